From an optimization exercise on the open Yosys and OpenROAD flow, aimed at small area, a short achievable clock period and few clock cycles per item; shortcuts taken in it are not production practice. Where RTL was checked, it was by simulation tests only, not by an equivalence proof against the original. The runs stand in the order in which they began. Some may have run side by side, so a run need not build on the results above it, and the first need not be the original design. Not every run is shown, and edits may drop behaviour that the tests do not exercise. Function not checked in runs 10 and 11: the RTL went through the layout flow alone.

`flow/constraint.sdc`:
```
create_clock -name core_clock -period 28.0 [get_ports {clk}]
set_input_delay 5.6000 -clock core_clock [delete_from_list [all_inputs] [get_ports {clk}]]
set_output_delay 5.6000 -clock core_clock [all_outputs]
set_load 0.01 [all_outputs]
```
`flow/run.sh`:
```
#!/bin/bash
# synth_recipe.tcl (not shown) runs the flow's synth.tcl, then flattens the netlist and writes it again
# the make line also repeats each setting of config.mk as NAME=value (left out here)
make -C /OpenROAD-flow-scripts/flow DESIGN_CONFIG=/design/flow/config.mk WORK_HOME=/design/flow/orfs CLKGATE_MAP_FILE= SYNTH_SCRIPT=/design/flow/synth_recipe.tcl finish
```
`flow/design.v`:
```
module grayscale_rasterizer (
    input  wire        clk,
    input  wire        rst,
    input  wire        cmd_valid,
    output wire        cmd_ready,
    input  wire [39:0] cmd_word,
    input  wire        cmd_dec_ok,
    input  wire [7:0]  cmd_w,
    input  wire [7:0]  cmd_h,
    output wire [12:0] pix_addr,
    input  wire [7:0]  pix_rdata,
    output wire        tx_valid,
    output wire [7:0]  tx_data,
    output wire        tx_last,
    input  wire        tx_ready,
    input  wire        tx_err,
    output reg         log_valid,
    output wire [31:0] log_rec
);
    localparam [3:0] S_IDLE  = 4'd0,
                     S_CHECK = 4'd1,
                     S_H0    = 4'd2,
                     S_H1    = 4'd3,
                     S_H2    = 4'd4,
                     S_AH    = 4'd5,
                     S_AL    = 4'd6,
                     S_CH    = 4'd7,
                     S_CL    = 4'd8,
                     S_TXP   = 4'd9;
    localparam [2:0] KIND_UNREADABLE = 3'h1,
                     KIND_OOB        = 3'h2,
                     KIND_IOERR      = 3'h3,
                     KIND_ILLEGAL    = 3'h5;
    localparam [2:0] ST_ACCEPT    = 3'h0,
                     ST_RASTERIZE = 3'h1,
                     ST_XMIT      = 3'h6;
    reg  [2:0]  log_kind_q;
    reg  [2:0]  log_stage_q;
    reg  [7:0]  log_panel_q;
    reg  [3:0]  log_index_q;
    assign log_rec = {5'd0, log_kind_q, 5'd0, log_stage_q, log_panel_q, 4'd0, log_index_q};
    reg  [3:0]  state;
    reg  [7:0]  base_q;
    reg         fv_q, fh_q;
    reg         dec_ok_q;
    reg  [7:0]  w_q, h_q;
    reg  [3:0]  seg_q;       
    reg  [7:0]  bidx_q;      
    reg  [12:0] addr_q;
    reg         hi_ok_q, lo_ok_q;
    reg  [3:0]  hi_nib_q;
    reg  [7:0]  byte_q;
    wire        cmd_fire  = cmd_valid && cmd_ready;
    wire        cmd_legal = (cmd_word[39:32] == 8'h01) && (cmd_word[31:10] == 22'd0);
    wire [11:0] m      = {seg_q, bidx_q};           
    wire [5:0]  q      = m[11:6];
    wire [5:0]  n      = m[5:0];
    wire [12:0] i_hi   = {q, 1'b1, n};              
    wire [12:0] i_lo   = {q, 1'b0, n};              
    wire [12:0] i_cur  = (state == S_AH) ? i_hi : i_lo;
    wire [15:0] n_pix  = w_q * h_q;                 
    wire [15:0] n_even = {n_pix[15:1], 1'b0};       
    wire        i_ok   = {3'd0, i_cur} < n_even;
    wire [12:0] r_cur  = i_cur / w_q[6:0];          
    wire [12:0] c_cur  = i_cur % w_q[6:0];          
    wire [7:0]  rs     = fv_q ? r_cur[7:0] : (h_q - 8'd1 - r_cur[7:0]);
    wire [7:0]  cs     = fh_q ? (w_q - 8'd1 - c_cur[7:0]) : c_cur[7:0];
    wire [12:0] addr_cur = {rs[6:0], cs[5:0]};
    assign pix_addr = addr_q;
    wire [7:0] chunk_idx = base_q + {6'd0, seg_q[3:2]};
    wire [7:0] block_idx = {6'd0, seg_q[1:0]};
    assign cmd_ready = (state == S_IDLE);
    assign tx_valid  = (state == S_H0) || (state == S_H1) || (state == S_H2) || (state == S_TXP);
    assign tx_data   = (state == S_H0) ? 8'h23 :
                       (state == S_H1) ? chunk_idx :
                       (state == S_H2) ? block_idx :
                       (state == S_TXP) ? byte_q : 8'h00;
    assign tx_last   = (state == S_TXP) && (bidx_q == 8'd255);
    wire tx_fire = tx_valid && tx_ready;
    always @(posedge clk) begin
        if (rst) begin
            state     <= S_IDLE;
            addr_q    <= 13'd0;
            log_valid <= 1'b0;
        end else begin
            log_valid <= 1'b0;
            case (state)
                S_IDLE: begin
                    if (cmd_fire) begin
                        if (cmd_legal) begin
                            base_q   <= cmd_word[7:0];
                            fv_q     <= cmd_word[8];
                            fh_q     <= cmd_word[9];
                            dec_ok_q <= cmd_dec_ok;
                            w_q      <= cmd_w;
                            h_q      <= cmd_h;
                            state    <= S_CHECK;
                        end else begin
                            log_valid <= 1'b1;
                            log_kind_q  <= KIND_ILLEGAL;
                            log_stage_q <= ST_ACCEPT;
                            log_panel_q <= 8'd0;
                            log_index_q <= 4'd0;
                        end
                    end
                end
                S_CHECK: begin
                    seg_q  <= 4'd0;
                    bidx_q <= 8'd0;
                    if (!dec_ok_q) begin
                        log_valid <= 1'b1;
                        log_kind_q  <= KIND_UNREADABLE;
                        log_stage_q <= ST_RASTERIZE;
                        log_panel_q <= base_q;
                        log_index_q <= 4'd0;
                        state     <= S_IDLE;
                    end else if (w_q == 8'd0 || h_q == 8'd0 || w_q > 8'd64 || h_q > 8'd128) begin
                        log_valid <= 1'b1;
                        log_kind_q  <= KIND_OOB;
                        log_stage_q <= ST_RASTERIZE;
                        log_panel_q <= base_q;
                        log_index_q <= 4'd0;
                        state     <= S_IDLE;
                    end else begin
                        state <= S_H0;
                    end
                end
                S_H0: if (tx_fire) state <= S_H1;
                S_H1: if (tx_fire) state <= S_H2;
                S_H2: if (tx_fire) state <= S_AH;
                S_AH: begin
                    addr_q  <= addr_cur;
                    hi_ok_q <= i_ok;
                    state   <= S_AL;
                end
                S_AL: begin
                    addr_q  <= addr_cur;
                    lo_ok_q <= i_ok;
                    state   <= S_CH;
                end
                S_CH: begin
                    hi_nib_q <= hi_ok_q ? pix_rdata[7:4] : 4'd0;
                    state    <= S_CL;
                end
                S_CL: begin
                    byte_q <= {hi_nib_q, lo_ok_q ? pix_rdata[7:4] : 4'd0};
                    state  <= S_TXP;
                end
                S_TXP: begin
                    if (tx_fire) begin
                        if (bidx_q == 8'd255) begin
                            bidx_q <= 8'd0;
                            if (tx_err) begin
                                log_valid <= 1'b1;
                                log_kind_q  <= KIND_IOERR;
                                log_stage_q <= ST_XMIT;
                                log_panel_q <= base_q;
                                log_index_q <= seg_q;
                                state     <= S_IDLE;
                            end else if (seg_q == 4'd15) begin
                                state <= S_IDLE;
                            end else begin
                                seg_q <= seg_q + 4'd1;
                                state <= S_H0;
                            end
                        end else begin
                            bidx_q <= bidx_q + 8'd1;
                            state  <= S_AH;
                        end
                    end
                end
                default: state <= S_IDLE;
            endcase
        end
    end
endmodule
```
`flow/config.mk`:
```
export PLATFORM = sky130hd
export DESIGN_NAME = grayscale_rasterizer
export DESIGN_NICKNAME = grayscale_rasterizer
export VERILOG_FILES = /design/flow/design.v
export SDC_FILE = /design/flow/constraint.sdc
export NUM_CORES = 4
export LEC_CHECK = 0
export CAP_MARGIN = 20
export CORE_MARGIN = 2
export CORE_UTILIZATION = 40
export SLEW_MARGIN = 20
```
==> results.cfg, run 1 <==
[yosys]
synth.distinct_cells = 91
yosys_register_bits = 88
async_flop_share = 0
seq_area_frac_synth = 0.2320
synth_cells = 1214
syn_area_per_cell_um2 = 8.744
yosysWarnings = 1
synth_area_um2 = 10620
yosys_most_used_dff = edfxtp_1
yosys.area.top_type = edfxtp_1
yosysTopAreaCellShare = 0.1980
synth_edf_count = 70
synth_area_leaders = edfxtp_1 20%, ha_1 16%, fa_1 7.5%

[timing]
finalWorstSetupSlack_ps = 1658
tns_ps = 0
slew_violations = 0
worstMarginPinSlew_ps = 783.1
slew_headroom = 0.4780
layout_min_cycle_time_ps = 26340
setup_viol = 0
timing.fmax_mhz = 37.96
holdWs_ps = 420.6
period_share = 0.9408
hold_violations = 0
skew_ps = 8.501

[placed_design]
dp_hpwl_mm = 22.15
place_congestion = 0.8555
port_buffers = 108
pre_cts_ws_ps = 1164
placed_area_um2 = 12060

[layout]
final.fill_count = 2482
final_cell_mix = 134 x ha_1, 108 x clkdlybuf4s50_1, 102 x nor2_1
syn_to_final_growth_pct = 17.09
drive_above_1_share = 0.06792
nets = 1564
final_common_cell = ha_1
antenna_cells = 0
fin_area_um2 = 12430
multiInputGateArea_um2 = 7591
seqCellArea_um2 = 2462

[die]
core_region_area_um2 = 26060
die_w_um = 166.9
row_count = 59
dieArea_um2 = 27860
design.portCount = 127
die_h_um = 166.9
start_util = 0.4074

[worst_hold_path]
whs_path_depth = 0
min_path_type = flop to flop

[setup_path]
slowest_stage = a311oi_4
start_kind = flop
cp.depth = 109
r2r_cells = 109
arrival_ps = 26580
required_ps = 28240
endpoint_kind = flop
worst-setup-path-type = flop to flop
cp_common_cell = ha_1
path_max_fanout = 17
slowest_delay_ps = 500
critical_path.top_delay_family = compound AO/OA/AOI/OAI gates
crit_buf_inv = 9

[clocking]
htree_levels = 3
cts_tree = built
clock_latency_ps = 360
clk_pin_slew_ps = 70
clock_path_buffers = 2
hold_buffers = 0
cts-root-buf = clkbuf_16
cts_buffers = 9
clock-sinks = 88

[global_routing]
grtUsageMet3 = 0.02281
grtUsageMet1 = 0.2790
grtUsageTotal = 0.2016
grt_max_degree = 21
grt_first_pass_wirelength_mm = 45.20
met2_usage = 0.3339
top_usage_layer = met2
grt_antenna_before_repair = 0
grt.overflow.total = 0
grt_pass1_vias = 8748

[outcome]
status = complete, no violations

[job]
drv_cap = 0

[detailed_routing]
vias_per_cell = 5.534
drt-initial-drc-count = 521
dr.pass1.iters = 7
antenna_left = 0
post_drt_wl_per_cell_um = 16.89
drc = 0
via_count = 9186
wl_mm = 28.03
-- final timing paths --
kind	startpoint	endpoint	slack [ps]
worst max-delay path	w_q[3]	addr_q[5]	1660
worst min-delay path	hi_nib_q[3]	byte_q[7]	420
worst max register to register	w_q[3]	addr_q[5]	1660
worst min register to register	hi_nib_q[3]	byte_q[7]	420
-- state kept, by name (all words and copies together), names as in the netlist, 2 cells and up --
name / cells
addr_q: 13
base_q: 8
bidx_q: 8
byte_q: 8
h_q: 8
log_panel_q: 8
w_q: 8
hi_nib_q: 4
log_index_q: 4
seg_q: 4
state: 4
log_kind_q: 3
log_stage_q: 2
-- kinds of logic (layout without fill, tap and decap cells) --
logic type      Yosys count  in the layout  synth area share
compound gates          290            290            0.1891
xor+xnor                 57             57           0.04703
fa+ha+maj               175            175            0.2343
buf+inv                 153            251           0.06235
flops                    88             88            0.2320
mux                      33             33           0.03465
other cells               1             14         0.0003533
simple gates            417            417            0.2003
-- Yosys cell counts (10+ instances only) --
cell      number
a211oi_1      11
a21o_1        25
a21oi_1       61
a31oi_1       10
and2_1        49
buf_4         15
clkbuf_1      27
dfxtp_1       18
edfxtp_1      70
fa_1          40
ha_1         134
inv_1         99
mux2_2        14
mux2i_1       15
nand2_1       92
nand2b_1      13
nand3_1       32
nand4_1       10
nor2_1       103
nor2b_1       13
nor3_1        35
nor4_1        15
o211ai_1      15
o21a_1        31
o21ai_0       54
o31ai_1       11
or3_1         17
xnor2_1       38
xor2_1        19
-- what timing repair did --
| item | in CTS | in global routing |
|---|---|---|
| setup endpoints to repair | 0 | 12 |
| gates resized for setup | 0 | 8 |
| setup buffers | 0 | 3 |
-- per-stage QoR --
stage | util | std cells
2_1_floorplan | - | 1227
3_3_place_gp | 0.4628 | 1641
3_5_place_dp | 0.4628 | 1641
4_1_cts | 0.4743 | 1657
5_1_grt | 0.4770 | 1660
6_report | 0.4770 | 1660
-- cell type report --
cell class / instances / area share
repair buffers: 133 / 0.1021
well taps: 335 / 0.03372
flip-flops and latches: 88 / 0.1981
clock inverters: 7 / 0.006040
inverters: 102 / 0.03121
clock buffers: 9 / 0.01812
multi-input cells: 986 / 0.6107
-- layer usage --
layer,share of wire,routed length [um]
met4,0.017,480
met5,0,0
met3,0.034,941
met2,0.47,13180
met1,0.48,13430
Testbench counts, summed over its fixed seeds: cycles 985,440, frames 768.
Power of run 1 is not shown: the default activity estimate is doubtful for this run.
==> run 2: changes to the inputs <==
==> flow/design.v (replaced) <==
module grayscale_rasterizer (
    input  wire        clk,
    input  wire        rst,
    input  wire        cmd_valid,
    output wire        cmd_ready,
    input  wire [39:0] cmd_word,
    input  wire        cmd_dec_ok,
    input  wire [7:0]  cmd_w,
    input  wire [7:0]  cmd_h,
    output wire [12:0] pix_addr,
    input  wire [7:0]  pix_rdata,
    output wire        tx_valid,
    output wire [7:0]  tx_data,
    output wire        tx_last,
    input  wire        tx_ready,
    input  wire        tx_err,
    output reg         log_valid,
    output wire [31:0] log_rec
);
    localparam [3:0] S_IDLE = 4'd0,
                     S_CHK  = 4'd1,
                     S_DIV  = 4'd2,
                     S_H0   = 4'd3,
                     S_H1   = 4'd4,
                     S_H2   = 4'd5,
                     S_P    = 4'd6,
                     S_PB   = 4'd7,
                     S_DONE = 4'd8;
    localparam [1:0] C_OK = 2'd0, C_ILL = 2'd1, C_UNR = 2'd2, C_OOB = 2'd3;
    localparam [2:0] T_NONE  = 3'b000,
                     T_HDR   = 3'b001,
                     T_ZERO  = 3'b010,    
                     T_FULL  = 3'b100,    
                     T_FULLZ = 3'b110;    
    reg  [3:0]  state;
    reg  [7:0]  base_q;
    reg         fv_q, fh_q;
    reg  [6:0]  w_q;
    reg  [7:0]  h_q;
    reg  [1:0]  code_q;
    reg  [6:0]  dq_q;
    reg  [5:0]  dr_q;
    reg  [7:0]  ra_q, rb_q;
    reg  [5:0]  ca_q, cb_q;
    reg  [3:0]  seg_q;
    reg  [7:0]  bidx_q;
    reg  [12:0] addr_q;
    reg  [2:0]  t1_q, t2_q;
    reg  [3:0]  lo_q;
    reg  [1:0]  hidx_q;
    reg  [1:0]  cnt_q;
    reg         tv_q, tl_q, hv_q, hl_q;
    reg  [7:0]  td_q, hd_q;
    reg         lk24_q, lk25_q, lk26_q, ls16_q, ls17_q;
    reg  [3:0]  lidx_q;
    assign log_rec = {5'd0, lk26_q, lk25_q, lk24_q, 5'd0, ls17_q, ls17_q, ls16_q,
                      base_q, 4'd0, lidx_q};
    assign cmd_ready = (state == S_IDLE);
    assign pix_addr  = addr_q;
    assign tx_valid  = tv_q;
    assign tx_data   = td_q;
    assign tx_last   = tl_q;
    wire cmd_legal = (cmd_word[39:32] == 8'h01) && (cmd_word[31:10] == 22'd0);
    wire cmd_oob   = (cmd_w == 8'd0) || (cmd_w > 8'd64) || (cmd_h == 8'd0) || (cmd_h > 8'd128);
    wire [1:0] cmd_code = !cmd_legal  ? C_ILL :
                          !cmd_dec_ok ? C_UNR :
                          cmd_oob     ? C_OOB : C_OK;
    wire chunk_start = (bidx_q[5:0] == 6'd0);
    wire use_b  = (state == S_PB) || chunk_start;
    wire [7:0] rc = use_b ? rb_q : ra_q;
    wire [5:0] cc = use_b ? cb_q : ca_q;
    wire frz = rc[7];
    wire [6:0] cc1   = {1'b0, cc} + 7'd1;
    wire       cwrap = (cc1 == w_q);
    wire [7:0] inc_r = (cwrap && !frz) ? rc + 8'd1 : rc;
    wire [5:0] inc_c = cwrap ? 6'd0 : cc1[5:0];
    wire [6:0] js    = {1'b0, cc} + {1'b0, dr_q};
    wire [7:0] jt    = {1'b0, js} - {1'b0, w_q};
    wire       jcy   = !jt[7];
    wire [5:0] jmp_c = jcy ? jt[5:0] : js[5:0];
    wire [7:0] jsum  = rc + {1'b0, dq_q} + {7'd0, jcy};
    wire [7:0] jmp_r = frz ? rc : jsum;
    wire       odd_n = w_q[0] & h_q[0];
    wire [7:0] vrow  = odd_n ? inc_r : rc;
    wire       cvld  = (vrow < h_q);
    wire [6:0] img_r = fv_q ? rc[6:0] : (h_q[6:0] + ~rc[6:0]);
    wire [5:0] img_c = fh_q ? (w_q[5:0] + ~cc) : cc;
    wire take  = tv_q & tx_ready;
    wire freet = ~tv_q | tx_ready;
    wire kill  = take & tl_q & tx_err;
    wire arr     = (t2_q != T_NONE);
    wire arr_hdr = (t2_q == T_HDR);
    wire arr_lst = t2_q[0] & (t2_q[2] | t2_q[1]);
    wire [3:0] hi_n = (t2_q[2] & ~t2_q[1]) ? pix_rdata[7:4] : 4'd0;
    wire [7:0] hdr_b = (hidx_q == 2'd0) ? 8'h23 :
                       (hidx_q == 2'd1) ? (base_q + {6'd0, seg_q[3:2]}) :
                                          {6'd0, seg_q[1:0]};
    wire [7:0] arr_b = arr_hdr ? hdr_b : {hi_n, lo_q};
    wire go = ~cnt_q[1] | take;
    wire last_b = (bidx_q == 8'd255);
    wire [3:0] st_after = (seg_q == 4'd15) ? S_DONE : S_H0;
    reg  [3:0] st_n;
    reg  [2:0] tag;
    reg        iss;       
    reg        adv;       
    reg        upd_a, upd_b, jmp_b;
    always @(*) begin
        st_n  = state;
        tag   = T_NONE;
        iss   = 1'b0;
        adv   = 1'b0;
        upd_a = 1'b0;
        upd_b = 1'b0;
        jmp_b = 1'b0;
        case (state)
            S_IDLE: if (cmd_valid) st_n = S_CHK;
            S_CHK:  st_n = (code_q == C_OK) ? S_DIV : S_IDLE;
            S_DIV:  if (!jcy) st_n = S_H0;
            S_H0: if (go) begin tag = T_HDR; iss = 1'b1; st_n = S_H1; end
            S_H1: if (go) begin tag = T_HDR; iss = 1'b1; st_n = S_H2; end
            S_H2: if (go) begin tag = T_HDR; iss = 1'b1; st_n = S_P;  end
            S_P: if (go) begin
                iss   = 1'b1;
                upd_a = 1'b1;
                jmp_b = chunk_start;
                if (cvld) begin
                    st_n = S_PB;
                end else begin
                    tag = {2'b01, last_b};
                    adv = 1'b1;
                    if (last_b) st_n = st_after;
                end
            end
            S_PB: begin
                upd_b = 1'b1;
                tag   = {1'b1, ~cvld, last_b};
                adv   = 1'b1;
                st_n  = last_b ? st_after : S_P;
            end
            S_DONE: if (cnt_q == 2'd0) st_n = S_IDLE;
            default: st_n = S_IDLE;
        endcase
    end
    always @(posedge clk) begin
        if (state == S_IDLE) begin
            base_q <= cmd_word[7:0];
            fv_q   <= cmd_word[8];
            fh_q   <= cmd_word[9];
            w_q    <= cmd_w[6:0];
            h_q    <= cmd_h;
            code_q <= cmd_code;
        end else if (state == S_CHK && code_q == C_ILL) begin
            base_q <= 8'd0;
        end
        if (state == S_CHK) begin
            dq_q   <= 7'd1;
            dr_q   <= -w_q[5:0];
            rb_q   <= 8'd0;
            cb_q   <= 6'd0;
            seg_q  <= 4'd0;
            bidx_q <= 8'd0;
        end else begin
            if (state == S_DIV && jcy) begin
                dq_q <= jsum[6:0];
                dr_q <= jt[5:0];
            end
            if (upd_a) begin
                ra_q <= inc_r;
                ca_q <= inc_c;
            end
            if (jmp_b) begin
                rb_q <= jmp_r;
                cb_q <= jmp_c;
            end else if (upd_b) begin
                rb_q <= inc_r;
                cb_q <= inc_c;
            end
            if (adv) begin
                bidx_q <= bidx_q + 8'd1;
                if (last_b) seg_q <= seg_q + 4'd1;
            end
        end
        addr_q <= {img_r, img_c};
        lo_q   <= t1_q[2] ? pix_rdata[7:4] : 4'd0;
        if (arr) begin
            hd_q <= arr_b;
            hl_q <= arr_lst;
        end
        if (freet) begin
            td_q <= hv_q ? hd_q : arr_b;
            tl_q <= hv_q ? hl_q : arr_lst;
        end
        lk24_q <= (state == S_CHK) ? (code_q == C_ILL || code_q == C_UNR) : 1'b1;
        lk25_q <= (state == S_CHK) ? (code_q == C_OOB) : 1'b1;
        lk26_q <= (state == S_CHK) ? (code_q == C_ILL) : 1'b0;
        ls16_q <= (state == S_CHK) ? (code_q != C_ILL) : 1'b0;
        ls17_q <= (state != S_CHK);
        lidx_q <= (state == S_CHK) ? 4'd0 : seg_q - 4'd1;
        if (rst) begin
            state     <= S_IDLE;
            t1_q      <= T_NONE;
            t2_q      <= T_NONE;
            cnt_q     <= 2'd0;
            tv_q      <= 1'b0;
            hv_q      <= 1'b0;
            hidx_q    <= 2'd0;
            log_valid <= 1'b0;
        end else if (kill) begin
            state     <= S_IDLE;
            t1_q      <= T_NONE;
            t2_q      <= T_NONE;
            cnt_q     <= 2'd0;
            tv_q      <= 1'b0;
            hv_q      <= 1'b0;
            hidx_q    <= 2'd0;
            log_valid <= 1'b1;
        end else begin
            state     <= st_n;
            t1_q      <= tag;
            t2_q      <= t1_q;
            cnt_q     <= cnt_q + {1'b0, iss} - {1'b0, take};
            if (freet) tv_q <= hv_q | arr;
            hv_q      <= hv_q ? (~freet | arr) : (arr & ~freet);
            if (arr_hdr) hidx_q <= (hidx_q == 2'd2) ? 2'd0 : hidx_q + 2'd1;
            log_valid <= (state == S_CHK) && (code_q != C_OK);
        end
    end
endmodule
==> run 2 against run 1 <==
Synthesized cell count decreased by 27%. Die area decreased by 21%. Cell count decreased by 24%. Critical path depth decreased by 100. Flip-flop and latch count increased by 53. Worst setup slack improved by 18000 ps.
==> results.cfg, run 2 <==
[clocking]
clock-sinks = 141
clock_latency_ps = 440
cts_buffers = 17
cts_tree = built
post_cts_buffers = 0
ctsResizeCount = 0
clock_path_buffers = 2
cts-root-buf = clkbuf_16
htree_levels = 4
hold_buffers = 0
clk_pin_slew_ps = 70

[setup_path]
path_max_fanout = 19
endpoint_kind = flop
worst-setup-path-type = primary input to flop
crit_buf_inv = 2
cp_common_cell = nand2_1
critical_path.top_delay_family = simple AND/OR/NAND/NOR gates
cp_cell_sequence = clkdlybuf4s50_1 > and2_1 > nand2b_1 > nand2_1 > inv_1 > nand3_1 > nand2_1 > o221ai_1 > o211a_1
arrival_ps = 8670
start_kind = primary input
slowest_delay_ps = 660
required_ps = 28320
slowest_stage = inv_1

[timing]
rsz0062_at_grt = no
slew_violations = 0
tns_ps = 0
skew_ps = 13.83
setup_viol = 0
hold_violations = 0
worstMarginPinSlew_ps = 1034
timing.fmax_mhz = 119.8
period_share = 0.2980
layout_min_cycle_time_ps = 8345
slew_headroom = 0.3054
finalWorstSetupSlack_ps = 19650

[layout]
largest_reg_flops = 13
drive_above_1_share = 0.06734
registers.top_by_ff_count = addr_q
final_common_cell = clkdlybuf4s50_1
antenna_cells = 0
syn_to_final_growth_pct = 22.30
final_cell_mix = 108 x clkdlybuf4s50_1, 82 x nand2_1, 76 x dfxtp_1
nets = 1109

[yosys]
synth_edf_count = 65
synth_area_um2 = 8305
synth_area_leaders = edfxtp_1 24%, dfxtp_1 18%, ha_1 7.7%
yosysMostFrequentCell = nand2_1
yosysTopAreaCellShare = 0.2350
yosys.area.top_type = edfxtp_1
synthTopCellsByCount = 82 x nand2_1, 76 x dfxtp_1, 73 x nor2_1
synth_cells = 884
syn_area_per_cell_um2 = 9.395
yosys_register_bits = 141
synth.distinct_cells = 64
seq_area_frac_synth = 0.4182
yosysWarnings = 1
async_flop_share = 0
yosys_most_used_dff = dfxtp_1

[detailed_routing]
post_drt_wl_per_cell_um = 15.54
antenna_left = 0
dr.pass1.iters = 4
via_count = 6519
routed.top_layer = met4
vias_per_cell = 5.153
wl_mm = 19.66
drt-initial-drc-count = 363
drc = 0
met1_length_mm = 9.353
dr_wl_met3_um = 988
route.met2.wl_mm = 8.987

[outcome]
status = complete, no violations

[worst_hold_path]
min_path_type = flop to flop

[die]
design.portCount = 127
die_w_um = 148.1
row_count = 52
die_h_um = 148.1
dieArea_um2 = 21930
start_util = 0.4091
core_region_area_um2 = 20300

[placed_design]
port_buffers = 108
dp_hpwl_mm = 14.17
place_congestion = 0.8639
pre_cts_ws_ps = 19220

[global_routing]
grt_pass1_vias = 6420
grt_first_pass_wirelength_mm = 32.51
grt.overflow.total = 0
grt_antenna_before_repair = 0
grtUsageTotal = 0.1864
grt_max_degree = 36

[job]
drv_cap = 0
run 2: changes by cell type after synthesis, moves of 11 or more:
cell,previous run,this run
ha_1,134,51
dfxtp_1,18,76
inv_1,99,61
fa_1,40,6
nor2_1,103,73
o21a_1,31,3
and2_1,49,22
mux2i_1,15,33
a21o_1,25,8
nor3_1,35,19
or3_1,17,4
o21ai_0,54,42
nand3_1,32,21
run 2: path summary, 6_finish.rpt:
kind,from,endpoint,slack [ps],cells past startpoint
max reg2reg,state[2],rb_q[6],21230,25
min,t1_q[1],t2_q[1],420,1
max,tx_ready,cb_q[2],19650,9
min reg2reg,t1_q[1],t2_q[1],420,1
run 2: metrics by stage:
| step | instances | area, um2 | util | hold slack [ps] |
|---|---|---|---|---|
| after floorplan | 897 | 8354 | - | 405.7 |
| after global placement | 1233 | 9560 | 0.4710 | 413.3 |
| after detailed placement | 1233 | 9560 | 0.4710 | 415.7 |
| after CTS | 1265 | 10160 | 0.5004 | 423.5 |
| after global routing | 1265 | 10160 | 0.5004 | 447.4 |
| final | 1265 | 10160 | 0.5004 | 420.1 |
run 2: layout make-up:
| type | instances | area (um2) |
|---|---|---|
| clock buffer | 17 | 425.4 |
| clock inverter | 15 | 171.4 |
| fill | 1924 | 10140 |
| inverter | 62 | 232.7 |
| multi-input combinational | 645 | 4383 |
| sequential | 141 | 3473 |
| tap | 270 | 337.8 |
| timing repair buffer | 115 | 1134 |
run 2: cells by family after synthesis:
logic type / count (synthesis) / synth area share
AND/OR/NAND/NOR: 292 / 0.1717
adder cells (fa/ha/maj): 58 / 0.09250
flip-flops: 141 / 0.4182
buffers and inverters: 111 / 0.06191
other: 1 / 0.0004515
XOR/XNOR: 59 / 0.06387
multiplexers: 45 / 0.05740
AO/OA/AOI/OAI: 177 / 0.1339
run 2: worst reg2reg max path, stage by stage (launching register included):
cell      delay (ps)
dfxtp_1          680
and4b_1          800
a21oi_2          100
buf_4            280
nand2_1          110
nand2_1          170
ha_1             280
fa_1             410
xor2_1           210
ha_1             340
o21ai_0          120
a21boi_0         260
o21ai_0          170
a21oi_1          450
nor2_1           270
fa_1             470
fa_1             430
nor2b_1          140
o21ai_0          100
nand2b_1         130
a21oi_1           80
nor2_1           110
nor2_1            60
xnor2_1          130
a211oi_1         240
a211oi_1          70
run 2: metal layers:
metal	vias up	global-route usage
met5	-	0
met4	0	0.06381
met3	22	0.03589
met2	178	0.2914
met1	3036	0.2596
li1	3283	-
Testbench counts for the RTL of run 2, summed over its fixed seeds: cycles 375,338, frames 768.
Power of run 2 is not shown: the default activity estimate is doubtful for this run.
==> run 3: changes to the inputs <==
--- a/flow/design.v
+++ b/flow/design.v
@@ -49,13 +49,15 @@
     reg  [3:0]  lo_q;
     reg  [1:0]  hidx_q;
     reg  [1:0]  cnt_q;
-    reg         tv_q, tl_q, hv_q, hl_q;
-    reg  [7:0]  td_q, hd_q;
+    reg         idle_q;      
+    reg         ub_q;        
+    reg         tv_q, tl_q, hv_q, hl_q, gv_q, gl_q;
+    reg  [7:0]  td_q, hd_q, gd_q;
     reg         lk24_q, lk25_q, lk26_q, ls16_q, ls17_q;
     reg  [3:0]  lidx_q;
     assign log_rec = {5'd0, lk26_q, lk25_q, lk24_q, 5'd0, ls17_q, ls17_q, ls16_q,
                       base_q, 4'd0, lidx_q};
-    assign cmd_ready = (state == S_IDLE);
+    assign cmd_ready = idle_q;
     assign pix_addr  = addr_q;
     assign tx_valid  = tv_q;
     assign tx_data   = td_q;
@@ -66,7 +68,7 @@
                           !cmd_dec_ok ? C_UNR :
                           cmd_oob     ? C_OOB : C_OK;
     wire chunk_start = (bidx_q[5:0] == 6'd0);
-    wire use_b  = (state == S_PB) || chunk_start;
+    wire use_b  = ub_q;
     wire [7:0] rc = use_b ? rb_q : ra_q;
     wire [5:0] cc = use_b ? cb_q : ca_q;
     wire frz = rc[7];
@@ -96,7 +98,7 @@
                        (hidx_q == 2'd1) ? (base_q + {6'd0, seg_q[3:2]}) :
                                           {6'd0, seg_q[1:0]};
     wire [7:0] arr_b = arr_hdr ? hdr_b : {hi_n, lo_q};
-    wire go = ~cnt_q[1] | take;
+    wire go = ~(cnt_q[1] & cnt_q[0]);
     wire last_b = (bidx_q == 8'd255);
     wire [3:0] st_after = (seg_q == 4'd15) ? S_DONE : S_H0;
     reg  [3:0] st_n;
@@ -183,13 +185,19 @@
         addr_q <= {img_r, img_c};
         lo_q   <= t1_q[2] ? pix_rdata[7:4] : 4'd0;
         if (arr) begin
-            hd_q <= arr_b;
-            hl_q <= arr_lst;
+            gd_q <= arr_b;
+            gl_q <= arr_lst;
+        end
+        if (freet ? 1'b1 : (~hv_q & arr)) begin
+            hd_q <= (freet & gv_q) ? gd_q : (freet | ~hv_q) ? arr_b : hd_q;
+            hl_q <= (freet & gv_q) ? gl_q : (freet | ~hv_q) ? arr_lst : hl_q;
         end
         if (freet) begin
             td_q <= hv_q ? hd_q : arr_b;
             tl_q <= hv_q ? hl_q : arr_lst;
         end
+        ub_q <= (st_n == S_PB) ||
+                ((state == S_CHK) ? 1'b1 : adv ? (bidx_q[5:0] == 6'd63) : chunk_start);
         lk24_q <= (state == S_CHK) ? (code_q == C_ILL || code_q == C_UNR) : 1'b1;
         lk25_q <= (state == S_CHK) ? (code_q == C_OOB) : 1'b1;
         lk26_q <= (state == S_CHK) ? (code_q == C_ILL) : 1'b0;
@@ -203,7 +211,9 @@
             cnt_q     <= 2'd0;
             tv_q      <= 1'b0;
             hv_q      <= 1'b0;
+            gv_q      <= 1'b0;
             hidx_q    <= 2'd0;
+            idle_q    <= 1'b1;
             log_valid <= 1'b0;
         end else if (kill) begin
             state     <= S_IDLE;
@@ -212,7 +222,9 @@
             cnt_q     <= 2'd0;
             tv_q      <= 1'b0;
             hv_q      <= 1'b0;
+            gv_q      <= 1'b0;
             hidx_q    <= 2'd0;
+            idle_q    <= 1'b1;
             log_valid <= 1'b1;
         end else begin
             state     <= st_n;
@@ -220,7 +232,9 @@
             t2_q      <= t1_q;
             cnt_q     <= cnt_q + {1'b0, iss} - {1'b0, take};
             if (freet) tv_q <= hv_q | arr;
-            hv_q      <= hv_q ? (~freet | arr) : (arr & ~freet);
+            hv_q      <= freet ? (gv_q | (hv_q & arr)) : (hv_q | arr);
+            gv_q      <= freet ? (gv_q & arr) : (gv_q | (hv_q & arr));
+            idle_q    <= (st_n == S_IDLE);
             if (arr_hdr) hidx_q <= (hidx_q == 2'd2) ? 2'd0 : hidx_q + 2'd1;
             log_valid <= (state == S_CHK) && (code_q != C_OK);
         end
==> run 3 against run 2 <==
Clock skew fell by 3.5 ps. Non-clock buffer count rose by 2. Maximum frequency rose by 18%. Register-to-register slack improved by 1200 ps. Via count fell by 4.0%. Flip-flop and latch count rose by 12. Critical endpoint is now code_q[1]. Largest cell class unchanged. Highest routed layer unchanged.
==> results.cfg, run 3 <==
[job]
drv_cap = 0

[timing]
tns_ps = 0
timing.fmax_mhz = 140.8
period_share = 0.2536
skew_ps = 10.38
worstMarginPinSlew_ps = 729.9
slew_headroom = 0.4994
hold_violations = 0
rsz0062_at_grt = no
setup_viol = 0
slew_violations = 0
layout_min_cycle_time_ps = 7102

[worst_hold_path]
whs_path_depth = 1
whs_endpoint = t2_q[0]
min_path_type = flop to flop
hold_start = t1_q[0]

[clocking]
cts-root-buf = clkbuf_16
clk_pin_slew_ps = 70
post_cts_buffers = 0
ctsResizeCount = 0
htree_levels = 4
clock-sinks = 153
clock_path_buffers = 2
cts_tree = built
cts_buffers = 17
hold_buffers = 0
clock_latency_ps = 440

[yosys]
synthTopCellsByCount = 84 x nor2_1, 79 x dfxtp_1, 74 x edfxtp_1
yosys_most_used_dff = dfxtp_1
yosysWarnings = 1
async_flop_share = 0
synth_cells = 844
synth_area_leaders = edfxtp_1 26%, dfxtp_1 19%, ha_1 7.5%
yosys_register_bits = 153
yosysTopAreaCellShare = 0.2617
synth_edf_count = 74
yosysMostFrequentCell = nor2_1
yosys.area.top_type = edfxtp_1
syn_area_per_cell_um2 = 10.06
synth_area_um2 = 8492
synth.distinct_cells = 69
seq_area_frac_synth = 0.4479

[die]
die_w_um = 149.7
start_util = 0.4052
core_region_area_um2 = 20960
die_h_um = 149.7
row_count = 53
dieArea_um2 = 22410
design.portCount = 127

[global_routing]
grt.overflow.total = 0
grt_max_degree = 38
grt_antenna_before_repair = 0
grtUsageTotal = 0.1751
grt_first_pass_wirelength_mm = 30.89
grt_pass1_vias = 5947

[setup_path]
arrival_ps = 7270
worst-setup-path-type = primary input to flop
r2r-end = rb_q[6]
timing.rr.start = ub_q
endpoint_kind = flop
required_ps = 28170
regToRegSetupSlack_ps = 22460
start_kind = primary input
path_max_fanout = 2
r2r_cells = 25

[layout]
antenna_cells = 0
registers.top_by_ff_count = addr_q
stdcell_count = 1238
fin_area_um2 = 10400
seqCellArea_um2 = 3804
final_common_cell = clkdlybuf4s50_1
final.fill_count = 1967
final_cell_mix = 108 x clkdlybuf4s50_1, 83 x nor2_1, 79 x dfxtp_1
multiInputGateArea_um2 = 4304
syn_to_final_growth_pct = 22.50
largest_reg_flops = 13
drive_above_1_share = 0.08827
nets = 1078

[placed_design]
dp_hpwl_mm = 14.08
port_buffers = 108
placed_area_um2 = 9803
place_congestion = 0.8402
dp.cells = 1206

[detailed_routing]
via_count = 6258
drc = 0
drt-initial-drc-count = 363
post_drt_wl_per_cell_um = 15.12
vias_per_cell = 5.055
wl_mm = 18.72
dr.pass1.iters = 6
antenna_left = 0

[outcome]
status = complete, no violations
-- run 3: cell types whose count changed after synthesis, moves of 7 or more --
cell | previous run | this run
nand2_1 | 82 | 49
mux2_2 | 11 | 25
nor2_1 | 73 | 84
a21oi_1 | 62 | 52
edfxtp_1 | 65 | 74
inv_1 | 61 | 52
mux2i_1 | 33 | 24
xnor2_1 | 40 | 48
nor3_1 | 19 | 12
o21ai_0 | 42 | 49
-- run 3: logic make-up (layout without fill, tap and decap cells) --
family,Yosys count,after routing,synth area share
AOI/OAI and AO/OA,159,159,0.1146
buffers and inverters,97,203,0.05275
adders and majority gates,58,58,0.09165
xor gates and xnor gates,66,66,0.07072
muxes,51,51,0.06674
other,1,14,0.0004416
DFF,153,153,0.4479
and+or+nand+nor,259,259,0.1552
-- run 3: routing by layer --
layer / wire length [um] / global-route usage / up-vias
met5: 0 / 0 / -
met4: 231 / 0.04906 / 0
met3: 524 / 0.03140 / 20
met2: 8875 / 0.2842 / 114
met1: 9085 / 0.2407 / 2949
li1: - / - / 3175
-- run 3: stage by stage --
| stage | utilization | worst slack, ps | hold WS (ps) |
|---|---|---|---|
| floorplan | - | 21070 | 405.7 |
| finish | 0.4964 | 20900 | 426.0 |
| CTS | 0.4964 | 20870 | 429.1 |
| global route | 0.4964 | 20700 | 439.2 |
| detailed placement | 0.4678 | 20420 | 412.9 |
| global placement | 0.4678 | 20430 | 411.3 |
-- run 3: critical path: stages --
cell and delay (ps):
clkdlybuf4s50_1 420, or4_1 540, nor4_1 260, xor2_1 160
nor3_1 180, a21boi_0 110
-- run 3: area by class of cell --
cell class,instances,share of cell area
Timing Repair Buffer,117,0.1104
Multi-Input combinational cell,607,0.4138
Sequential cell,153,0.3656
Clock inverter,15,0.01672
Inverter,54,0.01949
Tap cell,275,0.03308
Clock buffer,17,0.04089
-- run 3: worst max path at each step --
stage | startpoint | end | slack [ps] | cells past startpoint
5_1_grt | tx_ready | hd_q[1] | 20700 | 5
4_1_cts | cmd_h[2] | code_q[1] | 20870 | 6
6_report | cmd_h[2] | code_q[1] | 20900 | 6
3_5_place_dp | cmd_h[2] | code_q[1] | 20420 | 6
3_3_place_gp | cmd_h[2] | code_q[1] | 20430 | 6
2_1_floorplan | cmd_h[2] | code_q[1] | 21070 | 5
Testbench counts for the RTL of run 3, summed over its fixed seeds: cycles 367,388, frames 768.
Power of run 3 is not shown: the default activity estimate is doubtful for this run.
==> run 4: changes to the inputs <==
==> flow/flow/run.sh (new file) <==
#!/bin/bash
set -euo pipefail
export BUFFER_PORTS_ARGS="-buffer_cell sky130_fd_sc_hd__buf_1"
bash standard.sh > standard.log 2>&1
==> flow/standard.sh (new file) <==
#!/bin/bash
# synth_recipe.tcl (not shown) runs the flow's synth.tcl, then flattens the netlist and writes it again
# the make line also repeats each setting of config.mk as NAME=value (left out here)
make -C /OpenROAD-flow-scripts/flow DESIGN_CONFIG=/design/flow/config.mk WORK_HOME=/design/flow/orfs CLKGATE_MAP_FILE= SYNTH_SCRIPT=/design/flow/synth_recipe.tcl "${@:-finish}"
removed: flow/run.sh
==> run 4 against run 3 <==
Area after synthesis did not move. Flip-flop and latch count unchanged. Non-clock buffer count unchanged. Global-route usage decreased by 0.19 points. Clock-buffer cell count did not move. First-iteration DRC count grew 5.2%. Worst hold slack better by 3.7 ps. Worst setup slack better by 310 ps. Die area is the same. Core utilization is 3.1 points lower. Wire length up 1.2%. Maximum frequency increased by 4.6%. Critical endpoint unchanged. Highest routed layer unchanged.
==> results.cfg, run 4 <==
[die]
row_count = 53
start_util = 0.4052
core_region_area_um2 = 20960
die_w_um = 149.7
die_h_um = 149.7
design.portCount = 127
dieArea_um2 = 22410

[timing]
timing.fmax_mhz = 147.3
slew_headroom = 0.4269
hold_violations = 0
finalWorstSetupSlack_ps = 21210
setup_viol = 0
worstMarginPinSlew_ps = 858.6
skew_ps = 15.80
period_share = 0.2425
tns_ps = 0
slew_violations = 0
layout_min_cycle_time_ps = 6791
rsz0062_at_grt = no

[detailed_routing]
drc = 0
via_count = 6342
drt-initial-drc-count = 382
post_drt_wl_per_cell_um = 15.29
antenna_left = 0
wl_mm = 18.93
vias_per_cell = 5.123
dr.pass1.iters = 5

[setup_path]
cp_cell_sequence = buf_1 > or4_1 > nor4_1 > xor2_1 > nor3_1 > a21boi_0
required_ps = 28180
worst-setup-path-type = primary input to flop
slowest_delay_ps = 520
critical_path.top_delay_family = simple AND/OR/NAND/NOR gates
start_kind = primary input
path_max_fanout = 2
endpoint_kind = flop
regToRegSetupSlack_ps = 22550
arrival_ps = 6970
slowest_stage = or4_1
crit_buf_inv = 1

[layout]
final_common_cell = buf_1
largest_reg_flops = 13
final_cell_mix = 108 x buf_1, 83 x nor2_1, 79 x dfxtp_1
syn_to_final_growth_pct = 14.75
registers.top_by_ff_count = addr_q
nets = 1078
antenna_cells = 0
drive_above_1_share = 0.08827

[yosys]
yosysTopAreaCellShare = 0.2617
synth_area_leaders = edfxtp_1 26%, dfxtp_1 19%, ha_1 7.5%
yosysMostFrequentCell = nor2_1
async_flop_share = 0
synthTopCellsByCount = 84 x nor2_1, 79 x dfxtp_1, 74 x edfxtp_1
yosys_register_bits = 153
synth.distinct_cells = 69
seq_area_frac_synth = 0.4479
yosys_most_used_dff = dfxtp_1
yosysWarnings = 1
synth_area_um2 = 8492
syn_area_per_cell_um2 = 10.06
synth_cells = 844
yosys.area.top_type = edfxtp_1
synth_edf_count = 74

[clocking]
ctsResizeCount = 0
clock_path_buffers = 2
post_cts_buffers = 0
cts_buffers = 17
clock-sinks = 153
cts_tree = built
clk_pin_slew_ps = 70
cts-root-buf = clkbuf_16
htree_levels = 4
hold_buffers = 0
clock_latency_ps = 440

[global_routing]
grt_antenna_before_repair = 0
grt_max_degree = 38
grt_pass1_vias = 5959
grtUsageTotal = 0.1733
grt_first_pass_wirelength_mm = 30.45
grt.overflow.total = 0

[placed_design]
dp_hpwl_mm = 13.84
place_congestion = 0.8215
port_buffers = 108
pre_cts_ws_ps = 20720

[job]
drv_cap = 0

[outcome]
status = complete, no violations

[worst_hold_path]
min_path_type = flop to flop
run 4: cell count changes in the layout (fill, tap and decap cells not counted):
cell,previous run,this run
inv_12,0,1
clkinv_8,4,5
buf_1,0,108
inv_6,3,1
clkdlybuf4s50_1,108,0
clkinv_4,0,2
clkinvlp_4,2,0
run 4: worst reg2reg max path: stages (launching register included):
cell      delay (ps)
dfxtp_1          310
buf_4            320
mux2_2           460
ha_1             230
fa_1             420
a21oi_1          180
nor2_1            50
nor2_1           170
nor2b_1           60
o21ai_0          150
nand2b_1          80
ha_1             200
or3_1            360
o21ai_0           80
a21oi_1           60
buf_4            210
fa_1             440
fa_1             420
a21oi_1          160
nor2_1            50
nor2_1           160
o21bai_1         100
a21oi_1          240
xnor2_1          110
a211oi_1         240
nor3_1            80
run 4: cell families (layout without fill, tap and decap cells):
kind of cell,count (synthesis),count (layout),synth area share
XOR/XNOR,66,66,0.07072
other,1,14,0.0004416
AO/OA/AOI/OAI,159,159,0.1146
AND/OR/NAND/NOR,259,259,0.1552
flip-flops,153,153,0.4479
adder cells (fa/ha/maj),58,58,0.09165
buffers and inverters,97,203,0.05275
multiplexers,51,51,0.06674
run 4: worst paths after layout:
check / from / endpoint / cells past startpoint
max: cmd_h[2] / code_q[1] / 6
min: t1_q[1] / t2_q[1] / 1
max reg2reg: ub_q / rb_q[6] / 25
min reg2reg: t1_q[1] / t2_q[1] / 1
run 4: through the flow:
step                  util  instance area, um2  instances  hold WS [ps]
floorplan                -                8541        857         405.7
global placement    0.4356                9128       1206         411.0
detailed placement  0.4356                9128       1206         413.5
CTS                 0.4650                9744       1238         434.5
global route        0.4650                9744       1238         444.2
finish              0.4650                9744       1238         429.7
run 4: layout make-up:
| class | count | area [um2] |
|---|---|---|
| timing repair buffer | 117 | 473.0 |
| sequential | 153 | 3804 |
| clock inverter | 15 | 191.4 |
| multi-input combinational | 607 | 4304 |
| fill | 2045 | 11210 |
| tap | 275 | 344.1 |
| inverter | 54 | 202.7 |
| clock buffer | 17 | 425.4 |
run 4: metal layers:
metal	track usage	wire [um]	up-vias
li1	-	-	3184
met1	0.2349	9051	3004
met2	0.2796	8910	125
met3	0.03201	657	29
met4	0.05802	314	0
met5	0	0	-
Power of run 4 is not shown: the default activity estimate is doubtful for this run.
==> run 5: changes to the inputs <==
--- a/flow/config.mk
+++ b/flow/config.mk
@@ -7,5 +7,7 @@
 export LEC_CHECK = 0
 export CAP_MARGIN = 20
 export CORE_MARGIN = 2
-export CORE_UTILIZATION = 40
+export CORE_UTILIZATION = 60
+export CTS_BUF_LIST = sky130_fd_sc_hd__clkbuf_8
+export CTS_CLUSTER_SIZE = 30
 export SLEW_MARGIN = 20
==> run 5 against run 4 <==
Clock skew down 0.53 ps. First-iteration DRC count grew 21%. Die area fell by 33%. Flip-flop and latch count stayed put. Worst setup slack got worse by 57 ps. Clock-buffer cell count unchanged. Core utilization up 21 points.
==> results.cfg, run 5 <==
[timing]
period_share = 0.2445
slew_headroom = 0.3510
holdWs_ps = 427.1
timing.fmax_mhz = 146.0
hold_violations = 0
worstMarginPinSlew_ps = 946.4
setup_viol = 0
rsz0062_at_grt = no
tns_ps = 0
finalWorstSetupSlack_ps = 21150
layout_min_cycle_time_ps = 6847
skew_ps = 15.28
slew_violations = 0

[die]
die_h_um = 123.0
design.portCount = 127
die_w_um = 123.0
dieArea_um2 = 15120
core_region_area_um2 = 13830
start_util = 0.6142
row_count = 43

[layout]
antenna_cells = 0
final.fill_count = 1120
seqCellArea_um2 = 3805
drive_above_1_share = 0.08342
nets = 1074
registers.top_by_ff_count = addr_q
multiInputGateArea_um2 = 4304
final_cell_mix = 108 x buf_1, 83 x nor2_1, 78 x dfxtp_1
final_common_cell = buf_1
syn_to_final_growth_pct = 10.27
largest_reg_flops = 13

[yosys]
synth_cells = 844
async_flop_share = 0
yosysWarnings = 1
yosysMostFrequentCell = nor2_1
syn_area_per_cell_um2 = 10.06
synth_area_leaders = edfxtp_1 26%, dfxtp_1 19%, ha_1 7.5%
yosys.area.top_type = edfxtp_1
yosys_register_bits = 153
synth.distinct_cells = 69
synth_area_um2 = 8492
synth_edf_count = 74
yosysTopAreaCellShare = 0.2617
synthTopCellsByCount = 84 x nor2_1, 79 x dfxtp_1, 74 x edfxtp_1
yosys_most_used_dff = dfxtp_1
seq_area_frac_synth = 0.4479

[setup_path]
r2r_cells = 23
r2r-end = rb_q[6]
worst-setup-path-type = primary input to flop
timing.rr.start = ub_q
endpoint_kind = flop
slowest_stage = or4_1
start_kind = primary input
cp_cell_sequence = buf_1 > or4_1 > nor4_1 > xor2_1 > nor3_1 > a21boi_0
arrival_ps = 7030
worstSetupStartpoint = cmd_h[2]
slowest_delay_ps = 530
path_max_fanout = 2
crit_end = code_q[1]
regToRegSetupSlack_ps = 22380
required_ps = 28180

[worst_hold_path]
hold_start = t1_q[1]
min_path_type = flop to flop

[clocking]
cts_buffers = 17
cts-root-buf = clkbuf_8
clock-sinks = 153
cts_tree = built
post_cts_buffers = 0
clock_path_buffers = 2
clk_pin_slew_ps = 80
ctsResizeCount = 0
clock_latency_ps = 460
hold_buffers = 0
htree_levels = 4

[detailed_routing]
drc = 0
drt-initial-drc-count = 464
routed.top_layer = met4
vias_per_cell = 5.606
wl_mm = 19.00
dr.pass1.iters = 5
antenna_left = 0
route.met2.wl_mm = 9.497
via_count = 6385
dr_wl_met3_um = 889
met1_length_mm = 8.416
post_drt_wl_per_cell_um = 16.68

[placed_design]
port_buffers = 108
dp_hpwl_mm = 14.27
pre_cts_ws_ps = 20660
place_congestion = 0.9227

[global_routing]
grt_pass1_vias = 6031
grt_max_degree = 32
grt.overflow.total = 0
grt_first_pass_wirelength_mm = 30.14
grtUsageTotal = 0.2594
grt_antenna_before_repair = 0

[outcome]
status = complete, no violations

[job]
drv_cap = 0
run 5: cells by family (layout without fill, tap and decap cells):
kind of cell / after synthesis / count (layout) / synth area share
AOI/OAI and AO/OA: 159 / 159 / 0.1146
xor gates and xnor gates: 66 / 66 / 0.07072
adders and majority gates: 58 / 58 / 0.09165
buffers and inverters: 97 / 199 / 0.05275
DFF: 153 / 153 / 0.4479
muxes: 51 / 51 / 0.06674
other: 1 / 14 / 0.0004416
and+or+nand+nor: 259 / 259 / 0.1552
run 5: worst min-delay path by stage:
stage          endpoint  slack (ps)  cells after the start
4_1_cts         t2_q[1]         430                      1
2_1_floorplan   t2_q[0]         410                      1
6_report        t2_q[1]         430                      1
3_3_place_gp    t2_q[1]         410                      1
5_1_grt         t2_q[1]         440                      1
3_5_place_dp    t2_q[1]         410                      1
run 5: worst max-delay path: cells and delay by family:
family	cells	cell delay [ps]
AO/OA/AOI/OAI	1	140
XOR/XNOR	1	110
buffers and inverters	1	80
AND/OR/NAND/NOR	3	1100
run 5: cell type report:
cell class | instances | area share
flip-flops and latches | 153 | 0.4063
repair buffers | 113 | 0.04730
multi-input cells | 607 | 0.4596
inverters | 54 | 0.02165
clock buffers | 17 | 0.02499
clock inverters | 15 | 0.01603
well taps | 180 | 0.02405
run 5: routing by layer:
layer  GRT usage  vias up
met5           0        -
met4     0.06466        0
met3     0.05212       17
met1      0.3426     3015
li1            -     3166
met2      0.4382      187
run 5: through the flow:
step                      utilization  instance area [um2]  instances
after detailed placement       0.6494                 8979       1107
after CTS                      0.6771                 9363       1139
after floorplan                     -                 8541        857
after global placement         0.6494                 8979       1107
after global routing           0.6772                 9364       1139
final                          0.6772                 9364       1139
Power of run 5 is not shown: the default activity estimate is doubtful for this run.
==> run 6: changes to the inputs <==
--- a/flow/config.mk
+++ b/flow/config.mk
@@ -7,7 +7,6 @@
 export LEC_CHECK = 0
 export CAP_MARGIN = 20
 export CORE_MARGIN = 2
-export CORE_UTILIZATION = 60
+export CORE_UTILIZATION = 70
 export CTS_BUF_LIST = sky130_fd_sc_hd__clkbuf_8
-export CTS_CLUSTER_SIZE = 30
 export SLEW_MARGIN = 20
==> run 6 against run 5 <==
Still clean. Register-to-register slack gained 90 ps. Non-clock buffer count grew 3. Critical path type unchanged. Critical path depth is the same. Clock skew shrank 1.1 ps. Die area shrank 14%. Highest routed layer unchanged. Synthesized cell count is the same. Critical endpoint unchanged. First-iteration DRC count is the same. Largest cell class unchanged.
==> results.cfg, run 6 <==
[timing]
setup_viol = 0
hold_violations = 0
worstMarginPinSlew_ps = 808.1
slew_headroom = 0.4607
tns_ps = 0
layout_min_cycle_time_ps = 6833
skew_ps = 14.15
slew_violations = 0
period_share = 0.2440
timing.fmax_mhz = 146.3
rsz0062_at_grt = no

[yosys]
synth_area_um2 = 8492
yosysTopAreaCellShare = 0.2617
yosys_register_bits = 153
yosys_most_used_dff = dfxtp_1
synth_comb_area_leader = simple AND/OR/NAND/NOR gates
synthTopCellsByCount = 84 x nor2_1, 79 x dfxtp_1, 74 x edfxtp_1
seq_area_frac_synth = 0.4479
async_flop_share = 0
synth_edf_count = 74
synth_cells = 844
yosys.area.top_type = edfxtp_1
yosysMostFrequentCell = nor2_1
synth_xor_area_frac = 0.07072
synth-simple-area-share = 0.1551
synth_area_leaders = edfxtp_1 26%, dfxtp_1 19%, ha_1 7.5%
yosysWarnings = 1
synth_compound_area_frac = 0.1146
synth.distinct_cells = 69
synth_fa_ha_area_frac = 0.09165
syn_area_per_cell_um2 = 10.06
muxShareOfSynthArea = 0.06675

[setup_path]
endpoint_kind = flop
arrival_ps = 7030
required_ps = 28190
worst-setup-path-type = primary input to flop
start_kind = primary input
path_max_fanout = 2
regToRegSetupSlack_ps = 22470

[die]
dieArea_um2 = 13030
die_w_um = 114.1
start_util = 0.7129
die_h_um = 114.1
row_count = 40
design.portCount = 127
core_region_area_um2 = 11910

[layout]
syn_to_final_growth_pct = 9.621
registers.top_by_ff_count = addr_q
nets = 1077
antenna_cells = 0
final_cell_mix = 108 x buf_1, 83 x nor2_1, 78 x dfxtp_1
largest_reg_flops = 13
final_common_cell = buf_1
drive_above_1_share = 0.08316

[global_routing]
grt.overflow.total = 0
grt_first_pass_wirelength_mm = 30.10
grt_antenna_before_repair = 0
grt_pass1_vias = 6250
grtUsageTotal = 0.2975
grt_max_degree = 32

[job]
drv_cap = 0

[detailed_routing]
drc = 0
via_count = 6425
wl_mm = 18.84
post_drt_wl_per_cell_um = 16.99
dr.pass1.iters = 8
drt-initial-drc-count = 464
vias_per_cell = 5.794
antenna_left = 0

[clocking]
clock_latency_ps = 470
clock-sinks = 153
ctsResizeCount = 0
htree_levels = 4
clock_path_buffers = 2
cts_tree = built
post_cts_buffers = 0
clk_pin_slew_ps = 90
cts_buffers = 17
hold_buffers = 0
cts-root-buf = clkbuf_8

[placed_design]
dp_hpwl_mm = 14.25
place_congestion = 0.9157
port_buffers = 108

[outcome]
status = complete, no violations

[worst_hold_path]
min_path_type = flop to flop
## run 6: changes by cell type in the layout (fill, tap and decap cells not counted)
cell        before  now
inv_1           53   57
buf_4            5    8
clkinvlp_4       2    0
bufinv_16        2    1
clkinv_1         3    2
clkinv_4         2    1
inv_4            0    1
## run 6: per-stage QoR
step / std cells / setup slack [ps] / util / area (um2) / hold WS [ps]
global route: 1109 / 21090 / 0.7815 / 9309 / 450.7
detailed placement: 1077 / 20690 / 0.7522 / 8960 / 419.1
global placement: 1077 / 20730 / 0.7522 / 8960 / 413.1
finish: 1109 / 21170 / 0.7815 / 9309 / 436.7
CTS: 1109 / 21180 / 0.7814 / 9308 / 439.4
floorplan: 857 / 21070 / - / 8541 / 405.7
## run 6: critical path: stages
cell      delay [ps]
buf_1             80
or4_1            530
nor4_1           250
xor2_1           120
nor3_1           290
a21boi_0         170
## run 6: routing by layer
metal	wire, um	vias up	global-route usage
met5	0	-	0
met4	344	0	0.1041
met3	1051	41	0.07147
met2	9301	189	0.4988
met1	8141	3027	0.3787
li1	-	3168	-
## run 6: area by class of cell
type	count	area, um2
Sequential cell	153	3805
Timing Repair Buffer	116	465.4
Clock inverter	15	113.9
Fill cell	821	2603
Clock buffer	17	234.0
Tap cell	147	183.9
Multi-Input combinational cell	607	4304
Inverter	54	202.7
## run 6: cells by family (layout without fill, tap and decap cells)
| kind of cell | Yosys count | after routing |
|---|---|---|
| AND/OR/NAND/NOR | 259 | 259 |
| AO/OA/AOI/OAI | 159 | 159 |
| flip-flops | 153 | 153 |
| buffers and inverters | 97 | 202 |
| XOR/XNOR | 66 | 66 |
| adder cells (fa/ha/maj) | 58 | 58 |
| multiplexers | 51 | 51 |
| other | 1 | 14 |
## run 6: worst paths after layout
kind / start / to / cells after the start
hold reg to reg: t1_q[0] / t2_q[0] / 1
setup reg to reg: ub_q / rb_q[6] / 23
hold / removal: t1_q[0] / t2_q[0] / 1
setup / recovery: cmd_h[2] / code_q[1] / 6
Power of run 6 is not shown: the default activity estimate is doubtful for this run.
==> run 7: changes to the inputs <==
--- a/flow/config.mk
+++ b/flow/config.mk
@@ -8,5 +8,6 @@
 export CAP_MARGIN = 20
 export CORE_MARGIN = 2
 export CORE_UTILIZATION = 70
-export CTS_BUF_LIST = sky130_fd_sc_hd__clkbuf_8
+export CTS_BUF_LIST = sky130_fd_sc_hd__clkbuf_4 sky130_fd_sc_hd__clkbuf_8
+export CTS_CLUSTER_DIAMETER = 60
 export SLEW_MARGIN = 20
==> run 7 against run 6 <==
Register-to-register slack worse by 20 ps. Global-route usage decreased by 0.14 points. Highest routed layer unchanged. Critical endpoint unchanged. Clock-buffer cell count grew 5. Flip-flop and latch count unchanged. Non-clock buffer count unchanged. Still clean. Sequential share of layout area fell by 0.082 points. Critical path depth stayed put. Via count increased by 0.17%.
==> results.cfg, run 7 <==
[die]
dieArea_um2 = 13030
design.portCount = 127
die_h_um = 114.1
die_w_um = 114.1
start_util = 0.7129
core_region_area_um2 = 11910
row_count = 40

[global_routing]
top_usage_layer = met2
met2_usage = 0.4980
grtUsageMet1 = 0.3753
grt_pass1_vias = 6234
grt.overflow.total = 0
grtUsageTotal = 0.2960
grt_antenna_before_repair = 0
grt_max_degree = 32
grtUsageMet3 = 0.06511
grt_first_pass_wirelength_mm = 29.99

[clocking]
htree_levels = 4
ctsResizeCount = 0
cts_tree = built
clock_latency_ps = 460
cts_buffers = 17
hold_buffers = 0
clk_pin_slew_ps = 90
post_cts_buffers = 0
clock_path_buffers = 2
cts-root-buf = clkbuf_8
clock-sinks = 153

[worst_hold_path]
whs_path_depth = 1
min_path_type = flop to flop
hold_start = t1_q[0]
whs_endpoint = t2_q[0]

[yosys]
synth_fa_ha_area_frac = 0.09165
muxShareOfSynthArea = 0.06675
syn_area_per_cell_um2 = 10.06
yosys.area.top_type = edfxtp_1
yosys_register_bits = 153
yosysWarnings = 1
synth_comb_area_leader = simple AND/OR/NAND/NOR gates
synthTopCellsByCount = 84 x nor2_1, 79 x dfxtp_1, 74 x edfxtp_1
synth_edf_count = 74
synth_cells = 844
synth_compound_area_frac = 0.1146
async_flop_share = 0
synth_area_leaders = edfxtp_1 26%, dfxtp_1 19%, ha_1 7.5%
yosys_most_used_dff = dfxtp_1
synth.distinct_cells = 69
synth-simple-area-share = 0.1551
yosysMostFrequentCell = nor2_1
synth_xor_area_frac = 0.07072
yosysTopAreaCellShare = 0.2617
synth_area_um2 = 8492
seq_area_frac_synth = 0.4479

[detailed_routing]
antenna_left = 0
via_count = 6436
post_drt_wl_per_cell_um = 16.95
drc = 0
dr.pass1.iters = 5
wl_mm = 18.80
drt-initial-drc-count = 510
vias_per_cell = 5.803

[layout]
registers.top_by_ff_count = addr_q
syn_to_final_growth_pct = 9.842
largest_reg_flops = 13
final_common_cell = buf_1
antenna_cells = 0
nets = 1077
final_cell_mix = 108 x buf_1, 83 x nor2_1, 78 x dfxtp_1
drive_above_1_share = 0.08836
stdcell_count = 1109

[placed_design]
dp_hpwl_mm = 14.25
dp.cells = 1077
pre_cts_ws_ps = 20690
port_buffers = 108
place_congestion = 0.9157

[setup_path]
cp_cell_sequence = buf_1 > or4_1 > nor4_1 > xor2_1 > nor3_1 > a21boi_0
arrival_ps = 7020
slowest_stage = or4_1
slowest_delay_ps = 530
start_kind = primary input
timing.rr.start = ub_q
required_ps = 28190
regToRegSetupSlack_ps = 22450
endpoint_kind = flop
worst-setup-path-type = primary input to flop
r2r-end = rb_q[6]
path_max_fanout = 2
r2r_cells = 23

[timing]
layout_min_cycle_time_ps = 6836
slew_headroom = 0.4451
period_share = 0.2441
skew_ps = 13.98
finalWorstSetupSlack_ps = 21160
slew_violations = 0
tns_ps = 0
rsz0062_at_grt = no
setup_viol = 0
holdWs_ps = 436.8
hold_violations = 0
worstMarginPinSlew_ps = 831.4
timing.fmax_mhz = 146.3

[outcome]
status = complete, no violations

[job]
drv_cap = 0
[run 7: cell counts after synthesis]
Identical to the previous run, type by type.
[run 7: routing by layer]
metal | share of wire | wire (um) | up-vias
met5 | 0 | 0 | -
met4 | 0.021 | 395 | 0
met3 | 0.054 | 1019 | 36
met2 | 0.49 | 9279 | 189
met1 | 0.43 | 8103 | 3039
li1 | - | - | 3172
[run 7: worst max-delay path, delay by kind of cell]
family	cells	cell delay, ps
xor gates and xnor gates	1	120
AOI/OAI and AO/OA	1	170
and+or+nand+nor	3	1070
buffers and inverters	1	80
[run 7: worst max-delay path by stage]
stage,startpoint,to,cells after the start
after floorplan,cmd_h[2],code_q[1],5
after global placement,cmd_w[3],code_q[1],6
after detailed placement,cmd_w[3],code_q[1],6
after CTS,cmd_w[3],code_q[1],6
after global routing,cmd_w[3],code_q[1],6
final,cmd_h[2],code_q[1],6
[run 7: cell families after synthesis]
| group | after synthesis |
|---|---|
| buf+inv | 97 |
| fa+ha+maj | 58 |
| simple gates | 259 |
| flops | 153 |
| compound gates | 159 |
| mux | 51 |
| xor+xnor | 66 |
| other cells | 1 |
[run 7: layout make-up]
cell class / count / area, um2
Multi-Input combinational cell: 607 / 4304
Clock buffer: 22 / 271.5
Sequential cell: 153 / 3805
Clock inverter: 10 / 95.09
Inverter: 54 / 202.7
Timing Repair Buffer: 116 / 465.4
Tap cell: 147 / 183.9
Fill cell: 816 / 2584
[run 7: metrics by stage]
step / instance area (um2) / util
global route: 9328 / 0.7831
global placement: 8960 / 0.7522
floorplan: 8541 / -
finish: 9328 / 0.7831
CTS: 9326 / 0.7830
detailed placement: 8960 / 0.7522
Power of run 7 is not shown: the default activity estimate is doubtful for this run.
==> run 8: changes to the inputs <==
--- a/flow/design.v
+++ b/flow/design.v
@@ -35,9 +35,8 @@
     reg  [3:0]  state;
     reg  [7:0]  base_q;
     reg         fv_q, fh_q;
-    reg  [6:0]  w_q;
-    reg  [7:0]  h_q;
-    reg  [1:0]  code_q;
+    reg  [7:0]  w_q, h_q;
+    reg         cwa_q, cwb_q, dok_q;    
     reg  [6:0]  dq_q;
     reg  [5:0]  dr_q;
     reg  [7:0]  ra_q, rb_q;
@@ -51,8 +50,10 @@
     reg  [1:0]  cnt_q;
     reg         idle_q;      
     reg         ub_q;        
-    reg         tv_q, tl_q, hv_q, hl_q, gv_q, gl_q;
-    reg  [7:0]  td_q, hd_q, gd_q;
+    reg         tv_q, tl_q;
+    reg  [7:0]  td_q;
+    reg  [8:0]  e0_q, e1_q;
+    reg         wp_q, rp_q, full_q;
     reg         lk24_q, lk25_q, lk26_q, ls16_q, ls17_q;
     reg  [3:0]  lidx_q;
     assign log_rec = {5'd0, lk26_q, lk25_q, lk24_q, 5'd0, ls17_q, ls17_q, ls16_q,
@@ -62,22 +63,21 @@
     assign tx_valid  = tv_q;
     assign tx_data   = td_q;
     assign tx_last   = tl_q;
-    wire cmd_legal = (cmd_word[39:32] == 8'h01) && (cmd_word[31:10] == 22'd0);
-    wire cmd_oob   = (cmd_w == 8'd0) || (cmd_w > 8'd64) || (cmd_h == 8'd0) || (cmd_h > 8'd128);
-    wire [1:0] cmd_code = !cmd_legal  ? C_ILL :
-                          !cmd_dec_ok ? C_UNR :
-                          cmd_oob     ? C_OOB : C_OK;
+    wire cmd_oob = (w_q == 8'd0) || (w_q > 8'd64) || (h_q == 8'd0) || (h_q > 8'd128);
+    wire [1:0] code_q = !(cwa_q & cwb_q) ? C_ILL :
+                        !dok_q           ? C_UNR :
+                        cmd_oob          ? C_OOB : C_OK;
     wire chunk_start = (bidx_q[5:0] == 6'd0);
     wire use_b  = ub_q;
     wire [7:0] rc = use_b ? rb_q : ra_q;
     wire [5:0] cc = use_b ? cb_q : ca_q;
     wire frz = rc[7];
     wire [6:0] cc1   = {1'b0, cc} + 7'd1;
-    wire       cwrap = (cc1 == w_q);
+    wire       cwrap = (cc1 == w_q[6:0]);
     wire [7:0] inc_r = (cwrap && !frz) ? rc + 8'd1 : rc;
     wire [5:0] inc_c = cwrap ? 6'd0 : cc1[5:0];
     wire [6:0] js    = {1'b0, cc} + {1'b0, dr_q};
-    wire [7:0] jt    = {1'b0, js} - {1'b0, w_q};
+    wire [7:0] jt    = {1'b0, js} - w_q;
     wire       jcy   = !jt[7];
     wire [5:0] jmp_c = jcy ? jt[5:0] : js[5:0];
     wire [7:0] jsum  = rc + {1'b0, dq_q} + {7'd0, jcy};
@@ -143,14 +143,20 @@
             default: st_n = S_IDLE;
         endcase
     end
+    wire tshort = (t1_q == T_NONE) & ~tag[2];
+    wire       fne   = full_q | (wp_q ^ rp_q);
+    wire [8:0] fhead = rp_q ? e1_q : e0_q;
+    wire       fpop  = freet & (fne | arr);
     always @(posedge clk) begin
+        cwa_q <= (cmd_word[39:32] == 8'h01) && (cmd_word[31:26] == 6'd0);
+        cwb_q <= (cmd_word[25:10] == 16'd0);
+        dok_q <= cmd_dec_ok;
         if (state == S_IDLE) begin
             base_q <= cmd_word[7:0];
             fv_q   <= cmd_word[8];
             fh_q   <= cmd_word[9];
-            w_q    <= cmd_w[6:0];
+            w_q    <= cmd_w;
             h_q    <= cmd_h;
-            code_q <= cmd_code;
         end else if (state == S_CHK && code_q == C_ILL) begin
             base_q <= 8'd0;
         end
@@ -184,17 +190,11 @@
         end
         addr_q <= {img_r, img_c};
         lo_q   <= t1_q[2] ? pix_rdata[7:4] : 4'd0;
-        if (arr) begin
-            gd_q <= arr_b;
-            gl_q <= arr_lst;
-        end
-        if (freet ? 1'b1 : (~hv_q & arr)) begin
-            hd_q <= (freet & gv_q) ? gd_q : (freet | ~hv_q) ? arr_b : hd_q;
-            hl_q <= (freet & gv_q) ? gl_q : (freet | ~hv_q) ? arr_lst : hl_q;
-        end
+        if (arr & ~wp_q) e0_q <= {arr_lst, arr_b};
+        if (arr &  wp_q) e1_q <= {arr_lst, arr_b};
         if (freet) begin
-            td_q <= hv_q ? hd_q : arr_b;
-            tl_q <= hv_q ? hl_q : arr_lst;
+            td_q <= fne ? fhead[7:0] : arr_b;
+            tl_q <= fne ? fhead[8]   : arr_lst;
         end
         ub_q <= (st_n == S_PB) ||
                 ((state == S_CHK) ? 1'b1 : adv ? (bidx_q[5:0] == 6'd63) : chunk_start);
@@ -210,8 +210,9 @@
             t2_q      <= T_NONE;
             cnt_q     <= 2'd0;
             tv_q      <= 1'b0;
-            hv_q      <= 1'b0;
-            gv_q      <= 1'b0;
+            wp_q      <= 1'b0;
+            rp_q      <= 1'b0;
+            full_q    <= 1'b0;
             hidx_q    <= 2'd0;
             idle_q    <= 1'b1;
             log_valid <= 1'b0;
@@ -221,19 +222,21 @@
             t2_q      <= T_NONE;
             cnt_q     <= 2'd0;
             tv_q      <= 1'b0;
-            hv_q      <= 1'b0;
-            gv_q      <= 1'b0;
+            wp_q      <= 1'b0;
+            rp_q      <= 1'b0;
+            full_q    <= 1'b0;
             hidx_q    <= 2'd0;
             idle_q    <= 1'b1;
             log_valid <= 1'b1;
         end else begin
             state     <= st_n;
-            t1_q      <= tag;
-            t2_q      <= t1_q;
+            t1_q      <= tshort ? T_NONE : tag;
+            t2_q      <= tshort ? tag : t1_q;
             cnt_q     <= cnt_q + {1'b0, iss} - {1'b0, take};
-            if (freet) tv_q <= hv_q | arr;
-            hv_q      <= freet ? (gv_q | (hv_q & arr)) : (hv_q | arr);
-            gv_q      <= freet ? (gv_q & arr) : (gv_q | (hv_q & arr));
+            if (freet) tv_q <= fne | arr;
+            if (arr)  wp_q <= ~wp_q;
+            if (fpop) rp_q <= ~rp_q;
+            full_q    <= (arr & ~fpop) ? (wp_q ^ rp_q) : (full_q & ~fpop);
             idle_q    <= (st_n == S_IDLE);
             if (arr_hdr) hidx_q <= (hidx_q == 2'd2) ? 2'd0 : hidx_q + 2'd1;
             log_valid <= (state == S_CHK) && (code_q != C_OK);
==> run 8 against run 7 <==
First-iteration DRC count grew 36%. Flip-flop and latch count grew 3. Sequential share of layout area is essentially flat.
==> results.cfg, run 8 <==
[layout]
largest_reg_flops = 13
drive_above_1_share = 0.07930
largest_registers = addr_q: 13 flops, e0_q: 9 flops, e1_q: 9 flops
stdcell_count = 1118
syn_to_final_growth_pct = 10.03
nets = 1083
registers.top_by_ff_count = addr_q
final_common_cell = buf_1
antenna_cells = 0
final_cell_mix = 108 x buf_1, 84 x nor2_1, 83 x dfxtp_1
fin_area_um2 = 9455
final.fill_count = 837

[clocking]
ctsResizeCount = 0
htree_levels = 4
clock-sinks = 156
cts-root-buf = clkbuf_8
clock_latency_ps = 460
hold_buffers = 0
cts_buffers = 17
cts_tree = built
clk_pin_slew_ps = 80
clock_path_buffers = 2
post_cts_buffers = 0

[detailed_routing]
via_count = 6621
wl_mm = 18.99
vias_per_cell = 5.922
post_drt_wl_per_cell_um = 16.98
dr.pass1.iters = 6
drc = 0
antenna_left = 0
drt-initial-drc-count = 693

[setup_path]
crit_buf_inv = 1
slowest_stage = edfxtp_1
path_max_fanout = 3
start_kind = flop
required_ps = 22400
timing.rr.start = ub_q
slowest_delay_ps = 460
worstSetupStartpoint = tl_q
arrival_ps = 1080
worst-setup-path-type = flop to output port
cp_cell_sequence = buf_1
critical_path.top_delay_family = flip-flops
endpoint_kind = output port

[die]
start_util = 0.7154
design.portCount = 127
die_h_um = 114.8
core_region_area_um2 = 12010
die_w_um = 114.8
row_count = 40
dieArea_um2 = 13180

[timing]
skew_ps = 16.53
setup_viol = 0
slew_violations = 0
period_share = 0.2386
worstMarginPinSlew_ps = 978.9
rsz0062_at_grt = no
timing.fmax_mhz = 149.7
layout_min_cycle_time_ps = 6681
hold_violations = 0
slew_headroom = 0.3446
tns_ps = 0

[yosys]
async_flop_share = 0
seq_area_frac_synth = 0.4485
synth_area_leaders = edfxtp_1 26%, dfxtp_1 19%, ha_1 7.0%
yosys_most_used_dff = dfxtp_1
yosysMostFrequentCell = nor2_1
yosysWarnings = 1
synth_edf_count = 73
yosys.area.top_type = edfxtp_1
synth_cells = 856
syn_area_per_cell_um2 = 10.04
yosys_register_bits = 156
synth_area_um2 = 8593
synth.distinct_cells = 74
synthTopCellsByCount = 86 x nor2_1, 83 x dfxtp_1, 73 x edfxtp_1
yosysTopAreaCellShare = 0.2551

[global_routing]
grt.overflow.total = 0
grt_pass1_vias = 6557
grtUsageTotal = 0.2997
grt_antenna_before_repair = 0
grt_max_degree = 41
grt_first_pass_wirelength_mm = 31.06

[placed_design]
placed_area_um2 = 9037
place_congestion = 0.8801
port_buffers = 108
dp.cells = 1086
dp_hpwl_mm = 14.10

[outcome]
status = complete, no violations

[worst_hold_path]
hold_start = t1_q[0]
min_path_type = flop to flop

[job]
drv_cap = 0
[run 8: cell types whose count changed in the layout (fill, tap and decap cells not counted), moves of 6 or more]
cell      before  now
nor3_1        12   18
a211oi_1       5   14
mux2_2        25    4
mux2i_1       24   38
nand2_1       49   65
o21ai_0       48   37
a21oi_1       52   46
o21ai_1        6    0
[run 8: cells by family (layout without fill, tap and decap cells)]
family | count (synthesis) | in the layout | synth area share
other | 1 | 14 | 0.0004364
adders and majority gates | 55 | 55 | 0.08620
xor gates and xnor gates | 68 | 68 | 0.07513
AOI/OAI and AO/OA | 156 | 156 | 0.1241
DFF | 156 | 156 | 0.4485
buffers and inverters | 101 | 203 | 0.05518
muxes | 44 | 44 | 0.05373
and+or+nand+nor | 275 | 275 | 0.1568
[run 8: path summary, 6_finish.rpt]
path              endpoint  slack [ps]  depth (start not counted)
setup / recovery   tx_last       21320                          1
hold / removal     t2_q[0]         470                          2
setup reg to reg    idle_q       22090                         20
hold reg to reg    t2_q[0]         470                          2
[run 8: area by class of cell]
class                      count  area, um2  area share
clock inverter                13      163.9     0.01733
inverter                      56      210.2     0.02223
sequential                   156       3854      0.4076
clock buffer                  19      249.0     0.02633
multi-input combinational    612       4337      0.4586
timing repair buffer         115      457.9     0.04843
tap                          147      183.9     0.01945
[run 8: stage by stage]
step | worst slack, ps | utilization | hold WS (ps)
after floorplan | 21310 | - | 425.7
after global placement | 21050 | 0.7524 | 432.4
after detailed placement | 20980 | 0.7524 | 447.8
after CTS | 21300 | 0.7868 | 475.2
after global routing | 21270 | 0.7872 | 504.2
final | 21320 | 0.7872 | 472.7
[run 8: metal layers]
layer  vias up  part of all wire  global-route usage
li1       3202                 -                   -
met3        44             0.045             0.05166
met4         0             0.020              0.1197
met1      3183              0.42              0.3799
met2       192              0.51              0.5144
met5         -                 0                   0
Testbench counts for the RTL of run 8, summed over its fixed seeds: cycles 352,558, frames 768.
Power of run 8 is not shown: the default activity estimate is doubtful for this run.
==> run 9: changes to the inputs <==
==> flow/flow/run.sh (replaced) <==
#!/bin/bash
set -euo pipefail
export BUFFER_PORTS_ARGS="-buffer_cell sky130_fd_sc_hd__buf_1"
export CTS_ARGS="-sink_clustering_enable -repair_clock_nets -sink_clustering_size 40 -sink_clustering_max_diameter 80 -sink_buffer_max_cap_derate 1.0 -buf_list sky130_fd_sc_hd__clkbuf_8"
bash standard.sh > standard.log 2>&1
==> run 9 against run 8 <==
Largest cell class unchanged. Via count is 0.30% higher. Worst hold slack hardly changed. Sequential share of layout area hardly changed. Highest routed layer unchanged. Register-to-register slack hardly changed. Worst setup slack worse by 5.4 ps. First-iteration DRC count is 5.8% higher. Clock-buffer cell count is 2 lower. Clock skew is 0.51 ps higher. Wire length hardly changed. Global-route usage is 0.14 points lower.
==> results.cfg, run 9 <==
[outcome]
status = complete, no violations

[yosys]
seq_area_frac_synth = 0.4485
synth-simple-area-share = 0.1568
synth_area_leaders = edfxtp_1 26%, dfxtp_1 19%, ha_1 7.0%
yosysTopAreaCellShare = 0.2551
yosysMostFrequentCell = nor2_1
yosys.area.top_type = edfxtp_1
yosysWarnings = 1
synth_comb_area_leader = simple AND/OR/NAND/NOR gates
synth_edf_count = 73
yosys_register_bits = 156
yosys_most_used_dff = dfxtp_1
synth_xor_area_frac = 0.07513
synth_cells = 856
synth.distinct_cells = 74
synth_area_um2 = 8593
muxShareOfSynthArea = 0.05373
synthTopCellsByCount = 86 x nor2_1, 83 x dfxtp_1, 73 x edfxtp_1
async_flop_share = 0
syn_area_per_cell_um2 = 10.04
synth_compound_area_frac = 0.1241
synth_fa_ha_area_frac = 0.08620

[clocking]
cts_tree = built
clock-sinks = 156
clk_pin_slew_ps = 80
htree_levels = 4
cts_buffers = 17
clock_path_buffers = 2
cts-root-buf = clkbuf_8
hold_buffers = 0
ctsResizeCount = 0
clock_latency_ps = 470
post_cts_buffers = 0

[timing]
setup_viol = 0
timing.fmax_mhz = 149.6
tns_ps = 0
slew_violations = 0
period_share = 0.2388
skew_ps = 17.04
hold_violations = 0
slew_headroom = 0.3137
layout_min_cycle_time_ps = 6686
rsz0062_at_grt = no
worstMarginPinSlew_ps = 1025

[layout]
antenna_cells = 0
syn_to_final_growth_pct = 9.945
final.fill_count = 841
registers.top_by_ff_count = addr_q
final_cell_mix = 108 x buf_1, 84 x nor2_1, 83 x dfxtp_1
nets = 1083
final_common_cell = buf_1
drive_above_1_share = 0.07724
largest_reg_flops = 13
largest_registers = addr_q: 13 flops, e0_q: 9 flops, e1_q: 9 flops

[detailed_routing]
drt-initial-drc-count = 733
vias_per_cell = 5.940
drc = 0
via_count = 6641
antenna_left = 0
wl_mm = 18.97
post_drt_wl_per_cell_um = 16.97
dr.pass1.iters = 5

[die]
die_h_um = 114.8
design.portCount = 127
core_region_area_um2 = 12010
row_count = 40
start_util = 0.7154
dieArea_um2 = 13180
die_w_um = 114.8

[setup_path]
r2r_cells = 20
start_kind = flop
cp_cell_sequence = buf_1
path_max_fanout = 3
endpoint_kind = output port
worstSetupStartpoint = tl_q
slowest_stage = edfxtp_1
crit_end = tx_last
r2r-end = idle_q
slowest_delay_ps = 470
cp.depth = 1
crit_buf_inv = 1
timing.rr.start = ub_q
regToRegSetupSlack_ps = 22080
worst-setup-path-type = flop to output port
required_ps = 22400
critical_path.top_delay_family = flip-flops
arrival_ps = 1090

[placed_design]
dp_hpwl_mm = 14.10
port_buffers = 108
place_congestion = 0.8801

[global_routing]
grt_max_degree = 41
grt.overflow.total = 0
grtUsageTotal = 0.2983
grt_first_pass_wirelength_mm = 30.98
grt_antenna_before_repair = 0
grt_pass1_vias = 6553

[worst_hold_path]
min_path_type = flop to flop

[job]
drv_cap = 0
-- run 9: cell counts after synthesis --
No cell type changed its count.
-- run 9: routing by layer --
| metal | vias to the layer above | wire, um | track usage |
|---|---|---|---|
| met5 | - | 0 | 0 |
| met4 | 0 | 403 | 0.1173 |
| met2 | 224 | 9633 | 0.5108 |
| met1 | 3169 | 7953 | 0.3799 |
| met3 | 46 | 981 | 0.05166 |
| li1 | 3202 | - | - |
-- run 9: stage by stage --
stage               hold slack (ps)  utilization  cell area [um2]  instances  worst slack [ps]
CTS                           475.2       0.7861             9443       1118             21300
global placement              432.4       0.7524             9037       1086             21050
detailed placement            447.8       0.7524             9037       1086             20980
finish                        472.6       0.7866             9448       1118             21310
floorplan                     425.7            -             8642        869             21310
global route                  504.2       0.7866             9448       1118             21270
-- run 9: final cells by class --
cell class,count,area (um2),area share
multi-input combinational,612,4337,0.4590
inverter,56,210.2,0.02225
timing repair buffer,115,457.9,0.04847
tap,147,183.9,0.01947
clock buffer,17,234.0,0.02476
clock inverter,15,171.4,0.01814
sequential,156,3854,0.4079
-- run 9: worst min path at each step --
stage | depth (start not counted) | from | slack, ps | endpoint
floorplan | 2 | t1_q[0] | 430 | t2_q[0]
global placement | 2 | t1_q[0] | 430 | t2_q[0]
detailed placement | 2 | t1_q[0] | 450 | t2_q[0]
CTS | 2 | t1_q[0] | 480 | t2_q[0]
global route | 2 | t1_q[0] | 500 | t2_q[0]
finish | 2 | t1_q[0] | 470 | t2_q[0]
-- run 9: kinds of logic after synthesis --
kind of cell | Yosys count
compound gates | 156
xor+xnor | 68
simple gates | 275
buf+inv | 101
mux | 44
other cells | 1
fa+ha+maj | 55
flops | 156
Power of run 9 is not shown: the default activity estimate is doubtful for this run.
==> run 10: changes to the inputs <==
--- a/flow/design.v
+++ b/flow/design.v
@@ -50,10 +50,10 @@
     reg  [1:0]  cnt_q;
     reg         idle_q;      
     reg         ub_q;        
-    reg         tv_q, tl_q;
+    reg         tv_q, tl_q, hv_q;
     reg  [7:0]  td_q;
-    reg  [8:0]  e0_q, e1_q;
-    reg         wp_q, rp_q, full_q;
+    reg  [8:0]  hd_q;
+    reg         isst_q;      
     reg         lk24_q, lk25_q, lk26_q, ls16_q, ls17_q;
     reg  [3:0]  lidx_q;
     assign log_rec = {5'd0, lk26_q, lk25_q, lk24_q, 5'd0, ls17_q, ls17_q, ls16_q,
@@ -98,7 +98,8 @@
                        (hidx_q == 2'd1) ? (base_q + {6'd0, seg_q[3:2]}) :
                                           {6'd0, seg_q[1:0]};
     wire [7:0] arr_b = arr_hdr ? hdr_b : {hi_n, lo_q};
-    wire go = ~(cnt_q[1] & cnt_q[0]);
+    wire go = ~cnt_q[1] | take;
+    wire en = go | ~isst_q;
     wire last_b = (bidx_q == 8'd255);
     wire [3:0] st_after = (seg_q == 4'd15) ? S_DONE : S_H0;
     reg  [3:0] st_n;
@@ -118,10 +119,10 @@
             S_IDLE: if (cmd_valid) st_n = S_CHK;
             S_CHK:  st_n = (code_q == C_OK) ? S_DIV : S_IDLE;
             S_DIV:  if (!jcy) st_n = S_H0;
-            S_H0: if (go) begin tag = T_HDR; iss = 1'b1; st_n = S_H1; end
-            S_H1: if (go) begin tag = T_HDR; iss = 1'b1; st_n = S_H2; end
-            S_H2: if (go) begin tag = T_HDR; iss = 1'b1; st_n = S_P;  end
-            S_P: if (go) begin
+            S_H0: begin tag = T_HDR; iss = 1'b1; st_n = S_H1; end
+            S_H1: begin tag = T_HDR; iss = 1'b1; st_n = S_H2; end
+            S_H2: begin tag = T_HDR; iss = 1'b1; st_n = S_P;  end
+            S_P: begin
                 iss   = 1'b1;
                 upd_a = 1'b1;
                 jmp_b = chunk_start;
@@ -144,9 +145,6 @@
         endcase
     end
     wire tshort = (t1_q == T_NONE) & ~tag[2];
-    wire       fne   = full_q | (wp_q ^ rp_q);
-    wire [8:0] fhead = rp_q ? e1_q : e0_q;
-    wire       fpop  = freet & (fne | arr);
     always @(posedge clk) begin
         cwa_q <= (cmd_word[39:32] == 8'h01) && (cmd_word[31:26] == 6'd0);
         cwb_q <= (cmd_word[25:10] == 16'd0);
@@ -167,7 +165,7 @@
             cb_q   <= 6'd0;
             seg_q  <= 4'd0;
             bidx_q <= 8'd0;
-        end else begin
+        end else if (en) begin
             if (state == S_DIV && jcy) begin
                 dq_q <= jsum[6:0];
                 dr_q <= jt[5:0];
@@ -190,14 +188,14 @@
         end
         addr_q <= {img_r, img_c};
         lo_q   <= t1_q[2] ? pix_rdata[7:4] : 4'd0;
-        if (arr & ~wp_q) e0_q <= {arr_lst, arr_b};
-        if (arr &  wp_q) e1_q <= {arr_lst, arr_b};
+        if (arr) hd_q <= {arr_lst, arr_b};
         if (freet) begin
-            td_q <= fne ? fhead[7:0] : arr_b;
-            tl_q <= fne ? fhead[8]   : arr_lst;
-        end
-        ub_q <= (st_n == S_PB) ||
-                ((state == S_CHK) ? 1'b1 : adv ? (bidx_q[5:0] == 6'd63) : chunk_start);
+            td_q <= hv_q ? hd_q[7:0] : arr_b;
+            tl_q <= hv_q ? hd_q[8]   : arr_lst;
+        end
+        if (en)
+            ub_q <= (st_n == S_PB) ||
+                    ((state == S_CHK) ? 1'b1 : adv ? (bidx_q[5:0] == 6'd63) : chunk_start);
         lk24_q <= (state == S_CHK) ? (code_q == C_ILL || code_q == C_UNR) : 1'b1;
         lk25_q <= (state == S_CHK) ? (code_q == C_OOB) : 1'b1;
         lk26_q <= (state == S_CHK) ? (code_q == C_ILL) : 1'b0;
@@ -210,9 +208,8 @@
             t2_q      <= T_NONE;
             cnt_q     <= 2'd0;
             tv_q      <= 1'b0;
-            wp_q      <= 1'b0;
-            rp_q      <= 1'b0;
-            full_q    <= 1'b0;
+            hv_q      <= 1'b0;
+            isst_q    <= 1'b0;
             hidx_q    <= 2'd0;
             idle_q    <= 1'b1;
             log_valid <= 1'b0;
@@ -222,22 +219,22 @@
             t2_q      <= T_NONE;
             cnt_q     <= 2'd0;
             tv_q      <= 1'b0;
-            wp_q      <= 1'b0;
-            rp_q      <= 1'b0;
-            full_q    <= 1'b0;
+            hv_q      <= 1'b0;
+            isst_q    <= 1'b0;
             hidx_q    <= 2'd0;
             idle_q    <= 1'b1;
             log_valid <= 1'b1;
         end else begin
-            state     <= st_n;
-            t1_q      <= tshort ? T_NONE : tag;
-            t2_q      <= tshort ? tag : t1_q;
-            cnt_q     <= cnt_q + {1'b0, iss} - {1'b0, take};
-            if (freet) tv_q <= fne | arr;
-            if (arr)  wp_q <= ~wp_q;
-            if (fpop) rp_q <= ~rp_q;
-            full_q    <= (arr & ~fpop) ? (wp_q ^ rp_q) : (full_q & ~fpop);
-            idle_q    <= (st_n == S_IDLE);
+            if (en) begin
+                state  <= st_n;
+                isst_q <= (st_n == S_H0) || (st_n == S_H1) || (st_n == S_H2) || (st_n == S_P);
+                idle_q <= (st_n == S_IDLE);
+            end
+            t1_q      <= (en & ~tshort) ? tag : T_NONE;
+            t2_q      <= (en & tshort) ? tag : t1_q;
+            cnt_q     <= cnt_q + {1'b0, en & iss} - {1'b0, take};
+            if (freet) tv_q <= hv_q | arr;
+            hv_q      <= freet ? (hv_q & arr) : (hv_q | arr);
             if (arr_hdr) hidx_q <= (hidx_q == 2'd2) ? 2'd0 : hidx_q + 2'd1;
             log_valid <= (state == S_CHK) && (code_q != C_OK);
         end
==> flow/flow/run.sh (replaced) <==
#!/bin/bash
set -euo pipefail
export BUFFER_PORTS_ARGS="-buffer_cell sky130_fd_sc_hd__buf_1"
bash standard.sh > standard.log 2>&1
==> run 10 against run 9 <==
First-iteration DRC count down 10%. Non-clock buffer count up 2. Critical path depth up 7. Final area down 3.3%. Cell count down 0.81%. Flip-flop and latch count down 10. Worst hold slack better by 8.1 ps. Core utilization up 0.71 points. Via count up 0.95%. Register-to-register slack better by 80 ps. Wire length up 0.57%. Global-route usage up 0.66 points. Still clean on timing, DRC and antenna.
==> results.cfg, run 10 <==
[outcome]
status = complete, no violations

[timing]
layout_min_cycle_time_ps = 7082
worstMarginPinSlew_ps = 1070
timing.fmax_mhz = 141.2
tns_ps = 0
skew_ps = 7.962
rsz0062_at_grt = no
setup_viol = 0
hold_violations = 0
period_share = 0.2529
slew_violations = 0
slew_headroom = 0.2858

[yosys]
yosys_register_bits = 146
yosysWarnings = 1
synth_area_leaders = edfxtp_1 23%, dfxtp_1 19%, ha_1 7.2%
synthTopCellsByCount = 81 x dfxtp_1, 71 x nor2_1, 65 x edfxtp_1
yosysTopAreaCellShare = 0.2347
synth_cells = 856
syn_area_per_cell_um2 = 9.716
synth_area_um2 = 8317
async_flop_share = 0
synth.distinct_cells = 72
seq_area_frac_synth = 0.4297
synth_edf_count = 65
yosysMostFrequentCell = dfxtp_1
yosys_most_used_dff = dfxtp_1
yosys.area.top_type = edfxtp_1

[detailed_routing]
post_drt_wl_per_cell_um = 17.21
drt-initial-drc-count = 659
via_count = 6704
dr.pass1.iters = 16
drc = 0
vias_per_cell = 6.045
antenna_left = 0
wl_mm = 19.08

[setup_path]
worst-setup-path-type = primary input to flop
required_ps = 28360
path_max_fanout = 14
arrival_ps = 7440
r2r_cells = 25
regToRegSetupSlack_ps = 22160
endpoint_kind = flop
timing.rr.start = ub_q
start_kind = primary input
r2r-end = rb_q[5]

[layout]
final_common_cell = buf_1
registers.top_by_ff_count = addr_q
seqCellArea_um2 = 3573
final_cell_mix = 108 x buf_1, 81 x dfxtp_1, 70 x nor2_1
largest_reg_flops = 13
stdcell_count = 1109
largest_registers = addr_q: 13 flops, hd_q: 9 flops
final.fill_count = 774
antenna_cells = 0
syn_to_final_growth_pct = 9.899
multiInputGateArea_um2 = 4310
nets = 1078
fin_area_um2 = 9140
drive_above_1_share = 0.08282

[job]
drv_cap = 0

[global_routing]
grt_max_degree = 31
grt_antenna_before_repair = 0
grt.overflow.total = 0
grt_first_pass_wirelength_mm = 30.55
grt_pass1_vias = 6485
grtUsageTotal = 0.3049

[die]
die_h_um = 113
core_region_area_um2 = 11520
start_util = 0.7222
dieArea_um2 = 12770
row_count = 39
die_w_um = 113
design.portCount = 127

[clocking]
clock_path_buffers = 2
cts-root-buf = clkbuf_8
htree_levels = 4
clk_pin_slew_ps = 80
clock_latency_ps = 460
clock-sinks = 146
hold_buffers = 0
cts_tree = built
post_cts_buffers = 0
ctsResizeCount = 0
cts_buffers = 17

[placed_design]
place_congestion = 0.8825
dp.cells = 1077
dp_hpwl_mm = 13.82
port_buffers = 108
placed_area_um2 = 8750

[worst_hold_path]
min_path_type = flop to flop
hold_start = rb_q[7]
whs_path_depth = 2
whs_endpoint = rb_q[7]
## run 10: changes by cell type after synthesis, sizes merged, moves of 11 or more
cell | previous run | this run
nand2 | 67 | 52
nor2 | 86 | 72
mux2i | 40 | 27
mux2 | 4 | 15
a211oi | 20 | 6
a21oi | 47 | 62
## run 10: worst max-delay path by stage
stage / end / start / depth (start not counted)
6_report: cb_q[1] / tx_ready / 8
5_1_grt: cnt_q[1] / tx_ready / 10
4_1_cts: cnt_q[1] / tx_ready / 10
3_5_place_dp: cnt_q[1] / tx_ready / 10
3_3_place_gp: cnt_q[1] / tx_ready / 10
2_1_floorplan: cnt_q[1] / tx_ready / 11
## run 10: cell families after synthesis
family | Yosys count | synth area share
compound gates | 169 | 0.1286
xor+xnor | 66 | 0.07537
fa+ha+maj | 55 | 0.08906
buf+inv | 112 | 0.06093
flops | 146 | 0.4297
mux | 42 | 0.05431
other cells | 1 | 0.0004509
simple gates | 265 | 0.1616
## run 10: layout make-up
class,count,area share
timing repair buffer,117,0.05175
clock buffer,18,0.02642
sequential,146,0.3910
tap,143,0.01958
clock inverter,14,0.01506
multi-input combinational,611,0.4716
inverter,60,0.02464
## run 10: per-stage QoR
stage          worst slack, ps  hold slack [ps]  utilization
2_1_floorplan            20600            431.6            -
3_3_place_gp             20500            442.5       0.7596
3_5_place_dp             20450            455.8       0.7598
4_1_cts                  20960            479.0       0.7927
5_1_grt                  20830            507.2       0.7937
6_report                 20920            480.7       0.7937
## run 10: worst max-delay path, cell delays in order
cell and delay (ps):
buf_1 80, nand2_1 110, and3_1 490, clkinv_1 410, o21ai_1 170, buf_4 240, a211oi_1 80, a31o_2 250
## run 10: routing by layer
| metal | GRT usage | routed length [um] | share of wire |
|---|---|---|---|
| met5 | 0 | 0 | 0 |
| met4 | 0.1341 | 390 | 0.020 |
| met3 | 0.05463 | 1423 | 0.075 |
| met2 | 0.5026 | 9278 | 0.49 |
| met1 | 0.3967 | 7988 | 0.42 |
Power of run 10 is not shown: the default activity estimate is doubtful for this run.
==> run 11: changes to the inputs <==
--- a/flow/config.mk
+++ b/flow/config.mk
@@ -7,7 +7,7 @@
 export LEC_CHECK = 0
 export CAP_MARGIN = 20
 export CORE_MARGIN = 2
-export CORE_UTILIZATION = 70
+export CORE_UTILIZATION = 60
 export CTS_BUF_LIST = sky130_fd_sc_hd__clkbuf_4 sky130_fd_sc_hd__clkbuf_8
 export CTS_CLUSTER_DIAMETER = 60
 export SLEW_MARGIN = 20
==> run 11 against run 10 <==
Critical path depth shrank 3. Non-clock buffer count is the same. Worst setup slack lost 89 ps. Final area grew 1.1%. Still clean on timing, DRC and antenna. Critical endpoint is now dr_q[0]. Via count shrank 2.1%. Area after synthesis is the same. First-iteration DRC count shrank 12%.
==> results.cfg, run 11 <==
[outcome]
status = complete, no violations

[die]
start_util = 0.6062
die_h_um = 121.7
design.portCount = 127
dieArea_um2 = 14820
die_w_um = 121.7
core_region_area_um2 = 13720
row_count = 43

[timing]
slew_violations = 0
skew_ps = 16.24
layout_min_cycle_time_ps = 7171
period_share = 0.2561
rsz0062_at_grt = no
holdWs_ps = 459.9
timing.fmax_mhz = 139.5
tns_ps = 0
finalWorstSetupSlack_ps = 20830
slew_headroom = 0.2368
worstMarginPinSlew_ps = 1137
hold_violations = 0
setup_viol = 0

[clocking]
clk_pin_slew_ps = 80
cts_buffers = 17
hold_buffers = 0
ctsResizeCount = 0
cts-root-buf = clkbuf_8
cts_tree = built
clock_path_buffers = 2
clock_latency_ps = 460
htree_levels = 4
clock-sinks = 146
post_cts_buffers = 0

[layout]
largest_reg_flops = 13
final_cell_mix = 108 x buf_1, 81 x dfxtp_1, 71 x nor2_1
nets = 1078
antenna_cells = 0
fin_area_um2 = 9236
drive_above_1_share = 0.08385
final_common_cell = buf_1
syn_to_final_growth_pct = 11.06
largest_registers = addr_q: 13 flops, hd_q: 9 flops
registers.top_by_ff_count = addr_q

[placed_design]
placed_area_um2 = 8798
dp_hpwl_mm = 13.59
port_buffers = 108
place_congestion = 0.8614
pre_cts_ws_ps = 20230

[global_routing]
grt.overflow.total = 0
grt_first_pass_wirelength_mm = 29.81
grt_max_degree = 31
grt_antenna_before_repair = 0
grt_pass1_vias = 6309
grtUsageTotal = 0.2606

[detailed_routing]
dr.pass1.iters = 5
via_count = 6564
met1_length_mm = 8.264
dr_wl_met3_um = 989
wl_mm = 18.51
post_drt_wl_per_cell_um = 16.15
route.met2.wl_mm = 8.862
antenna_left = 0
drt-initial-drc-count = 577
vias_per_cell = 5.728
routed.top_layer = met4
drc = 0

[setup_path]
slowest_delay_ps = 760
timing.rr.start = ub_q
r2r_cells = 25
r2r-end = rb_q[5]
slowest_stage = nor3b_2
required_ps = 28150
crit_buf_inv = 1
start_kind = primary input
worst-setup-path-type = primary input to flop
regToRegSetupSlack_ps = 21890
critical_path.top_delay_family = simple AND/OR/NAND/NOR gates
path_max_fanout = 14
arrival_ps = 7320
cp_cell_sequence = buf_1 > nand2_1 > and3_1 > nor3b_2 > or2_2
endpoint_kind = flop

[yosys]
yosys_most_used_dff = dfxtp_1
seq_area_frac_synth = 0.4297
synth_cells = 856
yosysTopAreaCellShare = 0.2347
syn_area_per_cell_um2 = 9.716
synth_area_um2 = 8317
yosys.area.top_type = edfxtp_1
yosys_register_bits = 146
yosysWarnings = 1
synth.distinct_cells = 72
synth_area_leaders = edfxtp_1 23%, dfxtp_1 19%, ha_1 7.2%
synth_edf_count = 65
synthTopCellsByCount = 81 x dfxtp_1, 71 x nor2_1, 65 x edfxtp_1
async_flop_share = 0
yosysMostFrequentCell = dfxtp_1

[worst_hold_path]
whs_path_depth = 2
hold_start = rb_q[7]
whs_endpoint = rb_q[7]
min_path_type = flop to flop

[job]
drv_cap = 0
==> run 11: worst reg2reg max path, cell delays in order (launching register included) <==
cell      delay, ps
edfxtp_1        320
buf_4           310
mux2_2          450
ha_1            240
fa_1            420
a21oi_1         140
nor2_1           50
nor2_1          160
xnor2_1         120
ha_1            340
or3_1           120
o21ai_0          60
a21oi_1         270
a21oi_1         130
xnor2_1         890
inv_1           150
fa_1            440
nor2b_1         120
o21ai_0         100
a21oi_1         200
o21ai_0         140
a21boi_0        280
nor2_1          110
a211o_1         290
o21ai_0          60
o21ai_0          80
==> run 11: per-layer routing <==
| metal | GRT usage | vias to the layer above |
|---|---|---|
| li1 | - | 3209 |
| met1 | 0.3355 | 3128 |
| met2 | 0.4340 | 194 |
| met3 | 0.05337 | 33 |
| met4 | 0.1006 | 0 |
| met5 | 0 | - |
==> run 11: metrics by stage <==
step,std cells,utilization
2_1_floorplan,869,-
3_3_place_gp,1114,0.6413
3_5_place_dp,1114,0.6413
4_1_cts,1146,0.6730
5_1_grt,1146,0.6732
6_report,1146,0.6732
==> run 11: kinds of logic (layout without fill, tap and decap cells) <==
logic type	after synthesis	count (layout)	synth area share
other	1	14	0.0004509
buffers and inverters	112	209	0.06093
XOR/XNOR	66	66	0.07537
AO/OA/AOI/OAI	169	169	0.1286
flip-flops	146	146	0.4297
multiplexers	42	42	0.05431
adder cells (fa/ha/maj)	55	55	0.08906
AND/OR/NAND/NOR	265	265	0.1616
==> run 11: area by class of cell <==
class                      instances  area [um2]
clock buffer                      19       249.0
inverter                          60       225.2
tap                              180       225.2
clock inverter                    13       185.2
timing repair buffer             117       473.0
sequential                       146        3573
fill                            1142        4483
multi-input combinational        611        4305
==> run 11: worst max path at each step <==
stage	startpoint	to	cells after the start
after floorplan	tx_ready	cnt_q[1]	11
after global placement	tx_ready	cb_q[2]	6
after detailed placement	tx_ready	cb_q[2]	6
after CTS	tx_ready	cb_q[2]	6
after global routing	tx_ready	cnt_q[1]	10
final	tx_ready	dr_q[0]	5
Power of run 11 is not shown: the default activity estimate is doubtful for this run.
==> run 12: changes to the inputs <==
--- a/flow/design.v
+++ b/flow/design.v
@@ -53,7 +53,6 @@
     reg         tv_q, tl_q, hv_q;
     reg  [7:0]  td_q;
     reg  [8:0]  hd_q;
-    reg         isst_q;      
     reg         lk24_q, lk25_q, lk26_q, ls16_q, ls17_q;
     reg  [3:0]  lidx_q;
     assign log_rec = {5'd0, lk26_q, lk25_q, lk24_q, 5'd0, ls17_q, ls17_q, ls16_q,
@@ -90,16 +89,18 @@
     wire take  = tv_q & tx_ready;
     wire freet = ~tv_q | tx_ready;
     wire kill  = take & tl_q & tx_err;
-    wire arr     = (t2_q != T_NONE);
-    wire arr_hdr = (t2_q == T_HDR);
-    wire arr_lst = t2_q[0] & (t2_q[2] | t2_q[1]);
-    wire [3:0] hi_n = (t2_q[2] & ~t2_q[1]) ? pix_rdata[7:4] : 4'd0;
+    wire tdir    = (t1_q == T_NONE) & (t2_q == T_NONE) & ~tag[2];
+    wire tshort  = (t1_q == T_NONE) & ~tag[2];
+    wire [2:0] acode = tdir ? tag : t2_q;
+    wire arr     = (acode != T_NONE);
+    wire arr_hdr = (acode == T_HDR);
+    wire arr_lst = acode[0] & (acode[2] | acode[1]);
+    wire [3:0] hi_n = (acode[2] & ~acode[1]) ? pix_rdata[7:4] : 4'd0;
     wire [7:0] hdr_b = (hidx_q == 2'd0) ? 8'h23 :
                        (hidx_q == 2'd1) ? (base_q + {6'd0, seg_q[3:2]}) :
                                           {6'd0, seg_q[1:0]};
     wire [7:0] arr_b = arr_hdr ? hdr_b : {hi_n, lo_q};
-    wire go = ~cnt_q[1] | take;
-    wire en = go | ~isst_q;
+    wire go = ~cnt_q[1];
     wire last_b = (bidx_q == 8'd255);
     wire [3:0] st_after = (seg_q == 4'd15) ? S_DONE : S_H0;
     reg  [3:0] st_n;
@@ -119,22 +120,23 @@
             S_IDLE: if (cmd_valid) st_n = S_CHK;
             S_CHK:  st_n = (code_q == C_OK) ? S_DIV : S_IDLE;
             S_DIV:  if (!jcy) st_n = S_H0;
-            S_H0: begin tag = T_HDR; iss = 1'b1; st_n = S_H1; end
-            S_H1: begin tag = T_HDR; iss = 1'b1; st_n = S_H2; end
-            S_H2: begin tag = T_HDR; iss = 1'b1; st_n = S_P;  end
-            S_P: begin
-                iss   = 1'b1;
+            S_H0: if (go) begin tag = T_HDR; iss = 1'b1; st_n = S_H1; end
+            S_H1: if (go) begin tag = T_HDR; iss = 1'b1; st_n = S_H2; end
+            S_H2: if (go) begin tag = T_HDR; iss = 1'b1; st_n = S_P;  end
+            S_P: if (cvld | go) begin
                 upd_a = 1'b1;
                 jmp_b = chunk_start;
                 if (cvld) begin
                     st_n = S_PB;
                 end else begin
                     tag = {2'b01, last_b};
+                    iss = 1'b1;
                     adv = 1'b1;
                     if (last_b) st_n = st_after;
                 end
             end
-            S_PB: begin
+            S_PB: if (go) begin
+                iss   = 1'b1;
                 upd_b = 1'b1;
                 tag   = {1'b1, ~cvld, last_b};
                 adv   = 1'b1;
@@ -144,7 +146,6 @@
             default: st_n = S_IDLE;
         endcase
     end
-    wire tshort = (t1_q == T_NONE) & ~tag[2];
     always @(posedge clk) begin
         cwa_q <= (cmd_word[39:32] == 8'h01) && (cmd_word[31:26] == 6'd0);
         cwb_q <= (cmd_word[25:10] == 16'd0);
@@ -165,7 +166,7 @@
             cb_q   <= 6'd0;
             seg_q  <= 4'd0;
             bidx_q <= 8'd0;
-        end else if (en) begin
+        end else begin
             if (state == S_DIV && jcy) begin
                 dq_q <= jsum[6:0];
                 dr_q <= jt[5:0];
@@ -186,16 +187,15 @@
                 if (last_b) seg_q <= seg_q + 4'd1;
             end
         end
-        addr_q <= {img_r, img_c};
+        if (!(state == S_PB && !go)) addr_q <= {img_r, img_c};
         lo_q   <= t1_q[2] ? pix_rdata[7:4] : 4'd0;
         if (arr) hd_q <= {arr_lst, arr_b};
         if (freet) begin
             td_q <= hv_q ? hd_q[7:0] : arr_b;
             tl_q <= hv_q ? hd_q[8]   : arr_lst;
         end
-        if (en)
-            ub_q <= (st_n == S_PB) ||
-                    ((state == S_CHK) ? 1'b1 : adv ? (bidx_q[5:0] == 6'd63) : chunk_start);
+        ub_q <= (st_n == S_PB) ||
+                ((state == S_CHK) ? 1'b1 : adv ? (bidx_q[5:0] == 6'd63) : chunk_start);
         lk24_q <= (state == S_CHK) ? (code_q == C_ILL || code_q == C_UNR) : 1'b1;
         lk25_q <= (state == S_CHK) ? (code_q == C_OOB) : 1'b1;
         lk26_q <= (state == S_CHK) ? (code_q == C_ILL) : 1'b0;
@@ -209,7 +209,6 @@
             cnt_q     <= 2'd0;
             tv_q      <= 1'b0;
             hv_q      <= 1'b0;
-            isst_q    <= 1'b0;
             hidx_q    <= 2'd0;
             idle_q    <= 1'b1;
             log_valid <= 1'b0;
@@ -220,19 +219,15 @@
             cnt_q     <= 2'd0;
             tv_q      <= 1'b0;
             hv_q      <= 1'b0;
-            isst_q    <= 1'b0;
             hidx_q    <= 2'd0;
             idle_q    <= 1'b1;
             log_valid <= 1'b1;
         end else begin
-            if (en) begin
-                state  <= st_n;
-                isst_q <= (st_n == S_H0) || (st_n == S_H1) || (st_n == S_H2) || (st_n == S_P);
-                idle_q <= (st_n == S_IDLE);
-            end
-            t1_q      <= (en & ~tshort) ? tag : T_NONE;
-            t2_q      <= (en & tshort) ? tag : t1_q;
-            cnt_q     <= cnt_q + {1'b0, en & iss} - {1'b0, take};
+            state     <= st_n;
+            idle_q    <= (st_n == S_IDLE);
+            t1_q      <= tshort ? T_NONE : tag;
+            t2_q      <= (tshort & ~tdir) ? tag : t1_q;
+            cnt_q     <= cnt_q + {1'b0, iss} - {1'b0, take};
             if (freet) tv_q <= hv_q | arr;
             hv_q      <= freet ? (hv_q & arr) : (hv_q | arr);
             if (arr_hdr) hidx_q <= (hidx_q == 2'd2) ? 2'd0 : hidx_q + 2'd1;
--- a/flow/config.mk
+++ b/flow/config.mk
@@ -7,7 +7,7 @@
 export LEC_CHECK = 0
 export CAP_MARGIN = 20
 export CORE_MARGIN = 2
-export CORE_UTILIZATION = 60
+export CORE_UTILIZATION = 70
 export CTS_BUF_LIST = sky130_fd_sc_hd__clkbuf_4 sky130_fd_sc_hd__clkbuf_8
 export CTS_CLUSTER_DIAMETER = 60
 export SLEW_MARGIN = 20
==> run 12 against run 11 <==
Critical path type is now flop to flop. Via count rose by 0.79%. Flip-flop and latch count fell by 1. Core utilization rose by 12 points. Critical endpoint is now cnt_q[1]. Die area fell by 13%.
==> results.cfg, run 12 <==
[clocking]
clk_pin_slew_ps = 80
clock_latency_ps = 450
htree_levels = 4
cts-root-buf = clkbuf_8
clock-sinks = 145
cts_tree = built
clock_path_buffers = 2
cts_buffers = 17
hold_buffers = 0
ctsResizeCount = 0
post_cts_buffers = 0

[global_routing]
grt_pass1_vias = 6540
grtUsageTotal = 0.3022
grt_max_degree = 40
grt_first_pass_wirelength_mm = 30.74
grt_antenna_before_repair = 0
grt.overflow.total = 0

[worst_hold_path]
whs_endpoint = rb_q[1]
whs_path_depth = 2
hold_start = rb_q[1]
min_path_type = flop to flop

[job]
drv_cap = 0

[setup_path]
required_ps = 28320
slowest_delay_ps = 1070
worst-setup-path-type = flop to flop
regToRegSetupSlack_ps = 21110
endpoint_kind = flop
arrival_ps = 7210
r2r_cells = 26
start_kind = flop
timing.rr.start = ub_q
path_max_fanout = 21
r2r-end = cnt_q[1]
slowest_stage = dfxtp_1

[die]
row_count = 39
start_util = 0.7244
design.portCount = 127
dieArea_um2 = 12860
die_h_um = 113.4
core_region_area_um2 = 11560
die_w_um = 113.4

[detailed_routing]
drt-initial-drc-count = 506
drc = 0
post_drt_wl_per_cell_um = 17.01
wl_mm = 18.69
dr.pass1.iters = 5
antenna_left = 0
via_count = 6616
vias_per_cell = 6.020

[layout]
syn_to_final_growth_pct = 9.304
final_cell_mix = 108 x buf_1, 77 x edfxtp_1, 73 x nor2_1
final_common_cell = buf_1
fin_area_um2 = 9158
multiInputGateArea_um2 = 4278
final.fill_count = 757
seqCellArea_um2 = 3674
largest_reg_flops = 13
registers.top_by_ff_count = addr_q
antenna_cells = 0
nets = 1068
drive_above_1_share = 0.07218
largest_registers = addr_q: 13 flops, hd_q: 9 flops

[placed_design]
place_congestion = 0.9034
dp_hpwl_mm = 13.95
port_buffers = 108
placed_area_um2 = 8802

[timing]
layout_min_cycle_time_ps = 6890
holdWs_ps = 473.6
period_share = 0.2461
rsz0062_at_grt = no
slew_violations = 0
hold_violations = 0
tns_ps = 0
setup_viol = 0
timing.fmax_mhz = 145.1
slew_headroom = 0.2491
skew_ps = 12.82
worstMarginPinSlew_ps = 1125

[yosys]
yosys_most_used_dff = edfxtp_1
synth_edf_count = 77
yosys.area.top_type = edfxtp_1
synth_area_um2 = 8378
seq_area_frac_synth = 0.4385
synthTopCellsByCount = 77 x edfxtp_1, 73 x nor2_1, 68 x dfxtp_1
yosys_register_bits = 145
async_flop_share = 0
syn_area_per_cell_um2 = 9.927
synth_cells = 844
synth_area_leaders = edfxtp_1 28%, dfxtp_1 16%, ha_1 7.2%
yosysTopAreaCellShare = 0.2760
synth.distinct_cells = 70
yosysWarnings = 1
yosysMostFrequentCell = edfxtp_1

[outcome]
status = complete, no violations
==> run 12: how the worst max path moves through the flow <==
stage / startpoint / to / slack (ps) / cells past startpoint
final: ub_q / cnt_q[1] / 21110 / 26
after global routing: ub_q / cnt_q[1] / 20660 / 24
after CTS: ub_q / cnt_q[1] / 21260 / 24
after detailed placement: tx_ready / idle_q / 21110 / 6
after global placement: tx_ready / idle_q / 21140 / 6
after floorplan: tx_ready / cnt_q[1] / 21330 / 7
==> run 12: per-stage QoR <==
step / instances / setup slack [ps] / utilization
floorplan: 857 / 21330 / -
global placement: 1067 / 21140 / 0.7611
detailed placement: 1067 / 21110 / 0.7611
CTS: 1099 / 21260 / 0.7918
global route: 1099 / 20660 / 0.7918
finish: 1099 / 21110 / 0.7918
==> run 12: kinds of logic (layout without fill, tap and decap cells) <==
group / Yosys count / count (layout) / share of synthesized area
buffers and inverters: 106 / 205 / 0.05899
multiplexers: 45 / 45 / 0.05705
other: 1 / 14 / 0.0004476
XOR/XNOR: 69 / 69 / 0.07467
adder cells (fa/ha/maj): 55 / 55 / 0.08841
AO/OA/AOI/OAI: 168 / 168 / 0.1286
AND/OR/NAND/NOR: 255 / 255 / 0.1534
flip-flops: 145 / 145 / 0.4385
==> run 12: layout make-up <==
cell class / instances / share of cell area
clock buffer: 20 / 0.02869
tap: 143 / 0.01954
inverter: 59 / 0.02418
multi-input combinational: 606 / 0.4671
clock inverter: 12 / 0.01011
timing repair buffer: 114 / 0.04919
sequential: 145 / 0.4011
==> run 12: metal layers <==
metal	vias to the layer above	global-route usage	wire, um
li1	3163	-	-
met1	3111	0.4015	7961
met2	302	0.4954	8825
met3	40	0.07545	1540
met4	0	0.08862	363
met5	-	0	0
==> run 12: worst max-delay path, delay by kind of cell (launching register included) <==
kind                     cells  cell delay [ps]
AND/OR/NAND/NOR             10             2110
multiplexers                 2              650
XOR/XNOR                     4              590
adder cells (fa/ha/maj)      4              910
flip-flops                   1             1070
buffers and inverters        1               50
AO/OA/AOI/OAI                5             1350
Testbench counts for the RTL of run 12, summed over its fixed seeds: cycles 353,112, frames 768.
Power of run 12 is not shown: the default activity estimate is doubtful for this run.
==> run 13: changes to the inputs <==
--- a/flow/design.v
+++ b/flow/design.v
@@ -25,7 +25,8 @@
                      S_H2   = 4'd5,
                      S_P    = 4'd6,
                      S_PB   = 4'd7,
-                     S_DONE = 4'd8;
+                     S_DONE = 4'd8,
+                     S_Z    = 4'd9;
     localparam [1:0] C_OK = 2'd0, C_ILL = 2'd1, C_UNR = 2'd2, C_OOB = 2'd3;
     localparam [2:0] T_NONE  = 3'b000,
                      T_HDR   = 3'b001,
@@ -123,17 +124,18 @@
             S_H0: if (go) begin tag = T_HDR; iss = 1'b1; st_n = S_H1; end
             S_H1: if (go) begin tag = T_HDR; iss = 1'b1; st_n = S_H2; end
             S_H2: if (go) begin tag = T_HDR; iss = 1'b1; st_n = S_P;  end
-            S_P: if (cvld | go) begin
+            S_P: if (cvld) begin
                 upd_a = 1'b1;
                 jmp_b = chunk_start;
-                if (cvld) begin
-                    st_n = S_PB;
-                end else begin
-                    tag = {2'b01, last_b};
-                    iss = 1'b1;
-                    adv = 1'b1;
-                    if (last_b) st_n = st_after;
-                end
+                st_n  = S_PB;
+            end else begin
+                st_n  = S_Z;
+            end
+            S_Z: if (go) begin
+                tag = {2'b01, last_b};
+                iss = 1'b1;
+                adv = 1'b1;
+                if (last_b) st_n = st_after;
             end
             S_PB: if (go) begin
                 iss   = 1'b1;
==> run 13 against run 12 <==
Clock-buffer cell count fell by 2. Non-clock buffer count rose by 1. Wire length rose by 1.0%. Cell count rose by 2.3%. Critical endpoint is now addr_q[8]. Critical path depth fell by 22. Flip-flop and latch count did not move. Sequential share of layout area fell by 0.32 points. Worst hold slack improved by 7.4 ps. Global-route usage fell by 0.21 points. Maximum frequency fell by 2.9%. Die area rose by 0.26%. Register-to-register slack improved by 200 ps.
==> results.cfg, run 13 <==
[yosys]
yosys_most_used_dff = edfxtp_1
synth_area_um2 = 8401
yosys.area.top_type = edfxtp_1
seq_area_frac_synth = 0.4373
async_flop_share = 0
synthTopCellsByCount = 91 x nor2_1, 77 x edfxtp_1, 68 x dfxtp_1
synth_edf_count = 77
yosys_register_bits = 145
synth_area_leaders = edfxtp_1 28%, dfxtp_1 16%, ha_1 7.1%
synth_cells = 866
yosysTopAreaCellShare = 0.2752
yosysMostFrequentCell = nor2_1
synth.distinct_cells = 63
syn_area_per_cell_um2 = 9.700
yosysWarnings = 1

[setup_path]
regToRegSetupSlack_ps = 21310
required_ps = 28090
critical_path.top_delay_family = compound AO/OA/AOI/OAI gates
r2r-end = rb_q[0]
start_kind = primary input
slowest_delay_ps = 670
cp_cell_sequence = buf_1 > a2111oi_0 > o21ai_0 > nand3_1
r2r_cells = 18
worst-setup-path-type = primary input to flop
slowest_stage = nand3_1
endpoint_kind = flop
timing.rr.start = ub_q
arrival_ps = 7180
path_max_fanout = 13
crit_buf_inv = 1

[timing]
slew_headroom = 0.3488
hold_violations = 0
tns_ps = 0
layout_min_cycle_time_ps = 7094
setup_viol = 0
slew_violations = 0
rsz0062_at_grt = no
timing.fmax_mhz = 141.0
skew_ps = 12.11
period_share = 0.2534
worstMarginPinSlew_ps = 976.8

[clocking]
cts_buffers = 17
hold_buffers = 0
htree_levels = 4
clock_path_buffers = 2
clock_latency_ps = 460
clk_pin_slew_ps = 90
cts-root-buf = clkbuf_8
cts_tree = built
ctsResizeCount = 0
clock-sinks = 145
post_cts_buffers = 0

[layout]
stdcell_count = 1124
drive_above_1_share = 0.06551
nets = 1090
largest_reg_flops = 13
final_common_cell = buf_1
registers.top_by_ff_count = addr_q
syn_to_final_growth_pct = 9.890
largest_registers = addr_q: 13 flops, hd_q: 9 flops
final.fill_count = 830
final_cell_mix = 108 x buf_1, 91 x nor2_1, 77 x edfxtp_1
antenna_cells = 0

[detailed_routing]
drc = 0
vias_per_cell = 5.933
dr.pass1.iters = 5
antenna_left = 0
post_drt_wl_per_cell_um = 16.79
via_count = 6669
drt-initial-drc-count = 631
wl_mm = 18.88

[die]
start_util = 0.7082
die_w_um = 113.6
dieArea_um2 = 12890
core_region_area_um2 = 11860
row_count = 40
die_h_um = 113.6
design.portCount = 127

[placed_design]
dp_hpwl_mm = 13.96
dp.cells = 1093
place_congestion = 0.8504
port_buffers = 108

[outcome]
status = complete, no violations

[worst_hold_path]
whs_endpoint = rb_q[1]
whs_path_depth = 2
hold_start = rb_q[1]
min_path_type = flop to flop

[global_routing]
grt_max_degree = 43
grtUsageTotal = 0.3000
grt_first_pass_wirelength_mm = 30.26
grt_antenna_before_repair = 0
grt_pass1_vias = 6399
grt.overflow.total = 0

[job]
drv_cap = 0
==> run 13: metal layers <==
metal | track usage | vias to the layer above | share of wire
li1 | - | 3236 | -
met4 | 0.09187 | 0 | 0.024
met3 | 0.06164 | 51 | 0.067
met5 | 0 | - | 0
met1 | 0.3862 | 3114 | 0.42
met2 | 0.5138 | 268 | 0.49
==> run 13: logic make-up (layout without fill, tap and decap cells) <==
logic type | Yosys count | count (layout) | synth area share
mux | 41 | 41 | 0.05183
simple gates | 287 | 287 | 0.1661
xor+xnor | 67 | 67 | 0.07477
buf+inv | 102 | 200 | 0.05675
fa+ha+maj | 55 | 55 | 0.08817
flops | 145 | 145 | 0.4373
compound gates | 168 | 168 | 0.1247
other cells | 1 | 14 | 0.0004464
==> run 13: layout make-up <==
cell class,count,area [um2],share of cell area
multi-input cells,632,4310,0.4669
inverters,54,202.7,0.02196
clock buffers,18,241.5,0.02616
well taps,147,183.9,0.01992
repair buffers,115,457.9,0.04961
flip-flops and latches,145,3674,0.3979
clock inverters,13,161.4,0.01748
==> run 13: worst max-delay path by stage <==
stage | to | startpoint | slack (ps) | depth (start not counted)
2_1_floorplan | addr_q[0] | cmd_valid | 21100 | 3
3_3_place_gp | addr_q[0] | cmd_valid | 20380 | 4
3_5_place_dp | addr_q[0] | cmd_valid | 20500 | 4
4_1_cts | addr_q[8] | cmd_valid | 20990 | 4
5_1_grt | addr_q[11] | cmd_valid | 20840 | 4
6_report | addr_q[8] | cmd_valid | 20910 | 4
==> run 13: tightest hold or removal path: cells and delay by family (launching register included) <==
family / cells / cell delay, ps
AO/OA/AOI/OAI: 1 / 60
flip-flops: 1 / 320
AND/OR/NAND/NOR: 1 / 60
==> run 13: per-stage QoR <==
| stage | utilization | worst slack, ps | hold WS, ps | cell area, um2 |
|---|---|---|---|---|
| after detailed placement | 0.7443 | 20500 | 461.1 | 8828 |
| after global routing | 0.7783 | 20840 | 501.1 | 9231 |
| after global placement | 0.7443 | 20380 | 441.5 | 8828 |
| final | 0.7783 | 20910 | 481.0 | 9231 |
| after CTS | 0.7783 | 20990 | 478.1 | 9231 |
| after floorplan | - | 21100 | 433.5 | 8449 |
Testbench counts for the RTL of run 13, summed over its fixed seeds: cycles 353,278, frames 768.
Power of run 13 is not shown: the default activity estimate is doubtful for this run.
==> run 14: changes to the inputs <==
--- a/flow/design.v
+++ b/flow/design.v
@@ -50,6 +50,7 @@
     reg  [1:0]  hidx_q;
     reg  [1:0]  cnt_q;
     reg         idle_q;      
+    reg         pbw_q;       
     reg         ub_q;        
     reg         tv_q, tl_q, hv_q;
     reg  [7:0]  td_q;
@@ -148,6 +149,7 @@
             default: st_n = S_IDLE;
         endcase
     end
+    wire [1:0] cnt_n = cnt_q + {1'b0, iss} - {1'b0, take};
     always @(posedge clk) begin
         cwa_q <= (cmd_word[39:32] == 8'h01) && (cmd_word[31:26] == 6'd0);
         cwb_q <= (cmd_word[25:10] == 16'd0);
@@ -189,7 +191,7 @@
                 if (last_b) seg_q <= seg_q + 4'd1;
             end
         end
-        if (!(state == S_PB && !go)) addr_q <= {img_r, img_c};
+        if (!pbw_q) addr_q <= {img_r, img_c};
         lo_q   <= t1_q[2] ? pix_rdata[7:4] : 4'd0;
         if (arr) hd_q <= {arr_lst, arr_b};
         if (freet) begin
@@ -213,6 +215,7 @@
             hv_q      <= 1'b0;
             hidx_q    <= 2'd0;
             idle_q    <= 1'b1;
+            pbw_q     <= 1'b0;
             log_valid <= 1'b0;
         end else if (kill) begin
             state     <= S_IDLE;
@@ -223,13 +226,15 @@
             hv_q      <= 1'b0;
             hidx_q    <= 2'd0;
             idle_q    <= 1'b1;
+            pbw_q     <= 1'b0;
             log_valid <= 1'b1;
         end else begin
             state     <= st_n;
             idle_q    <= (st_n == S_IDLE);
             t1_q      <= tshort ? T_NONE : tag;
             t2_q      <= (tshort & ~tdir) ? tag : t1_q;
-            cnt_q     <= cnt_q + {1'b0, iss} - {1'b0, take};
+            cnt_q     <= cnt_n;
+            pbw_q     <= (st_n == S_PB) & cnt_n[1];
             if (freet) tv_q <= hv_q | arr;
             hv_q      <= freet ? (hv_q & arr) : (hv_q | arr);
             if (arr_hdr) hidx_q <= (hidx_q == 2'd2) ? 2'd0 : hidx_q + 2'd1;
==> run 14 against run 13 <==
First-iteration DRC count rose by 27%. Synthesized cell count decreased by 1.2%. Flip-flop and latch count up 1. Register-to-register slack improved by 540 ps. Worst setup slack improved by 420 ps. Cell count decreased by 1.2%. Clock-buffer cell count grew 6. Final area is 1.0% higher. Core utilization is 0.46 points higher. Worst hold slack improved by 23 ps. Critical path type is now flop to output port. Critical endpoint is now log_rec[13]. Largest cell class unchanged. Highest routed layer unchanged.
==> results.cfg, run 14 <==
[yosys]
yosys.area.top_type = edfxtp_1
synth.distinct_cells = 74
yosys_most_used_dff = edfxtp_1
async_flop_share = 0
synthTopCellsByCount = 86 x nor2_1, 77 x edfxtp_1, 69 x dfxtp_1
seq_area_frac_synth = 0.4346
yosysWarnings = 1
yosysTopAreaCellShare = 0.2720
yosysMostFrequentCell = nor2_1
synth_edf_count = 77
synth_cells = 856
synth_area_leaders = edfxtp_1 27%, dfxtp_1 16%, ha_1 7.1%
syn_area_per_cell_um2 = 9.929
synth_area_um2 = 8499
yosys_register_bits = 146

[global_routing]
grt.overflow.total = 0
grt_max_degree = 35
met2_usage = 0.4806
top_usage_layer = met2
grt_pass1_vias = 6283
grtUsageMet3 = 0.08523
grt_antenna_before_repair = 0
grt_first_pass_wirelength_mm = 30.10
grtUsageTotal = 0.2958
grtUsageMet1 = 0.3833

[layout]
largest_registers = addr_q: 13 flops, hd_q: 9 flops
final_common_cell = buf_1
final_cell_mix = 108 x buf_1, 86 x nor2_1, 77 x edfxtp_1
registers.top_by_ff_count = addr_q
seqCellArea_um2 = 3694
drive_above_1_share = 0.07676
largest_reg_flops = 13
syn_to_final_growth_pct = 9.716
nets = 1076
antenna_cells = 0
final.fill_count = 810
multiInputGateArea_um2 = 4328

[die]
die_w_um = 114.2
start_util = 0.7136
row_count = 40
dieArea_um2 = 13040
die_h_um = 114.2
core_region_area_um2 = 11910
design.portCount = 127

[setup_path]
cp_cell_sequence = buf_1
worstSetupStartpoint = base_q[5]
start_kind = flop
timing.rr.start = ub_q
slowest_delay_ps = 450
worst-setup-path-type = flop to output port
arrival_ps = 1070
critical_path.top_delay_family = flip-flops
path_max_fanout = 4
required_ps = 22400
crit_buf_inv = 1
endpoint_kind = output port
slowest_stage = edfxtp_1

[clocking]
cts_tree = built
hold_buffers = 0
clock_path_buffers = 2
htree_levels = 4
post_cts_buffers = 0
cts-root-buf = clkbuf_8
cts_buffers = 17
clk_pin_slew_ps = 80
clock_latency_ps = 460
clock-sinks = 146
ctsResizeCount = 0

[detailed_routing]
wl_mm = 18.65
drc = 0
post_drt_wl_per_cell_um = 16.78
via_count = 6524
dr.pass1.iters = 6
antenna_left = 0
vias_per_cell = 5.872
drt-initial-drc-count = 802

[timing]
layout_min_cycle_time_ps = 6670
slew_headroom = 0.3644
period_share = 0.2382
tns_ps = 0
rsz0062_at_grt = no
slew_violations = 0
timing.fmax_mhz = 149.9
skew_ps = 12.01
setup_viol = 0
hold_violations = 0
worstMarginPinSlew_ps = 949.8

[placed_design]
place_congestion = 0.9204
port_buffers = 108
dp_hpwl_mm = 13.89

[worst_hold_path]
min_path_type = flop to flop
hold_start = bidx_q[7]

[job]
drv_cap = 0

[outcome]
status = complete, no violations
-- run 14: metal layers --
| layer | wire length [um] | part of all wire | vias up |
|---|---|---|---|
| met2 | 8771 | 0.47 | 223 |
| met1 | 8119 | 0.44 | 3064 |
| li1 | - | - | 3197 |
| met4 | 418 | 0.022 | 0 |
| met3 | 1338 | 0.072 | 40 |
| met5 | 0 | 0 | - |
-- run 14: area by class of cell --
cell class,count,area share
clock buffer,24,0.03341
clock inverter,8,0.01342
inverter,66,0.02657
multi-input combinational,608,0.4641
sequential,146,0.3961
tap,147,0.01972
timing repair buffer,112,0.04669
-- run 14: path summary, 6_finish.rpt --
path / to / slack (ps) / depth (start not counted)
setup / recovery: log_rec[13] / 21330 / 1
hold / removal: bidx_q[7] / 500 / 2
setup reg to reg: pbw_q / 21850 / 20
hold reg to reg: bidx_q[7] / 500 / 2
-- run 14: logic make-up after synthesis --
family	synth area share
adder cells (fa/ha/maj)	0.08715
XOR/XNOR	0.07787
other	0.0004412
flip-flops	0.4346
multiplexers	0.05358
AND/OR/NAND/NOR	0.1566
AO/OA/AOI/OAI	0.1270
buffers and inverters	0.06271
-- run 14: metrics by stage --
step                setup slack, ps    util  instances  cell area, um2  hold slack, ps
floorplan                     21300       -        869            8548           414.5
global placement              21030  0.7462       1079            8889           452.3
detailed placement            20990  0.7462       1079            8889           483.7
CTS                           21310  0.7829       1111            9325           495.1
global route                  21170  0.7829       1111            9325           536.4
finish                        21330  0.7829       1111            9325           503.9
Testbench counts for the RTL of run 14, summed over its fixed seeds: cycles 353,278, frames 768.
Power of run 14 is not shown: the default activity estimate is doubtful for this run.
==> run 15: changes to the inputs <==
--- a/flow/design.v
+++ b/flow/design.v
@@ -125,12 +125,10 @@
             S_H0: if (go) begin tag = T_HDR; iss = 1'b1; st_n = S_H1; end
             S_H1: if (go) begin tag = T_HDR; iss = 1'b1; st_n = S_H2; end
             S_H2: if (go) begin tag = T_HDR; iss = 1'b1; st_n = S_P;  end
-            S_P: if (cvld) begin
+            S_P: begin
                 upd_a = 1'b1;
                 jmp_b = chunk_start;
-                st_n  = S_PB;
-            end else begin
-                st_n  = S_Z;
+                st_n  = cvld ? S_PB : S_Z;
             end
             S_Z: if (go) begin
                 tag = {2'b01, last_b};
==> run 15 against run 14 <==
Clock-buffer cell count down 7. Wire length grew 4.8%. Maximum frequency down 0.51%. Still clean on timing, DRC and antenna. Clock skew shrank 1.7 ps. Die area grew 0.37%. Cell count did not move. Core utilization rose by 0.060 points. Area after synthesis is 0.38% higher. Critical path depth did not move. Largest cell class unchanged. First-iteration DRC count decreased by 40%. Global-route usage is 1.5 points higher.
==> results.cfg, run 15 <==
[outcome]
status = complete, no violations

[detailed_routing]
route.met2.wl_mm = 9.758
wl_mm = 19.54
dr.pass1.iters = 7
met1_length_mm = 8.135
vias_per_cell = 6.079
drt-initial-drc-count = 480
post_drt_wl_per_cell_um = 17.59
via_count = 6754
drc = 0
dr_wl_met3_mm = 1.165
antenna_left = 0
routed.top_layer = met4

[clocking]
clock_latency_ps = 460
clock-sinks = 146
htree_levels = 4
ctsResizeCount = 0
cts_buffers = 17
cts-root-buf = clkbuf_8
clk_pin_slew_ps = 80
cts_tree = built
clock_path_buffers = 2
hold_buffers = 0
post_cts_buffers = 0

[placed_design]
port_buffers = 108
dp_hpwl_mm = 14.52
place_congestion = 0.9427

[timing]
setup_viol = 0
layout_min_cycle_time_ps = 6704
skew_ps = 10.29
slew_violations = 0
period_share = 0.2394
slew_headroom = 0.3214
tns_ps = 0
hold_violations = 0
worstMarginPinSlew_ps = 1009
rsz0062_at_grt = no
timing.fmax_mhz = 149.2

[yosys]
synth_edf_count = 77
synth_area_leaders = edfxtp_1 27%, dfxtp_1 16%, ha_1 7.0%
synthTopCellsByCount = 77 x edfxtp_1, 71 x nor2_1, 69 x dfxtp_1
syn_area_per_cell_um2 = 9.956
yosys.area.top_type = edfxtp_1
synth_area_um2 = 8532
yosys_register_bits = 146
synth_cells = 857
synth.distinct_cells = 78
yosysTopAreaCellShare = 0.2710
yosys_most_used_dff = edfxtp_1
seq_area_frac_synth = 0.4329
async_flop_share = 0
yosysWarnings = 1
yosysMostFrequentCell = edfxtp_1

[setup_path]
slowest_stage = edfxtp_1
crit_buf_inv = 1
worst-setup-path-type = flop to output port
endpoint_kind = output port
arrival_ps = 1100
timing.rr.start = ub_q
critical_path.top_delay_family = flip-flops
worstSetupStartpoint = tl_q
required_ps = 22400
cp_cell_sequence = buf_1
start_kind = flop
slowest_delay_ps = 480
path_max_fanout = 3

[global_routing]
grt_pass1_vias = 6694
grt_max_degree = 41
grt_antenna_before_repair = 0
grt_first_pass_wirelength_mm = 31.73
grtUsageTotal = 0.3107
grt.overflow.total = 0

[layout]
largest_registers = addr_q: 13 flops, hd_q: 9 flops
final_common_cell = buf_1
final.fill_count = 803
final_cell_mix = 108 x buf_1, 77 x edfxtp_1, 71 x nor2_1
registers.top_by_ff_count = addr_q
syn_to_final_growth_pct = 9.840
nets = 1076
multiInputGateArea_um2 = 4380
antenna_cells = 0
drive_above_1_share = 0.08299
largest_reg_flops = 13
seqCellArea_um2 = 3694

[job]
drv_cap = 0

[worst_hold_path]
hold_start = dq_q[4]
min_path_type = flop to flop

[die]
core_region_area_um2 = 11960
start_util = 0.7133
design.portCount = 127
die_w_um = 114.4
die_h_um = 114.4
dieArea_um2 = 13090
row_count = 40
[run 15: logic make-up after synthesis]
family	synth area share
buffers and inverters	0.06145
flip-flops	0.4329
multiplexers	0.04722
AO/OA/AOI/OAI	0.1403
adder cells (fa/ha/maj)	0.08682
other	0.0004395
AND/OR/NAND/NOR	0.1531
XOR/XNOR	0.07772
[run 15: worst paths after layout]
check	slack, ps	depth (start not counted)	to
setup / recovery	21300	1	tx_last
hold / removal	490	2	dq_q[4]
hold reg to reg	490	2	dq_q[4]
setup reg to reg	21830	24	rb_q[6]
[run 15: cell type report]
cell class,count,area share
Tap cell,147,0.01963
Multi-Input combinational cell,611,0.4674
Inverter,60,0.02403
Clock buffer,17,0.02497
Timing Repair Buffer,115,0.04887
Sequential cell,146,0.3941
Clock inverter,15,0.02096
[run 15: metrics by stage]
step | setup slack [ps] | util | instance area, um2 | std cells | hold slack [ps]
3_5_place_dp | 20890 | 0.7475 | 8941 | 1079 | 473.3
5_1_grt | 21260 | 0.7835 | 9371 | 1111 | 506.7
2_1_floorplan | 21160 | - | 8581 | 870 | 433.3
3_3_place_gp | 20910 | 0.7475 | 8941 | 1079 | 452.5
6_report | 21300 | 0.7835 | 9371 | 1111 | 485.0
4_1_cts | 21290 | 0.7835 | 9371 | 1111 | 486.2
[run 15: per-layer routing]
metal	vias up	global-route usage
li1	3253	-
met1	3196	0.3902
met2	264	0.5239
met3	41	0.05558
met4	0	0.1415
met5	-	0
Testbench counts for the RTL of run 15, summed over its fixed seeds: cycles 353,278, frames 768.
Power of run 15 is not shown: the default activity estimate is doubtful for this run.
==> run 16: changes to the inputs <==
--- a/flow/design.v
+++ b/flow/design.v
@@ -125,10 +125,12 @@
             S_H0: if (go) begin tag = T_HDR; iss = 1'b1; st_n = S_H1; end
             S_H1: if (go) begin tag = T_HDR; iss = 1'b1; st_n = S_H2; end
             S_H2: if (go) begin tag = T_HDR; iss = 1'b1; st_n = S_P;  end
-            S_P: begin
+            S_P: if (cvld) begin
                 upd_a = 1'b1;
                 jmp_b = chunk_start;
-                st_n  = cvld ? S_PB : S_Z;
+                st_n  = S_PB;
+            end else begin
+                st_n  = S_Z;
             end
             S_Z: if (go) begin
                 tag = {2'b01, last_b};
--- a/flow/config.mk
+++ b/flow/config.mk
@@ -7,7 +7,6 @@
 export LEC_CHECK = 0
 export CAP_MARGIN = 20
 export CORE_MARGIN = 2
-export CORE_UTILIZATION = 70
-export CTS_BUF_LIST = sky130_fd_sc_hd__clkbuf_4 sky130_fd_sc_hd__clkbuf_8
-export CTS_CLUSTER_DIAMETER = 60
+export CORE_UTILIZATION = 75
+export CTS_BUF_LIST = sky130_fd_sc_hd__clkbuf_8
 export SLEW_MARGIN = 20
==> run 16 against run 15 <==
Cell count down 0.54%. Clock skew up 6.4 ps. Final area down 1.1%. Global-route usage up 2.8 points. Synthesized cell count down 0.12%. Maximum frequency up 0.50%. Critical path depth unchanged. Non-clock buffer count down 2. Worst hold slack worse by 2.7 ps.
==> results.cfg, run 16 <==
[global_routing]
grt_max_degree = 45
grt_pass1_vias = 6891
grtUsageTotal = 0.3386
grt.overflow.total = 0
grt_first_pass_wirelength_mm = 33.15
grt_antenna_before_repair = 0

[layout]
largest_registers = addr_q: 13 flops, hd_q: 9 flops
registers.top_by_ff_count = addr_q
nets = 1077
antenna_cells = 0
largest_reg_flops = 13
final_cell_mix = 108 x buf_1, 86 x nor2_1, 77 x edfxtp_1
final_common_cell = buf_1
drive_above_1_share = 0.07254
syn_to_final_growth_pct = 9.053

[clocking]
post_cts_buffers = 0
clk_pin_slew_ps = 80
ctsResizeCount = 0
htree_levels = 4
clock_latency_ps = 460
cts-root-buf = clkbuf_8
hold_buffers = 0
clock-sinks = 146
cts_tree = built
clock_path_buffers = 2
cts_buffers = 17

[yosys]
synth_area_leaders = edfxtp_1 27%, dfxtp_1 16%, ha_1 7.1%
synth-simple-area-share = 0.1566
synth_area_um2 = 8499
syn_area_per_cell_um2 = 9.929
synth.distinct_cells = 74
yosys_most_used_dff = edfxtp_1
synth_xor_area_frac = 0.07787
synth_comb_area_leader = simple AND/OR/NAND/NOR gates
synth_edf_count = 77
yosys.area.top_type = edfxtp_1
yosysWarnings = 1
yosys_register_bits = 146
synthTopCellsByCount = 86 x nor2_1, 77 x edfxtp_1, 69 x dfxtp_1
synth_fa_ha_area_frac = 0.08715
async_flop_share = 0
muxShareOfSynthArea = 0.05358
yosysTopAreaCellShare = 0.2720
synth_compound_area_frac = 0.1270
seq_area_frac_synth = 0.4346
yosysMostFrequentCell = nor2_1
synth_cells = 856

[setup_path]
arrival_ps = 1070
timing.rr.start = ub_q
endpoint_kind = output port
cp_cell_sequence = buf_1
regToRegSetupSlack_ps = 21720
slowest_stage = edfxtp_1
worst-setup-path-type = flop to output port
r2r-end = pbw_q
slowest_delay_ps = 450
cp.depth = 1
crit_buf_inv = 1
critical_path.top_delay_family = flip-flops
path_max_fanout = 4
crit_end = log_rec[13]
required_ps = 22400
r2r_cells = 20
worstSetupStartpoint = base_q[5]
start_kind = flop

[timing]
slew_violations = 0
tns_ps = 0
period_share = 0.2382
setup_viol = 0
slew_headroom = 0.4080
worstMarginPinSlew_ps = 887.9
skew_ps = 16.69
hold_violations = 0
rsz0062_at_grt = no
timing.fmax_mhz = 149.9
layout_min_cycle_time_ps = 6671

[placed_design]
place_congestion = 0.9824
port_buffers = 108
dp_hpwl_mm = 15.00

[outcome]
status = complete, no violations

[detailed_routing]
post_drt_wl_per_cell_um = 18.40
via_count = 6874
antenna_left = 0
dr.pass1.iters = 6
wl_mm = 20.33
drc = 0
drt-initial-drc-count = 698
vias_per_cell = 6.221

[die]
start_util = 0.7772
row_count = 38
design.portCount = 127
die_h_um = 110.5
die_w_um = 110.5
core_region_area_um2 = 10940
dieArea_um2 = 12200

[worst_hold_path]
min_path_type = flop to flop

[job]
drv_cap = 0
==> run 16: layer usage <==
layer / GRT usage / wire [um] / vias up / share of wire
met1: 0.4134 / 7802 / 3221 / 0.38
met5: 0 / 0 / - / 0
met3: 0.08233 / 1752 / 79 / 0.086
met4: 0.1525 / 786 / 0 / 0.039
li1: - / - / 3206 / -
met2: 0.5706 / 9991 / 368 / 0.49
==> run 16: worst min-delay path by stage <==
stage                     cells after the start  slack, ps       to     from
final                                         2        480  rb_q[1]  rb_q[1]
after global routing                          2        510  rb_q[1]  rb_q[1]
after CTS                                     2        490  rb_q[1]  rb_q[1]
after detailed placement                      2        480  rb_q[1]  rb_q[1]
after global placement                        2        450  t2_q[0]  t1_q[0]
after floorplan                               1        410   lk24_q    dok_q
==> run 16: cell families (layout without fill, tap and decap cells) <==
kind of cell,after synthesis,after routing
compound gates,160,160
xor+xnor,70,70
fa+ha+maj,55,55
buf+inv,115,211
flops,146,146
mux,41,41
other cells,1,14
simple gates,268,268
==> run 16: per-stage QoR <==
stage / util / instances / cell area (um2) / hold slack [ps] / worst slack [ps]
finish: 0.8476 / 1105 / 9269 / 482.3 / 21330
detailed placement: 0.8127 / 1073 / 8887 / 475.6 / 21020
floorplan: - / 869 / 8548 / 414.5 / 21300
global placement: 0.8127 / 1073 / 8887 / 450.3 / 21070
CTS: 0.8476 / 1105 / 9269 / 486.5 / 21320
global route: 0.8476 / 1105 / 9269 / 505.6 / 21290
==> run 16: cell type report <==
| type | count | area (um2) |
|---|---|---|
| clock inverters | 13 | 120.1 |
| repair buffers | 113 | 442.9 |
| clock buffers | 19 | 261.5 |
| inverters | 66 | 247.7 |
| well taps | 140 | 175.2 |
| fillers | 627 | 1667 |
| multi-input cells | 608 | 4328 |
| flip-flops and latches | 146 | 3694 |
Testbench counts for the RTL of run 16, summed over its fixed seeds: cycles 353,278, frames 768.
Power of run 16 is not shown: the default activity estimate is doubtful for this run.
==> run 17: changes to the inputs <==
--- a/flow/config.mk
+++ b/flow/config.mk
@@ -7,6 +7,7 @@
 export LEC_CHECK = 0
 export CAP_MARGIN = 20
 export CORE_MARGIN = 2
-export CORE_UTILIZATION = 75
-export CTS_BUF_LIST = sky130_fd_sc_hd__clkbuf_8
+export CORE_UTILIZATION = 80
+export CTS_BUF_LIST = sky130_fd_sc_hd__clkbuf_4 sky130_fd_sc_hd__clkbuf_8
+export CTS_CLUSTER_DIAMETER = 60
 export SLEW_MARGIN = 20
==> run 17 against run 16 <==
Highest routed layer unchanged. Flip-flop and latch count unchanged. Global-route usage increased by 8.4 points. Critical path depth unchanged. Final area rose by 0.51%. Maximum frequency shrank 0.86%. Core utilization up 5.5 points. Cell count is 0.45% lower. Non-clock buffer count down 1. Area after synthesis stayed put.
==> results.cfg, run 17 <==
[timing]
slew_headroom = 0.3357
slew_violations = 0
worstMarginPinSlew_ps = 992.7
rsz0062_at_grt = no
skew_ps = 16.00
layout_min_cycle_time_ps = 6729
period_share = 0.2403
tns_ps = 0
setup_viol = 0
timing.fmax_mhz = 148.6
hold_violations = 0

[yosys]
synth_comb_area_leader = simple AND/OR/NAND/NOR gates
synth-simple-area-share = 0.1566
yosysMostFrequentCell = nor2_1
yosysTopAreaCellShare = 0.2720
synth_cells = 856
yosys_register_bits = 146
muxShareOfSynthArea = 0.05358
synth_edf_count = 77
syn_area_per_cell_um2 = 9.929
synth_fa_ha_area_frac = 0.08715
synth_area_um2 = 8499
yosys.area.top_type = edfxtp_1
synth_compound_area_frac = 0.1270
synth_area_leaders = edfxtp_1 27%, dfxtp_1 16%, ha_1 7.1%
seq_area_frac_synth = 0.4346
synthTopCellsByCount = 86 x nor2_1, 77 x edfxtp_1, 69 x dfxtp_1
async_flop_share = 0
synth_xor_area_frac = 0.07787
yosysWarnings = 1
synth.distinct_cells = 74
yosys_most_used_dff = edfxtp_1

[die]
design.portCount = 127
die_h_um = 107.1
row_count = 37
dieArea_um2 = 11470
core_region_area_um2 = 10320
start_util = 0.8233
die_w_um = 107.1

[clocking]
clock-sinks = 146
clock_path_buffers = 2
cts-root-buf = clkbuf_8
htree_levels = 4
cts_tree = built
clock_latency_ps = 460
cts_buffers = 17
hold_buffers = 0
clk_pin_slew_ps = 80
ctsResizeCount = 0
post_cts_buffers = 0

[setup_path]
cp_cell_sequence = buf_1
required_ps = 22400
slowest_delay_ps = 510
timing.rr.start = ub_q
arrival_ps = 1130
crit_buf_inv = 1
critical_path.top_delay_family = flip-flops
slowest_stage = edfxtp_1
endpoint_kind = output port
worst-setup-path-type = flop to output port
cp.depth = 1
r2r_cells = 20
start_kind = flop
r2r-end = pbw_q
regToRegSetupSlack_ps = 21540
path_max_fanout = 1

[placed_design]
place_congestion = 0.9786
dp_hpwl_mm = 15.47
port_buffers = 108

[detailed_routing]
post_drt_wl_per_cell_um = 21.47
vias_per_cell = 6.725
drt-initial-drc-count = 936
via_count = 7397
antenna_left = 0
wl_mm = 23.62
dr.pass1.iters = 6
drc = 0

[global_routing]
grt_first_pass_wirelength_mm = 37.02
grtUsageMet3 = 0.1143
grt_antenna_before_repair = 0
top_usage_layer = met2
grt_pass1_vias = 7299
grtUsageTotal = 0.4223
grtUsageMet1 = 0.4929
met2_usage = 0.7089
grt.overflow.total = 0
grt_max_degree = 28

[worst_hold_path]
whs_endpoint = rb_q[1]
hold_start = rb_q[1]
min_path_type = flop to flop
whs_path_depth = 2

[outcome]
status = complete, no violations

[job]
drv_cap = 0

[layout]
largest_reg_flops = 13
antenna_cells = 0
largest_registers = addr_q: 13 flops, hd_q: 9 flops
syn_to_final_growth_pct = 9.613
drive_above_1_share = 0.07676
registers.top_by_ff_count = addr_q
nets = 1076
final_cell_mix = 108 x buf_1, 86 x nor2_1, 77 x edfxtp_1
final.fill_count = 450
final_common_cell = buf_1
[run 17: changes by cell type in the layout (fill, tap and decap cells not counted)]
cell | before | now
inv_1 | 71 | 66
inv_6 | 1 | 4
bufinv_16 | 2 | 4
clkbuf_8 | 19 | 17
buf_4 | 5 | 4
clkbuf_4 | 0 | 1
clkinvlp_4 | 0 | 1
inv_4 | 3 | 2
inv_8 | 0 | 1
[run 17: kinds of logic (layout without fill, tap and decap cells)]
kind of cell,after synthesis,count (layout)
multiplexers,41,41
flip-flops,146,146
adder cells (fa/ha/maj),55,55
AO/OA/AOI/OAI,160,160
XOR/XNOR,70,70
buffers and inverters,115,210
AND/OR/NAND/NOR,268,268
other,1,14
[run 17: stage by stage]
step                      cells  area, um2  worst slack, ps    util  hold slack, ps
after floorplan             869       8548            21300       -           414.5
after global placement     1068       8875            21110  0.8597           454.9
after detailed placement   1068       8875            21020  0.8597           467.9
after CTS                  1100       9316            21330  0.9024           479.0
after global routing       1100       9316            21230  0.9024           511.3
final                      1100       9316            21270  0.9024           483.6
[run 17: layout make-up]
type	instances	area, um2	area share
clock buffers	18	241.5	0.02592
flip-flops and latches	146	3694	0.3965
multi-input cells	608	4328	0.4645
inverters	66	247.7	0.02659
clock inverters	14	200.2	0.02149
repair buffers	112	435.4	0.04674
well taps	136	170.2	0.01826
[run 17: worst register-to-register path, stage by stage (launching register included)]
cell and delay (ps):
dfxtp_1 320, buf_4 340, mux2i_1 400, inv_1 180
ha_1 300, nand4_1 150, nand2_1 110, xnor3_1 220
nand4_1 450, nor2_1 950, a41o_1 360, o21a_1 150
ha_1 240, nand4_1 120, o221ai_1 300, or2_2 410
nor4_2 250, o31ai_2 150, inv_1 510, o21ai_1 240
nor3_1 250
[run 17: worst max-delay path by stage]
| stage | slack (ps) | to | startpoint |
|---|---|---|---|
| 2_1_floorplan | 21300 | pbw_q | tx_ready |
| 3_3_place_gp | 21110 | idle_q | tx_ready |
| 3_5_place_dp | 21020 | pbw_q | tx_ready |
| 4_1_cts | 21330 | log_rec[13] | base_q[5] |
| 5_1_grt | 21230 | pbw_q | ub_q |
| 6_report | 21270 | tx_data[2] | td_q[2] |
[run 17: per-layer routing]
metal	routed length, um	up-vias
li1	-	3202
met1	8301	3442
met2	11620	609
met3	2475	144
met4	1215	0
met5	0	-
Power of run 17 is not shown: the default activity estimate is doubtful for this run.
==> run 18: changes to the inputs <==
--- a/flow/design.v
+++ b/flow/design.v
@@ -17,16 +17,16 @@
     output reg         log_valid,
     output wire [31:0] log_rec
 );
-    localparam [3:0] S_IDLE = 4'd0,
-                     S_CHK  = 4'd1,
-                     S_DIV  = 4'd2,
-                     S_H0   = 4'd3,
-                     S_H1   = 4'd4,
-                     S_H2   = 4'd5,
-                     S_P    = 4'd6,
-                     S_PB   = 4'd7,
-                     S_DONE = 4'd8,
-                     S_Z    = 4'd9;
+    localparam [3:0] S_IDLE = 4'd15,
+                     S_CHK  = 4'd14,
+                     S_DIV  = 4'd12,
+                     S_H0   = 4'd8,
+                     S_H1   = 4'd9,
+                     S_H2   = 4'd11,
+                     S_P    = 4'd2,
+                     S_PB   = 4'd3,
+                     S_DONE = 4'd0,
+                     S_Z    = 4'd6;
     localparam [1:0] C_OK = 2'd0, C_ILL = 2'd1, C_UNR = 2'd2, C_OOB = 2'd3;
     localparam [2:0] T_NONE  = 3'b000,
                      T_HDR   = 3'b001,
--- a/flow/config.mk
+++ b/flow/config.mk
@@ -7,7 +7,6 @@
 export LEC_CHECK = 0
 export CAP_MARGIN = 20
 export CORE_MARGIN = 2
-export CORE_UTILIZATION = 80
-export CTS_BUF_LIST = sky130_fd_sc_hd__clkbuf_4 sky130_fd_sc_hd__clkbuf_8
-export CTS_CLUSTER_DIAMETER = 60
+export CORE_UTILIZATION = 75
+export CTS_BUF_LIST = sky130_fd_sc_hd__clkbuf_8
 export SLEW_MARGIN = 20
==> run 18 against run 17 <==
Core utilization is 5.7 points lower. Cell count is 0.91% lower. Critical path depth is 6 higher. Worst hold slack better by 4.9 ps. Global-route usage is 6.9 points lower. Synthesized cell count is 2.3% lower. Final area is 1.7% lower. Register-to-register slack better by 240 ps. Critical path type is now primary input to flop. Critical endpoint is now idle_q. Highest routed layer unchanged.
==> results.cfg, run 18 <==
[outcome]
status = complete, no violations

[setup_path]
endpoint_kind = flop
r2r_cells = 19
arrival_ps = 7210
required_ps = 28350
worst-setup-path-type = primary input to flop
slowest_stage = or3b_1
cp_cell_sequence = buf_1 > and2_1 > nand3_1 > nand2b_1 > nor3_1 > or3b_1 > and2_1
slowest_delay_ps = 400
cp_common_cell = and2_1
start_kind = primary input
path_max_fanout = 10

[yosys]
seq_area_frac_synth = 0.4446
synth.distinct_cells = 60
synthTopCellsByCount = 77 x edfxtp_1, 73 x nor2_1, 69 x dfxtp_1
synth_edf_count = 77
yosysTopAreaCellShare = 0.2783
syn_area_per_cell_um2 = 9.938
async_flop_share = 0
yosys.area.top_type = edfxtp_1
synth_cells = 836
yosys_most_used_dff = edfxtp_1
yosysWarnings = 1
yosysMostFrequentCell = edfxtp_1
yosys_register_bits = 146
synth_area_leaders = edfxtp_1 28%, dfxtp_1 17%, ha_1 7.2%
synth_area_um2 = 8308

[clocking]
post_cts_buffers = 0
clock-sinks = 146
clock_latency_ps = 470
hold_buffers = 0
cts_buffers = 17
htree_levels = 4
clk_pin_slew_ps = 80
clock_path_buffers = 2
cts_tree = built
ctsResizeCount = 0
cts-root-buf = clkbuf_8

[timing]
worstMarginPinSlew_ps = 955.8
rsz0062_at_grt = no
timing.fmax_mhz = 145.8
setup_viol = 0
slew_headroom = 0.3628
hold_violations = 0
tns_ps = 0
period_share = 0.2449
slew_violations = 0
layout_min_cycle_time_ps = 6858
skew_ps = 13.11

[placed_design]
port_buffers = 108
place_congestion = 0.9247
dp_hpwl_mm = 14.94

[layout]
nets = 1063
antenna_cells = 0
final_cell_mix = 108 x buf_1, 77 x edfxtp_1, 71 x nor2_1
drive_above_1_share = 0.06737
largest_reg_flops = 13
registers.top_by_ff_count = addr_q
final_common_cell = buf_1
syn_to_final_growth_pct = 10.29
largest_registers = addr_q: 13 flops, hd_q: 9 flops

[worst_hold_path]
min_path_type = flop to flop
whs_path_depth = 2

[detailed_routing]
wl_mm = 20.61
antenna_left = 0
via_count = 6810
dr.pass1.iters = 6
drc = 0
post_drt_wl_per_cell_um = 18.91
drt-initial-drc-count = 489
vias_per_cell = 6.248

[die]
row_count = 38
design.portCount = 127
die_w_um = 109.3
core_region_area_um2 = 10840
start_util = 0.7664
dieArea_um2 = 11940
die_h_um = 109.3

[global_routing]
grt_max_degree = 45
grt_first_pass_wirelength_mm = 31.86
grt.overflow.total = 0
grt_antenna_before_repair = 0
grtUsageTotal = 0.3534
grt_pass1_vias = 6856

[job]
drv_cap = 0
run 18: area by class of cell:
cell class / instances / area [um2]
clock buffer: 17 / 234.0
clock inverter: 14 / 188.9
fill: 626 / 1678
inverter: 57 / 214.0
multi-input combinational: 601 / 4192
sequential: 146 / 3694
tap: 140 / 175.2
timing repair buffer: 115 / 465.4
run 18: final timing paths:
kind             from  endpoint  slack, ps
max          tx_ready    idle_q      21140
min           rb_q[1]   rb_q[1]        490
max reg2reg      ub_q     pbw_q      21780
min reg2reg   rb_q[1]   rb_q[1]        490
run 18: cells by family (layout without fill, tap and decap cells):
kind of cell,after synthesis,in the layout,synth area share
and+or+nand+nor,273,273,0.1613
AOI/OAI and AO/OA,150,150,0.1137
DFF,146,146,0.4446
buffers and inverters,102,203,0.05919
xor gates and xnor gates,70,70,0.08042
adders and majority gates,55,55,0.08916
muxes,39,39,0.05120
other,1,14,0.0004514
run 18: layer usage:
metal,vias to the layer above,part of all wire,track usage
met1,3244,0.39,0.4066
met5,-,0,0
met2,358,0.50,0.6051
met3,77,0.077,0.08966
met4,0,0.035,0.1881
li1,3131,-,-
run 18: per-stage QoR:
step / util / setup slack, ps / std cells / area [um2] / hold slack, ps
after floorplan: - / 21130 / 849 / 8357 / 438.1
after global placement: 0.8045 / 20840 / 1058 / 8721 / 441.1
after detailed placement: 0.8045 / 20780 / 1058 / 8721 / 472.3
after CTS: 0.8435 / 21190 / 1089 / 9144 / 489.0
after global routing: 0.8452 / 21070 / 1090 / 9163 / 516.1
final: 0.8452 / 21140 / 1090 / 9163 / 488.5
run 18: critical path: cells and delay by family:
family	cells	cell delay, ps
and+or+nand+nor	6	1520
buffers and inverters	1	90
Testbench counts for the RTL of run 18, summed over its fixed seeds: cycles 353,278, frames 768.
Power of run 18 is not shown: the default activity estimate is doubtful for this run.
==> run 19: changes to the inputs <==
--- a/flow/design.v
+++ b/flow/design.v
@@ -17,16 +17,16 @@
     output reg         log_valid,
     output wire [31:0] log_rec
 );
-    localparam [3:0] S_IDLE = 4'd15,
-                     S_CHK  = 4'd14,
-                     S_DIV  = 4'd12,
-                     S_H0   = 4'd8,
-                     S_H1   = 4'd9,
-                     S_H2   = 4'd11,
-                     S_P    = 4'd2,
-                     S_PB   = 4'd3,
-                     S_DONE = 4'd0,
-                     S_Z    = 4'd6;
+    localparam [3:0] S_IDLE = 4'd0,
+                     S_CHK  = 4'd1,
+                     S_DIV  = 4'd2,
+                     S_H0   = 4'd3,
+                     S_H1   = 4'd4,
+                     S_H2   = 4'd5,
+                     S_P    = 4'd6,
+                     S_PB   = 4'd7,
+                     S_DONE = 4'd8,
+                     S_Z    = 4'd9;
     localparam [1:0] C_OK = 2'd0, C_ILL = 2'd1, C_UNR = 2'd2, C_OOB = 2'd3;
     localparam [2:0] T_NONE  = 3'b000,
                      T_HDR   = 3'b001,
@@ -51,6 +51,7 @@
     reg  [1:0]  cnt_q;
     reg         idle_q;      
     reg         pbw_q;       
+    reg         kill_q;      
     reg         ub_q;        
     reg         tv_q, tl_q, hv_q;
     reg  [7:0]  td_q;
@@ -216,8 +217,9 @@
             hidx_q    <= 2'd0;
             idle_q    <= 1'b1;
             pbw_q     <= 1'b0;
+            kill_q    <= 1'b0;
             log_valid <= 1'b0;
-        end else if (kill) begin
+        end else if (kill_q) begin
             state     <= S_IDLE;
             t1_q      <= T_NONE;
             t2_q      <= T_NONE;
@@ -227,6 +229,7 @@
             hidx_q    <= 2'd0;
             idle_q    <= 1'b1;
             pbw_q     <= 1'b0;
+            kill_q    <= 1'b0;
             log_valid <= 1'b1;
         end else begin
             state     <= st_n;
@@ -235,8 +238,9 @@
             t2_q      <= (tshort & ~tdir) ? tag : t1_q;
             cnt_q     <= cnt_n;
             pbw_q     <= (st_n == S_PB) & cnt_n[1];
-            if (freet) tv_q <= hv_q | arr;
-            hv_q      <= freet ? (hv_q & arr) : (hv_q | arr);
+            if (kill | freet) tv_q <= ~kill & (hv_q | arr);
+            hv_q      <= ~kill & (freet ? (hv_q & arr) : (hv_q | arr));
+            kill_q    <= kill;
             if (arr_hdr) hidx_q <= (hidx_q == 2'd2) ? 2'd0 : hidx_q + 2'd1;
             log_valid <= (state == S_CHK) && (code_q != C_OK);
         end
==> run 19 against run 18 <==
Still clean. Non-clock buffer count unchanged. Wire length down 1.7%. Area after synthesis up 2.5%. Worst hold slack worse by 24 ps. Core utilization up 0.63 points. Global-route usage down 1.4 points. Largest cell class unchanged.
==> results.cfg, run 19 <==
[layout]
final_cell_mix = 108 x buf_1, 77 x nor2_1, 77 x edfxtp_1
antenna_cells = 0
largest_registers = addr_q: 13 flops, hd_q: 9 flops
nets = 1063
final_common_cell = buf_1
largest_reg_flops = 13
drive_above_1_share = 0.08623
final.fill_count = 629
seqCellArea_um2 = 3714
multiInputGateArea_um2 = 4334
syn_to_final_growth_pct = 9.377
registers.top_by_ff_count = addr_q

[timing]
setup_viol = 0
slew_violations = 0
hold_violations = 0
skew_ps = 13.33
period_share = 0.2399
slew_headroom = 0.3359
layout_min_cycle_time_ps = 6718
finalWorstSetupSlack_ps = 21280
worstMarginPinSlew_ps = 993.4
timing.fmax_mhz = 148.9
tns_ps = 0
rsz0062_at_grt = no

[yosys]
yosysTopAreaCellShare = 0.2716
synth_edf_count = 77
async_flop_share = 0
yosysWarnings = 1
yosys_register_bits = 147
seq_area_frac_synth = 0.4362
syn_area_per_cell_um2 = 10.15
synth_compound_area_frac = 0.1246
yosys_most_used_dff = edfxtp_1
synth_area_um2 = 8513
synth_xor_area_frac = 0.07716
synth_fa_ha_area_frac = 0.08818
synth.distinct_cells = 78
synth_area_leaders = edfxtp_1 27%, dfxtp_1 16%, ha_1 7.1%
muxShareOfSynthArea = 0.05232
synth-simple-area-share = 0.1590
yosys.area.top_type = edfxtp_1
synthTopCellsByCount = 77 x edfxtp_1, 77 x nor2_1, 70 x dfxtp_1
synth_comb_area_leader = simple AND/OR/NAND/NOR gates
synth_cells = 839

[detailed_routing]
vias_per_cell = 6.218
wl_mm = 20.27
dr.pass1.iters = 5
drc = 0
via_count = 6784
post_drt_wl_per_cell_um = 18.57
drt-initial-drc-count = 704
antenna_left = 0

[setup_path]
critical_path.top_delay_family = flip-flops
crit_buf_inv = 1
slowest_stage = edfxtp_1
arrival_ps = 1120
cp_cell_sequence = buf_1
required_ps = 22400
start_kind = flop
worstSetupStartpoint = base_q[3]
slowest_delay_ps = 470
worst-setup-path-type = flop to output port
path_max_fanout = 5
endpoint_kind = output port
timing.rr.start = ub_q

[placed_design]
port_buffers = 108
pre_cts_ws_ps = 21110
place_congestion = 0.9419
dp_hpwl_mm = 14.50

[die]
core_region_area_um2 = 10940
row_count = 38
die_h_um = 110.5
start_util = 0.7785
design.portCount = 127
dieArea_um2 = 12220
die_w_um = 110.5

[clocking]
clock-sinks = 147
clk_pin_slew_ps = 90
ctsResizeCount = 0
post_cts_buffers = 0
cts_buffers = 17
cts_tree = built
clock_latency_ps = 480
htree_levels = 4
clock_path_buffers = 2
hold_buffers = 0
cts-root-buf = clkbuf_8

[global_routing]
grt_pass1_vias = 6946
grt.overflow.total = 0
grt_first_pass_wirelength_mm = 33.31
grtUsageTotal = 0.3393
grt_max_degree = 34
grt_antenna_before_repair = 0

[worst_hold_path]
min_path_type = flop to flop
hold_start = rb_q[1]

[outcome]
status = complete, no violations

[job]
drv_cap = 0
==> run 19: final cells by class <==
class	instances	share of cell area
inverters	58	0.02338
clock inverters	15	0.01922
flip-flops and latches	147	0.3988
repair buffers	115	0.04918
clock buffers	17	0.02513
well taps	140	0.01881
multi-input cells	599	0.4655
==> run 19: metrics by stage <==
stage	std cells	util	area [um2]	hold slack [ps]
detailed placement	1059	0.8136	8897	455.3
global placement	1059	0.8136	8897	437.0
finish	1091	0.8515	9311	464.8
floorplan	852	-	8562	428.1
global route	1091	0.8515	9311	523.4
CTS	1091	0.8514	9310	466.5
==> run 19: routing by layer <==
metal | part of all wire | wire length (um) | GRT usage
met1 | 0.39 | 7901 | 0.4083
met2 | 0.50 | 10180 | 0.5861
met3 | 0.082 | 1658 | 0.09056
met4 | 0.026 | 520 | 0.1242
met5 | 0 | 0 | 0
==> run 19: kinds of logic after synthesis <==
| logic type | count (synthesis) |
|---|---|
| flip-flops | 147 |
| AND/OR/NAND/NOR | 268 |
| AO/OA/AOI/OAI | 150 |
| adder cells (fa/ha/maj) | 56 |
| multiplexers | 40 |
| XOR/XNOR | 71 |
| buffers and inverters | 106 |
| other | 1 |
==> run 19: tightest hold or removal path, cell delays in order (launching register included) <==
cell and delay [ps]:
dfxtp_1 320, nand2_1 60, o21ai_1 50
==> run 19: worst paths after layout <==
| kind | slack (ps) | end | depth (start not counted) |
|---|---|---|---|
| hold reg to reg | 460 | rb_q[1] | 2 |
| hold / removal | 460 | rb_q[1] | 2 |
| setup reg to reg | 22110 | cb_q[1] | 20 |
| setup / recovery | 21280 | log_rec[11] | 1 |
Testbench counts for the RTL of run 19, summed over its fixed seeds: cycles 353,278, frames 768.
Power of run 19 is not shown: the default activity estimate is doubtful for this run.
==> run 20: changes to the inputs <==
--- a/flow/design.v
+++ b/flow/design.v
@@ -17,16 +17,16 @@
     output reg         log_valid,
     output wire [31:0] log_rec
 );
-    localparam [3:0] S_IDLE = 4'd0,
-                     S_CHK  = 4'd1,
-                     S_DIV  = 4'd2,
-                     S_H0   = 4'd3,
-                     S_H1   = 4'd4,
-                     S_H2   = 4'd5,
-                     S_P    = 4'd6,
-                     S_PB   = 4'd7,
-                     S_DONE = 4'd8,
-                     S_Z    = 4'd9;
+    localparam [3:0] S_IDLE = 4'd15,
+                     S_CHK  = 4'd14,
+                     S_DIV  = 4'd12,
+                     S_H0   = 4'd8,
+                     S_H1   = 4'd9,
+                     S_H2   = 4'd11,
+                     S_P    = 4'd2,
+                     S_PB   = 4'd3,
+                     S_DONE = 4'd0,
+                     S_Z    = 4'd6;
     localparam [1:0] C_OK = 2'd0, C_ILL = 2'd1, C_UNR = 2'd2, C_OOB = 2'd3;
     localparam [2:0] T_NONE  = 3'b000,
                      T_HDR   = 3'b001,
==> run 20 against run 19 <==
Still clean. Area after synthesis down 0.97%. Register-to-register slack got worse by 550 ps. Final area decreased by 0.81%. Sequential share of layout area increased by 0.32 points. Critical path depth is the same. Clock skew down 1.6 ps. Wire length increased by 0.86%. Non-clock buffer count stayed put. Largest cell class unchanged.
==> results.cfg, run 20 <==
[layout]
utilization = 0.8483
largest_reg_flops = 13
drive_above_1_share = 0.07380
final_cell_mix = 108 x buf_1, 77 x edfxtp_1, 70 x dfxtp_1
registers.top_by_ff_count = addr_q
final.fill_count = 603
final_common_cell = buf_1
fin_area_um2 = 9236
antenna_cells = 0
nets = 1074
syn_to_final_growth_pct = 9.558
largest_registers = addr_q: 13 flops, hd_q: 9 flops

[die]
row_count = 38
start_util = 0.7743
die_h_um = 110.0
core_region_area_um2 = 10890
die_w_um = 110.0
design.portCount = 127
dieArea_um2 = 12100

[yosys]
yosys_register_bits = 147
synthTopCellsByCount = 77 x edfxtp_1, 71 x nor2_1, 70 x dfxtp_1
synth_edf_count = 77
synth_cells = 849
async_flop_share = 0
yosysMostFrequentCell = edfxtp_1
synth_area_um2 = 8431
yosys.area.top_type = edfxtp_1
yosysTopAreaCellShare = 0.2743
synth.distinct_cells = 72
yosys_most_used_dff = edfxtp_1
seq_area_frac_synth = 0.4405
syn_area_per_cell_um2 = 9.930
yosysWarnings = 1
synth_area_leaders = edfxtp_1 27%, dfxtp_1 17%, ha_1 7.1%

[global_routing]
grt_max_degree = 41
grt_pass1_vias = 6800
grt_first_pass_wirelength_mm = 32.22
grtUsageTotal = 0.3511
top_usage_layer = met2
met2_usage = 0.5784
grtUsageMet1 = 0.4397
grt_antenna_before_repair = 0
grtUsageMet3 = 0.07937
grt.overflow.total = 0

[placed_design]
place_congestion = 0.9463
placed_area_um2 = 8833
dp_hpwl_mm = 14.82
port_buffers = 108
pre_cts_ws_ps = 21100

[timing]
slew_violations = 0
worstMarginPinSlew_ps = 997.6
finalWorstSetupSlack_ps = 21310
timing.fmax_mhz = 149.6
layout_min_cycle_time_ps = 6685
slew_headroom = 0.3335
setup_viol = 0
skew_ps = 11.72
rsz0062_at_grt = no
tns_ps = 0
period_share = 0.2388
hold_violations = 0

[setup_path]
slowest_stage = edfxtp_1
endpoint_kind = output port
arrival_ps = 1090
start_kind = flop
regToRegSetupSlack_ps = 21560
slowest_delay_ps = 460
required_ps = 22400
path_max_fanout = 5
worst-setup-path-type = flop to output port
cp_cell_sequence = buf_1
crit_buf_inv = 1
critical_path.top_delay_family = flip-flops

[job]
drv_cap = 0

[clocking]
hold_buffers = 0
clock_path_buffers = 2
ctsResizeCount = 0
cts_buffers = 17
cts_tree = built
clock_latency_ps = 460
htree_levels = 4
clock-sinks = 147
post_cts_buffers = 0
cts-root-buf = clkbuf_8
clk_pin_slew_ps = 80

[detailed_routing]
dr.pass1.iters = 5
via_count = 6914
drc = 0
post_drt_wl_per_cell_um = 18.55
drt-initial-drc-count = 788
vias_per_cell = 6.274
antenna_left = 0
wl_mm = 20.44

[worst_hold_path]
min_path_type = flop to flop

[outcome]
status = complete, no violations
## run 20: kinds of logic after synthesis
kind of cell             Yosys count  synth area share
buffers and inverters            105           0.05951
AND/OR/NAND/NOR                  280            0.1695
adder cells (fa/ha/maj)           56           0.08905
flip-flops                       147            0.4405
multiplexers                      37           0.04808
other                              1         0.0004448
AO/OA/AOI/OAI                    158            0.1196
XOR/XNOR                          65           0.07332
## run 20: stage by stage
| stage | hold slack [ps] | std cells |
|---|---|---|
| 2_1_floorplan | 428.8 | 862 |
| 5_1_grt | 504.0 | 1102 |
| 3_3_place_gp | 438.3 | 1070 |
| 3_5_place_dp | 463.9 | 1070 |
| 6_report | 473.4 | 1102 |
| 4_1_cts | 473.2 | 1102 |
## run 20: worst paths after layout
kind | startpoint | to | depth (start not counted)
min | rb_q[0] | rb_q[0] | 2
max reg2reg | ub_q | rb_q[5] | 25
min reg2reg | rb_q[0] | rb_q[0] | 2
max | base_q[3] | log_rec[11] | 1
## run 20: worst min-delay path: stages (launching register included)
cell and delay (ps):
dfxtp_1 310, nand3_1 60, a21oi_1 50
## run 20: final cells by class
cell class	instances	area, um2	area share
Multi-Input combinational cell	610	4269	0.4622
Sequential cell	147	3714	0.4021
Timing Repair Buffer	115	457.9	0.04958
Clock buffer	19	261.5	0.02831
Inverter	58	217.7	0.02357
Tap cell	140	175.2	0.01897
Clock inverter	13	141.4	0.01531
## run 20: layer usage
layer / share of wire / vias up / wire, um
li1: - / 3191 / -
met5: 0 / - / 0
met4: 0.034 / 0 / 699
met1: 0.40 / 3253 / 8151
met3: 0.084 / 80 / 1715
met2: 0.48 / 390 / 9874
Testbench counts for the RTL of run 20, summed over its fixed seeds: cycles 353,278, frames 768.
Power of run 20 is not shown: the default activity estimate is doubtful for this run.

[port drivers added, routing unchanged]
The flow's constraints put no driver on any port. The routed layouts listed below were extracted and timed again, unchanged, in two steps.
Step 1, drivers: a clkbuf_16 drives clk and a buf_2 each remaining input, both assumed.
Step 2 also shifts input and output timing later by t, the mid clock arrival at the registers, as if the neighbouring blocks saw the same clock.
a / b / c = ideal / step 1 / step 2; a / b = the first two.
| run | t (ns) | setup slack, ns | worst setup path after step 2 | worst register clock-pin slew, ns | cell pins on the clock port's net |
|---|---|---|---|---|---|
| run 1 | 0.399 | 1.658 / 1.658 / 1.658 | register to register | 0.07 / 0.07 | 1 |
| run 2 | 0.476 | 19.655 / 19.677 / 19.201 | input to register | 0.07 / 0.07 | 1 |
| run 3 | 0.474 | 20.898 / 20.909 / 20.449 | input to register | 0.08 / 0.08 | 1 |
| run 4 | 0.480 | 21.209 / 21.238 / 20.757 | input to register | 0.08 / 0.08 | 1 |
| run 5 | 0.484 | 21.153 / 21.170 / 20.685 | input to register | 0.09 / 0.09 | 1 |
| run 6 | 0.499 | 21.167 / 21.181 / 20.682 | input to register | 0.09 / 0.09 | 1 |
| run 7 | 0.494 | 21.164 / 21.179 / 20.685 | input to register | 0.09 / 0.09 | 1 |
| run 8 | 0.493 | 21.319 / 21.281 / 20.984 | input to register | 0.09 / 0.09 | 1 |
| run 9 | 0.495 | 21.314 / 21.275 / 20.965 | input to register | 0.09 / 0.09 | 1 |
| run 10 | 0.497 | 20.918 / 20.931 / 20.434 | input to register | 0.08 / 0.08 | 1 |
| run 11 | 0.494 | 20.829 / 20.845 / 20.351 | input to register | 0.09 / 0.09 | 1 |
| run 12 | 0.475 | 21.110 / 21.110 / 21.085 | input to register | 0.08 / 0.08 | 1 |
| run 13 | 0.491 | 20.906 / 20.919 / 20.428 | input to register | 0.09 / 0.09 | 1 |
| run 14 | 0.489 | 21.330 / 21.297 / 20.901 | input to register | 0.09 / 0.09 | 1 |
| run 15 | 0.491 | 21.296 / 21.261 / 20.878 | input to register | 0.09 / 0.09 | 1 |
| run 16 | 0.483 | 21.329 / 21.302 / 20.921 | input to register | 0.09 / 0.09 | 1 |
| run 17 | 0.477 | 21.271 / 21.242 / 20.902 | input to register | 0.09 / 0.09 | 1 |
| run 18 | 0.495 | 21.142 / 21.154 / 20.658 | input to register | 0.09 / 0.09 | 1 |
| run 19 | 0.508 | 21.282 / 21.246 / 21.078 | input to register | 0.09 / 0.09 | 1 |
| run 20 | 0.478 | 21.315 / 21.286 / 21.094 | input to register | 0.08 / 0.08 | 1 |
After both steps setup and hold are still met in every run listed. For run 6, which loses most, drivers alone change the setup slack by +0.014 ns; drivers and shift together by -0.485 ns.
